This is an optimization exercise on Yosys and OpenROAD, whose aim is small area, not a production implementation.
At most, simulation tests tie the RTL to the original design; equivalence was not proved.
Order is by start time. A run may have started before the one above it ended, and the first run may already hold edits.
Some runs may be left out. An edit can pass the tests and still lose a function that they never use.
The RTL of runs 3 to 6 was laid out without a check of its function.
The clock port is modelled as an ideal driver; clocking choices that lean on that would not hold on a real chip.
Power is estimated from default activity; no workload was simulated.

**design/flow/run.sh**
```bash
#!/bin/bash
# synth_recipe.tcl (not shown) runs the flow's synth.tcl, then flattens the netlist and writes it again
# the make line also repeats each setting of config.mk as NAME=value (left out here)
make -C /OpenROAD-flow-scripts/flow DESIGN_CONFIG=/design/flow/config.mk WORK_HOME=/design/flow/orfs CLKGATE_MAP_FILE= SYNTH_SCRIPT=/design/flow/synth_recipe.tcl finish
```
**design/flow/config.mk**
```make
export PLATFORM = sky130hd
export DESIGN_NAME = drive_state_fsm
export DESIGN_NICKNAME = drive_state_fsm
export VERILOG_FILES = /design/flow/design.v
export SDC_FILE = /design/flow/constraint.sdc
export NUM_CORES = 4
export LEC_CHECK = 0
export CAP_MARGIN = 20
export CORE_MARGIN = 2
export CORE_UTILIZATION = 40
export PLACE_DENSITY = 0.6
export SLEW_MARGIN = 20
```
**design/flow/constraint.sdc**
```tcl
create_clock -name core_clock -period 10.0 [get_ports {clk}]
set_input_delay 2.0000 -clock core_clock [delete_from_list [all_inputs] [get_ports {clk}]]
set_output_delay 2.0000 -clock core_clock [all_outputs]
set_load 0.01 [all_outputs]
```
**design/flow/design.v**
```verilog
module drive_state_fsm #(
    parameter [31:0] EXCL_CLS   = 32'h0000_0064, EXCL_INST   = 32'h0000_0001, EXCL_ATTR   = 32'h0000_2000,
    parameter [31:0] CW_CLS     = 32'h0000_0064, CW_INST     = 32'h0000_0001, CW_ATTR     = 32'h0000_6040,
    parameter [31:0] SW_CLS     = 32'h0000_0064, SW_INST     = 32'h0000_0001, SW_ATTR     = 32'h0000_6041,
    parameter [31:0] OPMODE_CLS = 32'h0000_0064, OPMODE_INST = 32'h0000_0001, OPMODE_ATTR = 32'h0000_6060,
    parameter [31:0] JOG_CLS    = 32'h0000_0065, JOG_INST    = 32'h0000_0002, JOG_ATTR    = 32'h0000_2101,
    parameter [31:0] JOGVEL_CLS = 32'h0000_0065, JOGVEL_INST = 32'h0000_0002, JOGVEL_ATTR = 32'h0000_60FF,
    parameter [31:0] POLL_TICKS        = 32'd100,    
    parameter [31:0] RETRY_DELAY_TICKS = 32'd500
) (
    input  wire        clk,
    input  wire        rst,             
    input  wire        tick,
    input  wire        cmd_valid,
    input  wire [63:0] cmd_word,
    output wire        cmd_ready,
    output reg         done,
    output reg  [3:0]  res_code,
    output reg  [3:0]  res_op,
    output reg  [7:0]  res_detail,
    output reg  [15:0] res_sw,
    output reg         res_sw_valid,
    output reg  [2:0]  phase,
    output wire        busy,
    output reg  [15:0] last_sw,
    output reg         last_sw_valid,
    output wire        alarm_stop_fail,
    output reg         req_valid,
    output reg         req_write,       
    output reg  [31:0] req_cls,
    output reg  [31:0] req_inst,
    output reg  [31:0] req_attr,
    output reg  [2:0]  req_len,         
    output reg  [31:0] req_data,        
    input  wire        rsp_valid,
    input  wire        rsp_ok,
    input  wire [1:0]  rsp_len,         
    input  wire [15:0] rsp_data         
);
    localparam [3:0] OPC_CLAIM = 4'h1, OPC_ENABLE = 4'h2, OPC_DISABLE = 4'h3,
                     OPC_TRIG  = 4'h4, OPC_STOP   = 4'h5, OPC_RDSTAT  = 4'h6,
                     OPC_WAITB = 4'h7;
    localparam [3:0] RC_OK = 4'd0, RC_TIMEOUT = 4'd1, RC_TRANSPORT = 4'd2,
                     RC_ENCODING = 4'd3, RC_PHASE = 4'd4, RC_ILLEGAL = 4'd5,
                     RC_ARG = 4'd6, RC_NONE = 4'd15;
    localparam [2:0] PH_IDLE = 3'd0, PH_CLAIMED = 3'd1, PH_RTSO = 3'd2,
                     PH_SWON = 3'd3, PH_OPEN = 3'd4, PH_RELEASED = 3'd5;
    localparam [3:0] S_IDLE     = 4'd0, S_CLAIM_WR = 4'd1, S_EN_CW   = 4'd2,
                     S_WAIT_RD  = 4'd3, S_WAIT_SLP = 4'd4, S_DIS_WR  = 4'd5,
                     S_TRIG_WR  = 4'd6, S_TRIG_SLP = 4'd7, S_STOP_WR = 4'd8,
                     S_RD       = 4'd9;
    localparam [2:0] R_EXCL = 3'd0, R_CW = 3'd1, R_SW = 3'd2, R_OPMODE = 3'd3,
                     R_JOG = 3'd4, R_JOGVEL = 3'd5;
    localparam [1:0] C_READFAIL = 2'd0, C_ENCERR = 2'd1, C_SW = 2'd2;
    reg  [3:0]  seq;
    reg         req_out;
    reg         stop_fail;
    reg  [3:0]  op;
    reg  [15:0] op_mode;
    reg  [31:0] jog_vel;
    reg         ff;
    reg  [31:0] timeout;
    reg  [15:0] jog_value;
    reg  [7:0]  max_att;
    reg  [3:0]  w_bit;
    reg         w_target;
    reg  [1:0]  k;
    reg  [2:0]  mask;
    reg  [7:0]  att;
    reg         w_active;
    reg  [31:0] el;
    reg  [31:0] polls;
    reg  [31:0] dly;
    assign busy            = (seq != S_IDLE);
    assign cmd_ready       = ~busy;
    assign alarm_stop_fail = stop_fail;
    wire [3:0] w_opc = cmd_word[3:0];
    reg        w_legal;
    always @(*) begin
        case (w_opc)
            OPC_CLAIM:   w_legal = (cmd_word[15:0] & 16'hFEFF) == 16'h0001;
            OPC_ENABLE:  w_legal = cmd_word[31:0] == 32'h0000_0002;
            OPC_DISABLE: w_legal = cmd_word == 64'h3;
            OPC_TRIG:    w_legal = (cmd_word[63:32] == 32'd0) && (cmd_word[7:0] == 8'h04);
            OPC_STOP:    w_legal = cmd_word == 64'h5;
            OPC_RDSTAT:  w_legal = cmd_word == 64'h6;
            OPC_WAITB:   w_legal = (cmd_word[31:0] & 32'hFFFF_E0FF) == 32'h0000_0007;
            default:     w_legal = 1'b0;
        endcase
    end
    wire accept = cmd_valid && (seq == S_IDLE);
    wire        in_sleep = (seq == S_WAIT_SLP) || (seq == S_TRIG_SLP);
    wire [31:0] el_t     = (tick && w_active && el != 32'hFFFF_FFFF) ? el + 32'd1 : el;
    wire [31:0] dly_t    = (tick && in_sleep) ? dly - 32'd1 : dly;
    wire        wake     = tick && in_sleep && (dly_t == 32'd0);
    wire        rsp = rsp_valid && req_out;
    reg  [1:0]  rd_class;
    always @(*) begin
        if (!rsp_ok || rsp_len == 2'd0) rd_class = C_READFAIL;
        else if (rsp_len == 2'd1)       rd_class = C_ENCERR;
        else                            rd_class = C_SW;
    end
    wire rd_match = (rd_class == C_SW) && (rsp_data[w_bit] == w_target);
    function [15:0] stage_cw(input [1:0] stage);
        case (stage)
            2'd1:    stage_cw = 16'h0006;
            2'd2:    stage_cw = 16'h0007;
            default: stage_cw = 16'h000F;
        endcase
    endfunction
    reg  [2:0] req_reg;
    always @(*) begin
        case (req_reg)
            R_EXCL:   begin req_cls = EXCL_CLS;   req_inst = EXCL_INST;   req_attr = EXCL_ATTR;   end
            R_CW:     begin req_cls = CW_CLS;     req_inst = CW_INST;     req_attr = CW_ATTR;     end
            R_SW:     begin req_cls = SW_CLS;     req_inst = SW_INST;     req_attr = SW_ATTR;     end
            R_OPMODE: begin req_cls = OPMODE_CLS; req_inst = OPMODE_INST; req_attr = OPMODE_ATTR; end
            R_JOG:    begin req_cls = JOG_CLS;    req_inst = JOG_INST;    req_attr = JOG_ATTR;    end
            default:  begin req_cls = JOGVEL_CLS; req_inst = JOGVEL_INST; req_attr = JOGVEL_ATTR; end
        endcase
    end
    task issue(input [3:0] nseq, input wr, input [2:0] rsel, input [2:0] len, input [31:0] data);
        begin
            seq       <= nseq;
            req_out   <= 1'b1;
            req_valid <= 1'b1;
            req_write <= wr;
            req_reg   <= rsel;
            req_len   <= len;
            req_data  <= data;
        end
    endtask
    task finish(input [3:0] code, input [7:0] detail, input [3:0] fop,
                input [15:0] sw, input swv);
        begin
            res_code   <= code;
            res_op     <= fop;
            res_detail <= detail;
            if ((fop == OPC_ENABLE || fop == OPC_WAITB || fop == OPC_RDSTAT) &&
                code != RC_PHASE && code != RC_ILLEGAL && code != RC_ARG) begin
                res_sw       <= sw;
                res_sw_valid <= swv;
            end else begin
                res_sw       <= 16'd0;
                res_sw_valid <= 1'b0;
            end
            w_active <= 1'b0;
            dly      <= 32'd0;
            seq      <= S_IDLE;
            done     <= 1'b1;
        end
    endtask
    task wait_read(input [31:0] npolls);
        begin
            polls <= (npolls == 32'hFFFF_FFFF) ? npolls : npolls + 32'd1;
            issue(S_WAIT_RD, 1'b0, R_SW, 3'd0, 32'd0);
        end
    endtask
    task wait_done(input [3:0] fop, input [1:0] r, input [7:0] det, input [15:0] sw, input swv);
        begin
            w_active <= 1'b0;
            if (fop == OPC_WAITB) begin
                finish(r == 2'd1 ? RC_OK : (r == 2'd0 ? RC_TIMEOUT : RC_ENCODING),
                       det, fop, sw, swv);
            end else begin
                if (r == 2'd2)
                    finish(RC_ENCODING, {6'd0, k}, fop, sw, swv);
                else if (r == 2'd0)
                    finish(RC_TIMEOUT, {6'd0, k}, fop, sw, swv);
                else begin
                    phase <= (k == 2'd1) ? PH_RTSO : (k == 2'd2) ? PH_SWON : PH_OPEN;
                    if (k == 2'd3)
                        finish(RC_OK, 8'd0, fop, sw, swv);
                    else begin
                        k <= k + 2'd1;
                        issue(S_EN_CW, 1'b1, R_CW, 3'd2, {16'd0, stage_cw(k + 2'd1)});
                    end
                end
            end
        end
    endtask
    task wait_start(input [3:0] fop, input [31:0] tmo, input [15:0] sw);
        begin
            w_active      <= 1'b1;
            el            <= 32'd0;
            polls         <= 32'd0;
            last_sw_valid <= 1'b0;
            if (tmo == 32'd0)
                wait_done(fop, 2'd0, 8'd0, sw, 1'b0);
            else
                wait_read(32'd0);
        end
    endtask
    wire [2:0] mask_n = rsp_ok ? mask : (mask | (3'b001 << (k - 2'd1)));
    wire [7:0] sat_polls = (polls > 32'd255) ? 8'd255 : polls[7:0];
    always @(posedge clk) begin
        if (rst) begin
            phase         <= PH_IDLE;
            seq           <= S_IDLE;
            req_out       <= 1'b0;
            stop_fail     <= 1'b0;
            op            <= 4'd0;
            op_mode       <= 16'd0;
            jog_vel       <= 32'd0;
            ff            <= 1'b0;
            timeout       <= 32'd0;
            jog_value     <= 16'd0;
            max_att       <= 8'd0;
            w_bit         <= 4'd0;
            w_target      <= 1'b0;
            k             <= 2'd0;
            mask          <= 3'd0;
            att           <= 8'd0;
            w_active      <= 1'b0;
            el            <= 32'd0;
            polls         <= 32'd0;
            dly           <= 32'd0;
            last_sw       <= 16'd0;
            last_sw_valid <= 1'b0;
            res_code      <= RC_NONE;
            res_op        <= 4'd0;
            res_detail    <= 8'd0;
            res_sw        <= 16'd0;
            res_sw_valid  <= 1'b0;
            done          <= 1'b0;
            req_valid     <= 1'b0;
            req_write     <= 1'b0;
            req_reg       <= 3'd0;
            req_len       <= 3'd0;
            req_data      <= 32'd0;
        end else begin
            done      <= 1'b0;
            req_valid <= 1'b0;
            el  <= el_t;
            dly <= dly_t;
            if (accept) begin
                op <= w_opc;
                if (!w_legal) begin
                    finish(RC_ILLEGAL, 8'd0, w_opc, last_sw, last_sw_valid);
                end else begin
                    case (w_opc)
                        OPC_CLAIM: begin
                            ff      <= cmd_word[8];
                            op_mode <= cmd_word[31:16];
                            jog_vel <= cmd_word[63:32];
                            if (phase != PH_IDLE && phase != PH_RELEASED)
                                finish(RC_PHASE, 8'd0, w_opc, last_sw, last_sw_valid);
                            else begin
                                mask <= 3'd0;
                                k    <= 2'd1;
                                issue(S_CLAIM_WR, 1'b1, R_EXCL, 3'd2, 32'h0000_0001);
                            end
                        end
                        OPC_ENABLE: begin
                            timeout <= cmd_word[63:32];
                            if (phase != PH_CLAIMED && phase != PH_RTSO && phase != PH_SWON)
                                finish(RC_PHASE, 8'd0, w_opc, last_sw, last_sw_valid);
                            else begin
                                phase         <= PH_CLAIMED;
                                last_sw_valid <= 1'b0;
                                k             <= 2'd1;
                                issue(S_EN_CW, 1'b1, R_CW, 3'd2, {16'd0, stage_cw(2'd1)});
                            end
                        end
                        OPC_DISABLE: begin
                            mask <= 3'd0;
                            k    <= 2'd1;
                            issue(S_DIS_WR, 1'b1, R_JOG, 3'd2, 32'd0);
                        end
                        OPC_TRIG: begin
                            jog_value <= cmd_word[31:16];
                            max_att   <= cmd_word[15:8];
                            if (phase != PH_OPEN)
                                finish(RC_PHASE, 8'd0, w_opc, last_sw, last_sw_valid);
                            else if (cmd_word[31:16] == 16'd0 || cmd_word[15:8] == 8'd0)
                                finish(RC_ARG, 8'd0, w_opc, last_sw, last_sw_valid);
                            else begin
                                att <= 8'd1;
                                issue(S_TRIG_WR, 1'b1, R_JOG, 3'd2, {16'd0, cmd_word[31:16]});
                            end
                        end
                        OPC_STOP: begin
                            issue(S_STOP_WR, 1'b1, R_JOG, 3'd2, 32'd0);
                        end
                        OPC_RDSTAT: begin
                            last_sw_valid <= 1'b0;
                            issue(S_RD, 1'b0, R_SW, 3'd0, 32'd0);
                        end
                        default: begin  
                            w_bit    <= cmd_word[11:8];
                            w_target <= cmd_word[12];
                            timeout  <= cmd_word[63:32];
                            wait_start(w_opc, cmd_word[63:32], last_sw);
                        end
                    endcase
                end
            end else if (rsp) begin
                req_out <= 1'b0;
                case (seq)
                    S_CLAIM_WR: begin
                        mask <= mask_n;
                        if (!rsp_ok && ff)
                            finish(RC_TRANSPORT, {5'd0, mask_n}, op, last_sw, last_sw_valid);
                        else if (k == 2'd3) begin
                            phase <= PH_CLAIMED;
                            finish(mask_n == 3'd0 ? RC_OK : RC_TRANSPORT, {5'd0, mask_n},
                                   op, last_sw, last_sw_valid);
                        end else begin
                            k <= k + 2'd1;
                            if (k == 2'd1)
                                issue(S_CLAIM_WR, 1'b1, R_OPMODE, 3'd2, {16'd0, op_mode});
                            else
                                issue(S_CLAIM_WR, 1'b1, R_JOGVEL, 3'd4, jog_vel);
                        end
                    end
                    S_DIS_WR: begin
                        mask <= mask_n;
                        if (k == 2'd1) stop_fail <= !rsp_ok;
                        if (k == 2'd3) begin
                            phase <= PH_RELEASED;
                            finish(mask_n == 3'd0 ? RC_OK : RC_TRANSPORT, {5'd0, mask_n},
                                   op, last_sw, last_sw_valid);
                        end else begin
                            k <= k + 2'd1;
                            if (k == 2'd1)
                                issue(S_DIS_WR, 1'b1, R_CW, 3'd2, 32'd0);
                            else
                                issue(S_DIS_WR, 1'b1, R_EXCL, 3'd2, 32'd0);
                        end
                    end
                    S_EN_CW: begin
                        if (!rsp_ok)
                            finish(RC_TRANSPORT, {6'd0, k}, op, last_sw, last_sw_valid);
                        else begin
                            w_bit    <= {2'b00, k - 2'd1};
                            w_target <= 1'b1;
                            wait_start(op, timeout, last_sw);
                        end
                    end
                    S_WAIT_RD: begin
                        if (rd_class == C_SW) begin
                            last_sw       <= rsp_data;
                            last_sw_valid <= 1'b1;
                        end
                        if (rd_class == C_ENCERR)
                            wait_done(op, 2'd2, sat_polls, last_sw, last_sw_valid);
                        else if (rd_match)
                            wait_done(op, 2'd1, sat_polls, rsp_data, 1'b1);
                        else begin
                            seq <= S_WAIT_SLP;
                            dly <= POLL_TICKS;
                        end
                    end
                    S_TRIG_WR: begin
                        if (rsp_ok)
                            finish(RC_OK, att, op, last_sw, last_sw_valid);
                        else if (att == max_att)
                            finish(RC_TRANSPORT, att, op, last_sw, last_sw_valid);
                        else if (RETRY_DELAY_TICKS == 32'd0) begin
                            att <= att + 8'd1;
                            issue(S_TRIG_WR, 1'b1, R_JOG, 3'd2, {16'd0, jog_value});
                        end else begin
                            seq <= S_TRIG_SLP;
                            dly <= RETRY_DELAY_TICKS;
                        end
                    end
                    S_STOP_WR: begin
                        stop_fail <= !rsp_ok;
                        finish(rsp_ok ? RC_OK : RC_TRANSPORT, 8'd0, op, last_sw, last_sw_valid);
                    end
                    S_RD: begin
                        if (rd_class == C_SW) begin
                            last_sw       <= rsp_data;
                            last_sw_valid <= 1'b1;
                            finish(RC_OK, 8'd0, op, rsp_data, 1'b1);
                        end else if (rd_class == C_ENCERR)
                            finish(RC_ENCODING, 8'd0, op, last_sw, last_sw_valid);
                        else
                            finish(RC_TRANSPORT, 8'd0, op, last_sw, last_sw_valid);
                    end
                    default: ;
                endcase
            end else if (wake) begin
                if (seq == S_WAIT_SLP) begin
                    if (el_t >= timeout)
                        wait_done(op, 2'd0, sat_polls, last_sw, last_sw_valid);
                    else
                        wait_read(polls);
                end else begin  
                    att <= att + 8'd1;
                    issue(S_TRIG_WR, 1'b1, R_JOG, 3'd2, {16'd0, jog_value});
                end
            end
        end
    end
endmodule
```
==> results of run 1 <==
per-stage QoR:
step | cell area [µm²] | hold slack [ns] | total power, mW | util [%] | cells
6_report | 21500 | 0.452 | 3.35 | 47.6 | 3130
5_1_grt | 21500 | 0.470 | 3.48 | 47.6 | 3130
4_1_cts | 21500 | 0.452 | 3.37 | 47.6 | 3130
3_5_place_dp | 20300 | 0.445 | 1.98 | 44.8 | 3062
3_3_place_gp | 20200 | 0.439 | 1.98 | 44.8 | 3061
2_1_floorplan | 18600 | 0.431 | 1.79 | - | 2473
synth_stat cells (42+ instances only):
| library cell | instances | area, µm² |
|---|---|---|
| clkbuf_1 | 117 | 439 |
| and3_1 | 45 | 282 |
| nand3_1 | 104 | 521 |
| nor2_1 | 178 | 668 |
| o21ai_0 | 108 | 541 |
| xnor2_1 | 46 | 403 |
| a21oi_1 | 226 | 1130 |
| dfxtp_1 | 323 | 6470 |
| inv_1 | 56 | 210 |
| nand2_1 | 397 | 1490 |
| nor3_1 | 58 | 290 |
| nand4_1 | 44 | 275 |
| buf_4 | 92 | 691 |
| nor4_1 | 42 | 263 |
layout make-up:
cell class	instances	area (µm²)	area share (%)
clock buffers	56	1100	5.12
repair buffers	223	2170	10.1
multi-input cells	1859	10700	49.6
clock inverters	12	124	0.576
inverters	57	214	0.996
well taps	600	751	3.49
flip-flops and latches	323	6470	30.1
power breakdown:
part / total (mW) / internal [mW] / leakage [nW] / switching (mW)
clock: 1.38 / 0.797 / 0.599 / 0.585
combinational: 0.608 / 0.210 / 4.29 / 0.398
sequential: 1.36 / 1.31 / 2.60 / 0.0486
cell usage in the layout (no fill, tap or decap), types with 22 or more instances in the layout:
cell / Yosys / final
nand2_1: 397 / 397
dfxtp_1: 323 / 323
a21oi_1: 226 / 226
clkdlybuf4s50_1: 0 / 192
nor2_1: 178 / 175
o21ai_0: 108 / 108
nand3_1: 104 / 104
conb_1: 2 / 84
nor3_1: 58 / 57
inv_1: 56 / 56
xnor2_1: 46 / 46
and3_1: 45 / 45
nand4_1: 44 / 44
nor4_1: 42 / 42
nor2b_1: 41 / 41
ha_1: 41 / 41
a22oi_1: 40 / 40
clkbuf_16: 0 / 39
nand2b_1: 33 / 33
buf_4: 92 / 29
xor2_1: 27 / 27
and2_1: 23 / 22
a31oi_1: 22 / 22
or3_1: 22 / 22
logic make-up after synthesis:
logic type / Yosys count / synth area share, %
AND/OR/NAND/NOR: 1064 / 28.8
AO/OA/AOI/OAI: 570 / 19.5
flip-flops: 323 / 35.4
buffers and inverters: 291 / 8.04
XOR/XNOR: 74 / 3.65
adder cells (fa/ha/maj): 41 / 2.81
multiplexers: 26 / 1.77
other: 2 / 0.0411
final timing paths:
path,from,slack [ns],to
max reg2reg,el[19],3.54,req_data[12]
min,jog_value[2],0.45,jog_value[2]
min reg2reg,jog_value[2],0.45,jog_value[2]
max,tick,2.39,req_data[12]
worst max-delay path: stages:
cell             delay [ns]
clkdlybuf4s50_1        0.63
o311a_1                0.35
nand2_1                0.20
nor3_1                 0.60
nand3_1                0.19
xnor2_1                0.21
ha_1                   0.28
a21oi_1                0.14
o21ai_0                0.12
a2111oi_0              0.87
nand3_1                0.14
o21ai_0                0.42
nand4b_1               0.28
a21oi_4                0.89
buf_4                  0.43
nor2_1                 0.07
a311oi_1               0.25
routing by layer:
metal | track usage, % | part of all wire (%)
met2 | 38.7 | 44
met3 | 4.20 | 7.2
met5 | 0 | 0.018
met1 | 36.1 | 46
met4 | 6.99 | 2.3
==> flow_metrics.env, run 1 <==
export IMPL_overflow=0
export IMPL_hold_path_class="flip-flop to flip-flop"
export IMPL_r2r_cells=19
export IMPL_synth_warnings=1
export IMPL_viasPerCell=5.78
export IMPL_gp_congestion=0.951
export IMPL_rsz0062_at_grt="false"
export IMPL_synth_ff_type="dfxtp_1"
export IMPL_startpoint_type="input port"
export IMPL_h_tree_depth=2
export IMPL_cts_buffer_depth=3
export IMPL_io_pin_count=278
export IMPL_layout_drive_gt1_share_pct=5.69
export IMPL_rows=78
export IMPL_fin_nets=2632
export IMPL_drtIter0Drc=1611
export IMPL_path_clk_slew_ns=0.06
export IMPL_hold_path_depth=2
export IMPL_ys_ff_latch=323
export IMPL_synth_area_um2=18300
export IMPL_clk_insertion_delay_late_ns=0.58
export IMPL_setup_worst_path_class="input port to flip-flop"
export IMPL_setup_tns_ns=0
export IMPL_ant_nets=0
export IMPL_cts_sinks=323
export IMPL_area_growth_pct=17.7
export IMPL_hold_viol_final=0
export IMPL_worstPathArrival_ns=8.09
export IMPL_post_place_ws_ns=1.82
export IMPL_antenna_found_initial=1
export IMPL_drt_pass1_iterations=6
export IMPL_nFillCells=4532
export IMPL_hold_buffers=0
export IMPL_finalCritPeriodShare_pct=76.1
export IMPL_grt_pass1_wl_um=95300
export IMPL_fmax_mhz=131
export IMPL_required_ns=10.48
export IMPL_crit_fanout=40
export IMPL_p_leak_nw=7.49
export IMPL_ir_drop_v=0.0000964
export IMPL_cts_root_buf="clkbuf_16"
export IMPL_grt_pass1_vias=16800
export IMPL_worst_slew_margin_rel_pct=28.7
export IMPL_postCtsResizedCells=0
export IMPL_postCtsSetupRepairBufs=0
export IMPL_powerDensity_nw_per_um2=156
export IMPL_wire_per_inst_um=19.5
export IMPL_ys_seq_area_share_pct=35.4
export IMPL_die_area_um2=47400
export IMPL_skew_ns=0.0224
export IMPL_synth_edf_count=0
export IMPL_n_antenna_cell=0
export IMPL_core_region_area_um2=45200
export IMPL_cap_violations=0
export IMPL_routed_wl_um=61000
export IMPL_numCtsBuffers=39
export IMPL_synthDistinctLibCells=95
export IMPL_status="finished clean"
export IMPL_worst_setup_path_end_kind="flip-flop"
export IMPL_tritoncts="done"
export IMPL_ys_async_sr_fraction_pct=0
export IMPL_die_y_um=218
export IMPL_grt_usage_pct=25.1
export IMPL_start_util_pct=40.4
export IMPL_setup_viol=0
export IMPL_syn_avg_cell_area_um2=7.64
export IMPL_fin_ws_ns=2.39
export IMPL_netlist_instances=2391
export IMPL_portBuffers=193
export IMPL_period_needed_ns=7.61
export IMPL_die_x_um=218
export IMPL_dp_hpwl_um=43400
export IMPL_num_vias=18100
export IMPL_worst_pin_slew_ns=1.07
export IMPL_grt_max_degree=130
export IMPL_drv_slew=0
export IMPL_drc=0
==> run 2, diff against run 1 <==
==> design/flow/design.v (replaced) <==
module drive_state_fsm #(
    parameter [31:0] EXCL_CLS   = 32'h0000_0064, EXCL_INST   = 32'h0000_0001, EXCL_ATTR   = 32'h0000_2000,
    parameter [31:0] CW_CLS     = 32'h0000_0064, CW_INST     = 32'h0000_0001, CW_ATTR     = 32'h0000_6040,
    parameter [31:0] SW_CLS     = 32'h0000_0064, SW_INST     = 32'h0000_0001, SW_ATTR     = 32'h0000_6041,
    parameter [31:0] OPMODE_CLS = 32'h0000_0064, OPMODE_INST = 32'h0000_0001, OPMODE_ATTR = 32'h0000_6060,
    parameter [31:0] JOG_CLS    = 32'h0000_0065, JOG_INST    = 32'h0000_0002, JOG_ATTR    = 32'h0000_2101,
    parameter [31:0] JOGVEL_CLS = 32'h0000_0065, JOGVEL_INST = 32'h0000_0002, JOGVEL_ATTR = 32'h0000_60FF,
    parameter [31:0] POLL_TICKS        = 32'd100,    
    parameter [31:0] RETRY_DELAY_TICKS = 32'd500
) (
    input  wire        clk,
    input  wire        rst,             
    input  wire        tick,
    input  wire        cmd_valid,
    input  wire [63:0] cmd_word,
    output wire        cmd_ready,
    output reg         done,
    output wire [3:0]  res_code,
    output reg  [3:0]  res_op,
    output reg  [7:0]  res_detail,
    output reg  [15:0] res_sw,
    output reg         res_sw_valid,
    output reg  [2:0]  phase,
    output wire        busy,
    output reg  [15:0] last_sw,
    output reg         last_sw_valid,
    output wire        alarm_stop_fail,
    output reg         req_valid,
    output reg         req_write,       
    output reg  [31:0] req_cls,
    output reg  [31:0] req_inst,
    output reg  [31:0] req_attr,
    output reg  [2:0]  req_len,         
    output reg  [31:0] req_data,        
    input  wire        rsp_valid,
    input  wire        rsp_ok,
    input  wire [1:0]  rsp_len,         
    input  wire [15:0] rsp_data         
);
    localparam [2:0] OP_NONE  = 3'd0, OP_CLAIM = 3'd1, OP_ENABLE = 3'd2, OP_DISABLE = 3'd3,
                     OP_TRIG  = 3'd4, OP_STOP  = 3'd5, OP_RDSTAT = 3'd6, OP_WAITB   = 3'd7;
    localparam [2:0] RC_OK = 3'd0, RC_TIMEOUT = 3'd1, RC_TRANSPORT = 3'd2,
                     RC_ENCODING = 3'd3, RC_PHASE = 3'd4, RC_ILLEGAL = 3'd5,
                     RC_ARG = 3'd6, RC_NONE = 3'd7;
    localparam [2:0] PH_IDLE = 3'd0, PH_CLAIMED = 3'd1, PH_RTSO = 3'd2,
                     PH_SWON = 3'd3, PH_OPEN = 3'd4, PH_RELEASED = 3'd5;
    reg  [2:0]  op;         
    reg         slp;        
    reg         enrd;       
    reg  [1:0]  k;          
    reg  [2:0]  mask;       
    reg  [7:0]  n;          
    reg  [31:0] W;          
    reg  [7:0]  B;          
    reg  [31:0] C;          
    reg  [8:0]  P;          
    reg         tz;         
    reg         ld;         
    reg         stop_fail;
    reg  [2:0]  rc;
    assign busy            = (op != OP_NONE);
    assign cmd_ready       = ~busy;
    assign alarm_stop_fail = stop_fail;
    assign res_code        = {&rc, rc};
    wire [3:0] w_opc = cmd_word[3:0];
    wire z_hi = (cmd_word[63:32] == 32'd0);
    wire z_h  = (cmd_word[31:16] == 16'd0);
    wire z_b  = (cmd_word[15:8]  == 8'd0);
    wire z_z  = (cmd_word[7:4]   == 4'd0);
    reg  w_legal;
    always @(*) begin
        case (w_opc)
            4'd1:    w_legal = z_z && (cmd_word[15:9] == 7'd0);
            4'd2:    w_legal = z_z && z_b && z_h;
            4'd3,
            4'd5,
            4'd6:    w_legal = z_z && z_b && z_h && z_hi;
            4'd4:    w_legal = z_z && z_hi;
            4'd7:    w_legal = z_z && z_h && (cmd_word[15:13] == 3'd0);
            default: w_legal = 1'b0;
        endcase
    end
    wire accept = cmd_valid && !busy;
    wire rsp    = rsp_valid && busy && !slp;
    wire wake   = tick && slp && (P == 9'd1);
    wire is_en   = (op == OP_ENABLE);
    wire wact    = (op == OP_WAITB) || (is_en && enrd);    
    wire rd_req  = wact || (op == OP_RDSTAT);              
    wire rd_sw   = rsp_ok && rsp_len[1];
    wire rd_enc  = rsp_ok && (rsp_len == 2'd1);
    wire [3:0] wb_sel = is_en ? {2'b00, k - 2'd1} : B[3:0];
    wire       wb_tgt = is_en | B[4];
    wire rd_match = rd_sw && (rsp_data[wb_sel] == wb_tgt);
    wire [31:0] Cm   = ld ? ~W : C;
    wire        Cinc = tick && wact && !(&Cm);
    wire        dl   = &C[31:1];           
    wire [2:0]  mask_n = rsp_ok ? mask : (mask | {k == 2'd3, k == 2'd2, k == 2'd1});
    wire [7:0]  n_inc  = n + {7'd0, ~&n};
    localparam [2:0] R_EXCL = 3'd0, R_CW = 3'd1, R_SW = 3'd2, R_OPMODE = 3'd3,
                     R_JOG = 3'd4, R_JOGVEL = 3'd5;
    reg [2:0] rsel;
    always @(*) begin
        req_write = 1'b1;
        req_len   = 3'd2;
        req_data  = 32'd0;
        rsel      = R_JOG;
        case (op)
            OP_CLAIM: begin
                if (k == 2'd1) begin
                    rsel = R_EXCL;   req_data = 32'd1;
                end else if (k == 2'd2) begin
                    rsel = R_OPMODE; req_data = {16'd0, C[15:0]};
                end else begin
                    rsel = R_JOGVEL; req_data = W; req_len = 3'd4;
                end
            end
            OP_ENABLE: begin
                if (enrd) begin
                    rsel = R_SW; req_write = 1'b0; req_len = 3'd0;
                end else begin
                    rsel = R_CW;
                    req_data = {28'd0, k == 2'd3, 3'b110 | {2'b00, k != 2'd1}};
                end
            end
            OP_DISABLE: rsel = (k == 2'd1) ? R_JOG : (k == 2'd2) ? R_CW : R_EXCL;
            OP_TRIG:    req_data = {16'd0, C[15:0]};
            OP_STOP:    ;
            default: begin
                rsel = R_SW; req_write = 1'b0; req_len = 3'd0;
            end
        endcase
        case (rsel)
            R_EXCL:   begin req_cls = EXCL_CLS;   req_inst = EXCL_INST;   req_attr = EXCL_ATTR;   end
            R_CW:     begin req_cls = CW_CLS;     req_inst = CW_INST;     req_attr = CW_ATTR;     end
            R_SW:     begin req_cls = SW_CLS;     req_inst = SW_INST;     req_attr = SW_ATTR;     end
            R_OPMODE: begin req_cls = OPMODE_CLS; req_inst = OPMODE_INST; req_attr = OPMODE_ATTR; end
            R_JOG:    begin req_cls = JOG_CLS;    req_inst = JOG_INST;    req_attr = JOG_ATTR;    end
            default:  begin req_cls = JOGVEL_CLS; req_inst = JOGVEL_INST; req_attr = JOGVEL_ATTR; end
        endcase
    end
    reg  [2:0]  op_n;
    reg         slp_n, enrd_n, ld_n, issue;
    reg  [1:0]  k_n;
    reg  [2:0]  mask_nx;
    reg  [7:0]  n_n;
    reg  [2:0]  phase_n;
    reg         sf_n;
    reg         lswv_clr;
    reg         slp_ld, slp_retry;
    reg         fin;
    reg  [2:0]  f_rc;
    reg  [3:0]  f_op;
    reg  [7:0]  f_det;
    reg         f_cap;       
    wire        lsw_we  = rsp && rd_req && rd_sw;
    wire [15:0] lsw_n   = lsw_we ? rsp_data : last_sw;
    wire        lswv_n  = lsw_we | (last_sw_valid & ~lswv_clr);
    always @(*) begin
        op_n      = op;
        slp_n     = slp;
        enrd_n    = enrd;
        ld_n      = 1'b0;
        issue     = 1'b0;
        k_n       = k;
        mask_nx   = mask;
        n_n       = n;
        phase_n   = phase;
        sf_n      = stop_fail;
        lswv_clr  = 1'b0;
        slp_ld    = 1'b0;
        slp_retry = 1'b0;
        fin       = 1'b0;
        f_rc      = RC_OK;
        f_op      = {1'b0, op};
        f_det     = 8'd0;
        f_cap     = 1'b0;
        if (accept) begin
            k_n     = 2'd1;
            mask_nx = 3'd0;
            n_n     = 8'd1;
            enrd_n  = 1'b0;
            f_op    = w_opc;
            if (!w_legal) begin
                fin  = 1'b1;
                f_rc = RC_ILLEGAL;
            end else begin
                case (w_opc[2:0])
                    OP_CLAIM: begin
                        if (phase != PH_IDLE && phase != PH_RELEASED) begin
                            fin = 1'b1; f_rc = RC_PHASE;
                        end else begin
                            op_n = OP_CLAIM; issue = 1'b1;
                        end
                    end
                    OP_ENABLE: begin
                        if (phase != PH_CLAIMED && phase != PH_RTSO && phase != PH_SWON) begin
                            fin = 1'b1; f_rc = RC_PHASE;
                        end else begin
                            op_n = OP_ENABLE; issue = 1'b1;
                            phase_n  = PH_CLAIMED;
                            lswv_clr = 1'b1;
                        end
                    end
                    OP_TRIG: begin
                        if (phase != PH_OPEN) begin
                            fin = 1'b1; f_rc = RC_PHASE;
                        end else if (z_h || z_b) begin
                            fin = 1'b1; f_rc = RC_ARG;
                        end else begin
                            op_n = OP_TRIG; issue = 1'b1;
                        end
                    end
                    OP_RDSTAT: begin
                        op_n = OP_RDSTAT; issue = 1'b1; lswv_clr = 1'b1;
                    end
                    OP_WAITB: begin
                        lswv_clr = 1'b1;
                        if (z_hi) begin
                            fin = 1'b1; f_rc = RC_TIMEOUT; f_cap = 1'b1;
                        end else begin
                            op_n = OP_WAITB; issue = 1'b1; ld_n = 1'b1;
                        end
                    end
                    default: begin   
                        op_n = w_opc[2:0]; issue = 1'b1;
                    end
                endcase
            end
        end else if (rsp) begin
            case (op)
                OP_CLAIM: begin
                    mask_nx = mask_n;
                    f_det   = {5'd0, mask_n};
                    f_rc    = (mask_n == 3'd0) ? RC_OK : RC_TRANSPORT;
                    if (!rsp_ok && B[0]) begin
                        fin = 1'b1;
                    end else if (k == 2'd3) begin
                        fin = 1'b1; phase_n = PH_CLAIMED;
                    end else begin
                        k_n = k + 2'd1; issue = 1'b1;
                    end
                end
                OP_DISABLE: begin
                    mask_nx = mask_n;
                    f_det   = {5'd0, mask_n};
                    f_rc    = (mask_n == 3'd0) ? RC_OK : RC_TRANSPORT;
                    if (k == 2'd1) sf_n = !rsp_ok;
                    if (k == 2'd3) begin
                        fin = 1'b1; phase_n = PH_RELEASED;
                    end else begin
                        k_n = k + 2'd1; issue = 1'b1;
                    end
                end
                OP_STOP: begin
                    sf_n = !rsp_ok;
                    fin  = 1'b1;
                    f_rc = rsp_ok ? RC_OK : RC_TRANSPORT;
                end
                OP_TRIG: begin
                    f_det = n;
                    if (rsp_ok) begin
                        fin = 1'b1;
                    end else if (n == B) begin
                        fin = 1'b1; f_rc = RC_TRANSPORT;
                    end else begin
                        slp_n = 1'b1; slp_ld = 1'b1; slp_retry = 1'b1;
                    end
                end
                OP_RDSTAT: begin
                    fin   = 1'b1;
                    f_cap = 1'b1;
                    f_rc  = rd_sw ? RC_OK : rd_enc ? RC_ENCODING : RC_TRANSPORT;
                end
                default: begin   
                    f_cap = 1'b1;
                    f_det = is_en ? {6'd0, k} : n;
                    if (is_en && !enrd) begin
                        if (!rsp_ok) begin
                            fin = 1'b1; f_rc = RC_TRANSPORT;
                        end else begin
                            lswv_clr = 1'b1;
                            if (tz) begin
                                fin = 1'b1; f_rc = RC_TIMEOUT;
                            end else begin
                                enrd_n = 1'b1; issue = 1'b1; ld_n = 1'b1;
                            end
                        end
                    end else begin
                        if (rd_enc) begin
                            fin = 1'b1; f_rc = RC_ENCODING;
                        end else if (rd_match) begin
                            if (is_en) begin
                                phase_n = {1'b0, k} + 3'd1;
                                if (k == 2'd3) begin
                                    fin = 1'b1; f_det = 8'd0;
                                end else begin
                                    k_n = k + 2'd1; enrd_n = 1'b0; issue = 1'b1;
                                end
                            end else begin
                                fin = 1'b1;
                            end
                        end else begin
                            slp_n = 1'b1; slp_ld = 1'b1;
                        end
                    end
                end
            endcase
        end else if (wake) begin
            slp_n = 1'b0;
            if (op == OP_TRIG) begin
                n_n = n + 8'd1; issue = 1'b1;
            end else begin
                f_cap = 1'b1;
                f_det = is_en ? {6'd0, k} : n;
                if (dl) begin
                    fin = 1'b1; f_rc = RC_TIMEOUT;
                end else begin
                    n_n = n_inc; issue = 1'b1;
                end
            end
        end
        if (fin) begin
            op_n  = OP_NONE;
            slp_n = 1'b0;
        end
    end
    always @(posedge clk) begin
        ld   <= ld_n;
        k    <= k_n;
        mask <= mask_nx;
        n    <= n_n;
        if (accept) begin
            W  <= cmd_word[63:32];
            B  <= cmd_word[15:8];
            tz <= z_hi;
        end
        if (accept)
            C[15:0] <= cmd_word[31:16];
        else
            C <= Cm + {31'd0, Cinc};
        if (slp_ld)
            P <= slp_retry ? RETRY_DELAY_TICKS[8:0] : POLL_TICKS[8:0];
        else if (tick && slp)
            P <= P - 9'd1;
    end
    always @(posedge clk) begin
        if (rst) begin
            op            <= OP_NONE;
            slp           <= 1'b0;
            enrd          <= 1'b0;
            phase         <= PH_IDLE;
            stop_fail     <= 1'b0;
            last_sw       <= 16'd0;
            last_sw_valid <= 1'b0;
            rc            <= RC_NONE;
            res_op        <= 4'd0;
            res_detail    <= 8'd0;
            res_sw        <= 16'd0;
            res_sw_valid  <= 1'b0;
            done          <= 1'b0;
            req_valid     <= 1'b0;
        end else begin
            op            <= op_n;
            slp           <= slp_n;
            enrd          <= enrd_n;
            phase         <= phase_n;
            stop_fail     <= sf_n;
            last_sw       <= lsw_n;
            last_sw_valid <= lswv_n;
            done          <= fin;
            req_valid     <= issue;
            if (fin) begin
                rc           <= f_rc;
                res_op       <= f_op;
                res_detail   <= f_det;
                res_sw       <= f_cap ? lsw_n : 16'd0;
                res_sw_valid <= f_cap & lswv_n;
            end
        end
    end
endmodule
==> run 2 against run 1 <==
  * Register-to-register slack improved by 1.6 ns
  * Final area decreased by 46%
  * Still clean
  * Critical path type is now flip-flop to output pin
  * Synthesized cell count decreased by 56%
  * Combinational power decreased by 77%
  * Die area decreased by 48%
  * Hold slack improved by 0.0048 ns
  * Largest cell class unchanged
  * First-iteration DRC count decreased by 51%
  * Critical path depth decreased by 10
  * Sequential power decreased by 48%
  * Via count decreased by 54%
  * Global-route usage decreased by 2.3 points
==> flow_metrics.env, run 2 <==
export IMPL_path_clk_slew_ns=0.07
export IMPL_ys_async_sr_fraction_pct=0
export IMPL_wl_met3_um=2370
export IMPL_rsz0062_at_grt="false"
export IMPL_fin_util_pct=51.3
export IMPL_die_x_um=156
export IMPL_worst_slew_margin_rel_pct=26.0
export IMPL_synthDistinctLibCells=81
export IMPL_antenna_found_initial=1
export IMPL_post_place_ws_ns=4.66
export IMPL_p_clk_share_pct=43.8
export IMPL_synth_edf_count=66
export IMPL_synth_top_area_share_pct=21.3
export IMPL_powerDensity_nw_per_um2=129
export IMPL_p_leak_nw=4.25
export IMPL_p_int_mw=1.10
export IMPL_switchingPower_uw=410
export IMPL_numCtsBuffers=17
export IMPL_area_growth_pct=25.3
export IMPL_setup_viol=0
export IMPL_layout_drive_gt1_share_pct=6.07
export IMPL_drv_slew=0
export IMPL_routed_wl_um=28200
export IMPL_switching_share_pct=27.2
export IMPL_hold_viol_final=0
export IMPL_synth_area_um2=9300
export IMPL_final_common_cell="clkdlybuf4s50_1"
export IMPL_status="finished clean"
export IMPL_overflow=0
export IMPL_core_region_area_um2=22700
export IMPL_dpl_cell_area_um2=11100
export IMPL_design_area_um2=11700
export IMPL_syn_avg_cell_area_um2=8.86
export IMPL_cts_sinks=156
export IMPL_wire_per_inst_um=18.7
export IMPL_grt_pass1_vias=7540
export IMPL_rows=55
export IMPL_ys_ff_latch=156
export IMPL_ir_drop_v=0.000118
export IMPL_worst_pin_slew_ns=1.11
export IMPL_cts_root_buf="clkbuf_16"
export IMPL_die_y_um=156
export IMPL_power_frac_comb_pct=9.4
export IMPL_postCtsResizedCells=0
export IMPL_cap_violations=0
export IMPL_setup_worst_path_class="flip-flop to output pin"
export IMPL_pwr_share_seq_pct=46.9
export IMPL_fin_ws_ns=4.72
export IMPL_drtIter0Drc=795
export IMPL_viasPerCell=5.53
export IMPL_io_pin_count=278
export IMPL_synthTopCellsByCount="nor2_1 (101), nand2_1 (99), buf_4 (91)"
export IMPL_synth_warnings=1
export IMPL_die_area_um2=24500
export IMPL_fmax_mhz=189
export IMPL_tritoncts="done"
export IMPL_num_vias=8326
export IMPL_finalCritPeriodShare_pct=52.8
export IMPL_ys_seq_area_share_pct=40.7
export IMPL_drt_pass1_iterations=6
export IMPL_synth_ff_type="dfxtp_1"
export IMPL_worstPathArrival_ns=3.28
export IMPL_h_tree_depth=4
export IMPL_clk_insertion_delay_late_ns=0.44
export IMPL_grt_pass1_wl_um=43000
export IMPL_final_cell_mix="clkdlybuf4s50_1 (193), nor2_1 (101), nand2_1 (99), dfxtp_1 (90), conb_1 (84)"
export IMPL_required_ns=8.00
export IMPL_nFillCells=2180
export IMPL_netlist_instances=1049
export IMPL_setup_tns_ns=0
export IMPL_worst_setup_path_end_kind="output pin"
export IMPL_synth_most_common_cell="nor2_1"
export IMPL_drt_met1_wl_um=13000
export IMPL_synth_area_leaders="edfxtp_1 (21%), dfxtp_1 (19%), buf_4 (7.3%), o21ai_0 (4.2%), nor2_1 (4.1%)"
export IMPL_hold_path_class="flip-flop to flip-flop"
export IMPL_grt_max_degree=62
export IMPL_skew_ns=0.0122
export IMPL_gp_congestion=0.922
export IMPL_routed_top_layer="met4"
export IMPL_crit_fanout=16
export IMPL_period_needed_ns=5.28
export IMPL_synth_largest_area_cell="edfxtp_1"
export IMPL_drc=0
export IMPL_grt_usage_pct=22.9
export IMPL_ant_nets=0
export IMPL_hold_buffers=0
export IMPL_portBuffers=193
export IMPL_startpoint_type="flip-flop"
export IMPL_fin_nets=1306
export IMPL_dr_wl_met2_um=12200
export IMPL_start_util_pct=40.9
export IMPL_dp_hpwl_um=20800
export IMPL_top_regs="C: 32 flops, W: 32 flops"
export IMPL_postCtsSetupRepairBufs=0
export IMPL_cts_buffer_depth=2
## run 2: worst max-delay path, stage by stage, from the launching register on
cell             delay, ns
dfxtp_1               0.75
nand2b_1              0.43
or3_1                 0.42
a21oi_1               0.15
buf_4                 0.26
a222oi_1              0.14
inv_1                 0.13
clkdlybuf4s50_1       0.55
## run 2: power by group through the flow
| stage | sequential (mW) | clock, mW | combinational, mW |
|---|---|---|---|
| 3_5_place_dp | 0.720 | 0 | 0.139 |
| 4_1_cts | 0.706 | 0.667 | 0.140 |
| 5_1_grt | 0.709 | 0.693 | 0.155 |
| 2_1_floorplan | 0.712 | 0 | 0.102 |
| 6_report | 0.707 | 0.660 | 0.141 |
| 3_3_place_gp | 0.720 | 0 | 0.139 |
## run 2: cell type report
class | instances | area [µm²] | share of cell area, %
diodes | 1 | 2.50 | 0.0215
clock buffers | 18 | 450 | 3.87
clock inverters | 14 | 143 | 1.22
inverters | 26 | 97.6 | 0.838
multi-input cells | 805 | 4830 | 41.4
flip-flops and latches | 156 | 3780 | 32.5
well taps | 285 | 357 | 3.06
repair buffers | 201 | 1990 | 17.1
## run 2: final timing paths
check	startpoint	end	slack (ns)	depth (start not counted)
max	op[0]	req_data[3]	4.72	7
min	res_sw[13]	res_sw[13]	0.46	2
max reg2reg	ld	C[30]	5.16	15
min reg2reg	res_sw[13]	res_sw[13]	0.46	2
## run 2: stage by stage
| stage | power (mW) | hold slack (ns) | cells |
|---|---|---|---|
| global route | 1.56 | 0.488 | 1506 |
| global placement | 0.859 | 0.443 | 1473 |
| finish | 1.51 | 0.457 | 1506 |
| floorplan | 0.814 | 0.460 | 1131 |
| CTS | 1.51 | 0.461 | 1505 |
| detailed placement | 0.860 | 0.450 | 1473 |
## run 2: cell families (layout without fill, tap and decap cells)
logic type / Yosys count / in the layout / synth area share [%]
simple gates: 378 / 378 / 20.5
flops: 156 / 156 / 40.7
buf+inv: 170 / 259 / 10.8
other cells: 2 / 85 / 0.0808
mux: 30 / 30 / 3.53
compound gates: 247 / 247 / 17.6
fa+ha+maj: 11 / 11 / 1.56
xor+xnor: 55 / 55 / 5.18
## run 2: layer usage
layer / vias up / global-route usage (%)
met3: 44 / 6.04
met2: 420 / 33.3
li1: 3933 / -
met5: - / 0
met1: 3929 / 33.1
met4: 0 / 6.77
==> run 3, diff against run 2 <==
--- a/design/flow/design.v
+++ b/design/flow/design.v
@@ -56,6 +56,7 @@
     reg  [8:0]  P;          
     reg         tz;         
     reg         ld;         
+    reg         Cov;        
     reg         stop_fail;
     reg  [2:0]  rc;
     assign busy            = (op != OP_NONE);
@@ -92,8 +93,17 @@
     wire       wb_tgt = is_en | B[4];
     wire rd_match = rd_sw && (rsp_data[wb_sel] == wb_tgt);
     wire [31:0] Cm   = ld ? ~W : C;
-    wire        Cinc = tick && wact && !(&Cm);
-    wire        dl   = &C[31:1];           
+    reg  [32:0] cy;
+    reg  [31:0] Cn;
+    integer     i;
+    always @(*) begin
+        cy[0] = tick && wact;
+        for (i = 0; i < 32; i = i + 1) begin
+            Cn[i]   = Cm[i] ^ cy[i];
+            cy[i+1] = Cm[i] & cy[i];
+        end
+    end
+    wire        dl   = Cov | (&C[31:1]);    
     wire [2:0]  mask_n = rsp_ok ? mask : (mask | {k == 2'd3, k == 2'd2, k == 2'd1});
     wire [7:0]  n_inc  = n + {7'd0, ~&n};
     localparam [2:0] R_EXCL = 3'd0, R_CW = 3'd1, R_SW = 3'd2, R_OPMODE = 3'd3,
@@ -337,7 +347,8 @@
         if (accept)
             C[15:0] <= cmd_word[31:16];
         else
-            C <= Cm + {31'd0, Cinc};
+            C <= Cn;
+        Cov <= ~ld & (Cov | cy[32]);
         if (slp_ld)
             P <= slp_retry ? RETRY_DELAY_TICKS[8:0] : POLL_TICKS[8:0];
         else if (tick && slp)
==> design/flow/flow/run.sh (new file) <==
#!/bin/bash
# Own layout flow: the standard flow (standard.sh, unchanged synthesis),
# with the port buffers made from the smallest buffer cell.
set -euo pipefail
cat >> config.mk <<'EOC'
export BUFFER_PORTS_ARGS = -buffer_cell sky130_fd_sc_hd__buf_1
EOC
bash standard.sh > standard.log 2>&1
==> design/flow/standard.sh (new file) <==
#!/bin/bash
# synth_recipe.tcl (not shown) runs the flow's synth.tcl, then flattens the netlist and writes it again
# the make line also repeats each setting of config.mk as NAME=value (left out here)
make -C /OpenROAD-flow-scripts/flow DESIGN_CONFIG=/design/flow/config.mk WORK_HOME=/design/flow/orfs CLKGATE_MAP_FILE= SYNTH_SCRIPT=/design/flow/synth_recipe.tcl "${@:-finish}"
--- a/design/flow/config.mk
+++ b/design/flow/config.mk
@@ -10,3 +10,4 @@
 export CORE_UTILIZATION = 40
 export PLACE_DENSITY = 0.6
 export SLEW_MARGIN = 20
+export BUFFER_PORTS_ARGS = -buffer_cell sky130_fd_sc_hd__buf_1
removed: design/flow/run.sh
==> run 3 against run 2 <==
  * Hold slack improved by 0.014 ns
  * Critical path depth rose by 28
  * Die area fell by 2.1%
  * Non-clock buffer count fell by 1
  * Largest cell class unchanged
  * Wire length fell by 12%
  * Sequential power barely moved
  * Final area fell by 12%
  * Setup slack got worse by 2.7 ns
  * Critical endpoint is now C[31]
  * Core utilization fell by 5.8 points
==> flow_metrics.env, run 3 <==
export IMPL_nFillCells=2237
export IMPL_viasPerCell=5.26
export IMPL_rows=55
export IMPL_path_clk_slew_ns=0.07
export IMPL_gp_congestion=0.912
export IMPL_setup_worst_path_class="input port to flip-flop"
export IMPL_drv_slew=0
export IMPL_synthTopCellsByCount="nand2_1 (103), nor2_1 (98), buf_4 (92)"
export IMPL_startpoint_type="input port"
export IMPL_ir_drop_v=0.000110
export IMPL_antenna_found_initial=0
export IMPL_io_pin_count=278
export IMPL_rsz0062_at_grt="false"
export IMPL_finalCritPeriodShare_pct=80.1
export IMPL_ys_ff_latch=157
export IMPL_synth_ff_type="dfxtp_1"
export IMPL_setup_tns_ns=0
export IMPL_hold_buffers=0
export IMPL_start_util_pct=40.4
export IMPL_top_regs="C: 32 flops, W: 32 flops"
export IMPL_grt_max_degree=67
export IMPL_worst_slew_margin_rel_pct=25.9
export IMPL_synth_warnings=1
export IMPL_final_common_cell="buf_1"
export IMPL_holdWs_ns=0.471
export IMPL_drt_pass1_iterations=6
export IMPL_synth_top_area_share_pct=21.8
export IMPL_fin_nets=1270
export IMPL_worstPathArrival_ns=8.19
export IMPL_hold_viol_final=0
export IMPL_skew_ns=0.0120
export IMPL_cap_violations=0
export IMPL_portBuffers=193
export IMPL_synthDistinctLibCells=80
export IMPL_post_place_ws_ns=1.55
export IMPL_r2r_cells=35
export IMPL_cts_buffer_depth=2
export IMPL_synth_most_common_cell="nand2_1"
export IMPL_netlist_instances=982
export IMPL_final_cell_mix="buf_1 (192), nand2_1 (103), nor2_1 (98), dfxtp_1 (90), conb_1 (84)"
export IMPL_clk_insertion_delay_late_ns=0.43
export IMPL_numCtsBuffers=17
export IMPL_ant_nets=0
export IMPL_postCtsSetupRepairBufs=0
export IMPL_synth_area_leaders="edfxtp_1 (22%), dfxtp_1 (20%), buf_4 (7.6%), ha_1 (5.5%), mux2i_1 (4.5%)"
export IMPL_max_stage_delay_ns=0.26
export IMPL_crit_fanout=3
export IMPL_hold_path_depth=2
export IMPL_status="finished clean"
export IMPL_synth_edf_count=66
export IMPL_cts_sinks=157
export IMPL_grt_pass1_vias=7009
export IMPL_overflow=0
export IMPL_n_antenna_cell=0
export IMPL_postCtsResizedCells=0
export IMPL_num_vias=7564
export IMPL_setup_viol=0
export IMPL_ys_async_sr_fraction_pct=0
export IMPL_ys_seq_area_share_pct=41.8
export IMPL_die_x_um=155
export IMPL_required_ns=10.18
export IMPL_grt_pass1_wl_um=38000
export IMPL_cts_root_buf="clkbuf_16"
export IMPL_routed_wl_um=24900
export IMPL_die_area_um2=24000
export IMPL_die_y_um=155
export IMPL_period_needed_ns=8.01
export IMPL_syn_avg_cell_area_um2=9.26
export IMPL_powerDensity_nw_per_um2=145
export IMPL_area_growth_pct=12.5
export IMPL_drc=0
export IMPL_design_area_um2=10200
export IMPL_drtIter0Drc=531
export IMPL_fin_ws_ns=1.99
export IMPL_dpl_cell_area_um2=9620
export IMPL_core_region_area_um2=22500
export IMPL_synth_largest_area_cell="edfxtp_1"
export IMPL_wire_per_inst_um=17.3
export IMPL_worst_pin_slew_ns=1.11
export IMPL_layout_drive_gt1_share_pct=5.98
export IMPL_worst_setup_path_end_kind="flip-flop"
export IMPL_path_common_cell="ha_1"
export IMPL_synth_area_um2=9100
export IMPL_fmax_mhz=125
export IMPL_slowest_stage="ha_1"
export IMPL_tritoncts="done"
export IMPL_p_leak_nw=4.10
export IMPL_grt_usage_pct=20.4
export IMPL_hold_path_class="flip-flop to flip-flop"
export IMPL_dp_hpwl_um=18300
export IMPL_h_tree_depth=4
run 3: cell types whose count changed in the layout (fill, tap and decap cells not counted), moves of 8 or more:
cell | before | now
xnor2_1 | 40 | 15
xor2_1 | 15 | 7
buf_1 | 0 | 192
o21ai_0 | 78 | 22
mux2i_1 | 26 | 41
nand2b_1 | 13 | 24
a21oi_1 | 52 | 75
o211ai_1 | 20 | 4
ha_1 | 10 | 40
clkdlybuf4s50_1 | 193 | 0
or3_1 | 15 | 3
run 3: cell type report:
| class | instances | area (µm²) | share of cell area, % |
|---|---|---|---|
| Sequential cell | 157 | 3800 | 37.2 |
| Timing Repair Buffer | 200 | 776 | 7.58 |
| Multi-Input combinational cell | 742 | 4610 | 45.0 |
| Inverter | 23 | 86.3 | 0.843 |
| Clock inverter | 13 | 131 | 1.28 |
| Clock buffer | 19 | 475 | 4.64 |
| Tap cell | 285 | 357 | 3.48 |
run 3: cell families (layout without fill, tap and decap cells):
group	Yosys count	in the layout	share of synthesized area, %
flops	157	157	41.8
buf+inv	165	255	11.0
simple gates	366	366	20.4
fa+ha+maj	41	41	5.72
mux	46	46	5.50
xor+xnor	22	22	2.12
compound gates	183	183	13.4
other cells	2	84	0.0826
run 3: through the flow:
stage / utilization (%) / cells / total power, mW
2_1_floorplan: - / 1064 / 0.813
3_3_place_gp: 42.8 / 1406 / 0.829
3_5_place_dp: 42.8 / 1406 / 0.830
4_1_cts: 45.5 / 1438 / 1.50
5_1_grt: 45.5 / 1439 / 1.54
6_report: 45.5 / 1439 / 1.48
run 3: per-layer routing:
metal	vias up	wire (µm)	global-route usage [%]
li1	3665	-	-
met3	33	1520	4.43
met2	301	11600	32.7
met4	0	466	5.95
met1	3565	11200	27.9
met5	-	0	0
run 3: where the power goes:
| group | switching, mW | total (mW) | internal [mW] |
|---|---|---|---|
| Clock | 0.297 | 0.668 | 0.371 |
| Sequential | 0.0158 | 0.705 | 0.689 |
| Combinational | 0.0752 | 0.111 | 0.0361 |
| Total | 0.387 | 1.48 | 1.10 |
run 3: worst paths after layout:
| kind | from | endpoint | slack (ns) |
|---|---|---|---|
| max | tick | C[31] | 1.99 |
| min reg2reg | res_sw[10] | res_sw[10] | 0.47 |
| min | res_sw[10] | res_sw[10] | 0.47 |
| max reg2reg | op[0] | C[31] | 2.54 |
run 3: critical path: cells and delay by family:
family,cells,cell delay (ns)
adders and majority gates,32,5.91
buffers and inverters,1,0.13
and+or+nand+nor,1,0.09
AOI/OAI and AO/OA,1,0.06
==> run 4, diff against run 3 <==
==> design/flow/flow/run.sh (replaced) <==
#!/bin/bash
# Own layout flow: the standard flow (standard.sh, unchanged synthesis),
# with the port buffers made from the smallest buffer cell and a leaner clock tree.
set -euo pipefail
cat >> config.mk <<'EOC'
export BUFFER_PORTS_ARGS = -buffer_cell sky130_fd_sc_hd__buf_1
export CTS_ARGS = -sink_clustering_enable -repair_clock_nets -dont_use_dummy_load -buf_list sky130_fd_sc_hd__clkbuf_8
EOC
bash standard.sh > standard.log 2>&1
--- a/design/flow/config.mk
+++ b/design/flow/config.mk
@@ -11,3 +11,4 @@
 export PLACE_DENSITY = 0.6
 export SLEW_MARGIN = 20
 export BUFFER_PORTS_ARGS = -buffer_cell sky130_fd_sc_hd__buf_1
+export CTS_ARGS = -sink_clustering_enable -repair_clock_nets -dont_use_dummy_load -buf_list sky130_fd_sc_hd__clkbuf_8
==> run 4 against run 3 <==
  * Non-clock buffer count stayed put
  * Sequential cell count did not move
  * Core utilization decreased by 1.7 points
  * Register-to-register slack improved by 0.03 ns
  * Synthesized cell count did not move
  * Wire length is 0.33% lower
  * Clock skew up 0.027 ns
  * Still clean on timing, DRC and antenna
  * Hold slack hardly changed
  * Die area stayed put
  * Power is 21% lower
  * Critical path type unchanged
  * Largest power group unchanged
  * Critical endpoint unchanged
  * Sequential power about the same
  * Critical path depth stayed put
==> flow_metrics.env, run 4 <==
export IMPL_slowest_stage="ha_1"
export IMPL_die_y_um=155
export IMPL_worstPathArrival_ns=8.17
export IMPL_ant_nets=0
export IMPL_switching_share_pct=25.7
export IMPL_crit_fanout=3
export IMPL_worst_setup_path_end_kind="flip-flop"
export IMPL_cts_buffer_depth=2
export IMPL_io_pin_count=278
export IMPL_synth_warnings=1
export IMPL_area_growth_pct=8.43
export IMPL_setup_tns_ns=0
export IMPL_setup_viol=0
export IMPL_min_to="res_sw[10]"
export IMPL_synth_largest_area_cell="edfxtp_1"
export IMPL_ys_seq_area_share_pct=41.8
export IMPL_synth_most_common_cell="nand2_1"
export IMPL_antenna_found_initial=0
export IMPL_reg2reg_slack_ns=2.57
export IMPL_synth_area_leaders="edfxtp_1 (22%), dfxtp_1 (20%), buf_4 (7.6%), ha_1 (5.5%), mux2i_1 (4.5%)"
export IMPL_gp_congestion=0.912
export IMPL_ys_ff_latch=157
export IMPL_max_stage_delay_ns=0.26
export IMPL_grt_usage_pct=20.3
export IMPL_p_leak_nw=3.92
export IMPL_min_from="res_sw[10]"
export IMPL_worst_slew_margin_rel_pct=28.6
export IMPL_syn_avg_cell_area_um2=9.26
export IMPL_drc=0
export IMPL_synth_edf_count=66
export IMPL_clk_insertion_delay_late_ns=0.47
export IMPL_status="finished clean"
export IMPL_nFillCells=2288
export IMPL_fin_ws_ns=2.04
export IMPL_synth_ff_type="dfxtp_1"
export IMPL_die_area_um2=24000
export IMPL_grt_pass1_wl_um=37700
export IMPL_rows=55
export IMPL_cts_sinks=157
export IMPL_tritoncts="done"
export IMPL_worst_pin_slew_ns=1.07
export IMPL_setup_worst_path_class="input port to flip-flop"
export IMPL_p_clk_share_pct=30.7
export IMPL_top_regs="C: 32 flops, W: 32 flops"
export IMPL_period_needed_ns=7.96
export IMPL_r2r_start="op[0]"
export IMPL_start_util_pct=40.4
export IMPL_portBuffers=193
export IMPL_h_tree_depth=4
export IMPL_routed_wl_um=24800
export IMPL_drt_pass1_iterations=6
export IMPL_p_int_uw=876
export IMPL_hold_path_class="flip-flop to flip-flop"
export IMPL_numCtsBuffers=17
export IMPL_synth_area_um2=9100
export IMPL_path_common_cell="ha_1"
export IMPL_final_cell_mix="buf_1 (192), nand2_1 (103), nor2_1 (98), dfxtp_1 (90), conb_1 (84)"
export IMPL_grt_pass1_vias=6952
export IMPL_power_frac_comb_pct=9.5
export IMPL_timing_rr_end="C[31]"
export IMPL_r2r_cells=35
export IMPL_fmax_mhz=126
export IMPL_drtIter0Drc=461
export IMPL_hold_buffers=0
export IMPL_overflow=0
export IMPL_fin_nets=1270
export IMPL_required_ns=10.21
export IMPL_post_place_ws_ns=1.55
export IMPL_powerDensity_nw_per_um2=119
export IMPL_viasPerCell=5.29
export IMPL_startpoint_type="input port"
export IMPL_synth_top_area_share_pct=21.8
export IMPL_n_antenna_cell=0
export IMPL_ys_async_sr_fraction_pct=0
export IMPL_synthDistinctLibCells=80
export IMPL_core_region_area_um2=22500
export IMPL_switchingPower_uw=303
export IMPL_drv_slew=0
export IMPL_hold_path_depth=2
export IMPL_skew_ns=0.0390
export IMPL_cts_root_buf="clkbuf_8"
export IMPL_wire_per_inst_um=17.4
export IMPL_num_vias=7531
export IMPL_postCtsResizedCells=0
export IMPL_netlist_instances=982
export IMPL_final_common_cell="buf_1"
export IMPL_path_clk_slew_ns=0.07
export IMPL_die_x_um=155
export IMPL_hold_viol_final=0
export IMPL_cap_violations=0
export IMPL_dp_hpwl_um=18300
export IMPL_postCtsSetupRepairBufs=0
export IMPL_finalCritPeriodShare_pct=79.6
export IMPL_grt_max_degree=67
export IMPL_pwr_share_seq_pct=59.8
export IMPL_ir_drop_v=0.0000636
export IMPL_synthTopCellsByCount="nand2_1 (103), nor2_1 (98), buf_4 (92)"
export IMPL_rsz0062_at_grt="false"
export IMPL_layout_drive_gt1_share_pct=4.74
-- run 4: cell counts after synthesis --
No cell type changed its count.
-- run 4: area by class of cell --
| cell class | instances | area (µm²) | share of cell area, % |
|---|---|---|---|
| repair buffers | 200 | 776 | 7.87 |
| inverters | 23 | 86.3 | 0.875 |
| flip-flops and latches | 157 | 3800 | 38.6 |
| well taps | 285 | 357 | 3.62 |
| multi-input cells | 742 | 4610 | 46.7 |
| clock buffers | 17 | 234 | 2.37 |
-- run 4: worst max-delay path: cells and delay by family --
family / cells / cell delay (ns)
adder cells (fa/ha/maj): 32 / 5.90
buffers and inverters: 1 / 0.13
AND/OR/NAND/NOR: 1 / 0.09
AO/OA/AOI/OAI: 1 / 0.06
-- run 4: metal layers --
layer  track usage [%]  up-vias  share of wire [%]  routed length, µm
li1                  -     3641                  -                  -
met1              27.6     3564                 45              11200
met2              32.3      293                 47              11600
met3              4.43       33                6.2               1540
met4              6.83        0                1.9                461
met5                 0        -                  0                  0
-- run 4: power by group through the flow --
stage / clock (mW) / sequential, mW / combinational, mW
6_report: 0.362 / 0.705 / 0.111
5_1_grt: 0.397 / 0.708 / 0.125
4_1_cts: 0.374 / 0.705 / 0.111
3_5_place_dp: 0 / 0.720 / 0.110
3_3_place_gp: 0 / 0.719 / 0.110
2_1_floorplan: 0 / 0.714 / 0.0989
-- run 4: worst max-delay path by stage --
stage,from,end,slack [ns],cells past startpoint
4_1_cts,tick,C[31],2.03,35
6_report,tick,C[31],2.04,35
3_5_place_dp,tick,C[31],1.55,35
2_1_floorplan,tick,C[31],2.09,34
5_1_grt,tick,C[31],1.79,35
3_3_place_gp,tick,C[31],1.64,35
-- run 4: cell families after synthesis --
kind of cell	Yosys count	share of synthesized area (%)
fa+ha+maj	41	5.72
simple gates	366	20.4
buf+inv	165	11.0
xor+xnor	22	2.12
other cells	2	0.0826
flops	157	41.8
compound gates	183	13.4
mux	46	5.50
-- run 4: metrics by stage --
stage | hold slack [ns] | utilization [%] | cell area [µm²] | total power, mW | cells
finish | 0.471 | 43.8 | 9860 | 1.18 | 1424
global route | 0.499 | 43.8 | 9860 | 1.23 | 1424
CTS | 0.479 | 43.8 | 9860 | 1.19 | 1423
detailed placement | 0.460 | 42.8 | 9620 | 0.830 | 1406
global placement | 0.459 | 42.8 | 9620 | 0.829 | 1406
floorplan | 0.440 | - | 9400 | 0.813 | 1064
==> run 5, diff against run 4 <==
--- a/design/flow/design.v
+++ b/design/flow/design.v
@@ -51,7 +51,6 @@
     reg  [2:0]  mask;       
     reg  [7:0]  n;          
     reg  [31:0] W;          
-    reg  [7:0]  B;          
     reg  [31:0] C;          
     reg  [8:0]  P;          
     reg         tz;         
@@ -83,14 +82,15 @@
     end
     wire accept = cmd_valid && !busy;
     wire rsp    = rsp_valid && busy && !slp;
-    wire wake   = tick && slp && (P == 9'd1);
+    wire wake   = tick && slp && (&P);
     wire is_en   = (op == OP_ENABLE);
     wire wact    = (op == OP_WAITB) || (is_en && enrd);    
     wire rd_req  = wact || (op == OP_RDSTAT);              
     wire rd_sw   = rsp_ok && rsp_len[1];
     wire rd_enc  = rsp_ok && (rsp_len == 2'd1);
-    wire [3:0] wb_sel = is_en ? {2'b00, k - 2'd1} : B[3:0];
-    wire       wb_tgt = is_en | B[4];
+    wire [7:0] B      = C[23:16];
+    wire [3:0] wb_sel = is_en ? {2'b00, k - 2'd1} : {mask[1:0], k};
+    wire       wb_tgt = is_en | mask[2];
     wire rd_match = rd_sw && (rsp_data[wb_sel] == wb_tgt);
     wire [31:0] Cm   = ld ? ~W : C;
     reg  [32:0] cy;
@@ -105,7 +105,25 @@
     end
     wire        dl   = Cov | (&C[31:1]);    
     wire [2:0]  mask_n = rsp_ok ? mask : (mask | {k == 2'd3, k == 2'd2, k == 2'd1});
-    wire [7:0]  n_inc  = n + {7'd0, ~&n};
+    wire        n_up = wake && !(&n);
+    reg  [8:0]  Pn;
+    reg  [7:0]  n_inc;
+    reg  [9:0]  pcy;
+    reg  [8:0]  ncy;
+    always @(*) begin
+        pcy[0] = tick && slp;
+        for (i = 0; i < 9; i = i + 1) begin
+            Pn[i]    = P[i] ^ pcy[i];
+            pcy[i+1] = P[i] & pcy[i];
+        end
+        ncy[0] = n_up;
+        for (i = 0; i < 8; i = i + 1) begin
+            n_inc[i] = n[i] ^ ncy[i];
+            ncy[i+1] = n[i] & ncy[i];
+        end
+    end
+    localparam [8:0] P_POLL  = 9'd0 - POLL_TICKS[8:0];
+    localparam [8:0] P_RETRY = 9'd0 - RETRY_DELAY_TICKS[8:0];
     localparam [2:0] R_EXCL = 3'd0, R_CW = 3'd1, R_SW = 3'd2, R_OPMODE = 3'd3,
                      R_JOG = 3'd4, R_JOGVEL = 3'd5;
     reg [2:0] rsel;
@@ -173,7 +191,7 @@
         issue     = 1'b0;
         k_n       = k;
         mask_nx   = mask;
-        n_n       = n;
+        n_n       = n_inc;
         phase_n   = phase;
         sf_n      = stop_fail;
         lswv_clr  = 1'b0;
@@ -185,8 +203,8 @@
         f_det     = 8'd0;
         f_cap     = 1'b0;
         if (accept) begin
-            k_n     = 2'd1;
-            mask_nx = 3'd0;
+            k_n     = (w_opc[2:0] == OP_WAITB) ? cmd_word[9:8] : 2'd1;
+            mask_nx = cmd_word[12:10];
             n_n     = 8'd1;
             enrd_n  = 1'b0;
             f_op    = w_opc;
@@ -318,14 +336,14 @@
         end else if (wake) begin
             slp_n = 1'b0;
             if (op == OP_TRIG) begin
-                n_n = n + 8'd1; issue = 1'b1;
+                issue = 1'b1;
             end else begin
                 f_cap = 1'b1;
                 f_det = is_en ? {6'd0, k} : n;
                 if (dl) begin
                     fin = 1'b1; f_rc = RC_TIMEOUT;
                 end else begin
-                    n_n = n_inc; issue = 1'b1;
+                    issue = 1'b1;
                 end
             end
         end
@@ -341,18 +359,17 @@
         n    <= n_n;
         if (accept) begin
             W  <= cmd_word[63:32];
-            B  <= cmd_word[15:8];
             tz <= z_hi;
         end
         if (accept)
-            C[15:0] <= cmd_word[31:16];
+            C[23:0] <= {cmd_word[15:8], cmd_word[31:16]};
         else
             C <= Cn;
         Cov <= ~ld & (Cov | cy[32]);
         if (slp_ld)
-            P <= slp_retry ? RETRY_DELAY_TICKS[8:0] : POLL_TICKS[8:0];
-        else if (tick && slp)
-            P <= P - 9'd1;
+            P <= slp_retry ? P_RETRY : P_POLL;
+        else
+            P <= Pn;
     end
     always @(posedge clk) begin
         if (rst) begin
==> run 5 against run 4 <==
  * Non-clock buffer count rose by 4
  * Synthesized cell count grew 1.5%
  * Via count decreased by 0.16%
  * Clock power shrank 2%
  * Clock skew is 0.0099 ns lower
  * Synthesized area down 5.1%
  * Highest routed layer unchanged
  * Sequential share of layout area is 2.1 points lower
==> flow_metrics.env, run 5 <==
export IMPL_ys_ff_latch=149
export IMPL_status="finished clean"
export IMPL_worst_pin_slew_ns=1.00
export IMPL_die_area_um2=22800
export IMPL_die_x_um=151
export IMPL_fin_ws_ns=1.98
export IMPL_core_region_area_um2=21100
export IMPL_layout_cells_non_filler=1431
export IMPL_hold_path_class="flip-flop to flip-flop"
export IMPL_synthDistinctLibCells=74
export IMPL_synth_edf_count=46
export IMPL_path_buf_inv=1
export IMPL_cts_root_buf="clkbuf_8"
export IMPL_ir_drop_v=0.0000857
export IMPL_synth_largest_area_cell="dfxtp_1"
export IMPL_h_tree_depth=4
export IMPL_ys_async_sr_fraction_pct=0
export IMPL_netlist_instances=997
export IMPL_hold_path_depth=2
export IMPL_min_from="res_sw[5]"
export IMPL_area_growth_pct=9.47
export IMPL_layout_drive_gt1_share_pct=4.16
export IMPL_grt_usage_pct=21.3
export IMPL_max_stage_delay_ns=0.27
export IMPL_fin_nets=1296
export IMPL_setup_tns_ns=0
export IMPL_postCtsResizedCells=0
export IMPL_synth_most_common_cell="nand2_1"
export IMPL_cts_sinks=149
export IMPL_p_total_mw=1.16
export IMPL_path_clk_slew_ns=0.06
export IMPL_setup_worst_path_class="input port to flip-flop"
export IMPL_tritoncts="done"
export IMPL_start_util_pct=40.9
export IMPL_timing_rr_end="C[31]"
export IMPL_synth_ff_type="dfxtp_1"
export IMPL_drc=0
export IMPL_drt_pass1_iterations=5
export IMPL_synth_area_um2=8630
export IMPL_die_y_um=151
export IMPL_grt_pass1_wl_um=36900
export IMPL_crit_cells=35
export IMPL_cts_buffer_depth=2
export IMPL_finalCritPeriodShare_pct=80.2
export IMPL_hold_viol_final=0
export IMPL_worst_setup_path_end_kind="flip-flop"
export IMPL_powerDensity_nw_per_um2=123
export IMPL_ant_nets=0
export IMPL_r2r_cells=35
export IMPL_syn_avg_cell_area_um2=8.66
export IMPL_slowest_stage="ha_1"
export IMPL_startpoint_type="input port"
export IMPL_drtIter0Drc=645
export IMPL_path_common_cell="ha_1"
export IMPL_drv_slew=0
export IMPL_period_needed_ns=8.02
export IMPL_fmax_mhz=125
export IMPL_clk_insertion_delay_late_ns=0.45
export IMPL_worstPathArrival_ns=8.21
export IMPL_synth_top_area_share_pct=23.9
export IMPL_setup_viol=0
export IMPL_final_common_cell="buf_1"
export IMPL_dp_hpwl_um=18200
export IMPL_hold_buffers=0
export IMPL_wire_per_inst_um=17.3
export IMPL_crit_fanout=3
export IMPL_final_cell_mix="buf_1 (193), nand2_1 (123), dfxtp_1 (102), nor2_1 (98), conb_1 (84)"
export IMPL_gp_congestion=0.948
export IMPL_grt_max_degree=73
export IMPL_io_pin_count=278
export IMPL_crit_family="adder cells"
export IMPL_synthTopCellsByCount="nand2_1 (124), dfxtp_1 (103), nor2_1 (98)"
export IMPL_rows=53
export IMPL_p_leak_nw=3.85
export IMPL_postCtsSetupRepairBufs=0
export IMPL_ys_seq_area_share_pct=39.9
export IMPL_dp_cells=1413
export IMPL_num_vias=7519
export IMPL_cap_violations=0
export IMPL_post_place_ws_ns=1.50
export IMPL_portBuffers=193
export IMPL_r2r_start="op[0]"
export IMPL_rsz0062_at_grt="false"
export IMPL_overflow=0
export IMPL_viasPerCell=5.25
export IMPL_synth_warnings=1
export IMPL_routed_wl_um=24700
export IMPL_numCtsBuffers=17
export IMPL_min_to="res_sw[5]"
export IMPL_grt_pass1_vias=6750
export IMPL_skew_ns=0.0291
export IMPL_reg2reg_slack_ns=2.82
export IMPL_synth_area_leaders="dfxtp_1 (24%), edfxtp_1 (16%), buf_4 (7.9%), ha_1 (7.2%), nand2_1 (5.4%)"
export IMPL_required_ns=10.18
export IMPL_nFillCells=2185
export IMPL_top_regs="C: 32 flops, W: 32 flops"
export IMPL_antenna_found_initial=0
export IMPL_worst_slew_margin_rel_pct=33.0
-- run 5: cell type report --
type                       count  area, µm²  share of cell area (%)
antenna                        1       2.50                  0.0265
clock buffer                  17        234                    2.48
inverter                      28        105                    1.11
multi-input combinational    757       4510                    47.7
sequential                   149       3440                    36.5
tap                          275        344                    3.64
timing repair buffer         204        807                    8.54
-- run 5: per-stage QoR --
step	instance area [µm²]	hold slack, ns	util [%]
2_1_floorplan	8940	0.440	-
3_3_place_gp	9210	0.437	43.7
3_5_place_dp	9210	0.442	43.7
4_1_cts	9440	0.456	44.8
5_1_grt	9440	0.467	44.8
6_report	9450	0.449	44.8
-- run 5: logic make-up after synthesis --
family	Yosys count	synth area share (%)
and+or+nand+nor	368	20.2
AOI/OAI and AO/OA	218	16.4
buffers and inverters	173	11.5
DFF	149	39.9
adders and majority gates	51	7.48
muxes	25	3.35
xor gates and xnor gates	11	1.12
other	2	0.0870
-- run 5: worst max path at each step --
stage / startpoint / end / slack, ns
after floorplan: tick / C[31] / 2.09
after CTS: tick / C[31] / 1.95
final: tick / C[31] / 1.98
after detailed placement: tick / C[31] / 1.50
after global placement: tick / C[31] / 1.62
after global routing: tick / C[31] / 1.65
-- run 5: power by group --
group,leakage (nW),total (mW),internal [mW],switching [mW]
combinational,2.43,0.136,0.0446,0.0912
sequential,1.29,0.670,0.650,0.0206
clock,0.122,0.355,0.150,0.205
total,3.85,1.16,0.844,0.316
-- run 5: worst register-to-register path, delay by kind of cell (launching register included) --
| kind | cells | cell delay [ns] |
|---|---|---|
| AOI/OAI and AO/OA | 1 | 0.08 |
| adders and majority gates | 32 | 5.97 |
| and+or+nand+nor | 2 | 0.21 |
| DFF | 1 | 0.72 |
-- run 5: routing by layer --
metal / track usage [%] / routed length [µm]
met1: 30.5 / 11200
met2: 32.4 / 11100
met3: 4.61 / 2080
met4: 5.65 / 368
met5: 0 / 0
==> run 6, diff against run 5 <==
--- a/design/flow/flow/run.sh
+++ b/design/flow/flow/run.sh
@@ -5,5 +5,6 @@
 cat >> config.mk <<'EOC'
 export BUFFER_PORTS_ARGS = -buffer_cell sky130_fd_sc_hd__buf_1
 export CTS_ARGS = -sink_clustering_enable -repair_clock_nets -dont_use_dummy_load -buf_list sky130_fd_sc_hd__clkbuf_8
+export SKIP_REPAIR_TIE_FANOUT = 1
 EOC
 bash standard.sh > standard.log 2>&1
--- a/design/flow/config.mk
+++ b/design/flow/config.mk
@@ -12,3 +12,4 @@
 export SLEW_MARGIN = 20
 export BUFFER_PORTS_ARGS = -buffer_cell sky130_fd_sc_hd__buf_1
 export CTS_ARGS = -sink_clustering_enable -repair_clock_nets -dont_use_dummy_load -buf_list sky130_fd_sc_hd__clkbuf_8
+export SKIP_REPAIR_TIE_FANOUT = 1
==> run 6 against run 5 <==
  * Sequential share of layout area rose by 1.3 points
  * Power down 0.31%
  * Final area decreased by 3.4%
  * Critical path type unchanged
  * Highest routed layer is now met5
==> flow_metrics.env, run 6 <==
export IMPL_crit_fanout=3
export IMPL_setup_worst_path_class="input port to flip-flop"
export IMPL_layout_drive_gt1_share_pct=4.48
export IMPL_synth_area_leaders="dfxtp_1 (24%), edfxtp_1 (16%), buf_4 (7.9%), ha_1 (7.2%), nand2_1 (5.4%)"
export IMPL_num_vias=7397
export IMPL_regArea_um2=3440
export IMPL_r2r_cells=35
export IMPL_viasPerCell=5.49
export IMPL_wire_per_inst_um=18.8
export IMPL_final_cell_mix="buf_1 (192), nand2_1 (123), dfxtp_1 (102), nor2_1 (98), a21oi_1 (80)"
export IMPL_drv_slew=0
export IMPL_slowest_stage="ha_1"
export IMPL_design_area_um2=9130
export IMPL_setup_viol=0
export IMPL_drtIter0Drc=645
export IMPL_fin_nets=1213
export IMPL_r2r_start="op[0]"
export IMPL_overflow=0
export IMPL_startpoint_type="input port"
export IMPL_hold_viol_final=0
export IMPL_synth_warnings=1
export IMPL_grt_max_degree=81
export IMPL_hold_buffers=0
export IMPL_fin_util_pct=43.3
export IMPL_hold_path_depth=2
export IMPL_powerDensity_nw_per_um2=127
export IMPL_reg2reg_slack_ns=2.85
export IMPL_ir_drop_v=0.0000736
export IMPL_status="finished clean"
export IMPL_area_growth_pct=5.80
export IMPL_rsz0062_at_grt="false"
export IMPL_cts_sinks=149
export IMPL_h_tree_depth=4
export IMPL_synth_top_area_share_pct=23.9
export IMPL_grt_pass1_vias=6974
export IMPL_syn_avg_cell_area_um2=8.66
export IMPL_setup_tns_ns=0
export IMPL_die_x_um=151
export IMPL_worst_pin_slew_ns=1.08
export IMPL_skew_ns=0.0303
export IMPL_nFillCells=2175
export IMPL_dpl_cell_area_um2=8900
export IMPL_fin_ws_ns=2.03
export IMPL_start_util_pct=40.9
export IMPL_netlist_instances=997
export IMPL_post_place_ws_ns=1.55
export IMPL_routed_wl_um=25300
export IMPL_finalCritPeriodShare_pct=79.7
export IMPL_gp_congestion=0.937
export IMPL_cap_violations=0
export IMPL_tritoncts="done"
export IMPL_worstPathArrival_ns=8.18
export IMPL_required_ns=10.21
export IMPL_hold_path_class="flip-flop to flip-flop"
export IMPL_dp_hpwl_um=18700
export IMPL_portBuffers=193
export IMPL_numCtsBuffers=17
export IMPL_ys_ff_latch=149
export IMPL_ys_async_sr_fraction_pct=0
export IMPL_synth_edf_count=46
export IMPL_grt_usage_pct=22.2
export IMPL_p_total_mw=1.16
export IMPL_postCtsResizedCells=0
export IMPL_timing_rr_end="C[31]"
export IMPL_die_y_um=151
export IMPL_top_regs="C: 32 flops, W: 32 flops"
export IMPL_worst_slew_margin_rel_pct=28.0
export IMPL_die_area_um2=22800
export IMPL_io_pin_count=278
export IMPL_min_to="res_sw[5]"
export IMPL_multi_input_area_um2=4200
export IMPL_drc=0
export IMPL_grt_pass1_wl_um=38500
export IMPL_worst_setup_path_end_kind="flip-flop"
export IMPL_synth_largest_area_cell="dfxtp_1"
export IMPL_ys_seq_area_share_pct=39.9
export IMPL_ant_nets=0
export IMPL_period_needed_ns=7.97
export IMPL_path_clk_slew_ns=0.09
export IMPL_n_antenna_cell=0
export IMPL_fmax_mhz=126
export IMPL_synthTopCellsByCount="nand2_1 (124), dfxtp_1 (103), nor2_1 (98)"
export IMPL_cts_root_buf="clkbuf_8"
export IMPL_min_from="res_sw[5]"
export IMPL_synth_ff_type="dfxtp_1"
export IMPL_drt_pass1_iterations=5
export IMPL_synth_area_um2=8630
export IMPL_path_common_cell="ha_1"
export IMPL_rows=53
export IMPL_synthDistinctLibCells=74
export IMPL_postCtsSetupRepairBufs=0
export IMPL_final_common_cell="buf_1"
export IMPL_synth_most_common_cell="nand2_1"
export IMPL_cts_buffer_depth=2
export IMPL_clk_insertion_delay_late_ns=0.46
export IMPL_core_region_area_um2=21100
export IMPL_max_stage_delay_ns=0.28
export IMPL_antenna_found_initial=2
export IMPL_p_leak_nw=3.58
-- run 6: cell type report --
| class | count | share of cell area (%) |
|---|---|---|
| sequential | 149 | 37.7 |
| timing repair buffer | 203 | 8.77 |
| multi-input combinational | 675 | 46.0 |
| inverter | 28 | 1.15 |
| clock buffer | 17 | 2.56 |
| tap | 275 | 3.77 |
-- run 6: worst max path at each step --
stage	start	slack, ns	endpoint	cells after the start
2_1_floorplan	tick	2.09	C[31]	34
3_3_place_gp	tick	1.64	C[31]	35
3_5_place_dp	tick	1.55	C[31]	35
4_1_cts	tick	2.03	C[31]	35
5_1_grt	tick	1.76	C[31]	35
6_report	tick	2.03	C[31]	35
-- run 6: kinds of logic (layout without fill, tap and decap cells) --
family / after synthesis / after routing / synth area share [%]
buffers and inverters: 173 / 248 / 11.5
other: 2 / 2 / 0.0870
xor gates and xnor gates: 11 / 11 / 1.12
AOI/OAI and AO/OA: 218 / 218 / 16.4
muxes: 25 / 25 / 3.35
and+or+nand+nor: 368 / 368 / 20.2
DFF: 149 / 149 / 39.9
adders and majority gates: 51 / 51 / 7.48
-- run 6: where the power goes --
part	internal (mW)	leakage (nW)	switching [mW]
Clock	0.150	0.122	0.199
Sequential	0.650	1.29	0.0209
Combinational	0.0446	2.17	0.0932
-- run 6: metal layers --
layer  part of all wire (%)  global-route usage, %  routed length (µm)
met5                   0.11                      0                  27
met4                    1.8                   5.93                 455
met3                    7.3                   5.06                1840
met2                     46                   35.8               11500
met1                     45                   30.1               11400
-- run 6: through the flow --
stage               hold WS [ns]  instances
finish                     0.449       1347
floorplan                  0.440        997
global route               0.470       1347
detailed placement         0.439       1330
CTS                        0.451       1347
global placement           0.437       1330
-- run 6: critical path: cells and delay by family --
family	cells	cell delay, ns
buffers and inverters	1	0.13
AO/OA/AOI/OAI	1	0.05
AND/OR/NAND/NOR	1	0.10
adder cells (fa/ha/maj)	32	5.92
==> run 7, diff against run 6 <==
--- a/design/flow/design.v
+++ b/design/flow/design.v
@@ -48,12 +48,11 @@
     reg         slp;        
     reg         enrd;       
     reg  [1:0]  k;          
-    reg  [2:0]  mask;       
+    reg  [2:0]  aux;        
     reg  [7:0]  n;          
     reg  [31:0] W;          
     reg  [31:0] C;          
     reg  [8:0]  P;          
-    reg         tz;         
     reg         ld;         
     reg         Cov;        
     reg         stop_fail;
@@ -89,10 +88,11 @@
     wire rd_sw   = rsp_ok && rsp_len[1];
     wire rd_enc  = rsp_ok && (rsp_len == 2'd1);
     wire [7:0] B      = C[23:16];
-    wire [3:0] wb_sel = is_en ? {2'b00, k - 2'd1} : {mask[1:0], k};
-    wire       wb_tgt = is_en | mask[2];
+    wire [3:0] wb_sel = is_en ? {2'b00, n[1:0] - 2'd1} : {aux[1:0], k};
+    wire       wb_tgt = is_en | aux[2];
     wire rd_match = rd_sw && (rsp_data[wb_sel] == wb_tgt);
-    wire [31:0] Cm   = ld ? ~W : C;
+    wire        ldnow = rsp && (op == OP_CLAIM) && (k == 2'd2);
+    wire [31:0] Cm   = (ld | ldnow) ? ~W : C;
     reg  [32:0] cy;
     reg  [31:0] Cn;
     integer     i;
@@ -104,8 +104,9 @@
         end
     end
     wire        dl   = Cov | (&C[31:1]);    
-    wire [2:0]  mask_n = rsp_ok ? mask : (mask | {k == 2'd3, k == 2'd2, k == 2'd1});
-    wire        n_up = wake && !(&n);
+    wire [2:0]  mask_n = rsp_ok ? n[2:0] : (n[2:0] | {k == 2'd3, k == 2'd2, k == 2'd1});
+    reg         n_adv;      
+    wire        n_up = n_adv && !(&n);
     reg  [8:0]  Pn;
     reg  [7:0]  n_inc;
     reg  [9:0]  pcy;
@@ -137,9 +138,9 @@
                 if (k == 2'd1) begin
                     rsel = R_EXCL;   req_data = 32'd1;
                 end else if (k == 2'd2) begin
-                    rsel = R_OPMODE; req_data = {16'd0, C[15:0]};
+                    rsel = R_OPMODE; req_data = {16'd0, ~C[15:0]};
                 end else begin
-                    rsel = R_JOGVEL; req_data = W; req_len = 3'd4;
+                    rsel = R_JOGVEL; req_data = ~C; req_len = 3'd4;
                 end
             end
             OP_ENABLE: begin
@@ -147,11 +148,11 @@
                     rsel = R_SW; req_write = 1'b0; req_len = 3'd0;
                 end else begin
                     rsel = R_CW;
-                    req_data = {28'd0, k == 2'd3, 3'b110 | {2'b00, k != 2'd1}};
+                    req_data = {28'd0, n[1:0] == 2'd3, 3'b110 | {2'b00, n[1:0] != 2'd1}};
                 end
             end
             OP_DISABLE: rsel = (k == 2'd1) ? R_JOG : (k == 2'd2) ? R_CW : R_EXCL;
-            OP_TRIG:    req_data = {16'd0, C[15:0]};
+            OP_TRIG:    req_data = {16'd0, ~C[15:0]};
             OP_STOP:    ;
             default: begin
                 rsel = R_SW; req_write = 1'b0; req_len = 3'd0;
@@ -169,7 +170,7 @@
     reg  [2:0]  op_n;
     reg         slp_n, enrd_n, ld_n, issue;
     reg  [1:0]  k_n;
-    reg  [2:0]  mask_nx;
+    reg  [2:0]  aux_n;
     reg  [7:0]  n_n;
     reg  [2:0]  phase_n;
     reg         sf_n;
@@ -178,7 +179,7 @@
     reg         fin;
     reg  [2:0]  f_rc;
     reg  [3:0]  f_op;
-    reg  [7:0]  f_det;
+    reg         f_dz;        
     reg         f_cap;       
     wire        lsw_we  = rsp && rd_req && rd_sw;
     wire [15:0] lsw_n   = lsw_we ? rsp_data : last_sw;
@@ -190,8 +191,9 @@
         ld_n      = 1'b0;
         issue     = 1'b0;
         k_n       = k;
-        mask_nx   = mask;
+        aux_n     = aux;
         n_n       = n_inc;
+        n_adv     = 1'b0;
         phase_n   = phase;
         sf_n      = stop_fail;
         lswv_clr  = 1'b0;
@@ -200,12 +202,14 @@
         fin       = 1'b0;
         f_rc      = RC_OK;
         f_op      = {1'b0, op};
-        f_det     = 8'd0;
+        f_dz      = 1'b0;
         f_cap     = 1'b0;
         if (accept) begin
             k_n     = (w_opc[2:0] == OP_WAITB) ? cmd_word[9:8] : 2'd1;
-            mask_nx = cmd_word[12:10];
-            n_n     = 8'd1;
+            aux_n   = {cmd_word[12] | (z_hi & ~cmd_word[0]), cmd_word[11],
+                       cmd_word[10] | (cmd_word[8] & ~cmd_word[1])};
+            n_n     = {7'd0, ~(cmd_word[0] & ~cmd_word[2])};
+            f_dz    = 1'b1;
             enrd_n  = 1'b0;
             f_op    = w_opc;
             if (!w_legal) begin
@@ -257,10 +261,9 @@
         end else if (rsp) begin
             case (op)
                 OP_CLAIM: begin
-                    mask_nx = mask_n;
-                    f_det   = {5'd0, mask_n};
+                    n_n     = {5'd0, mask_n};
                     f_rc    = (mask_n == 3'd0) ? RC_OK : RC_TRANSPORT;
-                    if (!rsp_ok && B[0]) begin
+                    if (!rsp_ok && aux[0]) begin
                         fin = 1'b1;
                     end else if (k == 2'd3) begin
                         fin = 1'b1; phase_n = PH_CLAIMED;
@@ -269,8 +272,7 @@
                     end
                 end
                 OP_DISABLE: begin
-                    mask_nx = mask_n;
-                    f_det   = {5'd0, mask_n};
+                    n_n     = {5'd0, mask_n};
                     f_rc    = (mask_n == 3'd0) ? RC_OK : RC_TRANSPORT;
                     if (k == 2'd1) sf_n = !rsp_ok;
                     if (k == 2'd3) begin
@@ -280,12 +282,12 @@
                     end
                 end
                 OP_STOP: begin
+                    f_dz = 1'b1;
                     sf_n = !rsp_ok;
                     fin  = 1'b1;
                     f_rc = rsp_ok ? RC_OK : RC_TRANSPORT;
                 end
                 OP_TRIG: begin
-                    f_det = n;
                     if (rsp_ok) begin
                         fin = 1'b1;
                     end else if (n == B) begin
@@ -295,19 +297,19 @@
                     end
                 end
                 OP_RDSTAT: begin
+                    f_dz  = 1'b1;
                     fin   = 1'b1;
                     f_cap = 1'b1;
                     f_rc  = rd_sw ? RC_OK : rd_enc ? RC_ENCODING : RC_TRANSPORT;
                 end
                 default: begin   
                     f_cap = 1'b1;
-                    f_det = is_en ? {6'd0, k} : n;
                     if (is_en && !enrd) begin
                         if (!rsp_ok) begin
                             fin = 1'b1; f_rc = RC_TRANSPORT;
                         end else begin
                             lswv_clr = 1'b1;
-                            if (tz) begin
+                            if (aux[2]) begin
                                 fin = 1'b1; f_rc = RC_TIMEOUT;
                             end else begin
                                 enrd_n = 1'b1; issue = 1'b1; ld_n = 1'b1;
@@ -318,11 +320,11 @@
                             fin = 1'b1; f_rc = RC_ENCODING;
                         end else if (rd_match) begin
                             if (is_en) begin
-                                phase_n = {1'b0, k} + 3'd1;
-                                if (k == 2'd3) begin
-                                    fin = 1'b1; f_det = 8'd0;
+                                phase_n = {1'b0, n[1:0]} + 3'd1;
+                                if (n[1:0] == 2'd3) begin
+                                    fin = 1'b1; f_dz = 1'b1;
                                 end else begin
-                                    k_n = k + 2'd1; enrd_n = 1'b0; issue = 1'b1;
+                                    n_adv = 1'b1; enrd_n = 1'b0; issue = 1'b1;
                                 end
                             end else begin
                                 fin = 1'b1;
@@ -336,14 +338,13 @@
         end else if (wake) begin
             slp_n = 1'b0;
             if (op == OP_TRIG) begin
-                issue = 1'b1;
+                issue = 1'b1; n_adv = 1'b1;
             end else begin
                 f_cap = 1'b1;
-                f_det = is_en ? {6'd0, k} : n;
                 if (dl) begin
                     fin = 1'b1; f_rc = RC_TIMEOUT;
                 end else begin
-                    issue = 1'b1;
+                    issue = 1'b1; n_adv = !is_en;
                 end
             end
         end
@@ -355,14 +356,13 @@
     always @(posedge clk) begin
         ld   <= ld_n;
         k    <= k_n;
-        mask <= mask_nx;
+        aux  <= aux_n;
         n    <= n_n;
         if (accept) begin
             W  <= cmd_word[63:32];
-            tz <= z_hi;
         end
         if (accept)
-            C[23:0] <= {cmd_word[15:8], cmd_word[31:16]};
+            C[23:0] <= {cmd_word[15:8], ~cmd_word[31:16]};
         else
             C <= Cn;
         Cov <= ~ld & (Cov | cy[32]);
@@ -400,7 +400,7 @@
             if (fin) begin
                 rc           <= f_rc;
                 res_op       <= f_op;
-                res_detail   <= f_det;
+                res_detail   <= f_dz ? 8'd0 : n_n;
                 res_sw       <= f_cap ? lsw_n : 16'd0;
                 res_sw_valid <= f_cap & lswv_n;
             end
==> run 7 against run 6 <==
  * Core utilization down 0.27 points
  * Via count down 2.7%
  * Sequential cell count down 1
  * Wire length down 2.4%
  * Fmax down 11%
  * Sequential power about the same
  * First-iteration DRC count down 12%
  * Clock skew up 0.0041 ns
  * Cell count down 1.1%
  * Power down 0.93%
  * Synthesized cell count down 1.8%
  * Non-clock buffer count unchanged
  * Largest cell class unchanged
  * Largest power group unchanged
==> flow_metrics.env, run 7 <==
export IMPL_die_x_um=150
export IMPL_synth_warnings=1
export IMPL_worst_setup_path_end_kind="flip-flop"
export IMPL_viasPerCell=5.40
export IMPL_cts_buffer_depth=2
export IMPL_p_total_mw=1.15
export IMPL_layout_drive_gt1_share_pct=4.92
export IMPL_setup_viol=0
export IMPL_crit_cells=37
export IMPL_num_vias=7194
export IMPL_setup_worst_path_class="input port to flip-flop"
export IMPL_antenna_found_initial=0
export IMPL_ant_nets=0
export IMPL_grt_pass1_wl_um=37500
export IMPL_path_clk_slew_ns=0.07
export IMPL_nFillCells=2117
export IMPL_crit_fanout=23
export IMPL_period_needed_ns=8.96
export IMPL_r2r_cells=36
export IMPL_worst_pin_slew_ns=1.02
export IMPL_synth_top_area_share_pct=24.1
export IMPL_tritoncts="done"
export IMPL_rsz0062_at_grt="false"
export IMPL_drtIter0Drc=567
export IMPL_clk_insertion_delay_late_ns=0.45
export IMPL_hold_buffers=0
export IMPL_path_common_cell="ha_1"
export IMPL_area_growth_pct=5.83
export IMPL_ir_drop_v=0.0000791
export IMPL_overflow=0
export IMPL_hold_viol_final=0
export IMPL_drv_slew=0
export IMPL_p_leak_nw=3.57
export IMPL_timing_rr_end="C[31]"
export IMPL_postCtsResizedCells=0
export IMPL_synthDistinctLibCells=72
export IMPL_powerDensity_nw_per_um2=127
export IMPL_reg2reg_slack_ns=1.60
export IMPL_path_buf_inv=1
export IMPL_max_stage_delay_ns=0.49
export IMPL_synthTopCellsByCount="nor2_1 (125), dfxtp_1 (103), nand2_1 (102)"
export IMPL_wire_per_inst_um=18.5
export IMPL_netlist_instances=979
export IMPL_ys_async_sr_fraction_pct=0
export IMPL_die_y_um=150
export IMPL_endpoint="C[31]"
export IMPL_crit_family="adder cells"
export IMPL_holdWs_ns=0.448
export IMPL_core_region_area_um2=21000
export IMPL_drt_pass1_iterations=5
export IMPL_grt_usage_pct=21.6
export IMPL_fin_util_pct=43.0
export IMPL_required_ns=10.19
export IMPL_synth_ff_type="dfxtp_1"
export IMPL_drc=0
export IMPL_top_regs="C: 32 flops, W: 32 flops"
export IMPL_cts_sinks=148
export IMPL_cap_violations=0
export IMPL_fin_nets=1201
export IMPL_ys_ff_latch=148
export IMPL_startpoint_type="input port"
export IMPL_routed_wl_um=24700
export IMPL_die_area_um2=22500
export IMPL_setup_tns_ns=0
export IMPL_final_cell_mix="buf_1 (192), nor2_1 (125), dfxtp_1 (103), nand2_1 (101), a21oi_1 (62)"
export IMPL_synth_most_common_cell="nor2_1"
export IMPL_numCtsBuffers=17
export IMPL_worst_slew_margin_rel_pct=31.8
export IMPL_worstPathArrival_ns=9.15
export IMPL_synth_area_leaders="dfxtp_1 (24%), edfxtp_1 (16%), buf_4 (8.0%), ha_1 (7.8%), nor2_1 (5.5%)"
export IMPL_cts_root_buf="clkbuf_8"
export IMPL_h_tree_depth=4
export IMPL_slowest_stage="a31o_2"
export IMPL_synth_area_um2=8550
export IMPL_synth_edf_count=45
export IMPL_portBuffers=193
export IMPL_r2r_start="op[2]"
export IMPL_status="finished clean"
export IMPL_hold_path_class="flip-flop to flip-flop"
export IMPL_synth_largest_area_cell="dfxtp_1"
export IMPL_gp_congestion=0.906
export IMPL_critPathLaunch="rsp_valid"
export IMPL_postCtsSetupRepairBufs=0
export IMPL_grt_max_degree=81
export IMPL_dp_hpwl_um=18800
export IMPL_io_pin_count=278
export IMPL_rows=53
export IMPL_final_common_cell="buf_1"
export IMPL_start_util_pct=40.7
export IMPL_syn_avg_cell_area_um2=8.73
export IMPL_skew_ns=0.0345
export IMPL_n_antenna_cell=0
export IMPL_finalCritPeriodShare_pct=89.6
export IMPL_ys_seq_area_share_pct=39.9
export IMPL_grt_pass1_vias=6663
export IMPL_fmax_mhz=112
## run 7: cell types whose count changed in the layout (fill, tap and decap cells not counted), moves of 7 or more
| cell | change |
|---|---|
| and3_1 | +7 |
| a22o_1 | -11 |
| nor2_1 | +27 |
| a21oi_1 | -18 |
| nand2_1 | -22 |
| mux2_2 | +10 |
| o21ai_1 | -18 |
| and2_1 | -14 |
| inv_1 | -8 |
| o21ai_0 | +37 |
## run 7: layout make-up
cell class	instances	area, µm²	area share, %
multi-input cells	670	4180	46.2
flip-flops and latches	148	3410	37.7
repair buffers	203	801	8.85
well taps	275	344	3.80
clock buffers	17	234	2.59
inverters	19	71.3	0.789
## run 7: worst register-to-register path: cells and delay by family (launching register included)
kind	cells	cell delay, ns
AOI/OAI and AO/OA	2	0.63
adders and majority gates	32	5.98
DFF	1	0.97
and+or+nand+nor	2	0.62
## run 7: power by group
group          total [mW]  internal (mW)  switching, mW
clock               0.346          0.150          0.196
sequential          0.667          0.644         0.0228
combinational       0.134         0.0448         0.0889
total                1.15          0.839          0.307
## run 7: worst min path at each step
stage	start	endpoint	slack, ns	cells past startpoint
after global placement	ld	Cov	0.45	1
after detailed placement	ld	Cov	0.43	1
after global routing	ld	Cov	0.47	1
after CTS	ld	Cov	0.45	1
final	ld	Cov	0.45	1
after floorplan	ld	Cov	0.39	1
## run 7: through the flow
step	instances	area (µm²)	setup slack [ns]
after floorplan	979	8550	1.07
after global placement	1315	8810	0.749
after detailed placement	1315	8810	0.631
after CTS	1332	9040	1.09
after global routing	1332	9040	0.704
final	1332	9040	1.04
## run 7: cells by family after synthesis
kind of cell             synth area share [%]
adder cells (fa/ha/maj)                  8.11
multiplexers                             4.20
AO/OA/AOI/OAI                            15.3
flip-flops                               39.9
buffers and inverters                    11.2
XOR/XNOR                                 1.23
other                                  0.0879
AND/OR/NAND/NOR                          20.0
## run 7: routing by layer
metal	GRT usage [%]	wire (µm)
met2	35.0	11800
met5	0	0
met4	6.84	514
met1	29.4	11200
met3	3.97	1170
==> run 8, diff against run 7 <==
==> design/flow/flow/run.sh (replaced) <==
#!/bin/bash
# Own layout flow: the standard flow (standard.sh, unchanged synthesis),
# with the port buffers made from the smallest buffer cell, one tie cell per
# constant value and a leaner clock tree.
set -euo pipefail
cat >> config.mk <<'EOC'
export BUFFER_PORTS_ARGS = -buffer_cell sky130_fd_sc_hd__buf_1
export SKIP_REPAIR_TIE_FANOUT = 1
export CTS_ARGS = -sink_clustering_enable -repair_clock_nets -dont_use_dummy_load -buf_list sky130_fd_sc_hd__clkbuf_16 -sink_clustering_size 40 -sink_clustering_max_diameter 150
EOC
bash standard.sh > standard.log 2>&1
--- a/design/flow/config.mk
+++ b/design/flow/config.mk
@@ -11,5 +11,5 @@
 export PLACE_DENSITY = 0.6
 export SLEW_MARGIN = 20
 export BUFFER_PORTS_ARGS = -buffer_cell sky130_fd_sc_hd__buf_1
-export CTS_ARGS = -sink_clustering_enable -repair_clock_nets -dont_use_dummy_load -buf_list sky130_fd_sc_hd__clkbuf_8
 export SKIP_REPAIR_TIE_FANOUT = 1
+export CTS_ARGS = -sink_clustering_enable -repair_clock_nets -dont_use_dummy_load -buf_list sky130_fd_sc_hd__clkbuf_16 -sink_clustering_size 40 -sink_clustering_max_diameter 150
==> run 8 against run 7 <==
  * Global-route usage rose by 0.077 points
  * Core utilization increased by 0.91 points
  * Still clean on timing, DRC and antenna
  * Synthesized cell count is the same
  * Hold slack worse by 0.012 ns
  * Power grew 15%
  * Critical path depth stayed put
==> flow_metrics.env, run 8 <==
export IMPL_status="finished clean"
export IMPL_grt_pass1_vias=6665
export IMPL_worst_pin_slew_ns=1.02
export IMPL_setup_worst_path_class="input port to flip-flop"
export IMPL_hold_viol_final=0
export IMPL_worst_slew_margin_rel_pct=31.8
export IMPL_area_growth_pct=8.07
export IMPL_path_clk_slew_ns=0.05
export IMPL_core_region_area_um2=21000
export IMPL_synthDistinctLibCells=72
export IMPL_synth_largest_area_cell="dfxtp_1"
export IMPL_synth_warnings=1
export IMPL_r2r_cells=36
export IMPL_rows=53
export IMPL_path_buf_inv=1
export IMPL_crit_family="adder cells"
export IMPL_required_ns=10.17
export IMPL_n_antenna_cell=0
export IMPL_worst_setup_path_end_kind="flip-flop"
export IMPL_die_area_um2=22500
export IMPL_r2r_start="op[2]"
export IMPL_worstPathArrival_ns=9.18
export IMPL_start_util_pct=40.7
export IMPL_ys_async_sr_fraction_pct=0
export IMPL_grt_usage_pct=21.7
export IMPL_slowest_stage="a31o_2"
export IMPL_drtIter0Drc=549
export IMPL_startpoint_type="input port"
export IMPL_cts_root_buf="clkbuf_16"
export IMPL_die_x_um=150
export IMPL_cap_violations=0
export IMPL_top_regs="C: 32 flops, W: 32 flops"
export IMPL_gp_congestion=0.906
export IMPL_skew_ns=0.0239
export IMPL_antenna_found_initial=0
export IMPL_postCtsSetupRepairBufs=0
export IMPL_period_needed_ns=9.01
export IMPL_max_stage_delay_ns=0.49
export IMPL_ys_ff_latch=148
export IMPL_num_vias=7184
export IMPL_nFillCells=2093
export IMPL_drc=0
export IMPL_synth_edf_count=45
export IMPL_setup_viol=0
export IMPL_rsz0062_at_grt="false"
export IMPL_ys_seq_area_share_pct=39.9
export IMPL_hold_path_class="flip-flop to flip-flop"
export IMPL_portBuffers=193
export IMPL_final_cell_mix="buf_1 (192), nor2_1 (125), dfxtp_1 (103), nand2_1 (101), a21oi_1 (62)"
export IMPL_h_tree_depth=4
export IMPL_min_from="ld"
export IMPL_cts_buffer_depth=2
export IMPL_crit_fanout=23
export IMPL_numCtsBuffers=17
export IMPL_fin_util_pct=43.9
export IMPL_overflow=0
export IMPL_viasPerCell=5.39
export IMPL_fmax_mhz=111
export IMPL_drv_slew=0
export IMPL_cts_sinks=148
export IMPL_routed_wl_um=24800
export IMPL_p_leak_nw=3.66
export IMPL_powerDensity_nw_per_um2=142
export IMPL_drt_pass1_iterations=5
export IMPL_synth_ff_type="dfxtp_1"
export IMPL_path_common_cell="ha_1"
export IMPL_ant_nets=0
export IMPL_fin_nets=1201
export IMPL_syn_avg_cell_area_um2=8.73
export IMPL_synthTopCellsByCount="nor2_1 (125), dfxtp_1 (103), nand2_1 (102)"
export IMPL_synth_most_common_cell="nor2_1"
export IMPL_grt_max_degree=81
export IMPL_synth_top_area_share_pct=24.1
export IMPL_postCtsResizedCells=0
export IMPL_timing_rr_end="C[31]"
export IMPL_setup_tns_ns=0
export IMPL_layout_drive_gt1_share_pct=4.92
export IMPL_finalCritPeriodShare_pct=90.1
export IMPL_clk_insertion_delay_late_ns=0.42
export IMPL_synth_area_um2=8550
export IMPL_reg2reg_slack_ns=1.59
export IMPL_tritoncts="done"
export IMPL_final_common_cell="buf_1"
export IMPL_synth_area_leaders="dfxtp_1 (24%), edfxtp_1 (16%), buf_4 (8.0%), ha_1 (7.8%), nor2_1 (5.5%)"
export IMPL_netlist_instances=979
export IMPL_hold_path_depth=1
export IMPL_io_pin_count=278
export IMPL_dp_hpwl_um=18800
export IMPL_ir_drop_v=0.000106
export IMPL_die_y_um=150
export IMPL_min_to="Cov"
export IMPL_hold_buffers=0
export IMPL_wire_per_inst_um=18.6
export IMPL_grt_pass1_wl_um=37600
## run 8: worst max-delay path by stage
stage	start	endpoint	slack, ns	depth (start not counted)
after floorplan	rsp_valid	C[31]	1.07	38
after global placement	rsp_valid	C[31]	0.75	37
after detailed placement	rsp_valid	C[31]	0.63	37
after CTS	rsp_valid	C[31]	1.03	37
after global routing	rsp_valid	C[31]	0.66	37
final	rsp_valid	C[31]	0.99	37
## run 8: kinds of logic after synthesis
logic type      share of synthesized area, %
simple gates                            20.0
compound gates                          15.3
buf+inv                                 11.2
flops                                   39.9
fa+ha+maj                               8.11
mux                                     4.20
xor+xnor                                1.23
other cells                           0.0879
## run 8: cell type report
class	count	area (µm²)	share of cell area [%]
sequential	148	3410	37.0
timing repair buffer	203	801	8.67
tap	275	344	3.73
multi-input combinational	670	4180	45.3
clock buffer	17	425	4.61
inverter	19	71.3	0.772
## run 8: where the power goes
| part | internal [mW] | switching (mW) | leakage (nW) |
|---|---|---|---|
| Clock | 0.294 | 0.217 | 0.209 |
| Combinational | 0.0448 | 0.0893 | 2.17 |
| Sequential | 0.645 | 0.0229 | 1.28 |
## run 8: per-stage QoR
stage | cells | instance area (µm²) | setup WS (ns) | hold slack (ns) | power [mW]
floorplan | 979 | 8550 | 1.07 | 0.393 | 0.784
global placement | 1315 | 8810 | 0.749 | 0.446 | 0.812
detailed placement | 1315 | 8810 | 0.631 | 0.430 | 0.813
CTS | 1332 | 9240 | 1.03 | 0.443 | 1.32
global route | 1332 | 9240 | 0.658 | 0.464 | 1.37
finish | 1332 | 9240 | 0.991 | 0.437 | 1.31
## run 8: per-layer routing
metal,wire (µm),vias up,track usage (%)
li1,-,3520,-
met1,11300,3399,29.5
met2,11900,222,35.2
met5,0,-,0
met4,435,0,6.08
met3,1160,43,4.36
==> run 9, diff against run 8 <==
==> design/flow/flow/run.sh (replaced) <==
#!/bin/bash
# Own layout flow: the standard flow (standard.sh, unchanged synthesis),
# with the port buffers made from the smallest buffer cell and a leaner clock tree.
set -euo pipefail
cat >> config.mk <<'EOC'
export BUFFER_PORTS_ARGS = -buffer_cell sky130_fd_sc_hd__buf_1
export CTS_ARGS = -sink_clustering_enable -repair_clock_nets -dont_use_dummy_load -buf_list sky130_fd_sc_hd__clkbuf_8
export SKIP_REPAIR_TIE_FANOUT = 1
export GPL_TIMING_DRIVEN = 0
EOC
bash standard.sh > standard.log 2>&1
--- a/design/flow/config.mk
+++ b/design/flow/config.mk
@@ -11,5 +11,6 @@
 export PLACE_DENSITY = 0.6
 export SLEW_MARGIN = 20
 export BUFFER_PORTS_ARGS = -buffer_cell sky130_fd_sc_hd__buf_1
+export CTS_ARGS = -sink_clustering_enable -repair_clock_nets -dont_use_dummy_load -buf_list sky130_fd_sc_hd__clkbuf_8
 export SKIP_REPAIR_TIE_FANOUT = 1
-export CTS_ARGS = -sink_clustering_enable -repair_clock_nets -dont_use_dummy_load -buf_list sky130_fd_sc_hd__clkbuf_16 -sink_clustering_size 40 -sink_clustering_max_diameter 150
+export GPL_TIMING_DRIVEN = 0
==> run 9 against run 8 <==
  * Still clean
  * Synthesized cell count unchanged
  * Die area stayed put
  * Final area up 6.9%
  * Combinational power increased by 24%
  * Via count rose by 9.8%
  * Clock power shrank about 30%
  * Register-to-register slack worse by 0.36 ns
  * First-iteration DRC count down 4.6%
==> flow_metrics.env, run 9 <==
export IMPL_cap_violations=0
export IMPL_worst_setup_path_end_kind="flip-flop"
export IMPL_routed_wl_um=27500
export IMPL_cts_sinks=148
export IMPL_powerDensity_nw_per_um2=120
export IMPL_grt_pass1_vias=7054
export IMPL_synth_xor_area_share_pct=1.23
export IMPL_synth_ff_type="dfxtp_1"
export IMPL_grt_max_degree=81
export IMPL_fin_ws_ns=0.382
export IMPL_ys_seq_area_share_pct=39.9
export IMPL_synth_most_common_cell="nor2_1"
export IMPL_clk_insertion_delay_late_ns=0.48
export IMPL_synth_warnings=1
export IMPL_fmax_mhz=104
export IMPL_layout_drive_gt1_share_pct=11.3
export IMPL_portBuffers=191
export IMPL_crit_fanout=10
export IMPL_switching_share_pct=27.5
export IMPL_ir_drop_v=0.0000697
export IMPL_synth_simple_gate_area_share_pct=20.0
export IMPL_slowest_stage="clkbuf_1"
export IMPL_synthDistinctLibCells=72
export IMPL_startpoint_type="input port"
export IMPL_die_y_um=150
export IMPL_dp_hpwl_um=21500
export IMPL_synth_fa_ha_area_share_pct=8.11
export IMPL_syn_avg_cell_area_um2=8.73
export IMPL_p_clk_share_pct=29.9
export IMPL_power_frac_comb_pct=14.0
export IMPL_synth_area_leaders="dfxtp_1 (24%), edfxtp_1 (16%), buf_4 (8.0%), ha_1 (7.8%), nor2_1 (5.5%)"
export IMPL_cts_root_buf="clkbuf_8"
export IMPL_top_regs="C: 32 flops, W: 32 flops"
export IMPL_setup_tns_ns=0
export IMPL_p_int_uw=861
export IMPL_post_place_ws_ns=-0.212
export IMPL_hold_path_class="flip-flop to flip-flop"
export IMPL_h_tree_depth=4
export IMPL_rsz0062_at_grt="false"
export IMPL_synth_compound_area_share_pct=15.3
export IMPL_fin_nets=1332
export IMPL_synth_area_um2=8550
export IMPL_max_stage_delay_ns=0.50
export IMPL_worstPathArrival_ns=9.86
export IMPL_drv_slew=0
export IMPL_ant_nets=0
export IMPL_drt_pass1_iterations=8
export IMPL_die_x_um=150
export IMPL_synth_top_area_share_pct=24.1
export IMPL_setup_worst_path_class="input port to flip-flop"
export IMPL_cts_buffer_depth=2
export IMPL_worst_pin_slew_ns=1.05
export IMPL_hold_viol_final=0
export IMPL_start_util_pct=40.7
export IMPL_area_growth_pct=15.5
export IMPL_tritoncts="done"
export IMPL_postCtsSetupRepairBufs=0
export IMPL_muxShareOfSynthArea_pct=4.20
export IMPL_setup_viol=0
export IMPL_skew_ns=0.0449
export IMPL_netlist_instances=979
export IMPL_final_cell_mix="buf_1 (199), nor2_1 (125), dfxtp_1 (103), nand2_1 (102), buf_4 (91)"
export IMPL_ys_async_sr_fraction_pct=0
export IMPL_period_needed_ns=9.62
export IMPL_final_common_cell="buf_1"
export IMPL_switchingPower_uw=326
export IMPL_status="finished clean"
export IMPL_synthTopCellsByCount="nor2_1 (125), dfxtp_1 (103), nand2_1 (102)"
export IMPL_path_clk_slew_ns=0.10
export IMPL_required_ns=10.24
export IMPL_num_vias=7887
export IMPL_grt_pass1_wl_um=40500
export IMPL_holdWs_ns=0.419
export IMPL_drc=0
export IMPL_p_leak_nw=4.09
export IMPL_die_area_um2=22500
export IMPL_synth_largest_area_cell="dfxtp_1"
export IMPL_synth_edf_count=45
export IMPL_n_antenna_cell=0
export IMPL_grt_usage_pct=23.7
export IMPL_synth_comb_area_leader="simple AND/OR/NAND/NOR gates"
export IMPL_ys_ff_latch=148
export IMPL_worst_slew_margin_rel_pct=29.6
export IMPL_pwr_share_seq_pct=56.1
export IMPL_drtIter0Drc=524
export IMPL_numCtsBuffers=17
export IMPL_finalCritPeriodShare_pct=96.2
export IMPL_viasPerCell=5.39
export IMPL_rows=53
export IMPL_io_pin_count=278
export IMPL_overflow=0
export IMPL_gp_congestion=0.975
export IMPL_antenna_found_initial=0
export IMPL_wire_per_inst_um=18.8
export IMPL_path_common_cell="ha_1"
export IMPL_core_region_area_um2=21000
==> run 9: cell counts after synthesis <==
No cell type changed its count.
==> run 9: final cells by class <==
| cell class | count | area, µm² |
|---|---|---|
| buffer | 142 | 886 |
| multi-input combinational | 670 | 4180 |
| tap | 275 | 344 |
| inverter | 19 | 71.3 |
| timing repair buffer | 192 | 744 |
| sequential | 148 | 3410 |
| fill | 2126 | 11200 |
| clock buffer | 17 | 234 |
==> run 9: power by group through the flow <==
stage | clock, mW | combinational, mW | sequential [mW]
floorplan | 0 | 0.113 | 0.671
finish | 0.355 | 0.166 | 0.666
global route | 0.377 | 0.185 | 0.668
CTS | 0.357 | 0.164 | 0.666
global placement | 0 | 0.160 | 0.679
detailed placement | 0 | 0.163 | 0.679
==> run 9: repair_timing <==
action                     CTS  global route
setup endpoints to repair    0             2
hold buffers                 0             0
gates resized for setup      0             1
==> run 9: cells by family (layout without fill, tap and decap cells) <==
group,after synthesis,in the layout
mux,32,32
fa+ha+maj,55,55
buf+inv,161,370
simple gates,361,361
flops,148,148
compound gates,208,208
other cells,2,2
xor+xnor,12,12
==> run 9: worst paths after layout <==
path                   from  endpoint  slack (ns)  depth (start not counted)
setup / recovery  rsp_valid     C[31]        0.38                         38
hold / removal           ld       Cov        0.42                          1
setup reg to reg      op[1]     C[31]        1.23                         40
hold reg to reg          ld       Cov        0.42                          1
==> run 9: worst max-delay path: cells and delay by family <==
kind,cells,cell delay (ns)
adders and majority gates,31,5.89
buffers and inverters,3,0.98
and+or+nand+nor,2,0.61
AOI/OAI and AO/OA,2,0.38
==> run 9: routing by layer <==
metal,track usage [%],part of all wire (%)
met5,0,0
met2,38.1,46
met4,7.59,2.3
met1,32.3,45
met3,4.18,7.1
==> run 9: per-stage QoR <==
stage	cells	utilization, %	instance area (µm²)	total power, mW
floorplan	979	-	8550	0.784
global placement	1445	45.7	9610	0.840
detailed placement	1446	45.8	9640	0.842
CTS	1463	46.9	9870	1.19
global route	1463	47.0	9870	1.23
finish	1463	47.0	9870	1.19
==> run 10, diff against run 9 <==
--- a/design/flow/flow/run.sh
+++ b/design/flow/flow/run.sh
@@ -6,6 +6,6 @@
 export BUFFER_PORTS_ARGS = -buffer_cell sky130_fd_sc_hd__buf_1
 export CTS_ARGS = -sink_clustering_enable -repair_clock_nets -dont_use_dummy_load -buf_list sky130_fd_sc_hd__clkbuf_8
 export SKIP_REPAIR_TIE_FANOUT = 1
-export GPL_TIMING_DRIVEN = 0
+
 EOC
 bash standard.sh > standard.log 2>&1
--- a/design/flow/config.mk
+++ b/design/flow/config.mk
@@ -7,10 +7,10 @@
 export LEC_CHECK = 0
 export CAP_MARGIN = 20
 export CORE_MARGIN = 2
-export CORE_UTILIZATION = 40
-export PLACE_DENSITY = 0.6
+export CORE_UTILIZATION = 60
+export PLACE_DENSITY = 0.75
 export SLEW_MARGIN = 20
 export BUFFER_PORTS_ARGS = -buffer_cell sky130_fd_sc_hd__buf_1
 export CTS_ARGS = -sink_clustering_enable -repair_clock_nets -dont_use_dummy_load -buf_list sky130_fd_sc_hd__clkbuf_8
 export SKIP_REPAIR_TIE_FANOUT = 1
-export GPL_TIMING_DRIVEN = 0
+
==> run 10 against run 9 <==
  * Critical path type unchanged
  * Sequential share of layout area rose by 3.7 points
  * Final area fell by 9.6%
  * Sequential cell count did not move
  * Clock power fell by 5%
  * Combinational power fell by about 20%
  * Global-route usage rose by 6.5 points
  * Synthesized area did not move
  * Die area fell by 33%
  * Clock skew fell by 0.018 ns
  * Cell count fell by 15%
  * First-iteration DRC count rose by 20%
==> flow_metrics.env, run 10 <==
export IMPL_grt_pass1_wl_um=34800
export IMPL_drc=0
export IMPL_hold_viol_final=0
export IMPL_cts_sinks=148
export IMPL_numCtsBuffers=17
export IMPL_r2r_start="op[2]"
export IMPL_rows=43
export IMPL_start_util_pct=61.6
export IMPL_period_needed_ns=8.98
export IMPL_cap_violations=0
export IMPL_overflow=0
export IMPL_synth_edf_count=45
export IMPL_worst_pin_slew_ns=1.03
export IMPL_dp_hpwl_um=17200
export IMPL_synthTopCellsByCount="nor2_1 (125), dfxtp_1 (103), nand2_1 (102)"
export IMPL_grt_pass1_vias=6678
export IMPL_max_stage_delay_ns=0.29
export IMPL_fin_nets=1201
export IMPL_area_growth_pct=4.44
export IMPL_pwr_share_seq_pct=58.5
export IMPL_drtIter0Drc=630
export IMPL_hold_path_class="flip-flop to flip-flop"
export IMPL_switching_share_pct=26.3
export IMPL_cts_buffer_depth=2
export IMPL_num_vias=7357
export IMPL_fmax_mhz=111
export IMPL_multi_input_area_um2=4180
export IMPL_p_int_uw=839
export IMPL_grt_usage_pct=30.1
export IMPL_setup_tns_ns=0
export IMPL_hold_path_depth=1
export IMPL_h_tree_depth=4
export IMPL_p_leak_nw=3.57
export IMPL_synth_area_leaders="dfxtp_1 (24%), edfxtp_1 (16%), buf_4 (8.0%), ha_1 (7.8%), nor2_1 (5.5%)"
export IMPL_ant_nets=0
export IMPL_antenna_found_initial=0
export IMPL_synth_ff_type="dfxtp_1"
export IMPL_synth_area_um2=8550
export IMPL_routed_wl_um=23000
export IMPL_wire_per_inst_um=18.6
export IMPL_regArea_um2=3410
export IMPL_synthDistinctLibCells=72
export IMPL_reg2reg_slack_ns=1.62
export IMPL_gp_congestion=0.952
export IMPL_grt_max_degree=81
export IMPL_synth_top_area_share_pct=24.1
export IMPL_timing_rr_end="C[31]"
export IMPL_n_antenna_cell=0
export IMPL_startpoint_type="input port"
export IMPL_fin_ws_ns=1.02
export IMPL_synth_warnings=1
export IMPL_final_common_cell="buf_1"
export IMPL_skew_ns=0.0271
export IMPL_min_to="Cov"
export IMPL_portBuffers=193
export IMPL_core_region_area_um2=13900
export IMPL_synth_most_common_cell="nor2_1"
export IMPL_worst_setup_path_end_kind="flip-flop"
export IMPL_top_regs="C: 32 flops, W: 32 flops"
export IMPL_min_from="ld"
export IMPL_ir_drop_v=0.000109
export IMPL_drt_pass1_iterations=5
export IMPL_postCtsResizedCells=0
export IMPL_post_place_ws_ns=0.673
export IMPL_nFillCells=1241
export IMPL_tritoncts="done"
export IMPL_r2r_cells=38
export IMPL_viasPerCell=5.95
export IMPL_ys_ff_latch=148
export IMPL_required_ns=10.19
export IMPL_die_y_um=123
export IMPL_die_area_um2=15200
export IMPL_cts_root_buf="clkbuf_8"
export IMPL_path_clk_slew_ns=0.07
export IMPL_slowest_stage="buf_4"
export IMPL_drv_slew=0
export IMPL_ys_async_sr_fraction_pct=0
export IMPL_p_clk_share_pct=29.8
export IMPL_powerDensity_nw_per_um2=127
export IMPL_netlist_instances=979
export IMPL_postCtsSetupRepairBufs=0
export IMPL_rsz0062_at_grt="false"
export IMPL_crit_fanout=33
export IMPL_path_common_cell="ha_1"
export IMPL_hold_buffers=0
export IMPL_clk_insertion_delay_late_ns=0.45
export IMPL_power_frac_comb_pct=11.7
export IMPL_layout_drive_gt1_share_pct=4.92
export IMPL_worst_slew_margin_rel_pct=31.0
export IMPL_ys_seq_area_share_pct=39.9
export IMPL_die_x_um=123
export IMPL_status="finished clean"
export IMPL_io_pin_count=278
export IMPL_final_cell_mix="buf_1 (192), nor2_1 (125), dfxtp_1 (103), nand2_1 (101), a21oi_1 (62)"
export IMPL_setup_viol=0
export IMPL_setup_worst_path_class="input port to flip-flop"
export IMPL_synth_largest_area_cell="dfxtp_1"
export IMPL_syn_avg_cell_area_um2=8.73
export IMPL_worstPathArrival_ns=9.17
export IMPL_switchingPower_uw=299
export IMPL_finalCritPeriodShare_pct=89.8
[run 10: cell count changes in the layout (fill, tap and decap cells not counted), moves of 2 or more]
cell      change
clkbuf_1     -39
buf_4        -81
buf_1         -7
buf_2         -2
[run 10: worst max path at each step]
stage	startpoint	end	slack, ns	cells past startpoint
6_report	rsp_valid	C[31]	1.02	38
5_1_grt	rsp_valid	C[31]	0.70	38
4_1_cts	rsp_valid	C[31]	1.08	38
3_5_place_dp	rsp_valid	C[31]	0.67	38
3_3_place_gp	rsp_valid	C[31]	0.87	38
2_1_floorplan	rsp_valid	C[31]	1.07	38
[run 10: cell families after synthesis]
logic type	count (synthesis)	share of synthesized area [%]
simple gates	361	20.0
compound gates	208	15.3
buf+inv	161	11.2
flops	148	39.9
fa+ha+maj	55	8.11
mux	32	4.20
xor+xnor	12	1.23
other cells	2	0.0879
[run 10: cell type report]
cell class / count / area share (%)
Sequential cell: 148 / 38.2
Multi-Input combinational cell: 670 / 46.8
Tap cell: 180 / 2.52
Inverter: 19 / 0.799
Timing Repair Buffer: 203 / 8.97
Clock buffer: 17 / 2.62
[run 10: through the flow]
| stage | util, % | hold WS, ns | cell area (µm²) | total power [mW] | instances |
|---|---|---|---|---|---|
| 2_1_floorplan | - | 0.393 | 8550 | 0.784 | 979 |
| 3_3_place_gp | 62.6 | 0.421 | 8690 | 0.807 | 1220 |
| 3_5_place_dp | 62.6 | 0.430 | 8690 | 0.809 | 1220 |
| 4_1_cts | 64.3 | 0.444 | 8920 | 1.14 | 1237 |
| 5_1_grt | 64.3 | 0.476 | 8920 | 1.18 | 1237 |
| 6_report | 64.3 | 0.447 | 8920 | 1.14 | 1237 |
[run 10: per-layer routing]
layer	vias up	part of all wire [%]	track usage [%]
met4	0	1.9	8.52
li1	3534	-	-
met3	35	9.2	8.35
met2	356	46	47.1
met5	-	0	0
met1	3432	43	41.0
[run 10: worst max-delay path: cells and delay by family]
kind                       cells  cell delay [ns]
AOI/OAI and AO/OA              2             0.33
adders and majority gates     32             6.07
buffers and inverters          2             0.37
and+or+nand+nor                2             0.38
[run 10: power by group through the flow]
| stage | logic [mW] | registers, mW | clock network (mW) |
|---|---|---|---|
| final | 0.133 | 0.666 | 0.339 |
| after global placement | 0.128 | 0.679 | 0 |
| after CTS | 0.131 | 0.666 | 0.344 |
| after floorplan | 0.113 | 0.671 | 0 |
| after detailed placement | 0.130 | 0.679 | 0 |
| after global routing | 0.149 | 0.668 | 0.366 |
==> run 11, diff against run 10 <==
--- a/design/flow/design.v
+++ b/design/flow/design.v
@@ -81,13 +81,14 @@
     end
     wire accept = cmd_valid && !busy;
     wire rsp    = rsp_valid && busy && !slp;
-    wire wake   = tick && slp && (&P);
+    wire wake;              
     wire is_en   = (op == OP_ENABLE);
     wire wact    = (op == OP_WAITB) || (is_en && enrd);    
     wire rd_req  = wact || (op == OP_RDSTAT);              
     wire rd_sw   = rsp_ok && rsp_len[1];
     wire rd_enc  = rsp_ok && (rsp_len == 2'd1);
-    wire [7:0] B      = C[23:16];
+    wire       trig_retry = wake && (op == OP_TRIG);
+    wire       last_att   = (C[23:17] == 7'h7F) && !C[16];
     wire [3:0] wb_sel = is_en ? {2'b00, n[1:0] - 2'd1} : {aux[1:0], k};
     wire       wb_tgt = is_en | aux[2];
     wire rd_match = rd_sw && (rsp_data[wb_sel] == wb_tgt);
@@ -100,7 +101,7 @@
         cy[0] = tick && wact;
         for (i = 0; i < 32; i = i + 1) begin
             Cn[i]   = Cm[i] ^ cy[i];
-            cy[i+1] = Cm[i] & cy[i];
+            cy[i+1] = (Cm[i] & cy[i]) | (i == 15 ? trig_retry : 1'b0);
         end
     end
     wire        dl   = Cov | (&C[31:1]);    
@@ -123,6 +124,7 @@
             ncy[i+1] = n[i] & ncy[i];
         end
     end
+    assign wake = pcy[9];
     localparam [8:0] P_POLL  = 9'd0 - POLL_TICKS[8:0];
     localparam [8:0] P_RETRY = 9'd0 - RETRY_DELAY_TICKS[8:0];
     localparam [2:0] R_EXCL = 3'd0, R_CW = 3'd1, R_SW = 3'd2, R_OPMODE = 3'd3,
@@ -290,7 +292,7 @@
                 OP_TRIG: begin
                     if (rsp_ok) begin
                         fin = 1'b1;
-                    end else if (n == B) begin
+                    end else if (last_att) begin
                         fin = 1'b1; f_rc = RC_TRANSPORT;
                     end else begin
                         slp_n = 1'b1; slp_ld = 1'b1; slp_retry = 1'b1;
@@ -361,10 +363,9 @@
         if (accept) begin
             W  <= cmd_word[63:32];
         end
+        C <= Cn;
         if (accept)
-            C[23:0] <= {cmd_word[15:8], ~cmd_word[31:16]};
-        else
-            C <= Cn;
+            C[23:0] <= ~{cmd_word[15:8], cmd_word[31:16]};
         Cov <= ~ld & (Cov | cy[32]);
         if (slp_ld)
             P <= slp_retry ? P_RETRY : P_POLL;
==> design/flow/flow/run.sh (replaced) <==
#!/bin/bash
# Own layout flow: the standard flow (standard.sh, unchanged synthesis) with
#  - port buffers made from the smallest buffer cell,
#  - constant output ports tied in small groups along the die edge, one tie
#    cell per group (pre_gpl.tcl), instead of one tie cell per port,
#  - a hand-built two-level clock tree (pre_cts.tcl): clk -> one root buffer ->
#    leaf buffers, each driving one region's flip-flops; TritonCTS is told to
#    leave those nets alone.
# Each tool's full output stays in orfs/logs/ (ORFS's own logs); make's output
# goes to standard.log.
set -euo pipefail
cat >> config.mk <<EOC
export BUFFER_PORTS_ARGS = -buffer_cell sky130_fd_sc_hd__buf_1
export SKIP_REPAIR_TIE_FANOUT = 1
export PRE_GLOBAL_PLACE_TCL = $PWD/flow/pre_gpl.tcl
export CTS_ARGS = -dont_use_dummy_load -buf_list sky130_fd_sc_hd__clkbuf_8
export PRE_CTS_TCL = $PWD/flow/pre_cts.tcl
EOC
bash standard.sh > standard.log 2>&1
==> design/flow/flow/pre_cts.tcl (new file) <==
# Hand-built clock tree, sourced by ORFS's cts.tcl before clock_tree_synthesis.
# clk -> root buffer -> NLEAF leaf buffers -> flip-flop clock pins. The sinks
# are cut into NLEAF regions of about equal size (columns by x, then rows by y)
# and each leaf buffer starts at its region's centroid; cts.tcl's detailed
# placement legalizes them. All paths have the same two buffers.
set nleaf 10
set leafcell sky130_fd_sc_hd__clkbuf_8
set rootcell sky130_fd_sc_hd__clkbuf_8

set block [ord::get_db_block]
set net [$block findNet clk]
set pts {}
foreach it [$net getITerms] {
  if {[[$it getMTerm] getName] == "CLK"} {
    set loc [[$it getInst] getLocation]
    lappend pts [list [lindex $loc 0] [lindex $loc 1] $it]
  }
}
set n [llength $pts]
set ncol [expr {int(round(sqrt($nleaf)))}]
set pts [lsort -integer -index 0 $pts]
set groups {}
set done 0
set gdone 0
for {set c 0} {$c < $ncol} {incr c} {
  set rows [expr {$nleaf / $ncol + ($c < $nleaf % $ncol ? 1 : 0)}]
  set upto [expr {int(round(double($n) * ($gdone + $rows) / $nleaf))}]
  set col [lsort -integer -index 1 [lrange $pts $done [expr {$upto - 1}]]]
  set m [llength $col]
  for {set r 0} {$r < $rows} {incr r} {
    set a [expr {int(round(double($m) * $r / $rows))}]
    set b [expr {int(round(double($m) * ($r + 1) / $rows)) - 1}]
    lappend groups [lrange $col $a $b]
  }
  set done $upto
  incr gdone $rows
}
set lmaster [[ord::get_db] findMaster $leafcell]
set rmaster [[ord::get_db] findMaster $rootcell]
set rootnet [odb::dbNet_create $block clknet_root]
$rootnet setSigType CLOCK
set skip [list clknet_root]
set i 0
set sx 0
set sy 0
foreach g $groups {
  set x 0
  set y 0
  foreach p $g {
    incr x [lindex $p 0]
    incr y [lindex $p 1]
  }
  set x [expr {$x / [llength $g]}]
  set y [expr {$y / [llength $g]}]
  incr sx $x
  incr sy $y
  set buf [odb::dbInst_create $block $lmaster clkleaf_$i]
  $buf setLocation $x $y
  $buf setPlacementStatus PLACED
  set lnet [odb::dbNet_create $block clknet_leaf_$i]
  $lnet setSigType CLOCK
  foreach p $g {
    set it [lindex $p 2]
    $it disconnect
    $it connect $lnet
  }
  [$buf findITerm X] connect $lnet
  [$buf findITerm A] connect $rootnet
  lappend skip clknet_leaf_$i
  incr i
}
set root [odb::dbInst_create $block $rmaster clkroot]
$root setLocation [expr {$sx / $i}] [expr {$sy / $i}]
$root setPlacementStatus PLACED
[$root findITerm X] connect $rootnet
[$root findITerm A] connect $net
puts "pre_cts.tcl: hand-built clock tree, $n sinks, $i leaf buffers ($leafcell), root $rootcell"
set_cts_config -skip_nets $skip
==> design/flow/flow/pre_gpl.tcl (new file) <==
# Constant outputs: synthesis leaves one tie cell per constant value. Give each
# run of up to $tie_group neighbouring output ports (in order around the die)
# its own tie cell, so no tie net spans the whole die. Sourced by ORFS's
# global_place.tcl after the ports are placed; the buffers synthesis put between
# the tie cells and the ports are removed first (as global_place.tcl does next).
set tie_group 6
remove_buffers
set block [ord::get_db_block]
set die [$block getDieArea]
set dw [$die dx]
set dh [$die dy]
proc perim_pos {bt dw dh} {
  set bb [$bt getBBox]
  set x [expr {([$bb xMin] + [$bb xMax]) / 2}]
  set y [expr {([$bb yMin] + [$bb yMax]) / 2}]
  set d [list $y [expr {$dw - $x}] [expr {$dh - $y}] $x]
  set m [lindex [lsort -integer $d] 0]
  if {$m == [lindex $d 0]} { return $x }
  if {$m == [lindex $d 1]} { return [expr {$dw + $y}] }
  if {$m == [lindex $d 2]} { return [expr {$dw + $dh + $dw - $x}] }
  return [expr {2 * $dw + $dh + $dh - $y}]
}
set k 0
foreach inst [$block getInsts] {
  set master [$inst getMaster]
  if {[$master getName] ne "sky130_fd_sc_hd__conb_1"} { continue }
  foreach pin {HI LO} {
    set it [$inst findITerm $pin]
    set net [$it getNet]
    if {$net eq "NULL"} { continue }
    set bts {}
    foreach bt [$net getBTerms] { lappend bts [list [perim_pos $bt $dw $dh] $bt] }
    if {[llength $bts] <= $tie_group} { continue }
    set bts [lsort -integer -index 0 $bts]
    set first 1
    for {set i 0} {$i < [llength $bts]} {incr i $tie_group} {
      set grp [lrange $bts $i [expr {$i + $tie_group - 1}]]
      if {$first} { set first 0; continue }
      set t [odb::dbInst_create $block $master "tie_split_$k"]
      set nn [odb::dbNet_create $block "tie_split_net_$k"]
      foreach p $grp {
        set bt [lindex $p 1]
        $bt disconnect
        $bt connect $nn
      }
      [$t findITerm $pin] connect $nn
      incr k
    }
  }
}
puts "pre_gpl.tcl: $k extra tie cells for constant output ports"
==> design/flow/config.mk (replaced) <==
export PLATFORM = sky130hd
export DESIGN_NAME = drive_state_fsm
export DESIGN_NICKNAME = drive_state_fsm
export VERILOG_FILES = /design/flow/design.v
export SDC_FILE = /design/flow/constraint.sdc
export NUM_CORES = 4
export LEC_CHECK = 0
export CAP_MARGIN = 20
export CORE_MARGIN = 2
export CORE_UTILIZATION = 40
export PLACE_DENSITY = 0.6
export SLEW_MARGIN = 20
export BUFFER_PORTS_ARGS = -buffer_cell sky130_fd_sc_hd__buf_1
export SKIP_REPAIR_TIE_FANOUT = 1
export PRE_GLOBAL_PLACE_TCL = /design/flow/flow/pre_gpl.tcl
export CTS_ARGS = -dont_use_dummy_load -buf_list sky130_fd_sc_hd__clkbuf_8
export PRE_CTS_TCL = /design/flow/flow/pre_cts.tcl
==> run 11 against run 10 <==
  * Via count decreased by 6.5%
  * Setup slack improved by 0.053 ns
  * Critical endpoint is now Cov
  * Sequential cell count unchanged
  * Register-to-register slack got worse by 0.05 ns
==> flow_metrics.env, run 11 <==
export IMPL_status="finished clean"
export IMPL_crit_fanout=24
export IMPL_wire_per_inst_um=18.0
export IMPL_area_growth_pct=5.53
export IMPL_synth_area_um2=8280
export IMPL_rsz0062_at_grt="false"
export IMPL_portBuffers=193
export IMPL_reg2reg_slack_ns=1.57
export IMPL_power_frac_comb_pct=11.3
export IMPL_final_common_cell="buf_1"
export IMPL_fin_ws_ns=1.07
export IMPL_ys_seq_area_share_pct=40.3
export IMPL_fin_util_pct=43.0
export IMPL_die_y_um=148
export IMPL_synthDistinctLibCells=77
export IMPL_postCtsSetupRepairBufs=0
export IMPL_start_util_pct=40.8
export IMPL_required_ns=10.33
export IMPL_layout_cells_non_filler=1282
export IMPL_drt_pass1_iterations=6
export IMPL_setup_viol=0
export IMPL_synth_warnings=1
export IMPL_post_place_ws_ns=0.657
export IMPL_die_x_um=148
export IMPL_fin_nets=1156
export IMPL_worstPathArrival_ns=9.26
export IMPL_viasPerCell=5.37
export IMPL_top_regs="C: 32 flops, W: 32 flops"
export IMPL_core_region_area_um2=20300
export IMPL_worst_slew_margin_rel_pct=33.8
export IMPL_switching_share_pct=27.1
export IMPL_drtIter0Drc=491
export IMPL_rows=52
export IMPL_overflow=0
export IMPL_path_clk_slew_ns=0.10
export IMPL_syn_avg_cell_area_um2=9.00
export IMPL_p_total_mw=1.06
export IMPL_synth_ff_type="dfxtp_1"
export IMPL_grt_usage_pct=19.9
export IMPL_postCtsResizedCells=0
export IMPL_layout_drive_gt1_share_pct=4.25
export IMPL_final_cell_mix="buf_1 (193), nor2_1 (126), dfxtp_1 (111), nand2_1 (73), a21oi_1 (58)"
export IMPL_slowest_stage="a31o_2"
export IMPL_synth_top_area_share_pct=26.8
export IMPL_setup_tns_ns=0
export IMPL_netlist_instances=920
export IMPL_dp_hpwl_um=17700
export IMPL_powerDensity_nw_per_um2=122
export IMPL_setup_worst_path_class="input port to flip-flop"
export IMPL_fmax_mhz=112
export IMPL_ant_nets=0
export IMPL_dp_cells=1270
export IMPL_grt_pass1_vias=6484
export IMPL_p_int_uw=775
export IMPL_p_leak_nw=3.65
export IMPL_synth_edf_count=37
export IMPL_synth_most_common_cell="nor2_1"
export IMPL_r2r_cells=41
export IMPL_cap_violations=0
export IMPL_hold_path_depth=2
export IMPL_die_area_um2=21900
export IMPL_num_vias=6878
export IMPL_finalCritPeriodShare_pct=89.3
export IMPL_switchingPower_uw=288
export IMPL_gp_congestion=0.944
export IMPL_ys_ff_latch=148
export IMPL_startpoint_type="input port"
export IMPL_drc=0
export IMPL_nFillCells=2086
export IMPL_grt_max_degree=63
export IMPL_routed_wl_um=23100
export IMPL_path_common_cell="ha_1"
export IMPL_pwr_share_seq_pct=61.7
export IMPL_period_needed_ns=8.93
export IMPL_skew_ns=0.00774
export IMPL_ir_drop_v=0.0000686
export IMPL_holdWs_ns=0.472
export IMPL_hold_viol_final=0
export IMPL_p_clk_share_pct=27.0
export IMPL_synth_area_leaders="dfxtp_1 (27%), edfxtp_1 (13%), buf_4 (8.6%), ha_1 (8.2%), nor2_1 (5.7%)"
export IMPL_drv_slew=0
export IMPL_hold_buffers=0
export IMPL_design_area_um2=8740
export IMPL_grt_pass1_wl_um=35200
export IMPL_ys_async_sr_fraction_pct=0
export IMPL_max_stage_delay_ns=0.48
export IMPL_io_pin_count=278
export IMPL_clk_insertion_delay_late_ns=0.43
export IMPL_worst_setup_path_end_kind="flip-flop"
export IMPL_worst_pin_slew_ns=0.989
export IMPL_synth_largest_area_cell="dfxtp_1"
export IMPL_synthTopCellsByCount="nor2_1 (126), dfxtp_1 (111), buf_4 (95)"
export IMPL_antenna_found_initial=1
export IMPL_hold_path_class="flip-flop to flip-flop"
export IMPL_dpl_cell_area_um2=8580
-- run 11: power by group through the flow --
stage | sequential (mW) | clock [mW] | combinational [mW]
after CTS | 0.670 | 0.203 | 0.119
after global placement | 0.669 | 0 | 0.118
after detailed placement | 0.669 | 0 | 0.118
final | 0.656 | 0.287 | 0.120
after floorplan | 0.662 | 0 | 0.103
after global routing | 0.659 | 0.317 | 0.136
-- run 11: critical path, delay by kind of cell --
family | cells | cell delay [ns]
compound gates | 3 | 0.77
buf+inv | 2 | 0.28
simple gates | 3 | 0.30
fa+ha+maj | 32 | 5.93
-- run 11: cells by family (layout without fill, tap and decap cells) --
logic type | after synthesis | after routing | synth area share, %
AND/OR/NAND/NOR | 318 | 318 | 18.5
AO/OA/AOI/OAI | 211 | 211 | 17.3
buffers and inverters | 154 | 232 | 11.5
flip-flops | 148 | 148 | 40.3
adder cells (fa/ha/maj) | 55 | 55 | 8.40
multiplexers | 28 | 28 | 3.45
XOR/XNOR | 4 | 4 | 0.423
other | 2 | 16 | 0.0907
-- run 11: path summary, 6_finish.rpt --
kind / start / endpoint
min reg2reg: res_detail[0] / res_detail[0]
max reg2reg: op[2] / Cov
max: rsp_valid / Cov
min: res_detail[0] / res_detail[0]
-- run 11: final cells by class --
type	count	area, µm²	area share, %
Inverter	19	71.3	0.816
Tap cell	270	338	3.87
Timing Repair Buffer	202	800	9.15
Buffer	11	151	1.73
Multi-Input combinational cell	631	4040	46.2
Antenna cell	1	2.50	0.0286
Sequential cell	148	3330	38.2
-- run 11: per-layer routing --
metal	vias up	GRT usage, %	wire [µm]
met5	-	0	0
met4	0	4.86	650
met3	41	1.67	1670
met2	278	32.1	10300
met1	3194	28.9	10500
li1	3365	-	-
==> run 12, diff against run 11 <==
==> design/flow/flow/run.sh (replaced) <==
#!/bin/bash
# Own layout flow: the standard flow (standard.sh, unchanged synthesis) with
#  - port buffers made from the smallest buffer cell,
#  - a hand-built two-level clock tree (pre_cts.tcl): clk -> one root buffer ->
#    leaf buffers, each driving one region's flip-flops; TritonCTS is told to
#    leave those nets alone.
# Each tool's full output stays in orfs/logs/ (ORFS's own logs); make's output
# goes to standard.log.
set -euo pipefail
cat >> config.mk <<EOC
export BUFFER_PORTS_ARGS = -buffer_cell sky130_fd_sc_hd__buf_1
export CTS_ARGS = -dont_use_dummy_load -buf_list sky130_fd_sc_hd__clkbuf_8
export PRE_CTS_TCL = $PWD/flow/pre_cts.tcl
EOC
bash standard.sh > standard.log 2>&1
--- a/design/flow/config.mk
+++ b/design/flow/config.mk
@@ -11,7 +11,5 @@
 export PLACE_DENSITY = 0.6
 export SLEW_MARGIN = 20
 export BUFFER_PORTS_ARGS = -buffer_cell sky130_fd_sc_hd__buf_1
-export SKIP_REPAIR_TIE_FANOUT = 1
-export PRE_GLOBAL_PLACE_TCL = /design/flow/flow/pre_gpl.tcl
 export CTS_ARGS = -dont_use_dummy_load -buf_list sky130_fd_sc_hd__clkbuf_8
 export PRE_CTS_TCL = /design/flow/flow/pre_cts.tcl
removed: design/flow/flow/pre_gpl.tcl
==> run 12 against run 11 <==
  * Wire length is essentially flat
  * Via count grew 2.6%
  * Clock skew grew 0.0015 ns
  * Register-to-register slack gained 0.17 ns
  * Setup slack gained 0.26 ns
  * Clock power is essentially flat
  * Synthesized area is the same
  * Final area grew 2.8%
  * Critical path depth shrank 1
  * Critical endpoint unchanged
  * Largest cell class unchanged
==> flow_metrics.env, run 12 <==
export IMPL_status="finished clean"
export IMPL_top_regs="C: 32 flops, W: 32 flops"
export IMPL_layout_cells_non_filler=1349
export IMPL_overflow=0
export IMPL_ir_drop_v=0.0000834
export IMPL_synth_top_area_share_pct=26.8
export IMPL_drc=0
export IMPL_min_from="ld"
export IMPL_synth_edf_count=37
export IMPL_postCtsSetupRepairBufs=0
export IMPL_synth_warnings=1
export IMPL_r2r_start="op[2]"
export IMPL_grt_pass1_vias=6464
export IMPL_nFillCells=2067
export IMPL_die_x_um=148
export IMPL_worst_slew_margin_rel_pct=32.7
export IMPL_die_area_um2=21900
export IMPL_slowest_stage="buf_4"
export IMPL_finalCritPeriodShare_pct=86.7
export IMPL_grt_max_degree=64
export IMPL_gp_congestion=0.932
export IMPL_routed_wl_um=23100
export IMPL_cap_violations=0
export IMPL_hold_path_class="flip-flop to flip-flop"
export IMPL_startpoint_type="input port"
export IMPL_crit_fanout=44
export IMPL_netlist_instances=920
export IMPL_portBuffers=193
export IMPL_drv_slew=0
export IMPL_synth_most_common_cell="nor2_1"
export IMPL_path_common_cell="ha_1"
export IMPL_ys_seq_area_share_pct=40.3
export IMPL_drtIter0Drc=567
export IMPL_area_growth_pct=8.45
export IMPL_synthTopCellsByCount="nor2_1 (126), dfxtp_1 (111), buf_4 (95)"
export IMPL_final_cell_mix="buf_1 (193), nor2_1 (126), dfxtp_1 (111), conb_1 (84), nand2_1 (73)"
export IMPL_rows=52
export IMPL_dp_cells=1338
export IMPL_io_pin_count=278
export IMPL_path_clk_slew_ns=0.10
export IMPL_clk_insertion_delay_late_ns=0.44
export IMPL_worstPathArrival_ns=9.01
export IMPL_ys_async_sr_fraction_pct=0
export IMPL_die_y_um=148
export IMPL_dp_hpwl_um=17700
export IMPL_layout_drive_gt1_share_pct=3.89
export IMPL_synth_largest_area_cell="dfxtp_1"
export IMPL_period_needed_ns=8.67
export IMPL_p_leak_nw=3.86
export IMPL_hold_viol_final=0
export IMPL_powerDensity_nw_per_um2=118
export IMPL_syn_avg_cell_area_um2=9.00
export IMPL_wire_per_inst_um=17.1
export IMPL_drt_pass1_iterations=5
export IMPL_grt_pass1_wl_um=35400
export IMPL_ant_nets=0
export IMPL_ys_ff_latch=148
export IMPL_antenna_found_initial=0
export IMPL_fin_nets=1224
export IMPL_n_antenna_cell=0
export IMPL_fmax_mhz=115
export IMPL_num_vias=7056
export IMPL_max_stage_delay_ns=0.38
export IMPL_grt_usage_pct=20.0
export IMPL_skew_ns=0.00923
export IMPL_synth_area_leaders="dfxtp_1 (27%), edfxtp_1 (13%), buf_4 (8.6%), ha_1 (8.2%), nor2_1 (5.7%)"
export IMPL_core_region_area_um2=20300
export IMPL_required_ns=10.34
export IMPL_synth_area_um2=8280
export IMPL_rsz0062_at_grt="false"
export IMPL_synth_ff_type="dfxtp_1"
export IMPL_critPathLaunch="rsp_valid"
export IMPL_viasPerCell=5.23
export IMPL_synthDistinctLibCells=77
export IMPL_hold_buffers=0
export IMPL_worst_pin_slew_ns=1.01
export IMPL_setup_tns_ns=0
export IMPL_postCtsResizedCells=0
export IMPL_final_common_cell="buf_1"
export IMPL_setup_worst_path_class="input port to flip-flop"
export IMPL_worst_setup_path_end_kind="flip-flop"
export IMPL_start_util_pct=40.8
export IMPL_setup_viol=0
==> run 12: cell counts after synthesis <==
No cell type changed its count.
==> run 12: through the flow <==
stage | power (mW) | util, % | setup WS [ns] | cell area, µm² | hold slack [ns]
after global routing | 1.11 | 44.2 | 0.968 | 8980 | 0.478
after floorplan | 0.765 | - | 0.761 | 8590 | 0.393
after global placement | 0.788 | 43.5 | 1.01 | 8830 | 0.453
final | 1.06 | 44.2 | 1.33 | 8980 | 0.464
after detailed placement | 0.788 | 43.5 | 0.854 | 8830 | 0.458
after CTS | 0.992 | 44.2 | 0.834 | 8980 | 0.448
==> run 12: per-layer routing <==
metal / track usage (%) / part of all wire, % / vias up
met5: 0 / 0 / -
met4: 4.29 / 2.1 / 0
met3: 2.38 / 7.0 / 32
met2: 31.7 / 45 / 318
met1: 29.3 / 46 / 3274
li1: - / - / 3432
==> run 12: power breakdown <==
group | internal, mW | switching (mW) | total (mW)
Combinational | 0.0393 | 0.0817 | 0.121
Clock | 0.0989 | 0.187 | 0.285
Sequential | 0.637 | 0.0175 | 0.655
==> run 12: final timing paths <==
kind         endpoint  slack [ns]  cells after the start
min reg2reg       Cov        0.46                      1
min               Cov        0.46                      1
max               Cov        1.33                     39
max reg2reg       Cov        1.74                     41
==> run 12: cells by family (layout without fill, tap and decap cells) <==
| logic type | count (synthesis) | count (layout) | share of synthesized area (%) |
|---|---|---|---|
| AO/OA/AOI/OAI | 211 | 211 | 17.3 |
| buffers and inverters | 154 | 231 | 11.5 |
| adder cells (fa/ha/maj) | 55 | 55 | 8.40 |
| other | 2 | 84 | 0.0907 |
| AND/OR/NAND/NOR | 318 | 318 | 18.5 |
| XOR/XNOR | 4 | 4 | 0.423 |
| multiplexers | 28 | 28 | 3.45 |
| flip-flops | 148 | 148 | 40.3 |
==> run 12: worst max-delay path, delay by kind of cell <==
| family | cells | cell delay, ns |
|---|---|---|
| simple gates | 3 | 0.30 |
| compound gates | 3 | 0.54 |
| fa+ha+maj | 30 | 5.49 |
| buf+inv | 3 | 0.68 |
==> run 12: area by class of cell <==
cell class                      count  area (µm²)  area share, %
Tap cell                          270         338           3.76
Timing Repair Buffer              201         785           8.74
Inverter                           19        71.3          0.794
Multi-Input combinational cell    700        4300           47.9
Buffer                             11         151           1.69
Sequential cell                   148        3330           37.1
==> run 13, diff against run 12 <==
--- a/design/flow/flow/run.sh
+++ b/design/flow/flow/run.sh
@@ -1,6 +1,8 @@
 #!/bin/bash
 # Own layout flow: the standard flow (standard.sh, unchanged synthesis) with
 #  - port buffers made from the smallest buffer cell,
+#  - constant output ports tied in small groups along the die edge, one tie
+#    cell per group (pre_gpl.tcl), instead of one tie cell per port,
 #  - a hand-built two-level clock tree (pre_cts.tcl): clk -> one root buffer ->
 #    leaf buffers, each driving one region's flip-flops; TritonCTS is told to
 #    leave those nets alone.
@@ -9,6 +11,8 @@
 set -euo pipefail
 cat >> config.mk <<EOC
 export BUFFER_PORTS_ARGS = -buffer_cell sky130_fd_sc_hd__buf_1
+export SKIP_REPAIR_TIE_FANOUT = 1
+export PRE_GLOBAL_PLACE_TCL = $PWD/flow/pre_gpl.tcl
 export CTS_ARGS = -dont_use_dummy_load -buf_list sky130_fd_sc_hd__clkbuf_8
 export PRE_CTS_TCL = $PWD/flow/pre_cts.tcl
 EOC
==> design/flow/flow/pre_gpl.tcl (new file) <==
# Constant outputs: synthesis leaves one tie cell per constant value. Give each
# run of up to $tie_group neighbouring output ports (in order around the die)
# its own tie cell, so no tie net spans the whole die. Sourced by ORFS's
# global_place.tcl after the ports are placed; the buffers synthesis put between
# the tie cells and the ports are removed first (as global_place.tcl does next).
set tie_group 6
remove_buffers
set block [ord::get_db_block]
set die [$block getDieArea]
set dw [$die dx]
set dh [$die dy]
proc perim_pos {bt dw dh} {
  set bb [$bt getBBox]
  set x [expr {([$bb xMin] + [$bb xMax]) / 2}]
  set y [expr {([$bb yMin] + [$bb yMax]) / 2}]
  set d [list $y [expr {$dw - $x}] [expr {$dh - $y}] $x]
  set m [lindex [lsort -integer $d] 0]
  if {$m == [lindex $d 0]} { return $x }
  if {$m == [lindex $d 1]} { return [expr {$dw + $y}] }
  if {$m == [lindex $d 2]} { return [expr {$dw + $dh + $dw - $x}] }
  return [expr {2 * $dw + $dh + $dh - $y}]
}
set k 0
foreach inst [$block getInsts] {
  set master [$inst getMaster]
  if {[$master getName] ne "sky130_fd_sc_hd__conb_1"} { continue }
  foreach pin {HI LO} {
    set it [$inst findITerm $pin]
    set net [$it getNet]
    if {$net eq "NULL"} { continue }
    set bts {}
    foreach bt [$net getBTerms] { lappend bts [list [perim_pos $bt $dw $dh] $bt] }
    if {[llength $bts] <= $tie_group} { continue }
    set bts [lsort -integer -index 0 $bts]
    set first 1
    for {set i 0} {$i < [llength $bts]} {incr i $tie_group} {
      set grp [lrange $bts $i [expr {$i + $tie_group - 1}]]
      if {$first} { set first 0; continue }
      set t [odb::dbInst_create $block $master "tie_split_$k"]
      set nn [odb::dbNet_create $block "tie_split_net_$k"]
      foreach p $grp {
        set bt [lindex $p 1]
        $bt disconnect
        $bt connect $nn
      }
      [$t findITerm $pin] connect $nn
      incr k
    }
  }
}
puts "pre_gpl.tcl: $k extra tie cells for constant output ports"
--- a/design/flow/config.mk
+++ b/design/flow/config.mk
@@ -5,11 +5,13 @@
 export SDC_FILE = /design/flow/constraint.sdc
 export NUM_CORES = 4
 export LEC_CHECK = 0
-export CAP_MARGIN = 20
+export CAP_MARGIN = 0
 export CORE_MARGIN = 2
 export CORE_UTILIZATION = 40
 export PLACE_DENSITY = 0.6
-export SLEW_MARGIN = 20
+export SLEW_MARGIN = 0
 export BUFFER_PORTS_ARGS = -buffer_cell sky130_fd_sc_hd__buf_1
+export SKIP_REPAIR_TIE_FANOUT = 1
+export PRE_GLOBAL_PLACE_TCL = /design/flow/flow/pre_gpl.tcl
 export CTS_ARGS = -dont_use_dummy_load -buf_list sky130_fd_sc_hd__clkbuf_8
 export PRE_CTS_TCL = /design/flow/flow/pre_cts.tcl
==> run 13 against run 12 <==
  * Critical path depth grew 1
  * Clock skew is essentially flat
  * Synthesized area is the same
  * Die area is the same
  * Largest cell class unchanged
==> flow_metrics.env, run 13 <==
export IMPL_routed_wl_um=23000
export IMPL_die_x_um=148
export IMPL_slowest_stage="a31o_2"
export IMPL_synth_top_area_share_pct=26.8
export IMPL_holdWs_ns=0.473
export IMPL_postCtsResizedCells=0
export IMPL_syn_avg_cell_area_um2=9.00
export IMPL_powerDensity_nw_per_um2=122
export IMPL_p_clk_share_pct=26.9
export IMPL_synth_edf_count=37
export IMPL_fin_util_pct=43.0
export IMPL_top_regs="C: 32 flops, W: 32 flops"
export IMPL_max_stage_delay_ns=0.46
export IMPL_grt_usage_pct=19.9
export IMPL_finalCritPeriodShare_pct=88.9
export IMPL_hold_path_depth=2
export IMPL_hold_buffers=0
export IMPL_wire_per_inst_um=17.9
export IMPL_ys_async_sr_fraction_pct=0
export IMPL_dp_hpwl_um=17600
export IMPL_drtIter0Drc=496
export IMPL_cap_violations=0
export IMPL_pwr_share_seq_pct=61.7
export IMPL_fmax_mhz=113
export IMPL_startpoint_type="input port"
export IMPL_setup_tns_ns=0
export IMPL_setup_worst_path_class="input port to flip-flop"
export IMPL_grt_max_degree=63
export IMPL_grt_pass1_wl_um=35100
export IMPL_ant_nets=0
export IMPL_p_int_uw=775
export IMPL_switching_share_pct=27.0
export IMPL_power_frac_comb_pct=11.3
export IMPL_grt_pass1_vias=6440
export IMPL_required_ns=10.33
export IMPL_layout_drive_gt1_share_pct=4.16
export IMPL_final_cell_mix="buf_1 (193), nor2_1 (126), dfxtp_1 (111), nand2_1 (73), a21oi_1 (58)"
export IMPL_ys_ff_latch=148
export IMPL_clk_insertion_delay_late_ns=0.43
export IMPL_hold_viol_final=0
export IMPL_fin_ws_ns=1.11
export IMPL_synthTopCellsByCount="nor2_1 (126), dfxtp_1 (111), buf_4 (95)"
export IMPL_path_common_cell="ha_1"
export IMPL_switchingPower_uw=286
export IMPL_netlist_instances=920
export IMPL_worstPathArrival_ns=9.21
export IMPL_worst_pin_slew_ns=1.16
export IMPL_worst_slew_margin_rel_pct=22.3
export IMPL_ys_seq_area_share_pct=40.3
export IMPL_start_util_pct=40.8
export IMPL_overflow=0
export IMPL_synth_area_leaders="dfxtp_1 (27%), edfxtp_1 (13%), buf_4 (8.6%), ha_1 (8.2%), nor2_1 (5.7%)"
export IMPL_portBuffers=193
export IMPL_synth_largest_area_cell="dfxtp_1"
export IMPL_viasPerCell=5.35
export IMPL_postCtsSetupRepairBufs=0
export IMPL_drc=0
export IMPL_path_clk_slew_ns=0.10
export IMPL_period_needed_ns=8.89
export IMPL_crit_fanout=24
export IMPL_gp_congestion=0.944
export IMPL_die_y_um=148
export IMPL_post_place_ws_ns=0.668
export IMPL_hold_path_class="flip-flop to flip-flop"
export IMPL_synth_area_um2=8280
export IMPL_die_area_um2=21900
export IMPL_p_total_mw=1.06
export IMPL_synth_ff_type="dfxtp_1"
export IMPL_nFillCells=2120
export IMPL_synthDistinctLibCells=77
export IMPL_setup_viol=0
export IMPL_rows=52
export IMPL_io_pin_count=278
export IMPL_num_vias=6857
export IMPL_drt_pass1_iterations=6
export IMPL_worst_setup_path_end_kind="flip-flop"
export IMPL_synth_warnings=1
export IMPL_r2r_cells=41
export IMPL_core_region_area_um2=20300
export IMPL_synth_most_common_cell="nor2_1"
export IMPL_p_leak_nw=3.64
export IMPL_final_common_cell="buf_1"
export IMPL_ir_drop_v=0.0000870
export IMPL_skew_ns=0.00962
export IMPL_fin_nets=1155
export IMPL_antenna_found_initial=1
export IMPL_status="finished clean"
export IMPL_rsz0062_at_grt="false"
export IMPL_drv_slew=0
export IMPL_area_growth_pct=5.35
## run 13: cell counts after synthesis
No cell type changed its count.
## run 13: final cells by class
class                           instances  area, µm²  area share, %
Multi-Input combinational cell        631       4040           46.3
Sequential cell                       148       3330           38.2
Timing Repair Buffer                  201        785           9.00
Tap cell                              270        338           3.87
Buffer                                 11        151           1.74
Inverter                               19       71.3          0.818
Antenna cell                            1       2.50         0.0287
## run 13: power groups by stage
| stage | sequential [mW] | combinational, mW | clock, mW |
|---|---|---|---|
| 2_1_floorplan | 0.662 | 0.103 | 0 |
| 3_5_place_dp | 0.669 | 0.119 | 0 |
| 4_1_cts | 0.670 | 0.119 | 0.203 |
| 6_report | 0.656 | 0.120 | 0.286 |
| 5_1_grt | 0.659 | 0.136 | 0.317 |
| 3_3_place_gp | 0.669 | 0.118 | 0 |
## run 13: final timing paths
path                       from             to  slack, ns
setup / recovery      rsp_valid            Cov       1.11
hold / removal    res_detail[0]  res_detail[0]       0.47
setup reg to reg          op[2]            Cov       1.55
hold reg to reg   res_detail[0]  res_detail[0]       0.47
## run 13: logic make-up (layout without fill, tap and decap cells)
family                     after synthesis  in the layout  share of synthesized area, %
and+or+nand+nor                        318            318                          18.5
AOI/OAI and AO/OA                      211            211                          17.3
buffers and inverters                  154            231                          11.5
DFF                                    148            148                          40.3
adders and majority gates               55             55                          8.40
muxes                                   28             28                          3.45
xor gates and xnor gates                 4              4                         0.423
other                                    2             16                        0.0907
## run 13: stage by stage
step	instance area, µm²	std cells
2_1_floorplan	8280	920
3_3_place_gp	8570	1269
3_5_place_dp	8570	1269
4_1_cts	8720	1280
5_1_grt	8720	1281
6_report	8720	1281
## run 13: per-layer routing
layer,GRT usage (%),routed length (µm),up-vias
met5,0,0,-
met1,28.4,10300,3189
li1,-,-,3364
met4,4.52,578,0
met2,32.3,10300,268
met3,2.50,1810,36
## run 13: worst max-delay path, delay by kind of cell
family | cells | cell delay, ns
buf+inv | 2 | 0.29
compound gates | 3 | 0.75
simple gates | 3 | 0.30
fa+ha+maj | 32 | 5.90
==> run 14, diff against run 13 <==
--- a/design/flow/flow/run.sh
+++ b/design/flow/flow/run.sh
@@ -5,7 +5,8 @@
 #    cell per group (pre_gpl.tcl), instead of one tie cell per port,
 #  - a hand-built two-level clock tree (pre_cts.tcl): clk -> one root buffer ->
 #    leaf buffers, each driving one region's flip-flops; TritonCTS is told to
-#    leave those nets alone.
+#    leave those nets alone,
+#  - cells on paths with slack sized down after CTS (post_cts.tcl).
 # Each tool's full output stays in orfs/logs/ (ORFS's own logs); make's output
 # goes to standard.log.
 set -euo pipefail
@@ -15,5 +16,6 @@
 export PRE_GLOBAL_PLACE_TCL = $PWD/flow/pre_gpl.tcl
 export CTS_ARGS = -dont_use_dummy_load -buf_list sky130_fd_sc_hd__clkbuf_8
 export PRE_CTS_TCL = $PWD/flow/pre_cts.tcl
+export POST_CTS_TCL = $PWD/flow/post_cts.tcl
 EOC
 bash standard.sh > standard.log 2>&1
==> design/flow/flow/post_cts.tcl (new file) <==
# After CTS and its timing repair: size cells on paths with timing slack down
# to smaller variants (OpenROAD's power recovery); the global-route repair that
# follows still fixes any slew, capacitance or timing this leaves.
repair_timing -recover_power 100
--- a/design/flow/config.mk
+++ b/design/flow/config.mk
@@ -5,13 +5,14 @@
 export SDC_FILE = /design/flow/constraint.sdc
 export NUM_CORES = 4
 export LEC_CHECK = 0
-export CAP_MARGIN = 0
+export CAP_MARGIN = 20
 export CORE_MARGIN = 2
 export CORE_UTILIZATION = 40
 export PLACE_DENSITY = 0.6
-export SLEW_MARGIN = 0
+export SLEW_MARGIN = 20
 export BUFFER_PORTS_ARGS = -buffer_cell sky130_fd_sc_hd__buf_1
 export SKIP_REPAIR_TIE_FANOUT = 1
 export PRE_GLOBAL_PLACE_TCL = /design/flow/flow/pre_gpl.tcl
 export CTS_ARGS = -dont_use_dummy_load -buf_list sky130_fd_sc_hd__clkbuf_8
 export PRE_CTS_TCL = /design/flow/flow/pre_cts.tcl
+export POST_CTS_TCL = /design/flow/flow/post_cts.tcl
==> run 14 against run 13 <==
  * Sequential share of layout area down 0.082 points
  * Core utilization is 0.093 points higher
  * Power increased by 0.18%
  * Sequential cell count unchanged
  * Hold slack worse by 0.0011 ns
  * Synthesized area did not move
  * Die area is the same
  * Largest cell class unchanged
  * Via count increased by 0.77%
  * Clock skew is 0.0019 ns lower
  * Global-route usage barely moved
  * Final area rose by 0.22%
  * Critical endpoint unchanged
  * Cell count grew 0.31%
==> flow_metrics.env, run 14 <==
export IMPL_status="finished clean"
export IMPL_netlist_instances=920
export IMPL_fin_ws_ns=0.793
export IMPL_holdWs_ns=0.472
export IMPL_worst_pin_slew_ns=0.925
export IMPL_period_needed_ns=9.21
export IMPL_portBuffers=193
export IMPL_ys_seq_area_share_pct=40.3
export IMPL_setup_viol=0
export IMPL_rsz0062_at_grt="false"
export IMPL_regArea_um2=3330
export IMPL_die_area_um2=21900
export IMPL_drc=0
export IMPL_setup_tns_ns=0
export IMPL_routed_wl_um=23000
export IMPL_core_region_area_um2=20300
export IMPL_p_leak_nw=3.65
export IMPL_die_y_um=148
export IMPL_dp_cells=1270
export IMPL_required_ns=10.33
export IMPL_synth_edf_count=37
export IMPL_dp_hpwl_um=17700
export IMPL_fmax_mhz=109
export IMPL_grt_pass1_wl_um=35100
export IMPL_synth_ff_type="dfxtp_1"
export IMPL_grt_pass1_vias=6472
export IMPL_path_clk_slew_ns=0.10
export IMPL_cap_violations=0
export IMPL_multi_input_area_um2=4020
export IMPL_worstPathArrival_ns=9.54
export IMPL_ys_async_sr_fraction_pct=0
export IMPL_hold_path_class="flip-flop to flip-flop"
export IMPL_crit_fanout=24
export IMPL_synthTopCellsByCount="nor2_1 (126), dfxtp_1 (111), buf_4 (95)"
export IMPL_hold_viol_final=0
export IMPL_powerDensity_nw_per_um2=122
export IMPL_setup_worst_path_class="input port to flip-flop"
export IMPL_fin_nets=1159
export IMPL_synth_top_area_share_pct=26.8
export IMPL_wire_per_inst_um=17.9
export IMPL_worst_setup_path_end_kind="flip-flop"
export IMPL_overflow=0
export IMPL_synth_area_um2=8280
export IMPL_grt_usage_pct=19.9
export IMPL_finalCritPeriodShare_pct=92.1
export IMPL_io_pin_count=278
export IMPL_p_total_mw=1.06
export IMPL_slowest_stage="a31o_2"
export IMPL_startpoint_type="input port"
export IMPL_final_common_cell="buf_1"
export IMPL_drv_slew=0
export IMPL_clk_insertion_delay_late_ns=0.43
export IMPL_gp_congestion=0.944
export IMPL_die_x_um=148
export IMPL_final_cell_mix="buf_1 (192), nor2_1 (127), dfxtp_1 (111), nand2_1 (73), a21oi_1 (58)"
export IMPL_viasPerCell=5.38
export IMPL_layout_drive_gt1_share_pct=3.85
export IMPL_synthDistinctLibCells=77
export IMPL_top_regs="C: 32 flops, W: 32 flops"
export IMPL_ys_ff_latch=148
export IMPL_synth_largest_area_cell="dfxtp_1"
export IMPL_drtIter0Drc=509
export IMPL_post_place_ws_ns=0.657
export IMPL_syn_avg_cell_area_um2=9.00
export IMPL_rows=52
export IMPL_ant_nets=0
export IMPL_grt_max_degree=63
export IMPL_antenna_found_initial=1
export IMPL_synth_warnings=1
export IMPL_start_util_pct=40.8
export IMPL_ir_drop_v=0.0000685
export IMPL_path_common_cell="ha_1"
export IMPL_worst_slew_margin_rel_pct=38.1
export IMPL_synth_area_leaders="dfxtp_1 (27%), edfxtp_1 (13%), buf_4 (8.6%), ha_1 (8.2%), nor2_1 (5.7%)"
export IMPL_layout_cells_non_filler=1285
export IMPL_synth_most_common_cell="nor2_1"
export IMPL_area_growth_pct=5.58
export IMPL_max_stage_delay_ns=0.54
export IMPL_num_vias=6910
export IMPL_nFillCells=2093
export IMPL_drt_pass1_iterations=5
export IMPL_skew_ns=0.00769
[run 14: metrics by stage]
step                util, %  area [µm²]
global placement       42.2        8570
floorplan                 -        8280
global route           43.1        8740
finish                 43.1        8740
detailed placement     42.3        8580
[run 14: power breakdown]
| part | internal (mW) | switching, mW | leakage [nW] |
|---|---|---|---|
| Combinational | 0.0403 | 0.0811 | 2.31 |
| Clock | 0.0990 | 0.188 | 0.0791 |
| Sequential | 0.637 | 0.0184 | 1.27 |
| Total | 0.776 | 0.287 | 3.65 |
[run 14: cell type report]
type / count / share of cell area [%]
Antenna cell: 1 / 0.0286
Timing Repair Buffer: 205 / 9.43
Tap cell: 270 / 3.87
Sequential cell: 148 / 38.1
Multi-Input combinational cell: 631 / 46.0
Inverter: 19 / 0.816
Buffer: 11 / 1.73
[run 14: cells by family after synthesis]
family	count (synthesis)	synth area share, %
flops	148	40.3
buf+inv	154	11.5
xor+xnor	4	0.423
mux	28	3.45
compound gates	211	17.3
other cells	2	0.0907
fa+ha+maj	55	8.40
simple gates	318	18.5
[run 14: layer usage]
metal | vias to the layer above | GRT usage [%] | part of all wire, %
met3 | 37 | 1.67 | 6.9
met4 | 0 | 4.86 | 2.8
met2 | 276 | 32.0 | 45
met1 | 3228 | 28.9 | 46
li1 | 3369 | - | -
met5 | - | 0 | 0
[run 14: critical path: cells and delay by family]
| kind | cells | cell delay [ns] |
|---|---|---|
| AOI/OAI and AO/OA | 3 | 0.83 |
| adders and majority gates | 32 | 5.91 |
| buffers and inverters | 2 | 0.51 |
| and+or+nand+nor | 3 | 0.28 |
[run 14: final timing paths]
path | end | slack, ns | start | cells after the start
min | res_detail[0] | 0.47 | res_detail[0] | 2
min reg2reg | res_detail[0] | 0.47 | res_detail[0] | 2
max | Cov | 0.79 | rsp_valid | 40
max reg2reg | Cov | 1.31 | op[2] | 40
==> run 15, diff against run 14 <==
--- a/design/flow/flow/run.sh
+++ b/design/flow/flow/run.sh
@@ -5,8 +5,7 @@
 #    cell per group (pre_gpl.tcl), instead of one tie cell per port,
 #  - a hand-built two-level clock tree (pre_cts.tcl): clk -> one root buffer ->
 #    leaf buffers, each driving one region's flip-flops; TritonCTS is told to
-#    leave those nets alone,
-#  - cells on paths with slack sized down after CTS (post_cts.tcl).
+#    leave those nets alone.
 # Each tool's full output stays in orfs/logs/ (ORFS's own logs); make's output
 # goes to standard.log.
 set -euo pipefail
@@ -16,6 +15,5 @@
 export PRE_GLOBAL_PLACE_TCL = $PWD/flow/pre_gpl.tcl
 export CTS_ARGS = -dont_use_dummy_load -buf_list sky130_fd_sc_hd__clkbuf_8
 export PRE_CTS_TCL = $PWD/flow/pre_cts.tcl
-export POST_CTS_TCL = $PWD/flow/post_cts.tcl
 EOC
 bash standard.sh > standard.log 2>&1
--- a/design/flow/config.mk
+++ b/design/flow/config.mk
@@ -7,12 +7,11 @@
 export LEC_CHECK = 0
 export CAP_MARGIN = 20
 export CORE_MARGIN = 2
-export CORE_UTILIZATION = 40
-export PLACE_DENSITY = 0.6
+export CORE_UTILIZATION = 55
+export PLACE_DENSITY = 0.8
 export SLEW_MARGIN = 20
 export BUFFER_PORTS_ARGS = -buffer_cell sky130_fd_sc_hd__buf_1
 export SKIP_REPAIR_TIE_FANOUT = 1
 export PRE_GLOBAL_PLACE_TCL = /design/flow/flow/pre_gpl.tcl
 export CTS_ARGS = -dont_use_dummy_load -buf_list sky130_fd_sc_hd__clkbuf_8
 export PRE_CTS_TCL = /design/flow/flow/pre_cts.tcl
-export POST_CTS_TCL = /design/flow/flow/post_cts.tcl
removed: design/flow/flow/post_cts.tcl
==> run 15 against run 14 <==
  * Still clean on timing, DRC and antenna
  * Global-route usage grew 6.3 points
  * Register-to-register slack improved by 0.39 ns
  * Clock power down 2%
  * Core utilization is 16 points higher
  * Sequential share of layout area grew 0.62 points
  * Critical path depth increased by 1
  * Wire length decreased by 5.7%
  * Power fell by 0.84%
  * Hold slack improved by 0.0096 ns
  * Via count rose by 1.3%
  * Largest power group unchanged
==> flow_metrics.env, run 15 <==
export IMPL_postCtsResizedCells=0
export IMPL_hold_path_depth=1
export IMPL_worst_slew_margin_rel_pct=34.8
export IMPL_synth_edf_count=37
export IMPL_area_growth_pct=3.90
export IMPL_min_from="res_detail[7]"
export IMPL_grt_usage_pct=26.1
export IMPL_grt_pass1_wl_um=34300
export IMPL_hold_buffers=0
export IMPL_die_y_um=127
export IMPL_p_leak_nw=3.63
export IMPL_synth_ff_type="dfxtp_1"
export IMPL_layout_cells_non_filler=1192
export IMPL_hold_path_class="flip-flop to flip-flop"
export IMPL_synth_most_common_cell="nor2_1"
export IMPL_n_antenna_cell=0
export IMPL_multi_input_area_um2=4050
export IMPL_crit_fanout=11
export IMPL_synth_top_area_share_pct=26.8
export IMPL_setup_viol=0
export IMPL_max_stage_delay_ns=0.33
export IMPL_dp_hpwl_um=16500
export IMPL_dp_cells=1181
export IMPL_clk_insertion_delay_late_ns=0.44
export IMPL_grt_max_degree=63
export IMPL_antenna_found_initial=0
export IMPL_gp_congestion=0.948
export IMPL_worstPathArrival_ns=9.02
export IMPL_fin_nets=1153
export IMPL_core_region_area_um2=14600
export IMPL_drtIter0Drc=605
export IMPL_worst_pin_slew_ns=0.975
export IMPL_setup_tns_ns=0
export IMPL_p_total_mw=1.05
export IMPL_status="finished clean"
export IMPL_timing_rr_end="Cov"
export IMPL_pwr_share_seq_pct=62.0
export IMPL_dpl_cell_area_um2=8440
export IMPL_r2r_cells=41
export IMPL_drv_slew=0
export IMPL_viasPerCell=5.87
export IMPL_path_common_cell="ha_1"
export IMPL_num_vias=6999
export IMPL_synth_simple_gate_area_share_pct=18.5
export IMPL_power_frac_comb_pct=11.4
export IMPL_finalCritPeriodShare_pct=86.9
export IMPL_synthDistinctLibCells=77
export IMPL_period_needed_ns=8.69
export IMPL_rsz0062_at_grt="false"
export IMPL_design_area_um2=8600
export IMPL_die_x_um=127
export IMPL_synth_largest_area_cell="dfxtp_1"
export IMPL_rows=44
export IMPL_overflow=0
export IMPL_netlist_instances=920
export IMPL_ys_async_sr_fraction_pct=0
export IMPL_post_place_ws_ns=0.875
export IMPL_path_clk_slew_ns=0.09
export IMPL_r2r_start="op[2]"
export IMPL_nFillCells=1297
export IMPL_slowest_stage="a31o_2"
export IMPL_synthTopCellsByCount="nor2_1 (126), dfxtp_1 (111), buf_4 (95)"
export IMPL_top_regs="C: 32 flops, W: 32 flops"
export IMPL_fin_util_pct=58.7
export IMPL_required_ns=10.33
export IMPL_fin_ws_ns=1.31
export IMPL_drt_pass1_iterations=7
export IMPL_ys_ff_latch=148
export IMPL_p_int_uw=775
export IMPL_muxShareOfSynthArea_pct=3.45
export IMPL_regArea_um2=3330
export IMPL_die_area_um2=16000
export IMPL_worst_setup_path_end_kind="flip-flop"
export IMPL_switchingPower_uw=279
export IMPL_ir_drop_v=0.0000848
export IMPL_holdWs_ns=0.482
export IMPL_synth_compound_area_share_pct=17.3
export IMPL_ant_nets=0
export IMPL_fmax_mhz=115
export IMPL_final_common_cell="buf_1"
export IMPL_synth_warnings=1
export IMPL_p_clk_share_pct=26.6
export IMPL_start_util_pct=56.5
export IMPL_min_to="res_detail[7]"
export IMPL_setup_worst_path_class="input port to flip-flop"
export IMPL_layout_drive_gt1_share_pct=4.07
export IMPL_startpoint_type="input port"
export IMPL_postCtsSetupRepairBufs=0
export IMPL_routed_wl_um=21700
export IMPL_reg2reg_slack_ns=1.70
export IMPL_switching_share_pct=26.5
export IMPL_hold_viol_final=0
export IMPL_synth_comb_area_leader="simple AND/OR/NAND/NOR gates"
export IMPL_grt_pass1_vias=6574
export IMPL_synth_xor_area_share_pct=0.423
export IMPL_skew_ns=0.0125
export IMPL_powerDensity_nw_per_um2=123
export IMPL_portBuffers=193
export IMPL_synth_area_leaders="dfxtp_1 (27%), edfxtp_1 (13%), buf_4 (8.6%), ha_1 (8.2%), nor2_1 (5.7%)"
export IMPL_wire_per_inst_um=18.2
export IMPL_cap_violations=0
export IMPL_io_pin_count=278
export IMPL_synth_area_um2=8280
export IMPL_drc=0
export IMPL_final_cell_mix="buf_1 (193), nor2_1 (126), dfxtp_1 (111), nand2_1 (73), a21oi_1 (58)"
export IMPL_syn_avg_cell_area_um2=9.00
export IMPL_synth_fa_ha_area_share_pct=8.40
export IMPL_ys_seq_area_share_pct=40.3
==> run 15: cell types whose count changed in the layout (fill, tap and decap cells not counted), moves of 2 or more <==
cell,change
a21boi_0,-3
a21boi_2,+2
and2_0,-3
and2_1,+3
clkbuf_1,-3
==> run 15: cells by family (layout without fill, tap and decap cells) <==
family | count (synthesis) | after routing
other | 2 | 15
AOI/OAI and AO/OA | 211 | 211
DFF | 148 | 148
buffers and inverters | 154 | 229
muxes | 28 | 28
and+or+nand+nor | 318 | 318
xor gates and xnor gates | 4 | 4
adders and majority gates | 55 | 55
==> run 15: worst max-delay path, delay by kind of cell <==
kind            cells  cell delay [ns]
compound gates      3             0.53
fa+ha+maj          32             5.85
buf+inv             2             0.27
simple gates        4             0.36
==> run 15: worst max path at each step <==
stage | start | end | slack (ns) | cells past startpoint
after global placement | rsp_valid | Cov | 1.02 | 41
after CTS | rsp_valid | Cov | 0.86 | 41
after global routing | rsp_valid | Cov | 0.99 | 41
after floorplan | rsp_valid | Cov | 0.76 | 41
final | rsp_valid | Cov | 1.31 | 41
after detailed placement | rsp_valid | Cov | 0.88 | 41
==> run 15: power by group through the flow <==
stage,clock network (mW),registers (mW),logic (mW)
2_1_floorplan,0,0.662,0.103
3_3_place_gp,0,0.668,0.116
3_5_place_dp,0,0.668,0.117
4_1_cts,0.203,0.668,0.118
5_1_grt,0.309,0.657,0.135
6_report,0.281,0.654,0.120
==> run 15: area by class of cell <==
cell class	instances	share of cell area [%]
timing repair buffer	199	8.95
multi-input combinational	631	47.0
sequential	148	38.8
buffer	11	1.76
tap	184	2.68
inverter	19	0.829
==> run 15: metal layers <==
metal	vias up	track usage, %	wire length (µm)
li1	3363	-	-
met1	3248	36.3	9070
met2	331	43.7	10000
met3	57	2.40	1730
met4	0	7.95	829
met5	-	0	0
==> run 16, diff against run 15 <==
--- a/design/flow/flow/pre_cts.tcl
+++ b/design/flow/flow/pre_cts.tcl
@@ -3,7 +3,7 @@
 # are cut into NLEAF regions of about equal size (columns by x, then rows by y)
 # and each leaf buffer starts at its region's centroid; cts.tcl's detailed
 # placement legalizes them. All paths have the same two buffers.
-set nleaf 10
+set nleaf 9
 set leafcell sky130_fd_sc_hd__clkbuf_8
 set rootcell sky130_fd_sc_hd__clkbuf_8
 
--- a/design/flow/config.mk
+++ b/design/flow/config.mk
@@ -7,8 +7,8 @@
 export LEC_CHECK = 0
 export CAP_MARGIN = 20
 export CORE_MARGIN = 2
-export CORE_UTILIZATION = 55
-export PLACE_DENSITY = 0.8
+export CORE_UTILIZATION = 70
+export PLACE_DENSITY = 0.9
 export SLEW_MARGIN = 20
 export BUFFER_PORTS_ARGS = -buffer_cell sky130_fd_sc_hd__buf_1
 export SKIP_REPAIR_TIE_FANOUT = 1
==> run 16 against run 15 <==
  * Setup slack lost 0.41 ns
  * Via count is 3.3% higher
  * Clock power shrank 4%
  * Critical path type unchanged
  * Critical endpoint unchanged
  * Largest power group unchanged
  * Highest routed layer unchanged
==> flow_metrics.env, run 16 <==
export IMPL_crit_fanout=44
export IMPL_regArea_um2=3330
export IMPL_die_x_um=113
export IMPL_io_pin_count=278
export IMPL_postCtsSetupRepairBufs=0
export IMPL_top_regs="C: 32 flops, W: 32 flops"
export IMPL_setup_viol=0
export IMPL_fmax_mhz=110
export IMPL_path_buf_inv=3
export IMPL_gp_congestion=0.949
export IMPL_path_common_cell="ha_1"
export IMPL_final_common_cell="buf_1"
export IMPL_postCtsResizedCells=0
export IMPL_hold_viol_final=0
export IMPL_start_util_pct=72.2
export IMPL_setup_worst_path_class="input port to flip-flop"
export IMPL_multi_input_area_um2=4040
export IMPL_cap_violations=0
export IMPL_grt_max_degree=63
export IMPL_final_cell_mix="buf_1 (193), nor2_1 (126), dfxtp_1 (111), nand2_1 (74), a21oi_1 (58)"
export IMPL_worst_slew_margin_rel_pct=37.0
export IMPL_rsz0062_at_grt="false"
export IMPL_startpoint_type="input port"
export IMPL_drc=0
export IMPL_synth_simple_gate_area_share_pct=18.5
export IMPL_path_clk_slew_ns=0.10
export IMPL_syn_avg_cell_area_um2=9.00
export IMPL_skew_ns=0.0281
export IMPL_synthDistinctLibCells=77
export IMPL_setup_tns_ns=0
export IMPL_worst_setup_path_end_kind="flip-flop"
export IMPL_grt_pass1_wl_um=33300
export IMPL_die_y_um=113
export IMPL_fin_nets=1152
export IMPL_core_region_area_um2=11500
export IMPL_die_area_um2=12700
export IMPL_overflow=0
export IMPL_area_growth_pct=3.08
export IMPL_max_stage_delay_ns=0.44
export IMPL_viasPerCell=6.29
export IMPL_synthTopCellsByCount="nor2_1 (126), dfxtp_1 (111), buf_4 (95)"
export IMPL_finalCritPeriodShare_pct=91.0
export IMPL_synth_largest_area_cell="dfxtp_1"
export IMPL_p_total_mw=1.05
export IMPL_muxShareOfSynthArea_pct=3.45
export IMPL_ant_nets=0
export IMPL_crit_family="adder cells"
export IMPL_status="finished clean"
export IMPL_slowest_stage="buf_4"
export IMPL_synth_edf_count=37
export IMPL_ys_seq_area_share_pct=40.3
export IMPL_wire_per_inst_um=18.7
export IMPL_powerDensity_nw_per_um2=123
export IMPL_synth_most_common_cell="nor2_1"
export IMPL_netlist_instances=920
export IMPL_antenna_found_initial=0
export IMPL_synth_xor_area_share_pct=0.423
export IMPL_synth_area_leaders="dfxtp_1 (27%), edfxtp_1 (13%), buf_4 (8.6%), ha_1 (8.2%), nor2_1 (5.7%)"
export IMPL_rows=39
export IMPL_period_needed_ns=9.10
export IMPL_layout_cells_non_filler=1150
export IMPL_ys_ff_latch=148
export IMPL_dp_cells=1140
export IMPL_portBuffers=193
export IMPL_worstPathArrival_ns=9.42
export IMPL_ys_async_sr_fraction_pct=0
export IMPL_worst_pin_slew_ns=0.942
export IMPL_routed_wl_um=21500
export IMPL_drt_pass1_iterations=5
export IMPL_grt_pass1_vias=6685
export IMPL_hold_path_class="flip-flop to flip-flop"
export IMPL_nFillCells=861
export IMPL_synth_warnings=1
export IMPL_hold_buffers=0
export IMPL_num_vias=7232
export IMPL_dp_hpwl_um=16200
export IMPL_ir_drop_v=0.000145
export IMPL_layout_drive_gt1_share_pct=3.87
export IMPL_drtIter0Drc=736
export IMPL_synth_compound_area_share_pct=17.3
export IMPL_synth_fa_ha_area_share_pct=8.40
export IMPL_synth_comb_area_leader="simple AND/OR/NAND/NOR gates"
export IMPL_n_antenna_cell=0
export IMPL_drv_slew=0
export IMPL_synth_area_um2=8280
export IMPL_p_leak_nw=3.62
export IMPL_required_ns=10.32
export IMPL_grt_usage_pct=32.1
export IMPL_synth_ff_type="dfxtp_1"
export IMPL_synth_top_area_share_pct=26.8
export IMPL_clk_insertion_delay_late_ns=0.44
run 16: cell types whose count changed in the layout (fill, tap and decap cells not counted), sizes merged:
cell | before | now
clkbuf | 11 | 10
run 16: layout make-up:
class,instances,share of cell area [%]
Multi-Input combinational cell,631,47.4
Sequential cell,148,39.1
Timing Repair Buffer,199,9.02
Tap cell,143,2.10
Buffer,10,1.61
Inverter,19,0.836
run 16: worst paths after layout:
kind                       from       endpoint  slack (ns)  cells past startpoint
hold reg to reg   res_detail[6]  res_detail[6]        0.48                      1
setup / recovery      rsp_valid            Cov        0.90                     39
hold / removal    res_detail[6]  res_detail[6]        0.48                      1
setup reg to reg          op[2]            Cov        1.38                     41
run 16: metrics by stage:
stage	worst slack (ns)	hold WS, ns	utilization [%]	cell area [µm²]
after floorplan	0.761	0.393	-	8280
after global placement	0.807	0.455	73.2	8390
after detailed placement	0.565	0.458	73.2	8390
after CTS	0.536	0.460	74.4	8530
after global routing	0.465	0.491	74.4	8530
final	0.900	0.480	74.4	8530
run 16: worst reg2reg max path, delay by kind of cell, from the launching register on:
family | cells | cell delay, ns
compound gates | 3 | 0.67
buf+inv | 1 | 0.20
fa+ha+maj | 32 | 6.01
simple gates | 5 | 0.81
flops | 1 | 0.85
run 16: cells by family (layout without fill, tap and decap cells):
logic type	after synthesis	count (layout)
AND/OR/NAND/NOR	318	318
AO/OA/AOI/OAI	211	211
buffers and inverters	154	228
flip-flops	148	148
adder cells (fa/ha/maj)	55	55
multiplexers	28	28
XOR/XNOR	4	4
other	2	15
run 16: routing by layer:
| metal | routed length (µm) | GRT usage, % | vias to the layer above |
|---|---|---|---|
| met5 | 0 | 0 | - |
| li1 | - | - | 3358 |
| met2 | 9980 | 53.6 | 452 |
| met4 | 943 | 12.0 | 0 |
| met1 | 8630 | 43.3 | 3341 |
| met3 | 1970 | 3.86 | 81 |
run 16: power by group:
group	internal (mW)	leakage [nW]	switching [mW]
clock	0.0904	0.0719	0.181
combinational	0.0395	2.28	0.0815
sequential	0.637	1.27	0.0169
total	0.767	3.62	0.279
==> run 17, diff against run 16 <==
--- a/design/flow/flow/pre_cts.tcl
+++ b/design/flow/flow/pre_cts.tcl
@@ -3,7 +3,7 @@
 # are cut into NLEAF regions of about equal size (columns by x, then rows by y)
 # and each leaf buffer starts at its region's centroid; cts.tcl's detailed
 # placement legalizes them. All paths have the same two buffers.
-set nleaf 9
+set nleaf 10
 set leafcell sky130_fd_sc_hd__clkbuf_8
 set rootcell sky130_fd_sc_hd__clkbuf_8
 
==> run 17 against run 16 <==
  * Critical path depth did not move
  * Setup slack better by 0.028 ns
  * Cell count hardly changed
  * Clock power increased by 4%
  * First-iteration DRC count decreased by 7.5%
  * Global-route usage increased by 0.11 points
  * Die area stayed put
  * Largest cell class unchanged
==> flow_metrics.env, run 17 <==
export IMPL_final_common_cell="buf_1"
export IMPL_powerDensity_nw_per_um2=124
export IMPL_die_area_um2=12700
export IMPL_dp_cells=1140
export IMPL_worst_setup_path_end_kind="flip-flop"
export IMPL_hold_path_class="flip-flop to flip-flop"
export IMPL_synthTopCellsByCount="nor2_1 (126), dfxtp_1 (111), buf_4 (95)"
export IMPL_num_vias=7194
export IMPL_antenna_found_initial=0
export IMPL_crit_cells=39
export IMPL_netlist_instances=920
export IMPL_min_from="res_detail[6]"
export IMPL_gp_congestion=0.949
export IMPL_setup_tns_ns=0
export IMPL_layout_cells_non_filler=1151
export IMPL_start_util_pct=72.2
export IMPL_portBuffers=193
export IMPL_p_total_mw=1.06
export IMPL_top_regs="C: 32 flops, W: 32 flops"
export IMPL_fin_ws_ns=0.928
export IMPL_status="finished clean"
export IMPL_ys_ff_latch=148
export IMPL_rows=39
export IMPL_critPathLaunch="rsp_valid"
export IMPL_syn_avg_cell_area_um2=9.00
export IMPL_r2r_start="op[2]"
export IMPL_path_clk_slew_ns=0.10
export IMPL_synthDistinctLibCells=77
export IMPL_slowest_stage="buf_4"
export IMPL_ys_seq_area_share_pct=40.3
export IMPL_dr_wl_met2_um=10100
export IMPL_ys_async_sr_fraction_pct=0
export IMPL_finalCritPeriodShare_pct=90.7
export IMPL_wire_per_inst_um=18.7
export IMPL_ir_drop_v=0.000150
export IMPL_postCtsResizedCells=0
export IMPL_setup_worst_path_class="input port to flip-flop"
export IMPL_period_needed_ns=9.07
export IMPL_routed_top_layer="met4"
export IMPL_n_antenna_cell=0
export IMPL_hold_viol_final=0
export IMPL_layout_drive_gt1_share_pct=3.97
export IMPL_setup_viol=0
export IMPL_worst_pin_slew_ns=0.969
export IMPL_ant_nets=0
export IMPL_drt_met1_wl_um=8560
export IMPL_path_buf_inv=3
export IMPL_startpoint_type="input port"
export IMPL_clk_insertion_delay_late_ns=0.44
export IMPL_worst_slew_margin_rel_pct=35.2
export IMPL_crit_family="adder cells"
export IMPL_crit_fanout=44
export IMPL_synth_warnings=1
export IMPL_wl_met3_um=2020
export IMPL_die_y_um=113
export IMPL_synth_top_area_share_pct=26.8
export IMPL_synth_area_um2=8280
export IMPL_hold_buffers=0
export IMPL_synth_area_leaders="dfxtp_1 (27%), edfxtp_1 (13%), buf_4 (8.6%), ha_1 (8.2%), nor2_1 (5.7%)"
export IMPL_path_common_cell="ha_1"
export IMPL_max_stage_delay_ns=0.44
export IMPL_drtIter0Drc=681
export IMPL_skew_ns=0.0303
export IMPL_postCtsSetupRepairBufs=0
export IMPL_grt_pass1_vias=6648
export IMPL_synth_largest_area_cell="dfxtp_1"
export IMPL_post_place_ws_ns=0.565
export IMPL_drt_pass1_iterations=5
export IMPL_synth_edf_count=37
export IMPL_overflow=0
export IMPL_die_x_um=113
export IMPL_fin_nets=1153
export IMPL_io_pin_count=278
export IMPL_r2r_cells=41
export IMPL_grt_pass1_wl_um=33300
export IMPL_synth_most_common_cell="nor2_1"
export IMPL_required_ns=10.32
export IMPL_rsz0062_at_grt="false"
export IMPL_routed_wl_um=21500
export IMPL_worstPathArrival_ns=9.39
export IMPL_p_leak_nw=3.63
export IMPL_final_cell_mix="buf_1 (193), nor2_1 (126), dfxtp_1 (111), nand2_1 (74), a21oi_1 (58)"
export IMPL_dp_hpwl_um=16200
export IMPL_drv_slew=0
export IMPL_grt_usage_pct=32.2
export IMPL_synth_ff_type="dfxtp_1"
export IMPL_drc=0
export IMPL_viasPerCell=6.25
export IMPL_area_growth_pct=3.25
export IMPL_cap_violations=0
export IMPL_fmax_mhz=110
export IMPL_hold_path_depth=1
export IMPL_grt_max_degree=63
export IMPL_core_region_area_um2=11500
[run 17: cell counts after synthesis]
No cell type changed its count.
[run 17: cells by family (layout without fill, tap and decap cells)]
family	after synthesis	in the layout	synth area share, %
and+or+nand+nor	318	318	18.5
AOI/OAI and AO/OA	211	211	17.3
buffers and inverters	154	229	11.5
DFF	148	148	40.3
adders and majority gates	55	55	8.40
muxes	28	28	3.45
xor gates and xnor gates	4	4	0.423
other	2	15	0.0907
[run 17: layout make-up]
cell class	instances	area, µm²
multi-input combinational	631	4040
sequential	148	3330
fill	883	2920
timing repair buffer	199	769
tap	143	179
buffer	11	151
inverter	19	71.3
[run 17: final timing paths]
kind | slack (ns) | to
max reg2reg | 1.41 | Cov
min reg2reg | 0.48 | res_detail[6]
min | 0.48 | res_detail[6]
max | 0.93 | Cov
[run 17: per-layer routing]
| layer | global-route usage [%] | vias to the layer above |
|---|---|---|
| met1 | 43.5 | 3313 |
| met4 | 10.2 | 0 |
| met5 | 0 | - |
| met2 | 54.4 | 439 |
| li1 | - | 3360 |
| met3 | 4.23 | 82 |
[run 17: through the flow]
step / util, % / instance area, µm² / hold WS (ns)
2_1_floorplan: - / 8280 / 0.393
3_3_place_gp: 73.2 / 8390 / 0.455
3_5_place_dp: 73.2 / 8390 / 0.458
4_1_cts: 74.5 / 8540 / 0.460
5_1_grt: 74.5 / 8550 / 0.491
6_report: 74.5 / 8550 / 0.481
[run 17: where the power goes]
part           leakage, nW  switching [mW]  internal (mW)  total, mW
Clock               0.0791           0.183         0.0989      0.282
Sequential            1.27          0.0169          0.637      0.654
Combinational         2.28          0.0815         0.0394      0.121

[separate check: timing with driven ports]
No port has a modelled driver above. Below, the same layouts with a new extraction and two added sets of constraints. Step 1 (the two cells are an assumption about what drives the block):
set clk [get_ports {clk}]
set_driving_cell -lib_cell sky130_fd_sc_hd__clkbuf_16 $clk
set_driving_cell -lib_cell sky130_fd_sc_hd__buf_2 [delete_from_list [all_inputs] $clk]
Step 2 also shifts input and output timing later by t, the mid clock arrival at the registers, as if the neighbouring blocks saw the same clock. Slacks: ideal / step 1 / step 2; pairs: ideal / step 1.
run	t (ns)	setup slack, ns	hold slack, ns	slew at the worst register clock pin (ns)	worst slew at a driven data input, ns
run 1	0.633	2.391 / 2.376 / 1.743	0.452 / 0.452 / 0.452	0.06 / 0.06	0.08
run 2	0.479	4.719 / 4.670 / 4.547	0.457 / 0.457 / 0.457	0.08 / 0.08	0.08
run 3	0.471	1.989 / 1.997 / 1.526	0.471 / 0.471 / 0.471	0.07 / 0.07	0.07
run 4	0.496	2.040 / 2.047 / 1.551	0.471 / 0.471 / 0.471	0.10 / 0.10	0.07
run 5	0.479	1.975 / 1.987 / 1.508	0.449 / 0.449 / 0.449	0.09 / 0.09	0.07
run 6	0.486	2.033 / 2.056 / 1.570	0.449 / 0.449 / 0.449	0.09 / 0.09	0.07
run 7	0.477	1.041 / 1.033 / 0.556	0.448 / 0.448 / 0.448	0.09 / 0.09	0.05
run 8	0.459	0.991 / 0.984 / 0.525	0.437 / 0.437 / 0.437	0.06 / 0.06	0.05
run 9	0.496	0.382 / 0.372 / -0.124	0.419 / 0.419 / 0.419	0.10 / 0.10	0.05
run 10	0.476	1.018 / 1.013 / 0.537	0.447 / 0.447 / 0.447	0.08 / 0.08	0.05
run 11	0.468	1.071 / 1.040 / 0.572	0.472 / 0.472 / 0.472	0.10 / 0.10	0.07
run 12	0.468	1.328 / 1.320 / 0.852	0.464 / 0.464 / 0.464	0.10 / 0.10	0.05
run 13	0.468	1.113 / 1.082 / 0.614	0.473 / 0.473 / 0.473	0.10 / 0.10	0.08
run 14	0.467	0.793 / 0.763 / 0.296	0.472 / 0.472 / 0.472	0.10 / 0.10	0.07
run 15	0.470	1.307 / 1.295 / 0.825	0.482 / 0.482 / 0.482	0.10 / 0.10	0.06
run 16	0.461	0.900 / 0.890 / 0.429	0.480 / 0.480 / 0.480	0.12 / 0.12	0.05
run 17	0.465	0.928 / 0.916 / 0.452	0.481 / 0.481 / 0.481	0.12 / 0.12	0.05
With both steps, setup timing fails in run 9, where it was met with ideal ports. The setup slack of run 1, which loses most, moves by -0.015 ns with the drivers and by -0.648 ns with both steps.
